This design comes from an exercise in tuning for small area on the open sky130 flow, not from production work. At most, simulation tests tie the RTL to the original design; equivalence was not proved. Order is by start time. A run may have started before the one above it ended, and the first run may already hold edits. Some runs may be left out. An edit can pass the tests and still lose a function that they never use. Function not checked in runs 1 and 3: the RTL went through the layout flow alone.

==> flow/design.v <==
module nlp_fp16_add (
    input  wire [15:0] a,
    input  wire [15:0] b,
    output reg  [15:0] y
);
    wire       sa = a[15];
    wire       sb = b[15];
    wire [4:0] ea = a[14:10];
    wire [4:0] eb = b[14:10];
    wire [9:0] ma = a[9:0];
    wire [9:0] mb = b[9:0];
    wire a_nan  = (ea == 5'd31) && (ma != 10'd0);
    wire b_nan  = (eb == 5'd31) && (mb != 10'd0);
    wire a_inf  = (ea == 5'd31) && (ma == 10'd0);
    wire b_inf  = (eb == 5'd31) && (mb == 10'd0);
    wire a_zero = (ea == 5'd0);       
    wire b_zero = (eb == 5'd0);
    wire a_ge_b = {ea, ma} >= {eb, mb};
    wire        sg = a_ge_b ? sa : sb;
    wire        sl = a_ge_b ? sb : sa;
    wire [4:0]  eg = a_ge_b ? ea : eb;
    wire [4:0]  el = a_ge_b ? eb : ea;
    wire [9:0]  mg = a_ge_b ? ma : mb;
    wire [9:0]  ml = a_ge_b ? mb : ma;
    wire [4:0]  d  = eg - el;
    wire [13:0] x_ext = {1'b1, mg, 3'b000};
    wire [13:0] y_ext = {1'b1, ml, 3'b000};
    reg  [13:0] y_al;
    reg  [14:0] s_add;
    reg  [13:0] s;
    reg  [13:0] lost_mask;
    reg  signed [7:0] e;
    reg  [11:0] k12;
    reg         up;
    integer     i;
    reg         done;
    always @* begin
        lost_mask = (14'd1 << d) - 14'd1;
        done = 1'b0;
        if (d >= 5'd14)
            y_al = 14'd1;
        else
            y_al = (y_ext >> d) | {13'd0, |(y_ext & lost_mask)};
        e = {3'b000, eg};
        s_add = 15'd0;
        s = 14'd0;
        if (sg == sl) begin
            s_add = {1'b0, x_ext} + {1'b0, y_al};
            if (s_add[14]) begin
                s = s_add[14:1] | {13'd0, s_add[0]};
                e = e + 8'sd1;
            end else begin
                s = s_add[13:0];
            end
        end else begin
            s = x_ext - y_al;
            for (i = 0; i < 13; i = i + 1) begin
                if (!done && s != 14'd0 && !s[13]) begin
                    s = s << 1;
                    e = e - 8'sd1;
                end else begin
                    done = 1'b1;
                end
            end
        end
        up  = s[2] & (s[1] | s[0] | s[3]);
        k12 = {1'b0, s[13:3]} + {11'd0, up};
        if (k12 == 12'h800) begin
            k12 = 12'h400;
            e = e + 8'sd1;
        end
        if (a_nan)
            y = a;
        else if (b_nan)
            y = b;
        else if (a_inf && b_inf && (sa != sb))
            y = {sa, 5'h1f, 10'h200};
        else if (a_inf)
            y = a;
        else if (b_inf)
            y = b;
        else if (a_zero && b_zero)
            y = {sa & sb, 15'd0};
        else if (a_zero)
            y = b;
        else if (b_zero)
            y = a;
        else if (sg != sl && s == 14'd0)
            y = 16'h0000;
        else if (e >= 8'sd31)
            y = {sg, 5'h1f, 10'd0};
        else if (e <= 8'sd0)
            y = {sg, 15'd0};
        else
            y = {sg, e[4:0], k12[9:0]};
    end
endmodule
module nlp_fp16_max (
    input  wire [15:0] a,
    input  wire [15:0] b,
    output wire [15:0] y
);
    assign y = (a[15] != b[15]) ? (a[15] ? b : a) :
               (!a[15])         ? ((a[14:0] >= b[14:0]) ? a : b) :
                                  ((a[14:0] <= b[14:0]) ? a : b);
endmodule
module nlp_log2 (
    input  wire [15:0] x,
    output reg  [3:0]  code
);
    wire [4:0]  e = x[14:10];
    wire [4:0]  w = {1'b1, x[9:6]};
    wire [17:0] op1 = {13'd0, w} << 9;
    wire [17:0] op2 = {13'd0, w} << 8;
    wire [17:0] op3 = {13'd0, w} << 5;
    wire [17:0] sum = op1 + op2 - op3;
    reg  [17:0] sh;
    always @* begin
        if (e >= 5'd15)
            sh = sum << (e - 5'd15);
        else
            sh = sum >> (5'd15 - e);
        if (e <= 5'd13)
            code = 4'h0;
        else if (e >= 5'd19)
            code = 4'hf;
        else if (e == 5'd18 && sh[17])
            code = 4'hf;
        else
            code = sh[16:13];
    end
endmodule
module nlp_lod (
    input  wire [31:0] x,
    output reg  [3:0]  pos,
    output wire        flag,
    output wire [15:0] thr
);
    localparam [15:0] THR_F1 = 16'h3A8B;
    localparam [15:0] THR_F0 = 16'h388B;
    integer i;
    always @* begin
        pos = 4'd0;
        for (i = 0; i < 16; i = i + 1)
            if (x[16 + i])
                pos = i[3:0];
    end
    assign flag = x[5'd15 + {1'b0, pos}];
    assign thr  = flag ? THR_F1 : THR_F0;
endmodule
module nlp_rdiv (
    input  wire [4:0]  ky,
    input  wire [3:0]  ks,
    input  wire [15:0] thr,
    output wire [15:0] q
);
    wire [5:0] right_shift = {1'b0, ky} + {2'b00, ks};
    wire [5:0] exponent    = {1'b0, thr[14:10]};
    wire [5:0] diff        = exponent - right_shift;
    wire [4:0] new_exp     = (exponent >= right_shift) ? diff[4:0] : 5'd0;
    assign q = {thr[15], new_exp, thr[9:0]};
endmodule
module nlp_pipe_ma (
    input  wire        clk,
    input  wire        reset,
    input  wire        in_valid,
    input  wire [9:0]  in_addr,
    input  wire [63:0] in_word,
    input  wire [15:0] gmax_in,
    output wire        max_valid,
    output wire [9:0]  max_addr,
    output wire [15:0] max_data,
    output wire        vec_valid,
    output wire [9:0]  vec_addr,
    output wire [15:0] vec_out,
    output wire [31:0] acc_out
);
    reg        s1_v;
    reg [9:0]  s1_addr;
    reg [63:0] s1_lanes;
    reg        s2_v;
    reg [9:0]  s2_addr;
    reg [63:0] s2_lanes;
    reg [15:0] s2_r_ab;
    reg [15:0] s2_r_cd;
    reg        s3_v;
    reg [9:0]  s3_addr;
    reg [79:0] s3_diff;
    reg        s4_v;
    reg [9:0]  s4_addr;
    reg [19:0] s4_code;
    reg        s5_v;
    reg [9:0]  s5_addr;
    reg [15:0] s5_vec;
    reg [3:0]  s5_sh;
    reg [31:0] s5_p01;
    reg [31:0] s5_p23;
    reg [31:0] acc;
    wire [15:0] max_ab, max_cd;
    nlp_fp16_max u_max_ab (.a(s1_lanes[15:0]),  .b(s1_lanes[31:16]), .y(max_ab));
    nlp_fp16_max u_max_cd (.a(s1_lanes[47:32]), .b(s1_lanes[63:48]), .y(max_cd));
    wire [15:0] row_max;
    nlp_fp16_max u_max_row (.a(s2_r_ab), .b(s2_r_cd), .y(row_max));
    wire [79:0] diff;
    genvar g;
    generate
        for (g = 0; g < 4; g = g + 1) begin : g_lane_sub
            nlp_fp16_add u_sub (
                .a(s2_lanes[16*g +: 16]),
                .b(row_max ^ 16'h8000),
                .y(diff[16*g +: 16])
            );
        end
    endgenerate
    nlp_fp16_add u_sub_gmax (.a(row_max), .b(gmax_in ^ 16'h8000), .y(diff[79:64]));
    wire [19:0] code;
    generate
        for (g = 0; g < 5; g = g + 1) begin : g_log2
            nlp_log2 u_log2 (.x(s3_diff[16*g +: 16]), .code(code[4*g +: 4]));
        end
    endgenerate
    wire [31:0] lane_val0 = 32'h00010000 >> s4_code[3:0];
    wire [31:0] lane_val1 = 32'h00010000 >> s4_code[7:4];
    wire [31:0] lane_val2 = 32'h00010000 >> s4_code[11:8];
    wire [31:0] lane_val3 = 32'h00010000 >> s4_code[15:12];
    wire [31:0] tree_sum = s5_p01 + s5_p23;
    always @(posedge clk) begin
        if (reset) begin
            s1_v <= 1'b0;  s1_addr <= 10'd0;  s1_lanes <= 64'd0;
            s2_v <= 1'b0;  s2_addr <= 10'd0;  s2_lanes <= 64'd0;
            s2_r_ab <= 16'd0;  s2_r_cd <= 16'd0;
            s3_v <= 1'b0;  s3_addr <= 10'd0;  s3_diff <= 80'd0;
            s4_v <= 1'b0;  s4_addr <= 10'd0;  s4_code <= 20'd0;
            s5_v <= 1'b0;  s5_addr <= 10'd0;  s5_vec <= 16'd0;  s5_sh <= 4'd0;
            s5_p01 <= 32'd0;  s5_p23 <= 32'd0;
            acc <= 32'd0;
        end else begin
            s1_v <= in_valid;  s1_addr <= in_addr;  s1_lanes <= in_word;
            s2_v <= s1_v;  s2_addr <= s1_addr;  s2_lanes <= s1_lanes;
            s2_r_ab <= max_ab;  s2_r_cd <= max_cd;
            s3_v <= s2_v;  s3_addr <= s2_addr;  s3_diff <= diff;
            s4_v <= s3_v;  s4_addr <= s3_addr;  s4_code <= code;
            s5_v <= s4_v;  s5_addr <= s4_addr;
            s5_vec <= s4_code[15:0];
            s5_sh  <= s4_code[19:16];
            s5_p01 <= lane_val0 + lane_val1;
            s5_p23 <= lane_val2 + lane_val3;
            if (s5_v)
                acc <= (acc >> s5_sh) + tree_sum;
        end
    end
    assign max_valid = s2_v;
    assign max_addr  = s2_addr;
    assign max_data  = row_max;
    assign vec_valid = s5_v;
    assign vec_addr  = s5_addr;
    assign vec_out   = s5_vec;
    assign acc_out   = acc;
endmodule
module nlp_pipe_rp (
    input  wire        clk,
    input  wire        reset,
    input  wire        stall,
    input  wire [31:0] x_in,
    output wire [3:0]  ks_out,
    output wire [15:0] thr_out
);
    reg [3:0]  ks;
    reg [15:0] thr;
    wire [3:0]  lod_pos;
    wire        lod_flag;
    wire [15:0] lod_thr;
    nlp_lod u_lod (.x(x_in), .pos(lod_pos), .flag(lod_flag), .thr(lod_thr));
    always @(posedge clk) begin
        if (reset) begin
            ks  <= 4'd0;
            thr <= 16'd0;
        end else if (!stall) begin
            ks  <= lod_pos;
            thr <= lod_thr;
        end
    end
    assign ks_out  = ks;
    assign thr_out = thr;
endmodule
module nlp_pipe_div (
    input  wire        clk,
    input  wire        reset,
    input  wire        in_valid,
    input  wire [15:0] lmax_in,
    input  wire [15:0] gmax_in,
    input  wire [15:0] ky_in,
    input  wire [3:0]  ks_in,
    input  wire [15:0] thr_in,
    output wire        out_valid,
    output wire [63:0] out_word
);
    reg        t1_v;
    reg [15:0] t1_diff;
    reg [15:0] t1_ky;
    reg        t2_v;
    reg [3:0]  t2_code;
    reg [15:0] t2_ky;
    reg        t3_v;
    reg [19:0] t3_sum;
    reg        t4_v;
    reg [63:0] t4_q;
    reg        t5_v;
    reg [63:0] t5_out;
    wire [15:0] diff;
    nlp_fp16_add u_sub (.a(lmax_in), .b(gmax_in ^ 16'h8000), .y(diff));
    wire [3:0] code;
    nlp_log2 u_log2 (.x(t1_diff), .code(code));
    wire [19:0] sum;
    wire [63:0] q;
    genvar g;
    generate
        for (g = 0; g < 4; g = g + 1) begin : g_ch
            assign sum[5*g +: 5] = {1'b0, t2_code} + {1'b0, t2_ky[4*g +: 4]};
            nlp_rdiv u_rdiv (
                .ky(t3_sum[5*g +: 5]),
                .ks(ks_in),
                .thr(thr_in),
                .q(q[16*g +: 16])
            );
        end
    endgenerate
    always @(posedge clk) begin
        if (reset) begin
            t1_v <= 1'b0;  t1_diff <= 16'd0;  t1_ky <= 16'd0;
            t2_v <= 1'b0;  t2_code <= 4'd0;   t2_ky <= 16'd0;
            t3_v <= 1'b0;  t3_sum <= 20'd0;
            t4_v <= 1'b0;  t4_q <= 64'd0;
            t5_v <= 1'b0;  t5_out <= 64'd0;
        end else begin
            t1_v <= in_valid;  t1_diff <= diff;  t1_ky <= ky_in;
            t2_v <= t1_v;  t2_code <= code;  t2_ky <= t1_ky;
            t3_v <= t2_v;  t3_sum <= sum;
            t4_v <= t3_v;  t4_q <= q;
            t5_v <= t4_v;  t5_out <= t4_q;
        end
    end
    assign out_valid = t5_v;
    assign out_word  = t5_out;
endmodule
module nlp_softmax_core (
    input  wire        clk,
    input  wire        reset,
    input  wire        ma_in_valid,
    input  wire [9:0]  ma_in_addr,
    input  wire [63:0] ma_in_word,
    output wire        max_valid,
    output wire [9:0]  max_addr,
    output wire [15:0] max_data,
    output wire        vec_valid,
    output wire [9:0]  vec_addr,
    output wire [15:0] vec_out,
    output wire [31:0] acc_out,
    output wire [15:0] gmax_out,
    input  wire        rp_stall,
    output wire [3:0]  ks_out,
    output wire [15:0] thr_out,
    input  wire        div_in_valid,
    input  wire [15:0] div_lmax_in,
    input  wire [15:0] div_ky_in,
    output wire        div_out_valid,
    output wire [63:0] div_out_word
);
    reg  [15:0] gmax;
    wire [15:0] gmax_next;
    nlp_fp16_max u_gmax (.a(gmax), .b(max_data), .y(gmax_next));
    always @(posedge clk) begin
        if (reset)
            gmax <= 16'hFBFF;
        else if (max_valid)
            gmax <= gmax_next;
    end
    assign gmax_out = gmax;
    nlp_pipe_ma u_ma (
        .clk(clk), .reset(reset),
        .in_valid(ma_in_valid), .in_addr(ma_in_addr), .in_word(ma_in_word),
        .gmax_in(gmax),
        .max_valid(max_valid), .max_addr(max_addr), .max_data(max_data),
        .vec_valid(vec_valid), .vec_addr(vec_addr), .vec_out(vec_out),
        .acc_out(acc_out)
    );
    nlp_pipe_rp u_rp (
        .clk(clk), .reset(reset), .stall(rp_stall),
        .x_in(acc_out),
        .ks_out(ks_out), .thr_out(thr_out)
    );
    nlp_pipe_div u_div (
        .clk(clk), .reset(reset),
        .in_valid(div_in_valid), .lmax_in(div_lmax_in), .gmax_in(gmax),
        .ky_in(div_ky_in), .ks_in(ks_out), .thr_in(thr_out),
        .out_valid(div_out_valid), .out_word(div_out_word)
    );
endmodule
==> flow/run.sh <==
#!/bin/bash
# synth_recipe.tcl (not shown) runs the flow's synth.tcl, then flattens the netlist and writes it again
# the make line also repeats each setting of config.mk as NAME=value (left out here)
make -C /OpenROAD-flow-scripts/flow DESIGN_CONFIG=/design/flow/config.mk WORK_HOME=/design/flow/orfs CLKGATE_MAP_FILE= SYNTH_SCRIPT=/design/flow/synth_recipe.tcl finish
==> flow/config.mk <==
export PLATFORM = sky130hd
export DESIGN_NAME = nlp_softmax_core
export DESIGN_NICKNAME = nlp_softmax_core
export VERILOG_FILES = /design/flow/design.v
export SDC_FILE = /design/flow/constraint.sdc
export NUM_CORES = 4
export LEC_CHECK = 0
export CAP_MARGIN = 20
export CORE_MARGIN = 2
export CORE_UTILIZATION = 40
export SLEW_MARGIN = 20
==> flow/constraint.sdc <==
create_clock -name core_clock -period 25.0 [get_ports {clk}]
set_input_delay 5.0000 -clock core_clock [delete_from_list [all_inputs] [get_ports {clk}]]
set_output_delay 5.0000 -clock core_clock [all_outputs]
set_load 0.01 [all_outputs]
==> impl_metrics.json, run 1 <==
{
  "outcome": "complete, no violations",
  "avgSynthCellArea_um2": 7.19,
  "slew_headroom": 0.124,
  "synth_top_area_cell": "dfxtp_1",
  "drtAntennaViolNets": 0,
  "synthArstFlopShare": 0,
  "synth-edff-count": 0,
  "fin_setup_tns_ps": 0,
  "die_h_um": 438,
  "dr.pass1.iters": 6,
  "hold_buffers": 0,
  "postCtsSetupBuffers": 0,
  "synth_area_um2": 75300,
  "drv_slew": 0,
  "row_count": 159,
  "h-tree-depth": 2,
  "crit_slowest_cell": "ha_1",
  "num_vias": 81441,
  "numPortBuffers": 265,
  "fin_crit_sh": 0.922,
  "synth_common_cells": "nor2_1, nand2_1, a21oi_1, o21ai_0, ha_1",
  "rrSetupSlack_ps": 2320,
  "clk_latency_ps": 680,
  "clock-root-buffer": "clkbuf_16",
  "seq_area_frac_synth": 0.134,
  "cp_max_fo": 16,
  "synth_seq_cells": 502,
  "initial_utilization": 0.402,
  "path_delay_family": "compound AO/OA/AOI/OAI gates",
  "ys_top_cells_by_area": "dfxtp_1, ha_1, nor2_1, xnor2_1, nand2_1",
  "drt_wl_total_mm": 294,
  "synth.distinct_cells": 139,
  "skew_ps": 60.8,
  "cts_resized": 0,
  "grt_pass1_vias": 75242,
  "cp_data_required_time_ps": 25530,
  "areaGrowthSynthToFinish_pct": 9.03,
  "die_area_um2": 192000,
  "crit_arrival_ps": 23570,
  "synthCells": 10469,
  "endpoint_kind": "flop",
  "grt_pass1_wl_mm": 448,
  "worstSetupPathType": "in -> reg",
  "fmax_ghz": 0.0434,
  "cts_buffer_depth": 3,
  "fp.coreArea_um2": 187000,
  "final-setup-viol-count": 0,
  "fin_nets": 11079,
  "start_kind": "input pin",
  "synth.most_common_cell": "nor2_1",
  "clk_pin_slew_ps": 60,
  "min_period_ps": 23040,
  "crit_path_max_incr_delay_ps": 830,
  "drive_gt1_frac": 0.0647,
  "yosys_warnings": 7,
  "hpwl_mm": 229,
  "crit_buf_inv": 3,
  "cts_tree": "built",
  "rsz0062_at_grt": "no",
  "place_congestion": 1.01,
  "io_pins": 298,
  "yosysTopAreaCellShare": 0.134,
  "drc": 0,
  "min_path_type": "reg -> reg",
  "overflow": 0,
  "crit_top_cell": "ha_1",
  "grt_start_max_net_pins": 213,
  "grt_usage": 0.289,
  "timing_worst_slew_pin_value_ps": 1310,
  "numCtsBuffers": 58,
  "antenna_found_initial": 15,
  "drt_iter0_markers": 7688,
  "die_w_um": 438,
  "post_drt_wl_per_cell_um": 22.7,
  "synthFlopType": "dfxtp_1",
  "maxCapViolations": 0,
  "cts_sinks": 502,
  "vias_per_cell": 6.30,
  "hold_viol": 0
}
## area by class of cell
| class | count | area, um2 |
|---|---|---|
| timing repair buffer | 445 | 4020 |
| multi-input combinational | 8924 | 61100 |
| sequential | 502 | 10100 |
| tap | 2495 | 3120 |
| clock inverter | 43 | 477 |
| inverter | 449 | 1690 |
| antenna | 11 | 27.5 |
| clock buffer | 66 | 1530 |
| fill | 19356 | 105000 |
## cell families after synthesis
family,after synthesis,synth area share
AOI/OAI and AO/OA,3076,0.278
xor gates and xnor gates,662,0.0861
adders and majority gates,591,0.102
buffers and inverters,1074,0.0573
DFF,502,0.134
muxes,480,0.0742
other,1,0.0000498
and+or+nand+nor,4083,0.269
## path summary, 6_finish.rpt
path,start,to,depth (start not counted)
worst max-delay path,div_lmax_in[10],u_div.t1_diff[9],70
worst min-delay path,u_ma.s3_addr[9],u_ma.s4_addr[9],1
worst max register to register,u_ma.s2_r_ab[15],u_ma.s3_diff[62],80
worst min register to register,u_ma.s3_addr[9],u_ma.s4_addr[9],1
## sequential cells by signal, indices dropped and copies added, names as in the netlist, 17 cells and up, named ones only
name / count
u_div.t3_sum: 20
u_div.t4_q: 22
u_div.t5_out: 22
u_ma.acc: 31
u_ma.s1_lanes: 64
u_ma.s2_lanes: 64
u_ma.s3_diff: 45
u_ma.s4_code: 20
u_ma.s5_p01: 17
u_ma.s5_p23: 17
## layout by cell type, fill, tap and decap left out, drive strengths merged, types with 67 or more instances in the layout
| master | netlist | layout |
|---|---|---|
| a211oi | 206 | 206 |
| a21o | 144 | 144 |
| a21oi | 685 | 685 |
| a31oi | 151 | 151 |
| and2 | 115 | 115 |
| and3 | 133 | 133 |
| buf | 142 | 180 |
| clkbuf | 483 | 67 |
| clkdlybuf4s50 | 0 | 264 |
| dfxtp | 502 | 502 |
| ha | 550 | 550 |
| inv | 436 | 441 |
| mux2 | 93 | 93 |
| mux2i | 334 | 334 |
| nand2 | 931 | 931 |
| nand2b | 125 | 125 |
| nand3 | 338 | 338 |
| nand4 | 165 | 165 |
| nor2 | 1095 | 1095 |
| nor2b | 331 | 331 |
| nor3 | 337 | 337 |
| nor4 | 119 | 119 |
| o211ai | 129 | 129 |
| o21a | 77 | 77 |
| o21ai | 647 | 647 |
| o21bai | 73 | 73 |
| o22ai | 86 | 86 |
| o31ai | 79 | 79 |
| or2 | 67 | 67 |
| or3 | 92 | 92 |
| xnor2 | 447 | 447 |
| xor2 | 183 | 183 |
## metal layers
metal / GRT usage / up-vias / routed length, um
met2: 0.475 / 3490 / 134000
met1: 0.377 / 38765 / 124000
met3: 0.0424 / 655 / 22200
met5: 0 / - / 78
met4: 0.124 / 12 / 13600
li1: - / 38519 / -
## metrics by stage
step	hold WS [ps]	util	instance area (um2)	setup WS, ps	std cells
3_3_place_gp	416	0.427	80000	1780	12814
5_1_grt	411	0.438	82100	527	12929
2_1_floorplan	414	-	75400	3050	10500
4_1_cts	402	0.438	82000	2160	12923
6_report	404	0.438	82100	1960	12935
3_5_place_dp	420	0.427	80000	1480	12814
Power of run 1 is not shown: default switching activity piles up to over one toggle a cycle in this logic, so the estimate is an artifact.
==> inputs of run 2 (changes only) <==
==> flow/design.v (replaced) <==
module nlp_subcode (
    input  wire [15:0] a,
    input  wire [15:0] b,
    output reg  [3:0]  code
);
    wire [4:0] ea = a[14:10];
    wire [4:0] eb = b[14:10];
    wire [9:0] ma = a[9:0];
    wire [9:0] mb = b[9:0];
    wire special = (&ea) | (&eb);
    wire eff_add = a[15] ^ b[15];
    wire        a_ge_b = {ea, ma} >= {eb, mb};
    wire [4:0]  eg = a_ge_b ? ea : eb;
    wire [4:0]  el = a_ge_b ? eb : ea;
    wire [9:0]  mg = a_ge_b ? ma : mb;
    wire [9:0]  ml = a_ge_b ? mb : ma;
    wire        zl = (el == 5'd0);     
    wire [4:0]  d  = eg - el;
    wire [13:0] x_ext = {1'b1, mg, 3'b000};
    wire [13:0] y_ext = zl ? 14'd0 : {1'b1, ml, 3'b000};
    reg  [13:0] y_al;
    reg  [14:0] s;
    reg  [13:0] n;
    reg  [3:0]  lz;
    reg  signed [6:0] e;
    reg         up;
    reg  [5:0]  w;
    reg  [9:0]  w23;
    integer     i;
    always @* begin
        if (d >= 5'd14)
            y_al = {13'd0, |y_ext};
        else
            y_al = (y_ext >> d) | {13'd0, |(y_ext & ~(14'h3fff << d))};
        if (eff_add)
            s = {1'b0, x_ext} + {1'b0, y_al};
        else
            s = {1'b0, x_ext} - {1'b0, y_al};
        lz = 4'd0;
        for (i = 0; i < 14; i = i + 1)
            if (s[i])
                lz = 4'd13 - i[3:0];
        if (s[14]) begin
            n = s[14:1] | {13'd0, s[0]};
            e = {2'b00, eg} + 7'sd1;
        end else begin
            n = s[13:0] << lz;
            e = {2'b00, eg} - {3'b000, lz};
        end
        up = n[2] & (n[1] | n[0] | n[3]);
        w  = {1'b0, n[13:9]} + {5'd0, up & (&n[8:3])};
        if (w[5]) begin
            w = 6'b010000;
            e = e + 7'sd1;
        end
        w23 = {5'd0, w[4:0]} * 10'd23;
        if (special)
            code = 4'hf;
        else if (s == 15'd0 || e <= 7'sd13)
            code = 4'h0;
        else if (e >= 7'sd19)
            code = 4'hf;
        else begin
            case (e[2:0])
                3'd6: code = (w[4:0] >= 5'd23) ? 4'd1 : 4'd0;               
                3'd7: code = (w[4:0] >= 5'd23) ? 4'd2 : 4'd1;               
                3'd0: code = {1'b0, w23[9:7]};                           
                3'd1: code = w23[9:6];                           
                default: code = (w[4:0] >= 5'd23) ? 4'hf : w23[8:5];  
            endcase
        end
    end
endmodule
module nlp_fp16_max (
    input  wire [15:0] a,
    input  wire [15:0] b,
    output wire [15:0] y
);
    assign y = (a[15] != b[15]) ? (a[15] ? b : a) :
               (!a[15])         ? ((a[14:0] >= b[14:0]) ? a : b) :
                                  ((a[14:0] <= b[14:0]) ? a : b);
endmodule
module nlp_lod (
    input  wire [31:0] x,
    output reg  [3:0]  pos,
    output wire        flag
);
    integer i;
    always @* begin
        pos = 4'd0;
        for (i = 0; i < 16; i = i + 1)
            if (x[16 + i])
                pos = i[3:0];
    end
    assign flag = x[5'd15 + {1'b0, pos}];
endmodule
module nlp_rdiv (
    input  wire [3:0] s,
    input  wire [3:0] ks,
    output wire [3:0] e
);
    wire [4:0] sh = {1'b0, s} + {1'b0, ks};
    wire [4:0] df = 5'd14 - sh;
    assign e = (sh <= 5'd14) ? df[3:0] : 4'd0;
endmodule
module nlp_pipe_ma (
    input  wire        clk,
    input  wire        reset,
    input  wire        in_valid,
    input  wire [9:0]  in_addr,
    input  wire [63:0] in_word,
    input  wire [15:0] gmax_in,
    output wire        max_valid,
    output wire [9:0]  max_addr,
    output wire [15:0] max_data,
    output wire        vec_valid,
    output wire [9:0]  vec_addr,
    output wire [15:0] vec_out,
    output wire [31:0] acc_out
);
    reg  [5:1]  v;
    reg  [9:0]  a1, a2, a3, a4, a5;
    reg  [15:0] m1, m2;
    reg  [15:0] k1, k2, k3, k4, k5;
    reg  [3:0]  h3, h4, h5;
    reg  [31:0] acc;
    wire [15:0] max_ab, max_cd, row_max;
    nlp_fp16_max u_max_ab (.a(in_word[15:0]),  .b(in_word[31:16]), .y(max_ab));
    nlp_fp16_max u_max_cd (.a(in_word[47:32]), .b(in_word[63:48]), .y(max_cd));
    nlp_fp16_max u_max_row (.a(max_ab), .b(max_cd), .y(row_max));
    wire [15:0] code;
    genvar g;
    generate
        for (g = 0; g < 4; g = g + 1) begin : g_lane
            nlp_subcode u_sc (.a(in_word[16*g +: 16]), .b(row_max), .code(code[4*g +: 4]));
        end
    endgenerate
    wire [3:0] code5;
    nlp_subcode u_sc5 (.a(m2), .b(gmax_in), .code(code5));
    wire [31:0] lane_val0 = 32'h00010000 >> k5[3:0];
    wire [31:0] lane_val1 = 32'h00010000 >> k5[7:4];
    wire [31:0] lane_val2 = 32'h00010000 >> k5[11:8];
    wire [31:0] lane_val3 = 32'h00010000 >> k5[15:12];
    wire [31:0] tree_sum  = (lane_val0 + lane_val1) + (lane_val2 + lane_val3);
    always @(posedge clk) begin
        if (reset) begin
            v   <= 5'd0;
            acc <= 32'd0;
        end else begin
            v <= {v[4:1], in_valid};
            if (v[5])
                acc <= (acc >> h5) + tree_sum;
        end
    end
    always @(posedge clk) begin
        a1 <= in_addr;  a2 <= a1;  a3 <= a2;  a4 <= a3;  a5 <= a4;
        m1 <= row_max;  m2 <= m1;
        k1 <= code;  k2 <= k1;  k3 <= k2;  k4 <= k3;  k5 <= k4;
        h3 <= code5;  h4 <= h3;  h5 <= h4;
    end
    assign max_valid = v[2];
    assign max_addr  = a2;
    assign max_data  = m2;
    assign vec_valid = v[5];
    assign vec_addr  = a5;
    assign vec_out   = k5;
    assign acc_out   = acc;
endmodule
module nlp_pipe_rp (
    input  wire        clk,
    input  wire        reset,
    input  wire        stall,
    input  wire [31:0] x_in,
    output wire [3:0]  ks_out,
    output wire        thr_f,
    output wire        thr_nz,
    output wire [15:0] thr_out
);
    reg [3:0] ks;
    reg       f;
    reg       nz;
    wire [3:0] lod_pos;
    wire       lod_flag;
    nlp_lod u_lod (.x(x_in), .pos(lod_pos), .flag(lod_flag));
    always @(posedge clk) begin
        if (reset) begin
            ks <= 4'd0;
            f  <= 1'b0;
            nz <= 1'b0;
        end else if (!stall) begin
            ks <= lod_pos;
            f  <= lod_flag;
            nz <= 1'b1;
        end
    end
    assign ks_out  = ks;
    assign thr_f   = f;
    assign thr_nz  = nz;
    assign thr_out = nz ? {6'b001110, f, 9'h08B} : 16'h0000;
endmodule
module nlp_pipe_div (
    input  wire        clk,
    input  wire        reset,
    input  wire        in_valid,
    input  wire [15:0] lmax_in,
    input  wire [15:0] gmax_in,
    input  wire [15:0] ky_in,
    input  wire [3:0]  ks_in,
    input  wire        thr_f,
    input  wire        thr_nz,
    output wire        out_valid,
    output wire [63:0] out_word
);
    reg  [5:1]  v;
    reg  [15:0] u1, u2, u3;
    reg  [15:0] q4, q5;
    reg         f4, f5, z4, z5;
    wire [3:0] code;
    nlp_subcode u_sc (.a(lmax_in), .b(gmax_in), .code(code));
    wire [15:0] s;
    wire [15:0] e;
    genvar g;
    generate
        for (g = 0; g < 4; g = g + 1) begin : g_ch
            wire [4:0] sum = {1'b0, code} + {1'b0, ky_in[4*g +: 4]};
            assign s[4*g +: 4] = sum[4] ? 4'hf : sum[3:0];
            nlp_rdiv u_rdiv (.s(u3[4*g +: 4]), .ks(ks_in), .e(e[4*g +: 4]));
            assign out_word[16*g +: 16] = {2'b00, q5[4*g +: 4], f5, 1'b0, z5, 3'b000, z5, 1'b0, z5, z5};
        end
    endgenerate
    always @(posedge clk) begin
        if (reset)
            v <= 5'd0;
        else
            v <= {v[4:1], in_valid};
    end
    always @(posedge clk) begin
        u1 <= s;  u2 <= u1;  u3 <= u2;
        q4 <= thr_nz ? e : 16'd0;  q5 <= q4;
        f4 <= thr_f;  f5 <= f4;
        z4 <= thr_nz;  z5 <= z4;
    end
    assign out_valid = v[5];
endmodule
module nlp_softmax_core (
    input  wire        clk,
    input  wire        reset,
    input  wire        ma_in_valid,
    input  wire [9:0]  ma_in_addr,
    input  wire [63:0] ma_in_word,
    output wire        max_valid,
    output wire [9:0]  max_addr,
    output wire [15:0] max_data,
    output wire        vec_valid,
    output wire [9:0]  vec_addr,
    output wire [15:0] vec_out,
    output wire [31:0] acc_out,
    output wire [15:0] gmax_out,
    input  wire        rp_stall,
    output wire [3:0]  ks_out,
    output wire [15:0] thr_out,
    input  wire        div_in_valid,
    input  wire [15:0] div_lmax_in,
    input  wire [15:0] div_ky_in,
    output wire        div_out_valid,
    output wire [63:0] div_out_word
);
    reg  [15:0] gmax;
    wire [15:0] gmax_next;
    nlp_fp16_max u_gmax (.a(gmax), .b(max_data), .y(gmax_next));
    always @(posedge clk) begin
        if (reset)
            gmax <= 16'hFBFF;
        else if (max_valid)
            gmax <= gmax_next;
    end
    assign gmax_out = gmax;
    nlp_pipe_ma u_ma (
        .clk(clk), .reset(reset),
        .in_valid(ma_in_valid), .in_addr(ma_in_addr), .in_word(ma_in_word),
        .gmax_in(gmax),
        .max_valid(max_valid), .max_addr(max_addr), .max_data(max_data),
        .vec_valid(vec_valid), .vec_addr(vec_addr), .vec_out(vec_out),
        .acc_out(acc_out)
    );
    wire thr_f, thr_nz;
    nlp_pipe_rp u_rp (
        .clk(clk), .reset(reset), .stall(rp_stall),
        .x_in(acc_out),
        .ks_out(ks_out), .thr_f(thr_f), .thr_nz(thr_nz), .thr_out(thr_out)
    );
    nlp_pipe_div u_div (
        .clk(clk), .reset(reset),
        .in_valid(div_in_valid), .lmax_in(div_lmax_in), .gmax_in(gmax),
        .ky_in(div_ky_in), .ks_in(ks_out), .thr_f(thr_f), .thr_nz(thr_nz),
        .out_valid(div_out_valid), .out_word(div_out_word)
    );
endmodule
--- a/flow/config.mk
+++ b/flow/config.mk
@@ -7,2 +7,3 @@
 export LEC_CHECK = 0
+export ABC_AREA = 1
 export CAP_MARGIN = 20
==> impl_metrics.json, run 2 <==
{
  "die_area_um2": 114000,
  "synth_seq_cells": 322,
  "num_vias": 46983,
  "fin_nets": 7948,
  "timing_worst_slew_pin_value_ps": 1030,
  "clk_pin_slew_ps": 60,
  "crit_path_max_incr_delay_ps": 930,
  "fin_setup_tns_ps": 0,
  "outcome": "complete, no violations",
  "final-setup-viol-count": 0,
  "setup_slack_ps": 1820,
  "fp.coreArea_um2": 110000,
  "row_count": 122,
  "drt_wl_total_mm": 143,
  "numPortBuffers": 261,
  "drv_slew": 0,
  "min_period_ps": 23180,
  "fmax_ghz": 0.0431,
  "grt_start_max_net_pins": 62,
  "crit_arrival_ps": 23600,
  "endpoint_kind": "flop",
  "drtAntennaViolNets": 0,
  "cts_buffer_depth": 3,
  "cp_data_required_time_ps": 25420,
  "io_pins": 298,
  "yosysTopAreaCellShare": 0.145,
  "ys_top_cells_by_area": "dfxtp_1, ha_1, nand2_1, nand3_1, inv_1",
  "synth_area_um2": 44300,
  "nFillCells": 11845,
  "drc": 0,
  "skew_ps": 27.8,
  "pre_cts_slack_ps": 1240,
  "cp_max_fo": 36,
  "final_common_cell": "nand2_1",
  "synth-edff-count": 0,
  "grt_pass1_vias": 42859,
  "worstSetupPathType": "in -> reg",
  "largest-register": "u_ma.acc",
  "cts_tree": "built",
  "avgSynthCellArea_um2": 6.19,
  "clock-root-buffer": "clkbuf_16",
  "grt_pass1_wl_mm": 227,
  "min_path_type": "reg -> reg",
  "placed_area_um2": 47500,
  "h-tree-depth": 2,
  "vias_per_cell": 5.37,
  "synth_common_cells": "nand2_1, inv_1, nand3_1, o21ai_0, nor2_1",
  "maxCapViolations": 0,
  "reg2reg_from": "gmax[10]",
  "rsz0062_at_grt": "no",
  "slew_headroom": 0.292,
  "start_kind": "input pin",
  "synth_top_area_cell": "dfxtp_1",
  "areaGrowthSynthToFinish_pct": 10.4,
  "synthArstFlopShare": 0,
  "die_h_um": 337,
  "synthCells": 7163,
  "crit_top_cell": "nand2_1",
  "initial_utilization": 0.402,
  "hold_viol": 0,
  "final_core_util": 0.444,
  "drive_gt1_frac": 0.0494,
  "hold_buffers": 0,
  "seq_area_frac_synth": 0.145,
  "fin_crit_sh": 0.927,
  "clk_latency_ps": 560,
  "r2r_cells": 70,
  "place_congestion": 0.966,
  "crit_slowest_cell": "fa_1",
  "grt_usage": 0.244,
  "synthFlopType": "dfxtp_1",
  "overflow": 0,
  "numCtsBuffers": 39,
  "design_area_um2": 49000,
  "die_w_um": 337,
  "yosys_warnings": 6,
  "worstSetupStartpoint": "ma_in_word[62]",
  "antenna_found_initial": 9,
  "final_cell_mix": "nand2_1, inv_1, nand3_1",
  "post_drt_wl_per_cell_um": 16.3,
  "hold_start": "u_ma.a3[2]",
  "cts_sinks": 322,
  "min_path_cells": 0,
  "synth.most_common_cell": "nand2_1",
  "dr.pass1.iters": 8,
  "synth.distinct_cells": 75,
  "largest_reg_flops": 31,
  "hpwl_mm": 116,
  "drt_iter0_markers": 3961
}
[run 2: worst paths after layout]
check                 endpoint  slack, ps
hold reg to reg     u_ma.a4[2]        320
setup / recovery    u_ma.k1[1]       1820
setup reg to reg  u_div.u1[10]      10640
hold / removal      u_ma.a4[2]        320
[run 2: worst max-delay path: cells and delay by family]
kind	cells	cell delay [ps]
buffers and inverters	14	3390
and+or+nand+nor	45	6590
xor gates and xnor gates	1	140
AOI/OAI and AO/OA	21	4370
adders and majority gates	11	4030
[run 2: stage by stage]
stage / cells / hold slack [ps]
global route: 8756 / 326
global placement: 8685 / 310
detailed placement: 8685 / 312
CTS: 8756 / 320
floorplan: 7198 / 310
finish: 8757 / 319
[run 2: final cells by class]
class	instances	area, um2	area share
Tap cell	1488	1860	0.0380
Timing Repair Buffer	281	2760	0.0563
Inverter	980	3680	0.0752
Antenna cell	1	2.50	0.0000511
Multi-Input combinational cell	5614	32800	0.669
Clock buffer	46	1060	0.0217
Clock inverter	25	383	0.00782
Sequential cell	322	6450	0.132
[run 2: kinds of logic (layout without fill, tap and decap cells)]
kind of cell | count (synthesis) | after routing | share of synthesized area
mux | 30 | 30 | 0.00677
flops | 322 | 322 | 0.145
simple gates | 3366 | 3366 | 0.332
compound gates | 1414 | 1414 | 0.178
other cells | 1 | 37 | 0.0000846
xor+xnor | 169 | 169 | 0.0342
buf+inv | 1262 | 1332 | 0.119
fa+ha+maj | 599 | 599 | 0.184
[run 2: layer usage]
layer  up-vias  wire length, um  part of all wire  GRT usage
met5         -               25           0.00017          0
met4         4             4220             0.030     0.0675
met3       226             8680             0.061     0.0251
met2      1443            63900              0.45      0.404
met1     21479            66000              0.46      0.336
li1      23831                -                 -          -
[run 2: repair_timing]
| item | CTS | global route |
|---|---|---|
| gates resized for setup | 0 | 2 |
| endpoints found under the hold margin | 0 | 0 |
| setup endpoints to repair | 0 | 5 |
| setup buffers | 0 | 0 |
Power of run 2 is left out for the same reason.
==> inputs of run 3 (changes only) <==
--- a/flow/design.v
+++ b/flow/design.v
@@ -23,3 +23,2 @@
     reg  [13:0] n;
-    reg  [3:0]  lz;
     reg  signed [6:0] e;
@@ -28,4 +27,10 @@
     reg  [9:0]  w23;
+    reg  [3:0]  lz;
+    reg  [9:0]  t;
     integer     i;
     always @* begin
+        n  = 14'd0;
+        up = 1'b0;
+        t  = 10'd0;
+        lz = 4'd0;
         if (d >= 5'd14)
@@ -38,18 +43,28 @@
             s = {1'b0, x_ext} - {1'b0, y_al};
-        lz = 4'd0;
-        for (i = 0; i < 14; i = i + 1)
-            if (s[i])
-                lz = 4'd13 - i[3:0];
-        if (s[14]) begin
-            n = s[14:1] | {13'd0, s[0]};
-            e = {2'b00, eg} + 7'sd1;
+        if (s[14:12] != 3'd0) begin
+            if (s[14]) begin
+                n = s[14:1] | {13'd0, s[0]};
+                e = {2'b00, eg} + 7'sd1;
+            end else if (s[13]) begin
+                n = s[13:0];
+                e = {2'b00, eg};
+            end else begin
+                n = {s[12:0], 1'b0};
+                e = {2'b00, eg} - 7'sd1;
+            end
+            up = n[2] & (n[1] | n[0] | n[3]);
+            w  = {1'b0, n[13:9]} + {5'd0, up & (&n[8:3])};
+            if (w[5]) begin
+                w = 6'b010000;
+                e = e + 7'sd1;
+            end
         end else begin
-            n = s[13:0] << lz;
-            e = {2'b00, eg} - {3'b000, lz};
-        end
-        up = n[2] & (n[1] | n[0] | n[3]);
-        w  = {1'b0, n[13:9]} + {5'd0, up & (&n[8:3])};
-        if (w[5]) begin
-            w = 6'b010000;
-            e = e + 7'sd1;
+            t  = s[11:2];
+            lz = 4'd0;
+            for (i = 0; i < 10; i = i + 1)
+                if (t[i])
+                    lz = 4'd9 - i[3:0];
+            t = t << lz;
+            w = {1'b0, t[9:5]};
+            e = {2'b00, eg} - 7'sd2 - {3'b000, lz};
         end
@@ -64,7 +79,7 @@
             case (e[2:0])
-                3'd6: code = (w[4:0] >= 5'd23) ? 4'd1 : 4'd0;               
-                3'd7: code = (w[4:0] >= 5'd23) ? 4'd2 : 4'd1;               
-                3'd0: code = {1'b0, w23[9:7]};                           
-                3'd1: code = w23[9:6];                           
-                default: code = (w[4:0] >= 5'd23) ? 4'hf : w23[8:5];  
+                3'd6:    code = (w[4:0] >= 5'd23) ? 4'd1 : 4'd0;          
+                3'd7:    code = (w[4:0] >= 5'd23) ? 4'd2 : 4'd1;          
+                3'd0:    code = {1'b0, w23[9:7]};                         
+                3'd1:    code = w23[9:6];                                 
+                default: code = (w[4:0] >= 5'd23) ? 4'hf : w23[8:5];      
             endcase
@@ -78,5 +93,5 @@
 );
-    assign y = (a[15] != b[15]) ? (a[15] ? b : a) :
-               (!a[15])         ? ((a[14:0] >= b[14:0]) ? a : b) :
-                                  ((a[14:0] <= b[14:0]) ? a : b);
+    wire ge     = a[14:0] >= b[14:0];
+    wire pick_a = (a[15] ^ b[15]) ? b[15] : (a[15] ^ ge);
+    assign y = pick_a ? a : b;
 endmodule
@@ -122,4 +137,5 @@
     reg  [9:0]  a1, a2, a3, a4, a5;
+    reg  [63:0] l1;
     reg  [15:0] m1, m2;
-    reg  [15:0] k1, k2, k3, k4, k5;
+    reg  [15:0] k2, k3, k4, k5;
     reg  [3:0]  h3, h4, h5;
@@ -134,3 +150,3 @@
         for (g = 0; g < 4; g = g + 1) begin : g_lane
-            nlp_subcode u_sc (.a(in_word[16*g +: 16]), .b(row_max), .code(code[4*g +: 4]));
+            nlp_subcode u_sc (.a(l1[16*g +: 16]), .b(m1), .code(code[4*g +: 4]));
         end
@@ -144,2 +160,4 @@
     wire [31:0] tree_sum  = (lane_val0 + lane_val1) + (lane_val2 + lane_val3);
+    wire [31:0] acc_sh    = acc >> h5;
+    wire [31:0] acc_next  = {acc_sh[31:1] + tree_sum[31:1], acc_sh[0]};
     always @(posedge clk) begin
@@ -151,3 +169,3 @@
             if (v[5])
-                acc <= (acc >> h5) + tree_sum;
+                acc <= acc_next;
         end
@@ -156,4 +174,5 @@
         a1 <= in_addr;  a2 <= a1;  a3 <= a2;  a4 <= a3;  a5 <= a4;
+        l1 <= in_word;
         m1 <= row_max;  m2 <= m1;
-        k1 <= code;  k2 <= k1;  k3 <= k2;  k4 <= k3;  k5 <= k4;
+        k2 <= code;  k3 <= k2;  k4 <= k3;  k5 <= k4;
         h3 <= code5;  h4 <= h3;  h5 <= h4;
==> flow/flow/run.sh (new file) <==
#!/bin/bash
# Layout flow: the standard layout (standard.sh) with its synthesis's
# technology mapping changed (see synth_small.tcl). The standard synthesis is
# run as well, into orfs_ref/, and the registers of both netlists (names and
# cell types) are compared; if they differ the standard flow is used instead.
# Every tool's output goes to a log file in the work folder.
set -uo pipefail
W=$(pwd)
export SMALL_ABC_SCRIPT=$W/flow/abc_small.script

MAKELINE=$(grep '^make ' standard.sh)
REFLINE=${MAKELINE//WORK_HOME=$W\/orfs/WORK_HOME=$W\/orfs_ref}
MYLINE=${MAKELINE//SYNTH_SCRIPT=$W\/synth_recipe.tcl/SYNTH_SCRIPT=$W\/flow\/synth_small.tcl ADDER_MAP_FILE=$W\/flow\/adders_plain.v}
MYLINE=${MYLINE//\"\$\{@:-finish\}\"/}
REFLINE=${REFLINE//\"\$\{@:-finish\}\"/}

regs() {
  # instance name and cell type (drive strength dropped) of every flip-flop
  awk '/^ *sky130_fd_sc_hd__(df|sdf|edf|dlx|dlr)/ {c=$1; sub(/_[0-9]+$/, "", c); print c, $2}' "$1" | sort
}

eval "$REFLINE synth" > $W/ref_synth.log 2>&1 &
REFPID=$!
eval "$MYLINE synth" > $W/small_synth.log 2>&1
MYRC=$?
wait $REFPID
REFRC=$?

R=orfs/results/${FLOW_PLATFORM}/nlp_softmax_core/base/1_2_yosys.v
RR=orfs_ref/results/${FLOW_PLATFORM}/nlp_softmax_core/base/1_2_yosys.v
OK=0
if [[ $MYRC -eq 0 && $REFRC -eq 0 && -f $R && -f $RR ]]; then
  regs $R > $W/regs_small.txt
  regs $RR > $W/regs_ref.txt
  if [[ -s $W/regs_ref.txt ]] && cmp -s $W/regs_small.txt $W/regs_ref.txt; then
    OK=1
  fi
fi
echo "small synthesis rc=$MYRC reference rc=$REFRC registers match=$OK" > $W/flow_choice.log

if [[ $OK -eq 1 ]]; then
  eval "$MYLINE finish" > $W/layout.log 2>&1
else
  rm -rf $W/orfs
  bash standard.sh synth > $W/std_synth.log 2>&1
  bash standard.sh finish > $W/layout.log 2>&1
fi
RES=orfs/results/${FLOW_PLATFORM}/nlp_softmax_core/base
if [[ -f $RES/6_final.odb ]]; then
  : # left out here: write the final layout as DEF
fi
==> flow/flow/abc_small.script (new file) <==
strash
dc2
dch -f
dc2
dch -f
&get -n
&dch -f
&nf -R 1000
&put
==> flow/flow/adders_plain.v (new file) <==
// Adder map for the adder step of ORFS synthesis: every extracted full or half
// adder becomes plain gates, which ABC then maps with the rest of the logic.
(* techmap_celltype = "$fa" *)
module _plain_fa (A, B, C, X, Y);
  parameter WIDTH = 1;
  (* force_downto *)
  input  [WIDTH-1:0] A, B, C;
  (* force_downto *)
  output [WIDTH-1:0] X, Y;
  assign X = (A & B) | (A & C) | (B & C);
  assign Y = A ^ B ^ C;
endmodule
==> flow/flow/synth_small.tcl (new file) <==
proc synth {args} { yosys synth -nofsm -noshare {*}$args }
proc abc {args} {
  set i [lsearch -exact $args -script]
  if {$i >= 0} { lset args [expr {$i + 1}] $::env(SMALL_ABC_SCRIPT) }
  yosys abc {*}$args
}
source $::env(SCRIPTS_DIR)/synth.tcl
# left out here: clear keep_hierarchy, flatten, clean up, hide names made inside functions, write 1_2_yosys.v
==> flow/standard.sh (new file) <==
#!/bin/bash
# synth_recipe.tcl (not shown) runs the flow's synth.tcl, then flattens the netlist and writes it again
# the make line also repeats each setting of config.mk as NAME=value (left out here)
make -C /OpenROAD-flow-scripts/flow DESIGN_CONFIG=/design/flow/config.mk WORK_HOME=/design/flow/orfs CLKGATE_MAP_FILE= SYNTH_SCRIPT=/design/flow/synth_recipe.tcl "${@:-finish}"
removed: flow/run.sh
==> impl_metrics.json, run 3 <==
{
  "drt_iter0_markers": 2498,
  "largest_reg_flops": 64,
  "overflow": 0,
  "synth_area_um2": 32700,
  "grt_usage": 0.234,
  "hold_buffers": 0,
  "cts_tree": "built",
  "hold_viol": 0,
  "h-tree-depth": 2,
  "vias_per_cell": 5.60,
  "numPortBuffers": 261,
  "maxCapViolations": 0,
  "min_path_type": "reg -> reg",
  "die_area_um2": 84100,
  "synthArstFlopShare": 0,
  "final_common_cell": "nor2_1",
  "fp.coreArea_um2": 80800,
  "antenna_found_initial": 1,
  "grt_pass1_wl_mm": 163,
  "worstSetupPathType": "in -> reg",
  "synth-edff-count": 0,
  "rrSetupSlack_ps": 9890,
  "clock-root-buffer": "clkbuf_16",
  "avgSynthCellArea_um2": 7.18,
  "timing_worst_slew_pin_value_ps": 1060,
  "final-setup-viol-count": 0,
  "areaGrowthSynthToFinish_pct": 17.3,
  "initial_utilization": 0.405,
  "synthCells": 4561,
  "fin_crit_sh": 0.765,
  "row_count": 104,
  "place_congestion": 0.951,
  "drive_gt1_frac": 0.0300,
  "grt_pass1_vias": 30421,
  "grt_start_max_net_pins": 64,
  "die_w_um": 290,
  "crit_slowest_cell": "a21boi_0",
  "start_kind": "input pin",
  "hold_start": "u_ma.a4[6]",
  "worst_r2r_endpoint": "u_div.u1[10]",
  "crit_path_max_incr_delay_ps": 790,
  "min_path_cells": 0,
  "synthFlopType": "dfxtp_1",
  "fin_setup_tns_ps": 0,
  "drc": 0,
  "nFillCells": 8147,
  "cp_data_required_time_ps": 25470,
  "synth.distinct_cells": 69,
  "cp_max_fo": 24,
  "skew_ps": 50.5,
  "num_vias": 33543,
  "rsz0062_at_grt": "no",
  "fmax_ghz": 0.0523,
  "synth_seq_cells": 370,
  "drt_wl_total_mm": 103,
  "hold_end": "u_ma.a5[6]",
  "hpwl_mm": 81.1,
  "cts_resized": 0,
  "largest-register": "u_ma.l1",
  "drv_slew": 0,
  "reg_top3": "u_ma.l1: 64 flops, u_ma.acc: 32 flops",
  "cts_buffer_depth": 3,
  "dr.pass1.iters": 6,
  "r2r_cells": 57,
  "slew_headroom": 0.288,
  "die_h_um": 290,
  "register_area_um2": 7410,
  "cts_sinks": 370,
  "endpoint_kind": "flop",
  "multi_input_area_um2": 24200,
  "seq_area_frac_synth": 0.226,
  "synth_common_cells": "nor2_1, nand2_1, dfxtp_1, o21ai_0, a21oi_1",
  "crit_arrival_ps": 19590,
  "ys_top_cells_by_area": "dfxtp_1, xnor2_1, mux2i_1, nor2_1, nand2_1",
  "io_pins": 298,
  "yosys_warnings": 6,
  "outcome": "complete, no violations",
  "clk_pin_slew_ps": 60,
  "drtAntennaViolNets": 0,
  "postCtsSetupBuffers": 0,
  "synth.most_common_cell": "nor2_1",
  "fin_nets": 5009,
  "post_drt_wl_per_cell_um": 17.1,
  "min_period_ps": 19120,
  "synth_top_area_cell": "dfxtp_1",
  "reg2reg_from": "gmax[1]",
  "yosysTopAreaCellShare": 0.226,
  "numCtsBuffers": 42,
  "final_cell_mix": "nor2_1, nand2_1, dfxtp_1",
  "clk_latency_ps": 610
}
run 3: cell count changes in the layout (fill, tap and decap cells not counted), sizes merged, moves of 102 or more:
cell	previous run	this run
ha	510	0
o21ai	691	359
nand3	761	83
mux2i	30	221
xnor2	58	313
maj3	0	115
a21oi	440	338
inv	963	6
clkinv	29	256
nand2	1759	551
run 3: cell type report:
class / count / share of cell area
Multi-Input combinational cell: 3918 / 0.630
Clock buffer: 53 / 0.0295
Sequential cell: 370 / 0.193
Timing Repair Buffer: 321 / 0.0797
Clock inverter: 24 / 0.00874
Antenna cell: 2 / 0.000130
Tap cell: 1060 / 0.0346
Inverter: 245 / 0.0240
run 3: routing by layer:
metal  share of wire  up-vias  GRT usage
li1                -    17006          -
met1            0.45    15357      0.313
met2            0.46     1040      0.388
met3           0.064      140     0.0356
met4           0.025        0     0.0664
met5               0        -          0
run 3: logic make-up (layout without fill, tap and decap cells):
family | Yosys count | in the layout | share of synthesized area
xor+xnor | 487 | 487 | 0.131
mux | 249 | 249 | 0.0772
simple gates | 1744 | 1744 | 0.243
flops | 370 | 370 | 0.226
fa+ha+maj | 115 | 115 | 0.0352
buf+inv | 308 | 643 | 0.0425
compound gates | 1287 | 1287 | 0.245
other cells | 1 | 38 | 0.000115
run 3: worst max-delay path by stage:
stage	slack, ps	cells past startpoint	endpoint	startpoint
floorplan	6050	54	u_div.u1[10]	div_lmax_in[2]
CTS	6050	57	u_div.u1[10]	div_lmax_in[2]
global placement	5400	53	u_div.u1[6]	div_lmax_in[2]
global route	4590	56	u_div.u1[10]	div_lmax_in[2]
detailed placement	5480	57	u_div.u1[10]	div_lmax_in[2]
finish	5880	57	u_div.u1[10]	div_lmax_in[2]
run 3: critical path, delay by kind of cell:
family,cells,cell delay [ps]
buffers and inverters,5,1490
and+or+nand+nor,15,2880
adders and majority gates,6,2270
xor gates and xnor gates,4,1090
AOI/OAI and AO/OA,26,6480
muxes,1,370
run 3: stage by stage:
| stage | std cells | cell area (um2) | hold slack, ps | worst slack (ps) | utilization |
|---|---|---|---|---|---|
| final | 5993 | 38400 | 307 | 5880 | 0.475 |
| after global routing | 5991 | 38400 | 295 | 4590 | 0.475 |
| after CTS | 5991 | 38300 | 293 | 6050 | 0.474 |
| after detailed placement | 5914 | 36900 | 312 | 5480 | 0.456 |
| after global placement | 5914 | 36900 | 309 | 5400 | 0.456 |
| after floorplan | 4596 | 32900 | 310 | 6050 | - |
Power of run 3 is left out for the same reason.
==> inputs of run 4 (changes only) <==
--- a/flow/design.v
+++ b/flow/design.v
@@ -16,3 +16,3 @@
     wire [9:0]  ml = a_ge_b ? mb : ma;
-    wire        zl = (el == 5'd0);     
+    wire        zl = (el == 5'd0);
     wire [4:0]  d  = eg - el;
@@ -22,15 +22,94 @@
     reg  [14:0] s;
-    reg  [13:0] n;
-    reg  signed [6:0] e;
-    reg         up;
-    reg  [5:0]  w;
-    reg  [9:0]  w23;
-    reg  [3:0]  lz;
+    reg  [11:0] nf;
+    reg  [5:0]  ef;
+    reg  [5:0]  wf;
     reg  [9:0]  t;
+    reg  [3:0]  lz;
+    reg  [5:0]  ec;
+    reg  [4:0]  w;
+    reg  [5:0]  e;
+    reg  [9:0]  w23;
     integer     i;
     always @* begin
-        n  = 14'd0;
-        up = 1'b0;
-        t  = 10'd0;
+        if (d >= 5'd14)
+            y_al = {13'd0, |y_ext};
+        else
+            y_al = (y_ext >> d) | {13'd0, |(y_ext & ~(14'h3fff << d))};
+        if (eff_add)
+            s = {1'b0, x_ext} + {1'b0, y_al};
+        else
+            s = {1'b0, x_ext} - {1'b0, y_al};
+        if (s[14]) begin
+            nf = s[14:3];  ef = {1'b0, eg} + 6'd1;
+        end else if (s[13]) begin
+            nf = s[13:2];  ef = {1'b0, eg};
+        end else begin
+            nf = s[12:1];  ef = {1'b0, eg} - 6'd1;
+        end
+        wf = {1'b0, nf[11:7]} + {5'd0, &nf[6:0]};
+        t  = s[11:2];
         lz = 4'd0;
+        for (i = 0; i < 10; i = i + 1)
+            if (t[i])
+                lz = 4'd9 - i[3:0];
+        t = t << lz;
+        ec = {1'b0, eg} - 6'd2 - {2'b00, lz};
+        if (s[14:12] != 3'd0) begin
+            w = wf[5] ? 5'b10000 : wf[4:0];
+            e = ef + {5'd0, wf[5]};
+        end else begin
+            w = t[9:5];
+            e = ec;
+        end
+        w23 = {5'd0, w} * 10'd23;
+        if (special)
+            code = 4'hf;
+        else if (s == 15'd0 || e[5] || e <= 6'd13)
+            code = 4'h0;
+        else if (e >= 6'd19)
+            code = 4'hf;
+        else begin
+            case (e[2:0])
+                3'd6:    code = (w >= 5'd23) ? 4'd1 : 4'd0;
+                3'd7:    code = (w >= 5'd23) ? 4'd2 : 4'd1;
+                3'd0:    code = {1'b0, w23[9:7]};
+                3'd1:    code = w23[9:6];
+                default: code = (w >= 5'd23) ? 4'hf : w23[8:5];
+            endcase
+        end
+    end
+endmodule
+module nlp_subcode_lane (
+    input  wire [15:0] a,
+    input  wire [15:0] b,
+    output reg  [3:0]  code
+);
+    wire [4:0] ea = a[14:10];
+    wire [4:0] eb = b[14:10];
+    wire [9:0] ma = a[9:0];
+    wire [9:0] mb = b[9:0];
+    wire special = (&ea) | (&eb);
+    wire eff_add = a[15] ^ b[15];
+    wire        a_ge_b = eff_add ? (ea >= eb) : b[15];
+    wire [4:0]  eg = a_ge_b ? ea : eb;
+    wire [4:0]  el = a_ge_b ? eb : ea;
+    wire [9:0]  mg = a_ge_b ? ma : mb;
+    wire [9:0]  ml = a_ge_b ? mb : ma;
+    wire        zl = (el == 5'd0);
+    wire [4:0]  d  = eg - el;
+    wire [13:0] x_ext = {1'b1, mg, 3'b000};
+    wire [13:0] y_ext = zl ? 14'd0 : {1'b1, ml, 3'b000};
+    reg  [13:0] y_al;
+    reg  [14:0] s;
+    reg  [11:0] nf;
+    reg  [5:0]  ef;
+    reg  [5:0]  wf;
+    reg  [9:0]  t;
+    reg  [3:0]  lz;
+    reg  [5:0]  ec;
+    reg  [4:0]  w;
+    reg  [5:0]  e;
+    reg  [9:0]  w23;
+    integer     i;
+    always @* begin
         if (d >= 5'd14)
@@ -43,35 +122,30 @@
             s = {1'b0, x_ext} - {1'b0, y_al};
+        if (s[14]) begin
+            nf = s[14:3];  ef = {1'b0, eg} + 6'd1;
+        end else if (s[13]) begin
+            nf = s[13:2];  ef = {1'b0, eg};
+        end else begin
+            nf = s[12:1];  ef = {1'b0, eg} - 6'd1;
+        end
+        wf = {1'b0, nf[11:7]} + {5'd0, &nf[6:0]};
+        t  = s[11:2];
+        lz = 4'd0;
+        for (i = 0; i < 10; i = i + 1)
+            if (t[i])
+                lz = 4'd9 - i[3:0];
+        t = t << lz;
+        ec = {1'b0, eg} - 6'd2 - {2'b00, lz};
         if (s[14:12] != 3'd0) begin
-            if (s[14]) begin
-                n = s[14:1] | {13'd0, s[0]};
-                e = {2'b00, eg} + 7'sd1;
-            end else if (s[13]) begin
-                n = s[13:0];
-                e = {2'b00, eg};
-            end else begin
-                n = {s[12:0], 1'b0};
-                e = {2'b00, eg} - 7'sd1;
-            end
-            up = n[2] & (n[1] | n[0] | n[3]);
-            w  = {1'b0, n[13:9]} + {5'd0, up & (&n[8:3])};
-            if (w[5]) begin
-                w = 6'b010000;
-                e = e + 7'sd1;
-            end
+            w = wf[5] ? 5'b10000 : wf[4:0];
+            e = ef + {5'd0, wf[5]};
         end else begin
-            t  = s[11:2];
-            lz = 4'd0;
-            for (i = 0; i < 10; i = i + 1)
-                if (t[i])
-                    lz = 4'd9 - i[3:0];
-            t = t << lz;
-            w = {1'b0, t[9:5]};
-            e = {2'b00, eg} - 7'sd2 - {3'b000, lz};
+            w = t[9:5];
+            e = ec;
         end
-        w23 = {5'd0, w[4:0]} * 10'd23;
+        w23 = {5'd0, w} * 10'd23;
         if (special)
             code = 4'hf;
-        else if (s == 15'd0 || e <= 7'sd13)
+        else if (s == 15'd0 || e[5] || e <= 6'd13)
             code = 4'h0;
-        else if (e >= 7'sd19)
+        else if (e >= 6'd19)
             code = 4'hf;
@@ -79,7 +153,7 @@
             case (e[2:0])
-                3'd6:    code = (w[4:0] >= 5'd23) ? 4'd1 : 4'd0;          
-                3'd7:    code = (w[4:0] >= 5'd23) ? 4'd2 : 4'd1;          
-                3'd0:    code = {1'b0, w23[9:7]};                         
-                3'd1:    code = w23[9:6];                                 
-                default: code = (w[4:0] >= 5'd23) ? 4'hf : w23[8:5];      
+                3'd6:    code = (w >= 5'd23) ? 4'd1 : 4'd0;
+                3'd7:    code = (w >= 5'd23) ? 4'd2 : 4'd1;
+                3'd0:    code = {1'b0, w23[9:7]};
+                3'd1:    code = w23[9:6];
+                default: code = (w >= 5'd23) ? 4'hf : w23[8:5];
             endcase
@@ -150,3 +224,3 @@
         for (g = 0; g < 4; g = g + 1) begin : g_lane
-            nlp_subcode u_sc (.a(l1[16*g +: 16]), .b(m1), .code(code[4*g +: 4]));
+            nlp_subcode_lane u_sc (.a(l1[16*g +: 16]), .b(m1), .code(code[4*g +: 4]));
         end
--- a/flow/flow/run.sh
+++ b/flow/flow/run.sh
@@ -2,3 +2,4 @@
 # Layout flow: the standard layout (standard.sh) with its synthesis's
-# technology mapping changed (see synth_small.tcl). The standard synthesis is
+# technology mapping changed (see synth_small.tcl) and the port buffers made
+# of the smallest buffer cell. The standard synthesis is
 # run as well, into orfs_ref/, and the registers of both netlists (names and
@@ -14,2 +15,4 @@
 MYLINE=${MYLINE//\"\$\{@:-finish\}\"/}
+# port buffers of the smallest buffer cell rather than the delay buffer
+MYLINE="$MYLINE BUFFER_PORTS_ARGS='-buffer_cell sky130_fd_sc_hd__buf_1'"
 REFLINE=${REFLINE//\"\$\{@:-finish\}\"/}
==> flow/flow/abc_small.script (replaced) <==
strash
dc2
dch -f
dc2
dch -f
dc2
&get -n
&dch -f
&put
amap
--- a/flow/config.mk
+++ b/flow/config.mk
@@ -10,3 +10,4 @@
 export CORE_MARGIN = 2
-export CORE_UTILIZATION = 40
+export CORE_UTILIZATION = 55
+export PLACE_DENSITY = 0.68
 export SLEW_MARGIN = 20
==> impl_metrics.json, run 4 <==
{
  "drt_iter0_markers": 3196,
  "synth.most_common_cell": "nor2_1",
  "min_path_type": "reg -> reg",
  "synth-simple-area-share": 0.289,
  "postCtsSetupBuffers": 0,
  "io_pins": 298,
  "grt_start_max_net_pins": 52,
  "rrSetupSlack_ps": 9600,
  "cts_buffer_depth": 3,
  "clk_pin_slew_ps": 60,
  "synthArstFlopShare": 0,
  "synth-compound-area-share": 0.389,
  "timing_worst_slew_pin_value_ps": 1040,
  "synth_common_cells": "nor2_1, clkinv_1, o21ai_0, nand2_1, o22ai_1",
  "overflow": 0,
  "avgSynthCellArea_um2": 6.20,
  "numCtsBuffers": 40,
  "yosys_warnings": 7,
  "reg_top3": "u_ma.l1: 64 flops, u_ma.acc: 32 flops",
  "grt_pass1_vias": 31499,
  "synth_top_area_cell": "dfxtp_1",
  "outcome": "complete, no violations",
  "die_w_um": 239,
  "clk_latency_ps": 590,
  "cts_resized": 0,
  "final_cell_mix": "nor2_1, clkinv_1, nand2_1, o21ai_0, o22ai_1",
  "ys_top_cells_by_area": "dfxtp_1, nor2_1, o22ai_1, o21ai_0, a21oi_1",
  "h-tree-depth": 2,
  "nFillCells": 5497,
  "drt_wl_total_mm": 100,
  "worstSetupPathType": "in -> reg",
  "hold_buffers": 0,
  "fp.coreArea_um2": 55000,
  "largest-register": "u_ma.l1",
  "cp_data_required_time_ps": 25520,
  "r2r_cells": 62,
  "synthMuxAreaShare": 0,
  "final-setup-viol-count": 0,
  "fin_crit_sh": 0.765,
  "synth-adder-area-share": 0,
  "instances_no_fill": 6025,
  "cts_tree": "built",
  "maxCapViolations": 0,
  "initial_utilization": 0.555,
  "rsz0062_at_grt": "no",
  "synthCells": 4915,
  "clock-root-buffer": "clkbuf_16",
  "fmax_ghz": 0.0523,
  "yosysTopAreaCellShare": 0.243,
  "synth_area_um2": 30500,
  "place_congestion": 1.04,
  "areaGrowthSynthToFinish_pct": 11.1,
  "hpwl_mm": 78.2,
  "hold_viol": 0,
  "drc": 0,
  "crit_path_max_incr_delay_ps": 760,
  "numPortBuffers": 261,
  "die_area_um2": 57300,
  "synth_comb_area_leader": "compound AO/OA/AOI/OAI gates",
  "cts_sinks": 370,
  "grt_usage": 0.334,
  "die_h_um": 239,
  "pre_cts_slack_ps": 5600,
  "slew_headroom": 0.300,
  "dr.pass1.iters": 9,
  "min_period_ps": 19120,
  "synthFlopType": "dfxtp_1",
  "antenna_found_initial": 3,
  "crit_slowest_cell": "o21ai_0",
  "largest_reg_flops": 64,
  "drive_gt1_frac": 0.0235,
  "post_drt_wl_per_cell_um": 16.6,
  "setup_slack_ps": 5880,
  "start_kind": "input pin",
  "synth-xor-area-share": 0.00201,
  "vias_per_cell": 6.11,
  "skew_ps": 31.3,
  "synth-edff-count": 0,
  "drtAntennaViolNets": 0,
  "fin_setup_tns_ps": 0,
  "final_common_cell": "nor2_1",
  "dp_cells": 5951,
  "synth_seq_cells": 370,
  "seq_area_frac_synth": 0.243,
  "crit_arrival_ps": 19630,
  "synth.distinct_cells": 58,
  "drv_slew": 0,
  "endpoint_kind": "flop",
  "grt_pass1_wl_mm": 158,
  "min_path_cells": 0,
  "num_vias": 36787,
  "fin_nets": 5356,
  "row_count": 86,
  "cp_max_fo": 31
}
[run 4: through the flow]
step           hold slack, ps  instance area, um2  utilization
4_1_cts                   293               33900        0.616
5_1_grt                   301               33900        0.616
3_5_place_dp              312               32500        0.591
2_1_floorplan             310               30600            -
3_3_place_gp              310               32500        0.591
6_report                  294               33900        0.616
[run 4: path summary, 6_finish.rpt]
| check | startpoint | to |
|---|---|---|
| setup / recovery | div_lmax_in[6] | u_div.u1[1] |
| hold reg to reg | u_ma.k4[9] | u_ma.k5[9] |
| hold / removal | u_ma.k4[9] | u_ma.k5[9] |
| setup reg to reg | gmax[5] | u_div.u1[1] |
[run 4: metal layers]
metal,track usage,vias to the layer above,wire length (um)
met5,0,-,13
met4,0.130,2,3910
met3,0.0485,251,7890
met2,0.559,1519,45400
met1,0.432,16357,43000
li1,-,18658,-
[run 4: worst max-delay path: cells and delay by family]
| family | cells | cell delay [ps] |
|---|---|---|
| AOI/OAI and AO/OA | 36 | 8460 |
| and+or+nand+nor | 19 | 3850 |
| buffers and inverters | 7 | 2300 |
[run 4: layout make-up]
cell class / count / area, um2 / area share
diodes: 2 / 5.00 / 0.000148
clock buffers: 53 / 1090 / 0.0322
clock inverters: 19 / 280 / 0.00827
inverters: 502 / 1880 / 0.0556
multi-input cells: 4015 / 20900 / 0.616
flip-flops and latches: 370 / 7410 / 0.219
well taps: 748 / 936 / 0.0276
repair buffers: 316 / 1390 / 0.0411
[run 4: logic make-up (layout without fill, tap and decap cells)]
| kind of cell | Yosys count | after routing |
|---|---|---|
| and+or+nand+nor | 2086 | 2086 |
| other | 1 | 38 |
| AOI/OAI and AO/OA | 1886 | 1886 |
| DFF | 370 | 370 |
| buffers and inverters | 565 | 890 |
| xor gates and xnor gates | 7 | 7 |
Power of run 4 is not shown: the default activity estimate is doubtful for this run.
==> inputs of run 5 (changes only) <==
--- a/flow/design.v
+++ b/flow/design.v
@@ -229,9 +229,11 @@
     nlp_subcode u_sc5 (.a(m2), .b(gmax_in), .code(code5));
-    wire [31:0] lane_val0 = 32'h00010000 >> k5[3:0];
-    wire [31:0] lane_val1 = 32'h00010000 >> k5[7:4];
-    wire [31:0] lane_val2 = 32'h00010000 >> k5[11:8];
-    wire [31:0] lane_val3 = 32'h00010000 >> k5[15:12];
-    wire [31:0] tree_sum  = (lane_val0 + lane_val1) + (lane_val2 + lane_val3);
-    wire [31:0] acc_sh    = acc >> h5;
-    wire [31:0] acc_next  = {acc_sh[31:1] + tree_sum[31:1], acc_sh[0]};
+    wire [3:0]  sh = v[5] ? h5 : 4'd0;
+    wire [16:1] o0 = v[5] ? (16'h8000 >> k5[3:0])   : 16'd0;
+    wire [16:1] o1 = v[5] ? (16'h8000 >> k5[7:4])   : 16'd0;
+    wire [16:1] o2 = v[5] ? (16'h8000 >> k5[11:8])  : 16'd0;
+    wire [16:1] o3 = v[5] ? (16'h8000 >> k5[15:12]) : 16'd0;
+    wire [17:1] p01 = (k5[3:0] == k5[7:4])   ? {o0, 1'b0} : {1'b0, o0 | o1};
+    wire [17:1] p23 = (k5[11:8] == k5[15:12]) ? {o2, 1'b0} : {1'b0, o2 | o3};
+    wire [31:0] acc_sh   = acc >> sh;
+    wire [31:1] acc_next = acc_sh[31:1] + {14'd0, p01} + {14'd0, p23};
     always @(posedge clk) begin
@@ -242,4 +244,3 @@
             v <= {v[4:1], in_valid};
-            if (v[5])
-                acc <= acc_next;
+            acc <= {acc_next, acc_sh[0]};
         end
@@ -361,4 +362,5 @@
     reg  [15:0] gmax;
-    wire [15:0] gmax_next;
-    nlp_fp16_max u_gmax (.a(gmax), .b(max_data), .y(gmax_next));
+    wire        ge = gmax[14:0] >= max_data[14:0];
+    wire        keep = !max_valid ||
+                       ((gmax[15] ^ max_data[15]) ? max_data[15] : (gmax[15] ^ ge));
     always @(posedge clk) begin
@@ -366,4 +368,4 @@
             gmax <= 16'hFBFF;
-        else if (max_valid)
-            gmax <= gmax_next;
+        else
+            gmax <= keep ? gmax : max_data;
     end
--- a/flow/config.mk
+++ b/flow/config.mk
@@ -11,2 +11,3 @@
 export CORE_UTILIZATION = 55
+export CTS_BUF_LIST = sky130_fd_sc_hd__clkbuf_4
 export PLACE_DENSITY = 0.68
==> impl_metrics.json, run 5 <==
{
  "outcome": "complete, no violations",
  "synth_top_area_cell": "dfxtp_1",
  "synth.most_common_cell": "nor2_1",
  "synthCells": 4653,
  "endpoint_kind": "flop",
  "min_path_type": "reg -> reg",
  "hold_viol": 0,
  "fmax_ghz": 0.0522,
  "worstSetupPathType": "in -> reg",
  "crit_top_cell": "o21ai_0",
  "maxCapViolations": 0,
  "synthArstFlopShare": 0,
  "vias_per_cell": 6.12,
  "min_period_ps": 19150,
  "crit_buf_inv": 12,
  "instances_no_fill": 5795,
  "final_cell_mix": "nor2_1, clkinv_1, o22ai_1",
  "cts_tree": "built",
  "synth-edff-count": 0,
  "path_delay_family": "compound AO/OA/AOI/OAI gates",
  "rsz0062_at_grt": "no",
  "initial_utilization": 0.559,
  "postCtsSetupBuffers": 0,
  "yosysTopAreaCellShare": 0.250,
  "cp_data_required_time_ps": 25740,
  "crit_slowest_cell": "a211oi_1",
  "use_met3": 0.0542,
  "skew_ps": 64.5,
  "drtAntennaViolNets": 0,
  "overflow": 0,
  "num_vias": 35457,
  "drv_slew": 0,
  "clk_latency_ps": 890,
  "avgSynthCellArea_um2": 6.36,
  "design_area_um2": 32700,
  "die_h_um": 236,
  "fp.coreArea_um2": 52900,
  "grt_pass1_vias": 30707,
  "synth_seq_cells": 370,
  "drt_iter0_markers": 3187,
  "crit_arrival_ps": 19890,
  "pre_cts_slack_ps": 5160,
  "numPortBuffers": 261,
  "start_kind": "input pin",
  "crit_path_max_incr_delay_ps": 660,
  "dr.pass1.iters": 9,
  "use_met2": 0.530,
  "hold_buffers": 0,
  "post_drt_wl_per_cell_um": 16.1,
  "synth_area_um2": 29600,
  "fin_crit_sh": 0.766,
  "h-tree-depth": 3,
  "cp_max_fo": 27,
  "fin_setup_tns_ps": 0,
  "antenna_found_initial": 2,
  "largest-register": "u_ma.l1",
  "final_common_cell": "nor2_1",
  "cts_buffer_depth": 3,
  "yosys_warnings": 7,
  "areaGrowthSynthToFinish_pct": 10.7,
  "place_congestion": 0.980,
  "io_pins": 298,
  "drive_gt1_frac": 0.0413,
  "grt_start_max_net_pins": 42,
  "drt_wl_total_mm": 93.6,
  "dp_cells": 5630,
  "die_area_um2": 55600,
  "setup_slack_ps": 5850,
  "row_count": 84,
  "ys_top_cells_by_area": "dfxtp_1, nor2_1, o22ai_1, o21ai_0, clkinv_1",
  "grt_usage": 0.320,
  "die_w_um": 236,
  "placed_area_um2": 31500,
  "drc": 0,
  "reg_top3": "u_ma.l1: 64 flops, u_ma.acc: 32 flops",
  "cts_resized": 0,
  "hpwl_mm": 72.6,
  "synthFlopType": "dfxtp_1",
  "cts_sinks": 370,
  "grt_pass1_wl_mm": 150,
  "timing_worst_slew_pin_value_ps": 1070,
  "gr-usage-met1": 0.419,
  "synth_common_cells": "nor2_1, clkinv_1, o22ai_1, nand2_1, o21ai_0",
  "clk_pin_slew_ps": 70,
  "clock-root-buffer": "clkbuf_4",
  "numCtsBuffers": 94,
  "seq_area_frac_synth": 0.250,
  "slew_headroom": 0.269,
  "busiest_layer": "met2",
  "fin_nets": 5149,
  "final-setup-viol-count": 0,
  "largest_reg_flops": 64,
  "synth.distinct_cells": 57
}
==> run 5: cell count changes in the layout (fill, tap and decap cells not counted), sizes merged, moves of 20 or more <==
cell    delta
nor4      -25
o21ai     -65
o21a      +24
clkbuf    +79
a21oi     -49
nor3      +20
a31oi     -23
nor2     -170
o22ai     +54
nand2     -31
==> run 5: path summary, 6_finish.rpt <==
path	depth (start not counted)	to	from	slack [ps]
worst max register to register	79	u_div.u1[14]	gmax[1]	9320
worst min-delay path	0	u_ma.a5[4]	u_ma.a4[4]	280
worst max-delay path	79	u_div.u1[14]	div_lmax_in[0]	5850
worst min register to register	0	u_ma.a5[4]	u_ma.a4[4]	280
==> run 5: per-stage QoR <==
step	hold slack, ps	util
after CTS	261	0.619
final	280	0.619
after floorplan	310	-
after detailed placement	312	0.596
after global placement	310	0.596
after global routing	272	0.619
==> run 5: kinds of logic (layout without fill, tap and decap cells) <==
kind of cell | count (synthesis) | in the layout | share of synthesized area
DFF | 370 | 370 | 0.250
AOI/OAI and AO/OA | 1847 | 1847 | 0.400
and+or+nand+nor | 1876 | 1876 | 0.270
xor gates and xnor gates | 1 | 1 | 0.000296
other | 1 | 40 | 0.000127
buffers and inverters | 558 | 973 | 0.0788
==> run 5: final cells by class <==
type / instances / area, um2
timing repair buffer: 317 / 1400
sequential: 370 / 7410
clock inverter: 30 / 206
multi-input combinational: 3760 / 20000
tap: 688 / 861
fill: 5212 / 20100
clock buffer: 131 / 983
inverter: 495 / 1860
antenna: 4 / 10.0
==> run 5: per-layer routing <==
| layer | share of wire | wire length [um] | up-vias |
|---|---|---|---|
| met5 | 0 | 0 | - |
| met4 | 0.032 | 3010 | 0 |
| met3 | 0.080 | 7500 | 215 |
| met2 | 0.45 | 42400 | 1470 |
| met1 | 0.43 | 40700 | 15752 |
| li1 | - | - | 18020 |
Power of run 5 is not shown: the default activity estimate is doubtful for this run.
==> inputs of run 6 (changes only) <==
--- a/flow/design.v
+++ b/flow/design.v
@@ -165,6 +165,7 @@
     input  wire [15:0] b,
-    output wire [15:0] y
+    output wire [15:0] y,
+    output wire        pick_a
 );
-    wire ge     = a[14:0] >= b[14:0];
-    wire pick_a = (a[15] ^ b[15]) ? b[15] : (a[15] ^ ge);
+    wire ge = a[14:0] >= b[14:0];
+    assign pick_a = (a[15] ^ b[15]) ? b[15] : (a[15] ^ ge);
     assign y = pick_a ? a : b;
@@ -213,2 +214,3 @@
     reg  [15:0] m1, m2;
+    reg  [1:0]  x1;
     reg  [15:0] k2, k3, k4, k5;
@@ -217,12 +219,20 @@
     wire [15:0] max_ab, max_cd, row_max;
-    nlp_fp16_max u_max_ab (.a(in_word[15:0]),  .b(in_word[31:16]), .y(max_ab));
-    nlp_fp16_max u_max_cd (.a(in_word[47:32]), .b(in_word[63:48]), .y(max_cd));
-    nlp_fp16_max u_max_row (.a(max_ab), .b(max_cd), .y(row_max));
+    wire        pick_a, pick_c, pick_ab;
+    nlp_fp16_max u_max_ab (.a(in_word[15:0]),  .b(in_word[31:16]), .y(max_ab), .pick_a(pick_a));
+    nlp_fp16_max u_max_cd (.a(in_word[47:32]), .b(in_word[63:48]), .y(max_cd), .pick_a(pick_c));
+    nlp_fp16_max u_max_row (.a(max_ab), .b(max_cd), .y(row_max), .pick_a(pick_ab));
+    wire [1:0]  row_idx = pick_ab ? {1'b0, ~pick_a} : {1'b1, ~pick_c};
+    wire [15:0] ua = (x1 == 2'd0) ? l1[31:16] : l1[15:0];
+    wire [15:0] ub = (x1 <= 2'd1) ? l1[47:32] : l1[31:16];
+    wire [15:0] uc = (x1 <= 2'd2) ? l1[63:48] : l1[47:32];
+    wire [3:0]  ca, cb, cc;
+    nlp_subcode_lane u_sca (.a(ua), .b(m1), .code(ca));
+    nlp_subcode_lane u_scb (.a(ub), .b(m1), .code(cb));
+    nlp_subcode_lane u_scc (.a(uc), .b(m1), .code(cc));
+    wire [3:0]  cm = (&m1[14:10]) ? 4'hf : 4'h0;
     wire [15:0] code;
-    genvar g;
-    generate
-        for (g = 0; g < 4; g = g + 1) begin : g_lane
-            nlp_subcode_lane u_sc (.a(l1[16*g +: 16]), .b(m1), .code(code[4*g +: 4]));
-        end
-    endgenerate
+    assign code[3:0]   = (x1 == 2'd0) ? cm : ca;
+    assign code[7:4]   = (x1 == 2'd0) ? ca : (x1 == 2'd1) ? cm : cb;
+    assign code[11:8]  = (x1 <= 2'd1) ? cb : (x1 == 2'd2) ? cm : cc;
+    assign code[15:12] = (x1 == 2'd3) ? cm : cc;
     wire [3:0] code5;
@@ -251,2 +261,3 @@
         m1 <= row_max;  m2 <= m1;
+        x1 <= row_idx;
         k2 <= code;  k3 <= k2;  k4 <= k3;  k5 <= k4;
==> impl_metrics.json, run 6 <==
{
  "maxCapViolations": 0,
  "cp_data_required_time_ps": 25700,
  "crit_arrival_ps": 19120,
  "synthFlopType": "dfxtp_1",
  "fin_setup_tns_ps": 0,
  "hpwl_mm": 70.1,
  "min_path_type": "reg -> reg",
  "reg_top3": "u_ma.l1: 64 flops, u_ma.acc: 32 flops",
  "synthCells": 4264,
  "fmax_ghz": 0.0543,
  "areaGrowthSynthToFinish_pct": 11.0,
  "crit_buf_inv": 8,
  "cts_buffer_depth": 3,
  "numCtsBuffers": 94,
  "overflow": 0,
  "crit_cells": 71,
  "ys_top_cells_by_area": "dfxtp_1, nor2_1, o22ai_1, clkinv_1, o21ai_0",
  "crit_path_max_incr_delay_ps": 810,
  "fin_crit_sh": 0.737,
  "die_w_um": 228,
  "avgSynthCellArea_um2": 6.49,
  "min_period_ps": 18430,
  "rrSetupSlack_ps": 9160,
  "start_kind": "input pin",
  "numPortBuffers": 261,
  "vias_per_cell": 6.06,
  "drc": 0,
  "place_congestion": 0.963,
  "drv_slew": 0,
  "worstSetupPathType": "in -> reg",
  "synth.distinct_cells": 52,
  "synth_area_um2": 27700,
  "seq_area_frac_synth": 0.269,
  "dr.pass1.iters": 9,
  "largest_reg_flops": 64,
  "cp_max_fo": 27,
  "synth_top_area_cell": "dfxtp_1",
  "drt_iter0_markers": 2954,
  "drtAntennaViolNets": 0,
  "endpoint_kind": "flop",
  "min_path_cells": 0,
  "final_cell_mix": "nor2_1, clkinv_1, o22ai_1",
  "grt_start_max_net_pins": 40,
  "rsz0062_at_grt": "no",
  "die_area_um2": 52100,
  "slew_headroom": 0.237,
  "clk_pin_slew_ps": 60,
  "num_vias": 32589,
  "clock-root-buffer": "clkbuf_4",
  "hold_buffers": 0,
  "holdWs_ps": 290,
  "final_common_cell": "nor2_1",
  "largest-register": "u_ma.l1",
  "hold_viol": 0,
  "clk_latency_ps": 890,
  "postCtsSetupBuffers": 0,
  "antenna_found_initial": 4,
  "worst_r2r_endpoint": "u_ma.k2[13]",
  "yosys_warnings": 7,
  "initial_utilization": 0.555,
  "cts_tree": "built",
  "synth.most_common_cell": "nor2_1",
  "crit_slowest_cell": "o21ai_0",
  "synth_common_cells": "nor2_1, clkinv_1, o22ai_1, nand2_1, dfxtp_1",
  "grt_usage": 0.328,
  "crit_top_cell": "nor2_1",
  "die_h_um": 228,
  "synth-edff-count": 0,
  "drt_wl_total_mm": 89.0,
  "pre_cts_slack_ps": 6110,
  "post_drt_wl_per_cell_um": 16.5,
  "final-setup-viol-count": 0,
  "yosysTopAreaCellShare": 0.269,
  "cts_sinks": 372,
  "drive_gt1_frac": 0.0413,
  "fin_nets": 4747,
  "synthArstFlopShare": 0,
  "timing_worst_slew_pin_value_ps": 1120,
  "grt_pass1_vias": 28497,
  "crit_path_end": "u_div.u1[9]",
  "cts_resized": 0,
  "row_count": 82,
  "fp.coreArea_um2": 49900,
  "skew_ps": 74.2,
  "h-tree-depth": 3,
  "setup_slack_ps": 6570,
  "worstSetupStartpoint": "div_lmax_in[10]",
  "outcome": "complete, no violations",
  "reg2reg_from": "u_ma.x1[1]",
  "r2r_cells": 65,
  "path_delay_family": "compound AO/OA/AOI/OAI gates",
  "io_pins": 298,
  "grt_pass1_wl_mm": 143,
  "synth_seq_cells": 372
}
==> run 6: cell types whose count changed after synthesis, sizes merged, moves of 20 or more <==
cell and delta:
nor2 -112, o22ai -47, o21a +20, nand2 -51, nor3 -22, o21ai -49
a21oi -55, o22a +23
==> run 6: cell type report <==
cell class | count | area [um2]
clock inverters | 35 | 234
inverters | 487 | 1830
multi-input cells | 3377 | 18100
diodes | 5 | 12.5
repair buffers | 304 | 1300
fillers | 4933 | 19200
well taps | 672 | 841
flip-flops and latches | 372 | 7450
clock buffers | 127 | 953
==> run 6: metal layers <==
layer  global-route usage  part of all wire  vias up
li1                     -                 -    16513
met4                0.123             0.032        0
met1                0.441              0.44    14474
met5                    0                 0        -
met3               0.0513             0.082      204
met2                0.530              0.44     1398
==> run 6: cells by family (layout without fill, tap and decap cells) <==
| family | Yosys count | count (layout) | share of synthesized area |
|---|---|---|---|
| and+or+nand+nor | 1660 | 1660 | 0.256 |
| other | 1 | 41 | 0.000136 |
| buffers and inverters | 550 | 953 | 0.0832 |
| AOI/OAI and AO/OA | 1680 | 1680 | 0.392 |
| DFF | 372 | 372 | 0.269 |
| xor gates and xnor gates | 1 | 1 | 0.000317 |
==> run 6: worst min path at each step <==
stage / endpoint / from / slack, ps
final: u_ma.k3[5] / u_ma.k2[5] / 290
after global routing: u_div.u3[3] / u_div.u2[3] / 290
after detailed placement: u_div.q5[11] / u_div.q4[11] / 310
after CTS: u_ma.k3[5] / u_ma.k2[5] / 280
after global placement: u_ma.a5[7] / u_ma.a4[7] / 310
after floorplan: u_div.f5 / u_div.f4 / 310
==> run 6: through the flow <==
stage / util / cell area, um2 / instances
final: 0.616 / 30700 / 5379
after global routing: 0.616 / 30700 / 5377
after CTS: 0.615 / 30700 / 5374
after detailed placement: 0.592 / 29500 / 5212
after global placement: 0.592 / 29500 / 5212
after floorplan: - / 27800 / 4299
Power of run 6 is not shown: default switching activity piles up to over one toggle a cycle in this logic, so the estimate is an artifact.
==> inputs of run 7 (changes only) <==
--- a/flow/design.v
+++ b/flow/design.v
@@ -3,3 +3,4 @@
     input  wire [15:0] b,
-    output reg  [3:0]  code
+    output reg  [3:0]  code,
+    output wire        a_ge_b      
 );
@@ -11,3 +12,3 @@
     wire eff_add = a[15] ^ b[15];
-    wire        a_ge_b = {ea, ma} >= {eb, mb};
+    assign      a_ge_b = {ea, ma} >= {eb, mb};
     wire [4:0]  eg = a_ge_b ? ea : eb;
@@ -188,8 +189,7 @@
     input  wire [3:0] s,
-    input  wire [3:0] ks,
+    input  wire [4:0] t,
     output wire [3:0] e
 );
-    wire [4:0] sh = {1'b0, s} + {1'b0, ks};
-    wire [4:0] df = 5'd14 - sh;
-    assign e = (sh <= 5'd14) ? df[3:0] : 4'd0;
+    wire [4:0] df = t - {1'b0, s};
+    assign e = (!t[4] && ({1'b0, s} <= t)) ? df[3:0] : 4'd0;
 endmodule
@@ -208,3 +208,4 @@
     output wire [15:0] vec_out,
-    output wire [31:0] acc_out
+    output wire [31:0] acc_out,
+    output wire        max_ge_gmax      
 );
@@ -212,3 +213,3 @@
     reg  [9:0]  a1, a2, a3, a4, a5;
-    reg  [63:0] l1;
+    reg  [15:0] ua, ub, uc;
     reg  [15:0] m1, m2;
@@ -224,5 +225,5 @@
     wire [1:0]  row_idx = pick_ab ? {1'b0, ~pick_a} : {1'b1, ~pick_c};
-    wire [15:0] ua = (x1 == 2'd0) ? l1[31:16] : l1[15:0];
-    wire [15:0] ub = (x1 <= 2'd1) ? l1[47:32] : l1[31:16];
-    wire [15:0] uc = (x1 <= 2'd2) ? l1[63:48] : l1[47:32];
+    wire [15:0] ua_in = (row_idx == 2'd0) ? in_word[31:16] : in_word[15:0];
+    wire [15:0] ub_in = (row_idx <= 2'd1) ? in_word[47:32] : in_word[31:16];
+    wire [15:0] uc_in = (row_idx <= 2'd2) ? in_word[63:48] : in_word[47:32];
     wire [3:0]  ca, cb, cc;
@@ -238,3 +239,3 @@
     wire [3:0] code5;
-    nlp_subcode u_sc5 (.a(m2), .b(gmax_in), .code(code5));
+    nlp_subcode u_sc5 (.a(m2), .b(gmax_in), .code(code5), .a_ge_b(max_ge_gmax));
     wire [3:0]  sh = v[5] ? h5 : 4'd0;
@@ -259,3 +260,3 @@
         a1 <= in_addr;  a2 <= a1;  a3 <= a2;  a4 <= a3;  a5 <= a4;
-        l1 <= in_word;
+        ua <= ua_in;  ub <= ub_in;  uc <= uc_in;
         m1 <= row_max;  m2 <= m1;
@@ -323,5 +324,6 @@
     wire [3:0] code;
-    nlp_subcode u_sc (.a(lmax_in), .b(gmax_in), .code(code));
+    nlp_subcode u_sc (.a(lmax_in), .b(gmax_in), .code(code), .a_ge_b());
     wire [15:0] s;
     wire [15:0] e;
+    wire [4:0]  t = thr_nz ? (5'd14 - {1'b0, ks_in}) : 5'h1f;
     genvar g;
@@ -331,3 +333,3 @@
             assign s[4*g +: 4] = sum[4] ? 4'hf : sum[3:0];
-            nlp_rdiv u_rdiv (.s(u3[4*g +: 4]), .ks(ks_in), .e(e[4*g +: 4]));
+            nlp_rdiv u_rdiv (.s(u3[4*g +: 4]), .t(t), .e(e[4*g +: 4]));
             assign out_word[16*g +: 16] = {2'b00, q5[4*g +: 4], f5, 1'b0, z5, 3'b000, z5, 1'b0, z5, z5};
@@ -343,3 +345,3 @@
         u1 <= s;  u2 <= u1;  u3 <= u2;
-        q4 <= thr_nz ? e : 16'd0;  q5 <= q4;
+        q4 <= e;  q5 <= q4;
         f4 <= thr_f;  f5 <= f4;
@@ -373,5 +375,5 @@
     reg  [15:0] gmax;
-    wire        ge = gmax[14:0] >= max_data[14:0];
+    wire        max_ge_gmax;
     wire        keep = !max_valid ||
-                       ((gmax[15] ^ max_data[15]) ? max_data[15] : (gmax[15] ^ ge));
+                       ((gmax[15] ^ max_data[15]) ? max_data[15] : (gmax[15] ^ !max_ge_gmax));
     always @(posedge clk) begin
@@ -389,3 +391,3 @@
         .vec_valid(vec_valid), .vec_addr(vec_addr), .vec_out(vec_out),
-        .acc_out(acc_out)
+        .acc_out(acc_out), .max_ge_gmax(max_ge_gmax)
     );
==> flow/flow/abc_small.script (replaced) <==
strash
balance -l
resub -K 6 -l
rewrite -l
resub -K 6 -N 2 -l
refactor -l
resub -K 8 -l
balance -l
resub -K 8 -N 2 -l
rewrite -l
resub -K 10 -l
rewrite -z -l
resub -K 10 -N 2 -l
balance -l
resub -K 12 -l
refactor -z -l
resub -K 12 -N 2 -l
rewrite -z -l
balance -l
strash
balance -l
resub -K 6 -l
rewrite -l
resub -K 6 -N 2 -l
refactor -l
resub -K 8 -l
balance -l
resub -K 8 -N 2 -l
rewrite -l
resub -K 10 -l
rewrite -z -l
resub -K 10 -N 2 -l
balance -l
resub -K 12 -l
refactor -z -l
resub -K 12 -N 2 -l
rewrite -z -l
balance -l
dch -f
&get -n
&dch -f
&put
amap -m -F 3 -A 8
==> impl_metrics.json, run 7 <==
{
  "outcome": "complete, no violations",
  "hold_end": "u_ma.k5[0]",
  "largest-register": "u_ma.acc",
  "overflow": 0,
  "hpwl_mm": 67.4,
  "skew_ps": 91.6,
  "synth-simple-area-share": 0.212,
  "synth-edff-count": 0,
  "largest_reg_flops": 32,
  "cts_buffer_depth": 3,
  "crit_slowest_cell": "clkinv_1",
  "start_kind": "input pin",
  "cts_tree": "built",
  "cts_sinks": 356,
  "fin_crit_sh": 0.756,
  "worstSetupPathType": "in -> reg",
  "drt_wl_total_mm": 86.0,
  "initial_utilization": 0.553,
  "io_pins": 298,
  "postCtsSetupBuffers": 0,
  "final_common_cell": "nor2_1",
  "placed_area_um2": 28700,
  "synth-compound-area-share": 0.429,
  "maxCapViolations": 0,
  "dr.pass1.iters": 6,
  "slew_headroom": 0.244,
  "synthArstFlopShare": 0,
  "row_count": 81,
  "clk_pin_slew_ps": 60,
  "synth-adder-area-share": 0,
  "drtAntennaViolNets": 0,
  "cts_resized": 0,
  "synthMuxAreaShare": 0,
  "final-setup-viol-count": 0,
  "reg2reg_from": "gmax[1]",
  "grt_usage": 0.329,
  "crit_arrival_ps": 19580,
  "rsz0062_at_grt": "no",
  "drc": 0,
  "areaGrowthSynthToFinish_pct": 11.5,
  "synth-xor-area-share": 0,
  "numCtsBuffers": 92,
  "r2r_cells": 68,
  "ys_top_cells_by_area": "dfxtp_1, o22ai_1, nor2_1, clkinv_1, o21ai_0",
  "synth_comb_area_leader": "compound AO/OA/AOI/OAI gates",
  "synthCells": 4121,
  "grt_pass1_wl_mm": 138,
  "num_vias": 32146,
  "synth_seq_cells": 356,
  "synth_common_cells": "nor2_1, o22ai_1, clkinv_1, o21ai_0, dfxtp_1",
  "min_period_ps": 18910,
  "grt_start_max_net_pins": 37,
  "hold_viol": 0,
  "die_area_um2": 50700,
  "synth_top_area_cell": "dfxtp_1",
  "synthFlopType": "dfxtp_1",
  "h-tree-depth": 3,
  "numPortBuffers": 261,
  "synth_area_um2": 26900,
  "cp_max_fo": 29,
  "avgSynthCellArea_um2": 6.53,
  "die_h_um": 225,
  "crit_path_max_incr_delay_ps": 880,
  "rrSetupSlack_ps": 9770,
  "grt_pass1_vias": 28019,
  "post_drt_wl_per_cell_um": 16.6,
  "clk_latency_ps": 870,
  "fp.coreArea_um2": 48600,
  "yosysTopAreaCellShare": 0.265,
  "drv_slew": 0,
  "fin_nets": 4604,
  "final_cell_mix": "nor2_1, o22ai_1, clkinv_1",
  "worst_r2r_endpoint": "u_ma.h3[1]",
  "die_w_um": 225,
  "seq_area_frac_synth": 0.265,
  "yosys_warnings": 7,
  "drive_gt1_frac": 0.0451,
  "hold_start": "u_ma.k4[0]",
  "vias_per_cell": 6.19,
  "design_area_um2": 30000,
  "timing_worst_slew_pin_value_ps": 1120,
  "cp_data_required_time_ps": 25670,
  "hold_buffers": 0,
  "drt_iter0_markers": 2820,
  "synth.distinct_cells": 55,
  "antenna_found_initial": 3,
  "place_congestion": 0.985,
  "min_path_type": "reg -> reg",
  "fin_setup_tns_ps": 0,
  "clock-root-buffer": "clkbuf_4",
  "fmax_ghz": 0.0529,
  "min_path_cells": 0,
  "endpoint_kind": "flop",
  "synth.most_common_cell": "nor2_1"
}
run 7: metal layers:
layer  vias up  wire (um)  global-route usage
met4         0       3210               0.130
li1      16195          -                   -
met2      1415      38300               0.536
met3       220       7250              0.0579
met5         -          0                   0
met1     14316      37300               0.432
run 7: worst max-delay path by stage:
stage | startpoint | to | slack (ps)
after detailed placement | div_lmax_in[2] | u_div.u1[5] | 5670
after global routing | div_lmax_in[2] | u_div.u1[13] | 4340
after CTS | div_lmax_in[2] | u_div.u1[13] | 6510
after global placement | div_lmax_in[2] | u_div.u1[12] | 5570
final | div_lmax_in[2] | u_div.u1[13] | 6090
after floorplan | div_lmax_in[13] | u_div.u1[13] | 6620
run 7: final cells by class:
cell class                 instances  area, um2
inverter                         547       2050
clock buffer                     133        998
tap                              622        778
multi-input combinational       3190      17400
timing repair buffer             306       1320
clock inverter                    34        256
antenna                            2       5.00
fill                            4828      18700
sequential                       356       7130
run 7: logic make-up after synthesis:
family	after synthesis
buffers and inverters	610
flip-flops	356
other	1
AND/OR/NAND/NOR	1360
AO/OA/AOI/OAI	1794
run 7: critical path, delay by kind of cell:
| kind | cells | cell delay (ps) |
|---|---|---|
| AO/OA/AOI/OAI | 42 | 8610 |
| buffers and inverters | 8 | 2750 |
| AND/OR/NAND/NOR | 23 | 3200 |
run 7: through the flow:
step,cells,setup WS [ps],util,hold slack (ps)
2_1_floorplan,4156,6620,-,310
3_3_place_gp,5020,5570,0.590,310
3_5_place_dp,5021,5670,0.590,312
4_1_cts,5188,6510,0.616,262
5_1_grt,5189,4340,0.616,274
6_report,5190,6090,0.616,261
Power of run 7 is left out for the same reason.
==> inputs of run 8 (changes only) <==
--- a/flow/config.mk
+++ b/flow/config.mk
@@ -11,3 +11,5 @@
 export CORE_UTILIZATION = 55
-export CTS_BUF_LIST = sky130_fd_sc_hd__clkbuf_4
+export CTS_BUF_LIST = sky130_fd_sc_hd__clkbuf_8
+export CTS_CLUSTER_DIAMETER = 50
+export CTS_CLUSTER_SIZE = 16
 export PLACE_DENSITY = 0.68
==> impl_metrics.json, run 8 <==
{
  "cts_sinks": 356,
  "die_w_um": 225,
  "dr.pass1.iters": 9,
  "final_core_util": 0.609,
  "synthCells": 4121,
  "synth_common_cells": "nor2_1, o22ai_1, clkinv_1, o21ai_0, dfxtp_1",
  "overflow": 0,
  "io_pins": 298,
  "numPortBuffers": 261,
  "yosysTopAreaCellShare": 0.265,
  "clk_pin_slew_ps": 90,
  "postCtsSetupBuffers": 0,
  "synthArstFlopShare": 0,
  "synth-adder-area-share": 0,
  "grt_start_max_net_pins": 37,
  "maxCapViolations": 0,
  "crit_slowest_cell": "clkinv_1",
  "grt_pass1_wl_mm": 137,
  "fin_nets": 4553,
  "min_path_type": "reg -> reg",
  "vias_per_cell": 6.22,
  "cts_tree": "built",
  "numCtsBuffers": 41,
  "synthFlopType": "dfxtp_1",
  "synth_top_area_cell": "dfxtp_1",
  "place_congestion": 0.985,
  "drive_gt1_frac": 0.0275,
  "skew_ps": 55.5,
  "hold_viol": 0,
  "fin_crit_sh": 0.761,
  "fin_setup_tns_ps": 0,
  "hold_buffers": 0,
  "row_count": 81,
  "synth-simple-area-share": 0.212,
  "crit_path_max_incr_delay_ps": 880,
  "min_period_ps": 19030,
  "drc": 0,
  "timing_worst_slew_pin_value_ps": 1120,
  "drt_wl_total_mm": 85.4,
  "crit_arrival_ps": 19570,
  "clk_latency_ps": 650,
  "grt_pass1_vias": 27517,
  "fp.coreArea_um2": 48600,
  "holdWs_ps": 299,
  "num_vias": 31678,
  "cts_buffer_depth": 3,
  "die_area_um2": 50700,
  "synth_comb_area_leader": "compound AO/OA/AOI/OAI gates",
  "crit_top_cell": "nor2_1",
  "drv_slew": 0,
  "slew_headroom": 0.245,
  "largest_reg_flops": 32,
  "antenna_found_initial": 2,
  "fmax_ghz": 0.0526,
  "final-setup-viol-count": 0,
  "drtAntennaViolNets": 0,
  "final_common_cell": "nor2_1",
  "synthMuxAreaShare": 0,
  "yosys_warnings": 7,
  "die_h_um": 225,
  "final_cell_mix": "nor2_1, o22ai_1, clkinv_1",
  "drt_iter0_markers": 2940,
  "grt_usage": 0.325,
  "h-tree-depth": 2,
  "start_kind": "input pin",
  "avgSynthCellArea_um2": 6.53,
  "clock-root-buffer": "clkbuf_8",
  "synth-xor-area-share": 0,
  "largest-register": "u_ma.acc",
  "synth-compound-area-share": 0.429,
  "synth_area_um2": 26900,
  "synth.distinct_cells": 55,
  "post_drt_wl_per_cell_um": 16.8,
  "cts_resized": 0,
  "rsz0062_at_grt": "no",
  "synth.most_common_cell": "nor2_1",
  "outcome": "complete, no violations",
  "synth-edff-count": 0,
  "synth_seq_cells": 356,
  "worstSetupPathType": "in -> reg",
  "ys_top_cells_by_area": "dfxtp_1, o22ai_1, nor2_1, clkinv_1, o21ai_0",
  "hpwl_mm": 67.4,
  "cp_max_fo": 29,
  "seq_area_frac_synth": 0.265,
  "areaGrowthSynthToFinish_pct": 10.1,
  "cp_data_required_time_ps": 25540,
  "initial_utilization": 0.553,
  "endpoint_kind": "flop"
}
-- run 8: worst paths after layout --
kind             startpoint     endpoint  slack [ps]  cells past startpoint
max          div_lmax_in[2]  u_div.u1[5]        5970                     72
min              u_ma.k2[1]   u_ma.k3[1]         300                      0
max reg2reg     u_ma.m1[12]   u_ma.k2[4]        9760                     66
min reg2reg      u_ma.k2[1]   u_ma.k3[1]         300                      0
-- run 8: area by class of cell --
cell class,instances,area (um2)
Antenna cell,1,2.50
Clock buffer,42,578
Clock inverter,26,315
Fill cell,4842,19000
Inverter,547,2050
Multi-Input combinational cell,3190,17400
Sequential cell,356,7130
Tap cell,622,778
Timing Repair Buffer,306,1320
-- run 8: metrics by stage --
stage                     instances  worst slack, ps  cell area (um2)
final                          5090             5970            29600
after global placement         5020             5570            28700
after global routing           5089             4170            29600
after floorplan                4156             6620            27000
after detailed placement       5021             5670            28700
after CTS                      5089             6310            29600
-- run 8: cells by family (layout without fill, tap and decap cells) --
family,after synthesis,after routing
other,1,37
AOI/OAI and AO/OA,1794,1794
buffers and inverters,610,921
DFF,356,356
and+or+nand+nor,1360,1360
-- run 8: worst max-delay path: cells and delay by family --
family | cells | cell delay [ps]
AND/OR/NAND/NOR | 22 | 3180
buffers and inverters | 9 | 2860
AO/OA/AOI/OAI | 41 | 8490
-- run 8: per-layer routing --
| metal | track usage | share of wire |
|---|---|---|
| met1 | 0.434 | 0.44 |
| met2 | 0.532 | 0.44 |
| met3 | 0.0489 | 0.079 |
| met4 | 0.120 | 0.037 |
| met5 | 0 | 0 |
Power of run 8 is left out for the same reason.
==> inputs of run 9 (changes only) <==
--- a/flow/flow/run.sh
+++ b/flow/flow/run.sh
@@ -17,2 +17,6 @@
 MYLINE="$MYLINE BUFFER_PORTS_ARGS='-buffer_cell sky130_fd_sc_hd__buf_1'"
+# adders as yosys's plain carry chains, not mapped to Kogge-Stone carry
+# lookahead before ABC (a non-empty SYNTH_OPERATIONS_ARGS replaces that map;
+# -nofsm is already given to every synth call)
+MYLINE="$MYLINE SYNTH_OPERATIONS_ARGS=-nofsm"
 REFLINE=${REFLINE//\"\$\{@:-finish\}\"/}
--- a/flow/flow/synth_small.tcl
+++ b/flow/flow/synth_small.tcl
@@ -1,2 +1,4 @@
 proc synth {args} { yosys synth -nofsm -noshare {*}$args }
+# the adder step still runs its techmap and opt passes, but extracts nothing
+proc extract_fa {args} {}
 proc abc {args} {
==> impl_metrics.json, run 9 <==
{
  "outcome": "complete, no violations",
  "start_kind": "input pin",
  "post_drt_wl_per_cell_um": 17.3,
  "min_period_ps": 19950,
  "pre_cts_slack_ps": 4850,
  "die_area_um2": 50400,
  "final_cell_mix": "nor2_1, clkinv_1, o22ai_1",
  "grt_pass1_vias": 27533,
  "place_congestion": 1.02,
  "final_common_cell": "nor2_1",
  "numPortBuffers": 261,
  "largest_reg_flops": 32,
  "ys_top_cells_by_area": "dfxtp_1, o22ai_1, nor2_1, o21ai_0, clkinv_1",
  "synth-edff-count": 0,
  "vias_per_cell": 6.25,
  "initial_utilization": 0.559,
  "fp.coreArea_um2": 47800,
  "dr.pass1.iters": 6,
  "crit_arrival_ps": 20500,
  "maxCapViolations": 0,
  "drv_slew": 0,
  "endpoint_kind": "flop",
  "synth.distinct_cells": 51,
  "synth_area_um2": 26700,
  "io_pins": 298,
  "fin_crit_sh": 0.798,
  "drt_wl_total_mm": 87.5,
  "seq_area_frac_synth": 0.266,
  "slew_headroom": 0.321,
  "timing_worst_slew_pin_value_ps": 1020,
  "skew_ps": 34.7,
  "areaGrowthSynthToFinish_pct": 10.0,
  "hpwl_mm": 68.6,
  "synthCells": 4102,
  "largest-register": "u_ma.acc",
  "fmax_ghz": 0.0501,
  "clock-root-buffer": "clkbuf_8",
  "crit_top_cell": "nor2_1",
  "min_path_type": "reg -> reg",
  "cts_buffer_depth": 3,
  "cts_resized": 0,
  "fin_setup_tns_ps": 0,
  "grt_pass1_wl_mm": 139,
  "antenna_found_initial": 2,
  "crit_path_max_incr_delay_ps": 820,
  "h-tree-depth": 2,
  "worstSetupPathType": "in -> reg",
  "setup_slack_ps": 5050,
  "clk_pin_slew_ps": 90,
  "final-setup-viol-count": 0,
  "postCtsSetupBuffers": 0,
  "hold_viol": 0,
  "drive_gt1_frac": 0.0268,
  "crit_buf_inv": 12,
  "num_vias": 31659,
  "die_w_um": 225,
  "cp_max_fo": 29,
  "path_delay_family": "compound AO/OA/AOI/OAI gates",
  "grt_usage": 0.333,
  "synth_seq_cells": 356,
  "yosysTopAreaCellShare": 0.266,
  "hold_buffers": 0,
  "fin_nets": 4533,
  "grt_start_max_net_pins": 39,
  "drc": 0,
  "rsz0062_at_grt": "no",
  "die_h_um": 225,
  "synthFlopType": "dfxtp_1",
  "yosys_warnings": 7,
  "cts_sinks": 356,
  "synthArstFlopShare": 0,
  "crit_slowest_cell": "a311oi_1",
  "cp_data_required_time_ps": 25550,
  "cts_tree": "built",
  "synth_common_cells": "nor2_1, clkinv_1, o22ai_1, o21ai_0, dfxtp_1",
  "overflow": 0,
  "drt_iter0_markers": 2934,
  "synth_top_area_cell": "dfxtp_1",
  "row_count": 80,
  "drtAntennaViolNets": 0,
  "avgSynthCellArea_um2": 6.52,
  "clk_latency_ps": 650,
  "numCtsBuffers": 39,
  "synth.most_common_cell": "nor2_1"
}
## run 9: cell types whose count changed after synthesis, sizes merged, moves of 19 or more
cell / delta
o22ai: -69
clkinv: -36
nand2: +31
o221ai: +25
o32a: -22
o21ai: +21
a21oi: +20
o32ai: +19
## run 9: through the flow
step | instance area (um2) | hold WS, ps | cells | utilization
6_report | 29400 | 314 | 5063 | 0.615
3_3_place_gp | 28500 | 310 | 4995 | 0.597
5_1_grt | 29400 | 314 | 5062 | 0.615
2_1_floorplan | 26900 | 310 | 4137 | -
4_1_cts | 29400 | 302 | 5060 | 0.615
3_5_place_dp | 28500 | 312 | 4995 | 0.597
## run 9: logic make-up (layout without fill, tap and decap cells)
kind of cell / Yosys count / in the layout / share of synthesized area
buffers and inverters: 574 / 883 / 0.0894
XOR/XNOR: 2 / 2 / 0.000655
other: 1 / 38 / 0.000140
AO/OA/AOI/OAI: 1770 / 1770 / 0.423
AND/OR/NAND/NOR: 1399 / 1399 / 0.220
flip-flops: 356 / 356 / 0.266
## run 9: path summary, 6_finish.rpt
path	start	endpoint	slack, ps	cells after the start
worst max-delay path	div_lmax_in[10]	u_div.u1[9]	5050	72
worst min-delay path	u_ma.k2[13]	u_ma.k3[13]	310	0
worst max register to register	gmax[10]	u_div.u1[9]	8870	71
worst min register to register	u_ma.k2[13]	u_ma.k3[13]	310	0
## run 9: layer usage
metal,wire length (um),global-route usage,part of all wire,up-vias
met3,6430,0.0400,0.073,245
li1,-,-,-,15940
met4,4080,0.147,0.047,0
met5,0,0,0,-
met2,39700,0.557,0.45,1296
met1,37300,0.432,0.43,14178
## run 9: final cells by class
type / instances / area (um2)
clock buffer: 39 / 537
inverter: 511 / 1920
antenna: 2 / 5.00
fill: 4754 / 18400
timing repair buffer: 307 / 1330
tap: 615 / 769
sequential: 356 / 7130
multi-input combinational: 3207 / 17400
clock inverter: 26 / 329
## run 9: worst register-to-register path, delay by kind of cell, from the launching register on
family | cells | cell delay (ps)
buf+inv | 11 | 3620
simple gates | 27 | 3750
compound gates | 33 | 8190
flops | 1 | 500
Power of run 9 is left out for the same reason.
==> inputs of run 10 (changes only) <==
--- a/flow/config.mk
+++ b/flow/config.mk
@@ -11,5 +11,5 @@
 export CORE_UTILIZATION = 55
-export CTS_BUF_LIST = sky130_fd_sc_hd__clkbuf_8
-export CTS_CLUSTER_DIAMETER = 50
-export CTS_CLUSTER_SIZE = 16
+export CTS_BUF_LIST = sky130_fd_sc_hd__clkbuf_16
+export CTS_CLUSTER_DIAMETER = 70
+export CTS_CLUSTER_SIZE = 30
 export PLACE_DENSITY = 0.68
==> impl_metrics.json, run 10 <==
{
  "yosys_warnings": 7,
  "drt_wl_total_mm": 87.4,
  "crit_path_max_incr_delay_ps": 820,
  "largest-register": "u_ma.acc",
  "die_area_um2": 50400,
  "synth_top_area_cell": "dfxtp_1",
  "clk_latency_ps": 620,
  "vias_per_cell": 6.25,
  "cts_resized": 0,
  "cp_max_fo": 29,
  "crit_top_cell": "nor2_1",
  "grt_pass1_vias": 27466,
  "timing_worst_slew_pin_value_ps": 1030,
  "io_pins": 298,
  "synth_common_cells": "nor2_1, clkinv_1, o22ai_1, o21ai_0, dfxtp_1",
  "numCtsBuffers": 25,
  "dr.pass1.iters": 8,
  "initial_utilization": 0.559,
  "reg2reg_from": "gmax[10]",
  "row_count": 80,
  "die_w_um": 225,
  "worst_r2r_endpoint": "u_div.u1[9]",
  "synth-edff-count": 0,
  "rsz0062_at_grt": "no",
  "avgSynthCellArea_um2": 6.52,
  "seq_area_frac_synth": 0.266,
  "min_path_type": "reg -> reg",
  "fmax_ghz": 0.0499,
  "crit_slowest_cell": "a311oi_1",
  "cts_sinks": 356,
  "skew_ps": 37.5,
  "final-setup-viol-count": 0,
  "worstSetupStartpoint": "div_lmax_in[10]",
  "yosysTopAreaCellShare": 0.266,
  "areaGrowthSynthToFinish_pct": 10.3,
  "fin_nets": 4519,
  "outcome": "complete, no violations",
  "final_cell_mix": "nor2_1, clkinv_1, o22ai_1",
  "nFillCells": 4740,
  "grt_start_max_net_pins": 39,
  "final_common_cell": "nor2_1",
  "h-tree-depth": 1,
  "crit_path_end": "u_div.u1[9]",
  "hpwl_mm": 68.6,
  "place_congestion": 1.02,
  "drv_slew": 0,
  "largest_reg_flops": 32,
  "num_vias": 31501,
  "grt_pass1_wl_mm": 138,
  "r2r_cells": 74,
  "ys_top_cells_by_area": "dfxtp_1, o22ai_1, nor2_1, o21ai_0, clkinv_1",
  "start_kind": "input pin",
  "rrSetupSlack_ps": 8860,
  "die_h_um": 225,
  "synth_seq_cells": 356,
  "drt_iter0_markers": 2978,
  "clk_pin_slew_ps": 110,
  "synth.distinct_cells": 51,
  "synthFlopType": "dfxtp_1",
  "slew_headroom": 0.315,
  "antenna_found_initial": 0,
  "crit_arrival_ps": 20550,
  "fin_setup_tns_ps": 0,
  "fin_crit_sh": 0.801,
  "postCtsSetupBuffers": 0,
  "worstSetupPathType": "in -> reg",
  "cts_tree": "built",
  "cp_data_required_time_ps": 25520,
  "endpoint_kind": "flop",
  "drc": 0,
  "synth_area_um2": 26700,
  "overflow": 0,
  "numPortBuffers": 261,
  "drive_gt1_frac": 0.0215,
  "grt_usage": 0.330,
  "hold_buffers": 0,
  "maxCapViolations": 0,
  "synthCells": 4102,
  "min_period_ps": 20030,
  "synthArstFlopShare": 0,
  "drtAntennaViolNets": 0,
  "clock-root-buffer": "clkbuf_16",
  "synth.most_common_cell": "nor2_1",
  "hold_viol": 0,
  "fp.coreArea_um2": 47800,
  "post_drt_wl_per_cell_um": 17.3,
  "cts_buffer_depth": 3
}
## run 10: cell counts after synthesis
Identical to the previous run, type by type.
## run 10: final cells by class
class | instances | area, um2 | share of cell area
timing repair buffer | 307 | 1330 | 0.0449
antenna | 1 | 2.50 | 0.0000848
clock inverter | 18 | 317 | 0.0107
inverter | 511 | 1920 | 0.0650
tap | 615 | 769 | 0.0261
sequential | 356 | 7130 | 0.242
clock buffer | 25 | 626 | 0.0212
multi-input combinational | 3207 | 17400 | 0.590
## run 10: kinds of logic (layout without fill, tap and decap cells)
logic type | count (synthesis) | count (layout) | share of synthesized area
xor+xnor | 2 | 2 | 0.000655
simple gates | 1399 | 1399 | 0.220
flops | 356 | 356 | 0.266
compound gates | 1770 | 1770 | 0.423
buf+inv | 574 | 861 | 0.0894
other cells | 1 | 37 | 0.000140
## run 10: how the worst min path moves through the flow
stage | from | endpoint | slack, ps | cells past startpoint
global route | u_ma.k2[0] | u_ma.k3[0] | 300 | 0
floorplan | u_div.f4 | u_div.f5 | 310 | 0
detailed placement | u_div.q4[15] | u_div.q5[15] | 310 | 0
global placement | u_ma.k2[2] | u_ma.k3[2] | 310 | 0
CTS | u_ma.k2[0] | u_ma.k3[0] | 300 | 0
finish | u_ma.k2[0] | u_ma.k3[0] | 300 | 0
## run 10: routing by layer
metal | GRT usage | vias to the layer above | share of wire
met5 | 0 | - | 0
met4 | 0.138 | 0 | 0.042
met3 | 0.0368 | 211 | 0.072
met2 | 0.555 | 1307 | 0.46
met1 | 0.430 | 14071 | 0.43
li1 | - | 15912 | -
## run 10: worst max-delay path: cells and delay by family
kind	cells	cell delay (ps)
compound gates	34	8110
simple gates	29	3890
buf+inv	12	3540
## run 10: metrics by stage
| step | std cells | instance area [um2] | hold WS (ps) | util | worst slack [ps] |
|---|---|---|---|---|---|
| floorplan | 4137 | 26900 | 310 | - | 5300 |
| global placement | 4995 | 28500 | 310 | 0.597 | 5250 |
| detailed placement | 4995 | 28500 | 312 | 0.597 | 4850 |
| CTS | 5038 | 29500 | 296 | 0.616 | 5440 |
| global route | 5039 | 29500 | 302 | 0.617 | 3250 |
| finish | 5040 | 29500 | 301 | 0.617 | 4970 |
Power of run 10 is left out for the same reason.
==> inputs of run 11 (changes only) <==
--- a/flow/design.v
+++ b/flow/design.v
@@ -31,4 +31,4 @@
     reg  [5:0]  e;
-    reg  [9:0]  w23;
     integer     i;
+    localparam [4095:0] CODE_TAB = 4096'h00000000000000000000000000000000000000000000000000000000000000000000000000000000000000000000000000000000000000000000000000000000000000000000000000000000000000000000000000000000000000000000000000000000000000000000000000000000000000000000000000000000000000000000000000000000000000000000000000000000000000000000000000000000000000000000000000000000000000000000000000000000000000000000000000000000000000000000000000000000000000000000000000000000000000000000000000000000000000000000000000000000000000000000000000000000fffffffffffffffffffffffffffffffffffffffffffffffffffffffffffffffffffffffffffffffffffffffffffffffffffffffffffffffffffffffffffffffffffffffffffffffffffffffffffffffffffffffffffffffffffffffffffffffffffffffffffffffffffffffffffedccbbaaa99888777666555554444433333322222222221111111111111111000000000000000000000000000000000000000000000000000000000000000000000000000000000000000000000000000000000000000000000000000000000000000000000000000000000000000000000000000000000000000000000000000000000000000000000000000000000000000;
     always @* begin
@@ -64,18 +64,8 @@
         end
-        w23 = {5'd0, w} * 10'd23;
         if (special)
             code = 4'hf;
-        else if (s == 15'd0 || e[5] || e <= 6'd13)
+        else if (s == 15'd0)
             code = 4'h0;
-        else if (e >= 6'd19)
-            code = 4'hf;
-        else begin
-            case (e[2:0])
-                3'd6:    code = (w >= 5'd23) ? 4'd1 : 4'd0;
-                3'd7:    code = (w >= 5'd23) ? 4'd2 : 4'd1;
-                3'd0:    code = {1'b0, w23[9:7]};
-                3'd1:    code = w23[9:6];
-                default: code = (w >= 5'd23) ? 4'hf : w23[8:5];
-            endcase
-        end
+        else
+            code = CODE_TAB[4*{e, w[3:0]} +: 4];
     end
@@ -112,4 +102,4 @@
     reg  [5:0]  e;
-    reg  [9:0]  w23;
     integer     i;
+    localparam [4095:0] CODE_TAB = 4096'h00000000000000000000000000000000000000000000000000000000000000000000000000000000000000000000000000000000000000000000000000000000000000000000000000000000000000000000000000000000000000000000000000000000000000000000000000000000000000000000000000000000000000000000000000000000000000000000000000000000000000000000000000000000000000000000000000000000000000000000000000000000000000000000000000000000000000000000000000000000000000000000000000000000000000000000000000000000000000000000000000000000000000000000000000000000fffffffffffffffffffffffffffffffffffffffffffffffffffffffffffffffffffffffffffffffffffffffffffffffffffffffffffffffffffffffffffffffffffffffffffffffffffffffffffffffffffffffffffffffffffffffffffffffffffffffffffffffffffffffffffedccbbaaa99888777666555554444433333322222222221111111111111111000000000000000000000000000000000000000000000000000000000000000000000000000000000000000000000000000000000000000000000000000000000000000000000000000000000000000000000000000000000000000000000000000000000000000000000000000000000000000;
     always @* begin
@@ -145,18 +135,8 @@
         end
-        w23 = {5'd0, w} * 10'd23;
         if (special)
             code = 4'hf;
-        else if (s == 15'd0 || e[5] || e <= 6'd13)
+        else if (s == 15'd0)
             code = 4'h0;
-        else if (e >= 6'd19)
-            code = 4'hf;
-        else begin
-            case (e[2:0])
-                3'd6:    code = (w >= 5'd23) ? 4'd1 : 4'd0;
-                3'd7:    code = (w >= 5'd23) ? 4'd2 : 4'd1;
-                3'd0:    code = {1'b0, w23[9:7]};
-                3'd1:    code = w23[9:6];
-                default: code = (w >= 5'd23) ? 4'hf : w23[8:5];
-            endcase
-        end
+        else
+            code = CODE_TAB[4*{e, w[3:0]} +: 4];
     end
--- a/flow/config.mk
+++ b/flow/config.mk
@@ -11,5 +11,5 @@
 export CORE_UTILIZATION = 55
-export CTS_BUF_LIST = sky130_fd_sc_hd__clkbuf_16
-export CTS_CLUSTER_DIAMETER = 70
-export CTS_CLUSTER_SIZE = 30
+export CTS_BUF_LIST = sky130_fd_sc_hd__clkbuf_8
+export CTS_CLUSTER_DIAMETER = 50
+export CTS_CLUSTER_SIZE = 16
 export PLACE_DENSITY = 0.68
==> impl_metrics.json, run 11 <==
{
  "outcome": "complete, no violations",
  "min_period_ps": 18070,
  "synth.distinct_cells": 55,
  "hold_buffers": 0,
  "antenna_found_initial": 2,
  "initial_utilization": 0.556,
  "die_w_um": 221,
  "cts_buffer_depth": 3,
  "synth_area_um2": 25800,
  "row_count": 79,
  "synth-xor-area-share": 0.000339,
  "crit_path_max_incr_delay_ps": 610,
  "worstSetupPathType": "in -> reg",
  "overflow": 0,
  "fin_nets": 4336,
  "endpoint_kind": "flop",
  "path_delay_family": "compound AO/OA/AOI/OAI gates",
  "ys_top_cells_by_area": "dfxtp_1, o22ai_1, nor2_1, clkinv_1, o21ai_0",
  "min_path_type": "reg -> reg",
  "start_kind": "input pin",
  "maxCapViolations": 0,
  "synth-simple-area-share": 0.211,
  "crit_buf_inv": 8,
  "fin_setup_tns_ps": 0,
  "grt_start_max_net_pins": 39,
  "hold_viol": 0,
  "setup_slack_ps": 6930,
  "synth_common_cells": "nor2_1, o22ai_1, clkinv_1, o21ai_0, dfxtp_1",
  "final-setup-viol-count": 0,
  "cts_sinks": 356,
  "largest-register": "u_ma.acc",
  "place_congestion": 0.997,
  "postCtsSetupBuffers": 0,
  "synthArstFlopShare": 0,
  "drv_slew": 0,
  "numCtsBuffers": 39,
  "vias_per_cell": 6.27,
  "final_core_util": 0.612,
  "grt_pass1_vias": 26126,
  "cp_data_required_time_ps": 25580,
  "num_vias": 30468,
  "grt_usage": 0.328,
  "post_drt_wl_per_cell_um": 17.3,
  "synthMuxAreaShare": 0,
  "dr.pass1.iters": 6,
  "drt_iter0_markers": 3007,
  "cp_max_fo": 29,
  "synthCells": 3913,
  "fp.coreArea_um2": 46500,
  "synth-adder-area-share": 0,
  "die_h_um": 221,
  "synth.most_common_cell": "nor2_1",
  "h-tree-depth": 2,
  "crit_slowest_cell": "clkinv_1",
  "synth_comb_area_leader": "compound AO/OA/AOI/OAI gates",
  "nFillCells": 4579,
  "final_cell_mix": "nor2_1, o22ai_1, clkinv_1",
  "drt_wl_total_mm": 83.8,
  "hpwl_mm": 65.5,
  "avgSynthCellArea_um2": 6.60,
  "drtAntennaViolNets": 0,
  "largest_reg_flops": 32,
  "skew_ps": 21.1,
  "numPortBuffers": 261,
  "seq_area_frac_synth": 0.276,
  "synthFlopType": "dfxtp_1",
  "fin_crit_sh": 0.723,
  "clk_pin_slew_ps": 90,
  "drc": 0,
  "cts_resized": 0,
  "crit_top_cell": "nor2_1",
  "yosys_warnings": 7,
  "final_common_cell": "nor2_1",
  "timing_worst_slew_pin_value_ps": 1100,
  "die_area_um2": 48700,
  "yosysTopAreaCellShare": 0.276,
  "slew_headroom": 0.270,
  "cts_tree": "built",
  "drive_gt1_frac": 0.0261,
  "grt_pass1_wl_mm": 131,
  "clk_latency_ps": 650,
  "crit_arrival_ps": 18660,
  "fmax_ghz": 0.0553,
  "clock-root-buffer": "clkbuf_8",
  "synth-edff-count": 0,
  "synth-compound-area-share": 0.420,
  "rsz0062_at_grt": "no",
  "io_pins": 298,
  "synth_top_area_cell": "dfxtp_1",
  "synth_seq_cells": 356,
  "areaGrowthSynthToFinish_pct": 10.1,
  "pre_cts_slack_ps": 6630
}
[run 11: cell types whose count changed after synthesis, sizes merged, moves of 12 or more]
cell and change:
o22ai +22, a21o -12, nor2 -88, nand2 -25, a222oi +12, or3 -13
o21ai -28, o221ai -28, a31oi +12, o221a -13, a21oi -50
[run 11: cell families after synthesis]
kind of cell	count (synthesis)
DFF	356
and+or+nand+nor	1287
xor gates and xnor gates	1
buffers and inverters	574
AOI/OAI and AO/OA	1694
other	1
[run 11: worst paths after layout]
path / from / endpoint / slack [ps] / cells past startpoint
worst max-delay path: div_lmax_in[10] / u_div.u1[10] / 6930 / 70
worst min register to register: u_ma.a3[9] / u_ma.a4[9] / 320 / 0
worst max register to register: gmax[10] / u_div.u1[10] / 10780 / 69
worst min-delay path: u_ma.a3[9] / u_ma.a4[9] / 320 / 0
[run 11: per-layer routing]
metal / wire (um) / track usage / vias up
li1: - / - / 15268
met1: 36200 / 0.434 / 13679
met2: 37300 / 0.530 / 1299
met3: 6730 / 0.0525 / 222
met4: 3570 / 0.140 / 0
met5: 0 / 0 / -
[run 11: layout make-up]
class	instances	area, um2	area share
Antenna cell	3	7.51	0.000264
Clock buffer	40	551	0.0193
Clock inverter	24	330	0.0116
Inverter	511	1920	0.0674
Multi-Input combinational cell	3018	16500	0.580
Sequential cell	356	7130	0.250
Tap cell	607	759	0.0267
Timing Repair Buffer	299	1260	0.0445
[run 11: stage by stage]
stage	cell area (um2)	hold slack, ps	instances
final	28500	323	4858
after global routing	28400	325	4856
after CTS	28400	323	4855
after detailed placement	27600	312	4791
after global placement	27600	310	4791
after floorplan	26000	310	3948
Power of run 11 is not shown: the default activity estimate is doubtful for this run.
==> inputs of run 12 (changes only) <==
--- a/flow/design.v
+++ b/flow/design.v
@@ -29,2 +29,3 @@
     reg  [5:0]  ec;
+    reg  [5:0]  eo;
     reg  [4:0]  w;
@@ -38,12 +39,9 @@
             y_al = (y_ext >> d) | {13'd0, |(y_ext & ~(14'h3fff << d))};
-        if (eff_add)
-            s = {1'b0, x_ext} + {1'b0, y_al};
-        else
-            s = {1'b0, x_ext} - {1'b0, y_al};
+        s = {1'b0, x_ext} + ({1'b0, y_al} ^ {15{~eff_add}}) + {14'd0, ~eff_add};
         if (s[14]) begin
-            nf = s[14:3];  ef = {1'b0, eg} + 6'd1;
+            nf = s[14:3];  ef = 6'd1;
         end else if (s[13]) begin
-            nf = s[13:2];  ef = {1'b0, eg};
+            nf = s[13:2];  ef = 6'd0;
         end else begin
-            nf = s[12:1];  ef = {1'b0, eg} - 6'd1;
+            nf = s[12:1];  ef = 6'h3f;
         end
@@ -56,10 +54,11 @@
         t = t << lz;
-        ec = {1'b0, eg} - 6'd2 - {2'b00, lz};
+        ec = 6'h3e - {2'b00, lz};
         if (s[14:12] != 3'd0) begin
-            w = wf[5] ? 5'b10000 : wf[4:0];
-            e = ef + {5'd0, wf[5]};
+            w  = wf[5] ? 5'b10000 : wf[4:0];
+            eo = wf[5] ? ef + 6'd1 : ef;
         end else begin
-            w = t[9:5];
-            e = ec;
+            w  = t[9:5];
+            eo = ec;
         end
+        e = {1'b0, eg} + eo;
         if (special)
@@ -100,2 +99,3 @@
     reg  [5:0]  ec;
+    reg  [5:0]  eo;
     reg  [4:0]  w;
@@ -109,12 +109,9 @@
             y_al = (y_ext >> d) | {13'd0, |(y_ext & ~(14'h3fff << d))};
-        if (eff_add)
-            s = {1'b0, x_ext} + {1'b0, y_al};
-        else
-            s = {1'b0, x_ext} - {1'b0, y_al};
+        s = {1'b0, x_ext} + ({1'b0, y_al} ^ {15{~eff_add}}) + {14'd0, ~eff_add};
         if (s[14]) begin
-            nf = s[14:3];  ef = {1'b0, eg} + 6'd1;
+            nf = s[14:3];  ef = 6'd1;
         end else if (s[13]) begin
-            nf = s[13:2];  ef = {1'b0, eg};
+            nf = s[13:2];  ef = 6'd0;
         end else begin
-            nf = s[12:1];  ef = {1'b0, eg} - 6'd1;
+            nf = s[12:1];  ef = 6'h3f;
         end
@@ -127,10 +124,11 @@
         t = t << lz;
-        ec = {1'b0, eg} - 6'd2 - {2'b00, lz};
+        ec = 6'h3e - {2'b00, lz};
         if (s[14:12] != 3'd0) begin
-            w = wf[5] ? 5'b10000 : wf[4:0];
-            e = ef + {5'd0, wf[5]};
+            w  = wf[5] ? 5'b10000 : wf[4:0];
+            eo = wf[5] ? ef + 6'd1 : ef;
         end else begin
-            w = t[9:5];
-            e = ec;
+            w  = t[9:5];
+            eo = ec;
         end
+        e = {1'b0, eg} + eo;
         if (special)
@@ -173,3 +171,3 @@
     wire [4:0] df = t - {1'b0, s};
-    assign e = (!t[4] && ({1'b0, s} <= t)) ? df[3:0] : 4'd0;
+    assign e = df[4] ? 4'd0 : df[3:0];
 endmodule
==> impl_metrics.json, run 12 <==
{
  "min_period_ps": 19010,
  "clk_pin_slew_ps": 90,
  "clock-root-buffer": "clkbuf_8",
  "synth_seq_cells": 356,
  "fp.coreArea_um2": 43300,
  "cp_max_fo": 29,
  "r2r_cells": 79,
  "hpwl_mm": 65.0,
  "die_area_um2": 45600,
  "crit_path_max_incr_delay_ps": 650,
  "crit_arrival_ps": 19520,
  "yosys_warnings": 7,
  "synth_top_area_cell": "dfxtp_1",
  "cts_tree": "built",
  "drv_slew": 0,
  "largest-register": "u_ma.acc",
  "maxCapViolations": 0,
  "final_core_util": 0.615,
  "ys_top_cells_by_area": "dfxtp_1, o22ai_1, nor2_1, clkinv_1, a21oi_1",
  "dr.pass1.iters": 9,
  "overflow": 0,
  "nFillCells": 4014,
  "final_cell_mix": "nor2_1, o22ai_1, clkinv_1",
  "drtAntennaViolNets": 0,
  "synth-xor-area-share": 0.00145,
  "synthCells": 3591,
  "fin_crit_sh": 0.761,
  "final_common_cell": "nor2_1",
  "rsz0062_at_grt": "no",
  "crit_slowest_cell": "clkinv_1",
  "crit_top_cell": "nor2_1",
  "synthMuxAreaShare": 0,
  "fin_setup_tns_ps": 0,
  "worst_r2r_endpoint": "u_div.u1[1]",
  "synthFlopType": "dfxtp_1",
  "die_h_um": 214,
  "start_kind": "input pin",
  "min_path_cells": 0,
  "synth-adder-area-share": 0,
  "numCtsBuffers": 37,
  "reg2reg_from": "gmax[10]",
  "hold_buffers": 0,
  "cts_buffer_depth": 3,
  "grt_usage": 0.349,
  "worstSetupPathType": "in -> reg",
  "timing_worst_slew_pin_value_ps": 1150,
  "outcome": "complete, no violations",
  "synth-simple-area-share": 0.211,
  "synth.distinct_cells": 52,
  "postCtsSetupBuffers": 0,
  "drive_gt1_frac": 0.0258,
  "io_pins": 298,
  "die_w_um": 214,
  "hold_end": "u_ma.k3[7]",
  "synth_area_um2": 24200,
  "synthArstFlopShare": 0,
  "row_count": 76,
  "hold_viol": 0,
  "grt_pass1_vias": 26319,
  "areaGrowthSynthToFinish_pct": 10.1,
  "cts_resized": 0,
  "design_area_um2": 26600,
  "antenna_found_initial": 0,
  "synth_comb_area_leader": "compound AO/OA/AOI/OAI gates",
  "cp_data_required_time_ps": 25510,
  "grt_start_max_net_pins": 38,
  "slew_headroom": 0.230,
  "final-setup-viol-count": 0,
  "place_congestion": 1.03,
  "drt_wl_total_mm": 83.4,
  "yosysTopAreaCellShare": 0.295,
  "endpoint_kind": "flop",
  "avgSynthCellArea_um2": 6.73,
  "synth-edff-count": 0,
  "min_path_type": "reg -> reg",
  "h-tree-depth": 2,
  "numPortBuffers": 261,
  "rrSetupSlack_ps": 9860,
  "drt_iter0_markers": 3290,
  "vias_per_cell": 6.49,
  "n_antenna_cell": 0,
  "grt_pass1_wl_mm": 131,
  "fmax_ghz": 0.0526,
  "clk_latency_ps": 650,
  "seq_area_frac_synth": 0.295,
  "fin_nets": 4007,
  "num_vias": 29187,
  "synth_common_cells": "nor2_1, o22ai_1, clkinv_1, dfxtp_1, a21oi_1",
  "post_drt_wl_per_cell_um": 18.5,
  "drc": 0,
  "hold_start": "u_ma.k2[7]",
  "initial_utilization": 0.559,
  "placed_area_um2": 25800,
  "cts_sinks": 356,
  "synth-compound-area-share": 0.413,
  "skew_ps": 41.1,
  "largest_reg_flops": 32,
  "synth.most_common_cell": "nor2_1"
}
[run 12: cell count changes after synthesis, sizes merged, moves of 25 or more]
cell / change
nor3: -25
a21o: +44
nor2: +101
nand2: -94
a21oi: +26
clkinv: -124
o22ai: -46
o21ai: -84
[run 12: area by class of cell]
type | instances | area [um2] | area share
Sequential cell | 356 | 7130 | 0.268
Inverter | 387 | 1450 | 0.0546
Clock buffer | 39 | 537 | 0.0202
Tap cell | 585 | 732 | 0.0275
Timing Repair Buffer | 294 | 1230 | 0.0464
Clock inverter | 19 | 220 | 0.00827
Multi-Input combinational cell | 2820 | 15300 | 0.575
[run 12: cell families (layout without fill, tap and decap cells)]
family / count (synthesis) / after routing
buffers and inverters: 450 / 739
and+or+nand+nor: 1228 / 1228
DFF: 356 / 356
AOI/OAI and AO/OA: 1552 / 1552
xor gates and xnor gates: 4 / 4
other: 1 / 36
[run 12: worst max-delay path by stage]
| stage | startpoint | end | slack [ps] | cells after the start |
|---|---|---|---|---|
| final | div_lmax_in[10] | u_div.u1[1] | 5990 | 80 |
| after global routing | div_lmax_in[10] | u_div.u1[1] | 4390 | 80 |
| after CTS | div_lmax_in[10] | u_div.u1[1] | 6440 | 80 |
| after detailed placement | div_lmax_in[10] | u_div.u1[1] | 5820 | 80 |
| after global placement | div_lmax_in[10] | u_div.u1[1] | 6700 | 85 |
| after floorplan | div_lmax_in[10] | u_div.u1[1] | 6230 | 75 |
[run 12: metal layers]
metal  wire (um)  GRT usage
met5           0          0
met4        4250      0.176
met3        6790     0.0543
met2       39400      0.604
met1       32900      0.420
[run 12: per-stage QoR]
stage / cells / hold WS [ps] / worst slack, ps
after floorplan: 3626 / 310 / 6230
after global placement: 4440 / 310 / 6700
after detailed placement: 4440 / 312 / 5820
after CTS: 4498 / 312 / 6440
after global routing: 4500 / 328 / 4390
final: 4500 / 313 / 5990
[run 12: critical path, delay by kind of cell]
kind / cells / cell delay [ps]
AND/OR/NAND/NOR: 43 / 5350
buffers and inverters: 12 / 2950
AO/OA/AOI/OAI: 25 / 6180
Power of run 12 is not shown: the default activity estimate is doubtful for this run.
==> inputs of run 13 (changes only) <==
--- a/flow/design.v
+++ b/flow/design.v
@@ -21,3 +21,3 @@
     wire [13:0] y_ext = zl ? 14'd0 : {1'b1, ml, 3'b000};
-    reg  [13:0] y_al;
+    reg  [13:0] y_al, y1, y2, y3, y4;
     reg  [14:0] s;
@@ -35,6 +35,7 @@
     always @* begin
-        if (d >= 5'd14)
-            y_al = {13'd0, |y_ext};
-        else
-            y_al = (y_ext >> d) | {13'd0, |(y_ext & ~(14'h3fff << d))};
+        y1 = d[0] ? {1'b0, y_ext[13:1]} | {13'd0, y_ext[0]} : y_ext;
+        y2 = d[1] ? {2'b0, y1[13:2]} | {13'd0, |y1[1:0]} : y1;
+        y3 = d[2] ? {4'b0, y2[13:4]} | {13'd0, |y2[3:0]} : y2;
+        y4 = d[3] ? {8'b0, y3[13:8]} | {13'd0, |y3[7:0]} : y3;
+        y_al = d[4] ? {13'd0, |y4} : y4;
         s = {1'b0, x_ext} + ({1'b0, y_al} ^ {15{~eff_add}}) + {14'd0, ~eff_add};
@@ -91,3 +92,3 @@
     wire [13:0] y_ext = zl ? 14'd0 : {1'b1, ml, 3'b000};
-    reg  [13:0] y_al;
+    reg  [13:0] y_al, y1, y2, y3, y4;
     reg  [14:0] s;
@@ -105,6 +106,7 @@
     always @* begin
-        if (d >= 5'd14)
-            y_al = {13'd0, |y_ext};
-        else
-            y_al = (y_ext >> d) | {13'd0, |(y_ext & ~(14'h3fff << d))};
+        y1 = d[0] ? {1'b0, y_ext[13:1]} | {13'd0, y_ext[0]} : y_ext;
+        y2 = d[1] ? {2'b0, y1[13:2]} | {13'd0, |y1[1:0]} : y1;
+        y3 = d[2] ? {4'b0, y2[13:4]} | {13'd0, |y2[3:0]} : y2;
+        y4 = d[3] ? {8'b0, y3[13:8]} | {13'd0, |y3[7:0]} : y3;
+        y_al = d[4] ? {13'd0, |y4} : y4;
         s = {1'b0, x_ext} + ({1'b0, y_al} ^ {15{~eff_add}}) + {14'd0, ~eff_add};
==> impl_metrics.json, run 13 <==
{
  "drtAntennaViolNets": 0,
  "synthCells": 3546,
  "final_common_cell": "nor2_1",
  "numCtsBuffers": 38,
  "outcome": "complete, no violations",
  "place_congestion": 1.02,
  "grt_pass1_vias": 25584,
  "timing_worst_slew_pin_value_ps": 1080,
  "dp_cells": 4391,
  "crit_path_max_incr_delay_ps": 720,
  "synthArstFlopShare": 0,
  "synth_top_area_cell": "dfxtp_1",
  "clock-root-buffer": "clkbuf_8",
  "row_count": 76,
  "antenna_found_initial": 0,
  "clk_pin_slew_ps": 90,
  "final-setup-viol-count": 0,
  "cts_resized": 0,
  "hold_start": "u_div.u1[3]",
  "largest_reg_flops": 32,
  "grt_usage": 0.340,
  "num_vias": 28381,
  "h-tree-depth": 2,
  "crit_buf_inv": 8,
  "reg2reg_from": "gmax[10]",
  "cts_buffer_depth": 3,
  "ys_top_cells_by_area": "dfxtp_1, o22ai_1, nor2_1, a21oi_1, clkinv_1",
  "synth-adder-area-share": 0,
  "crit_top_cell": "nor2_1",
  "final_core_util": 0.614,
  "synth.distinct_cells": 52,
  "drt_wl_total_mm": 80.8,
  "largest-register": "u_ma.acc",
  "instances_no_fill": 4453,
  "areaGrowthSynthToFinish_pct": 10.2,
  "fmax_ghz": 0.0535,
  "design_area_um2": 26400,
  "dr.pass1.iters": 6,
  "drc": 0,
  "yosysTopAreaCellShare": 0.297,
  "fp.coreArea_um2": 43100,
  "synthFlopType": "dfxtp_1",
  "cts_tree": "built",
  "fin_setup_tns_ps": 0,
  "crit_slowest_cell": "o22ai_1",
  "synth-simple-area-share": 0.214,
  "drt_iter0_markers": 3138,
  "cts_sinks": 356,
  "cp_data_required_time_ps": 25530,
  "seq_area_frac_synth": 0.297,
  "rsz0062_at_grt": "no",
  "hold_buffers": 0,
  "cp_max_fo": 30,
  "worstSetupStartpoint": "div_lmax_in[10]",
  "n_antenna_cell": 0,
  "grt_pass1_wl_mm": 126,
  "synth_seq_cells": 356,
  "fin_nets": 3958,
  "numPortBuffers": 261,
  "synth_common_cells": "nor2_1, o22ai_1, clkinv_1, dfxtp_1, a21oi_1",
  "die_area_um2": 45300,
  "skew_ps": 32.3,
  "grt_start_max_net_pins": 39,
  "initial_utilization": 0.557,
  "die_h_um": 213,
  "overflow": 0,
  "worstSetupPathType": "in -> reg",
  "min_period_ps": 18680,
  "io_pins": 298,
  "yosys_warnings": 7,
  "post_drt_wl_per_cell_um": 18.1,
  "clk_latency_ps": 640,
  "start_kind": "input pin",
  "synth-compound-area-share": 0.412,
  "vias_per_cell": 6.37,
  "synth-edff-count": 0,
  "final_cell_mix": "nor2_1, o22ai_1, clkinv_1",
  "avgSynthCellArea_um2": 6.76,
  "crit_arrival_ps": 19210,
  "slew_headroom": 0.270,
  "postCtsSetupBuffers": 0,
  "placed_area_um2": 25600,
  "min_path_type": "reg -> reg",
  "fin_crit_sh": 0.747,
  "synthMuxAreaShare": 0,
  "synth.most_common_cell": "nor2_1",
  "drive_gt1_frac": 0.0259,
  "hpwl_mm": 62.4,
  "die_w_um": 213,
  "maxCapViolations": 0,
  "hold_viol": 0,
  "synth_area_um2": 24000,
  "drv_slew": 0,
  "endpoint_kind": "flop",
  "synth_comb_area_leader": "compound AO/OA/AOI/OAI gates",
  "path_delay_family": "compound AO/OA/AOI/OAI gates",
  "synth-xor-area-share": 0.000730
}
==> run 13: cell type report <==
| type | instances | area [um2] |
|---|---|---|
| Multi-Input combinational cell | 2801 | 15200 |
| Clock buffer | 39 | 537 |
| Clock inverter | 22 | 275 |
| Timing Repair Buffer | 289 | 1200 |
| Fill cell | 4091 | 16600 |
| Sequential cell | 356 | 7130 |
| Tap cell | 585 | 732 |
| Inverter | 361 | 1360 |
==> run 13: cells by family after synthesis <==
| family | count (synthesis) |
|---|---|
| other | 1 |
| AO/OA/AOI/OAI | 1529 |
| XOR/XNOR | 2 |
| flip-flops | 356 |
| AND/OR/NAND/NOR | 1234 |
| buffers and inverters | 424 |
==> run 13: worst register-to-register path: cells and delay by family (launching register included) <==
family / cells / cell delay (ps)
flops: 1 / 470
simple gates: 42 / 5750
compound gates: 22 / 5960
buf+inv: 7 / 2600
==> run 13: metal layers <==
layer	up-vias	routed length, um	GRT usage	share of wire
li1	13875	-	-	-
met1	12792	32100	0.411	0.40
met2	1422	37900	0.587	0.47
met3	292	6810	0.0497	0.084
met4	0	4010	0.173	0.050
met5	-	0	0	0
==> run 13: metrics by stage <==
step / hold slack, ps / worst slack (ps)
after CTS: 324 / 6650
after floorplan: 310 / 5790
after detailed placement: 312 / 6030
after global routing: 322 / 4380
after global placement: 310 / 6780
final: 327 / 6320
==> run 13: path summary, 6_finish.rpt <==
path / to / slack (ps) / depth (start not counted)
setup reg to reg: u_div.u1[13] / 10150 / 71
setup / recovery: u_div.u1[13] / 6320 / 72
hold reg to reg: u_div.u2[3] / 330 / 0
hold / removal: u_div.u2[3] / 330 / 0
Power of run 13 is not shown: the default activity estimate is doubtful for this run.
==> inputs of run 14 (changes only) <==
--- a/flow/config.mk
+++ b/flow/config.mk
@@ -14,2 +14,3 @@
 export CTS_CLUSTER_SIZE = 16
+export GPL_TIMING_DRIVEN = 0
 export PLACE_DENSITY = 0.68
==> impl_metrics.json, run 14 <==
{
  "outcome": "complete, no violations",
  "grt_start_max_net_pins": 39,
  "min_period_ps": 19490,
  "fin_nets": 4007,
  "maxCapViolations": 0,
  "setup_slack_ps": 5510,
  "min_path_type": "reg -> reg",
  "h-tree-depth": 2,
  "start_kind": "input pin",
  "fin_setup_tns_ps": 0,
  "num_vias": 28871,
  "final_cell_mix": "nor2_1, o22ai_1, clkinv_1",
  "avgSynthCellArea_um2": 6.76,
  "dr.pass1.iters": 9,
  "rsz0062_at_grt": "no",
  "yosysTopAreaCellShare": 0.297,
  "grt_usage": 0.337,
  "synthArstFlopShare": 0,
  "grt_pass1_wl_mm": 125,
  "cts_buffer_depth": 3,
  "synth_area_um2": 24000,
  "hold_viol": 0,
  "synth_common_cells": "nor2_1, o22ai_1, clkinv_1, dfxtp_1, a21oi_1",
  "cp_data_required_time_ps": 25560,
  "initial_utilization": 0.557,
  "place_congestion": 0.996,
  "register_area_um2": 7130,
  "slew_headroom": 0.262,
  "endpoint_kind": "flop",
  "skew_ps": 28.0,
  "numCtsBuffers": 39,
  "timing_worst_slew_pin_value_ps": 1110,
  "clk_latency_ps": 630,
  "clk_pin_slew_ps": 90,
  "fp.coreArea_um2": 43100,
  "vias_per_cell": 6.40,
  "synth.most_common_cell": "nor2_1",
  "die_h_um": 213,
  "synthFlopType": "dfxtp_1",
  "synth-edff-count": 0,
  "grt_pass1_vias": 25889,
  "worstSetupPathType": "in -> reg",
  "fmax_ghz": 0.0513,
  "pre_cts_slack_ps": 5280,
  "worstSetupStartpoint": "div_lmax_in[10]",
  "hpwl_mm": 62.2,
  "die_area_um2": 45300,
  "crit_top_cell": "nor2_1",
  "crit_arrival_ps": 20040,
  "synth_seq_cells": 356,
  "drt_iter0_markers": 3141,
  "post_drt_wl_per_cell_um": 17.8,
  "synth_top_area_cell": "dfxtp_1",
  "fin_crit_sh": 0.779,
  "areaGrowthSynthToFinish_pct": 12.3,
  "seq_area_frac_synth": 0.297,
  "postCtsSetupBuffers": 0,
  "cp_max_fo": 27,
  "antenna_found_initial": 3,
  "crit_path_max_incr_delay_ps": 760,
  "yosys_warnings": 7,
  "multi_input_area_um2": 15300,
  "overflow": 0,
  "row_count": 76,
  "drtAntennaViolNets": 0,
  "cts_resized": 0,
  "nFillCells": 4000,
  "instances_no_fill": 4510,
  "reg2reg_from": "gmax[10]",
  "synth.distinct_cells": 52,
  "drv_slew": 0,
  "largest_reg_flops": 32,
  "dp_cells": 4440,
  "hold_buffers": 0,
  "io_pins": 298,
  "cts_sinks": 356,
  "drt_wl_total_mm": 80.4,
  "largest-register": "u_ma.acc",
  "crit_slowest_cell": "o22ai_1",
  "drive_gt1_frac": 0.0408,
  "clock-root-buffer": "clkbuf_8",
  "final-setup-viol-count": 0,
  "die_w_um": 213,
  "drc": 0,
  "cts_tree": "built",
  "ys_top_cells_by_area": "dfxtp_1, o22ai_1, nor2_1, a21oi_1, clkinv_1",
  "final_common_cell": "nor2_1",
  "hold_start": "u_div.u1[9]",
  "synthCells": 3546,
  "numPortBuffers": 261
}
-- run 14: through the flow --
stage / cell area (um2) / utilization / hold WS, ps
after global placement: 25800 / 0.600 / 310
after global routing: 26900 / 0.625 / 320
final: 26900 / 0.625 / 312
after detailed placement: 26100 / 0.605 / 312
after floorplan: 24100 / - / 310
after CTS: 26900 / 0.625 / 307
-- run 14: per-layer routing --
layer | global-route usage | vias to the layer above | share of wire
met4 | 0.162 | 0 | 0.046
li1 | - | 13982 | -
met3 | 0.0443 | 277 | 0.086
met1 | 0.422 | 13098 | 0.40
met2 | 0.573 | 1514 | 0.47
met5 | 0 | - | 0
-- run 14: cells by family (layout without fill, tap and decap cells) --
group	after synthesis	in the layout	synth area share
AO/OA/AOI/OAI	1529	1529	0.412
flip-flops	356	356	0.297
other	1	40	0.000156
AND/OR/NAND/NOR	1234	1234	0.214
buffers and inverters	424	764	0.0762
XOR/XNOR	2	2	0.000730
-- run 14: final cells by class --
type                            instances  area share
Sequential cell                       356       0.265
Inverter                              361      0.0503
Antenna cell                            4    0.000372
Tap cell                              585      0.0272
Clock inverter                         25      0.0110
Timing Repair Buffer                  274      0.0412
Buffer                                 63      0.0176
Clock buffer                           41      0.0209
Multi-Input combinational cell       2801       0.567
-- run 14: critical path: cells and delay by family --
family / cells / cell delay, ps
buffers and inverters: 8 / 2420
AND/OR/NAND/NOR: 48 / 6400
AO/OA/AOI/OAI: 22 / 6200
-- run 14: worst paths after layout --
| check | end | slack [ps] | cells past startpoint |
|---|---|---|---|
| hold / removal | u_div.u2[9] | 310 | 0 |
| hold reg to reg | u_div.u2[9] | 310 | 0 |
| setup / recovery | u_div.u1[5] | 5510 | 78 |
| setup reg to reg | u_div.u1[5] | 9400 | 77 |
Power of run 14 is not shown: the default activity estimate is doubtful for this run.
==> inputs of run 15 (changes only) <==
--- a/flow/design.v
+++ b/flow/design.v
@@ -12,3 +12,4 @@
     wire eff_add = a[15] ^ b[15];
-    assign      a_ge_b = {ea, ma} >= {eb, mb};
+    wire [15:0] mag_df = {1'b0, ea, ma} - {1'b0, eb, mb};
+    assign      a_ge_b = ~mag_df[15];
     wire [4:0]  eg = a_ge_b ? ea : eb;
@@ -149,3 +150,4 @@
 );
-    wire ge = a[14:0] >= b[14:0];
+    wire [15:0] df = {1'b0, a[14:0]} - {1'b0, b[14:0]};
+    wire        ge = ~df[15];
     assign pick_a = (a[15] ^ b[15]) ? b[15] : (a[15] ^ ge);
--- a/flow/config.mk
+++ b/flow/config.mk
@@ -14,3 +14,2 @@
 export CTS_CLUSTER_SIZE = 16
-export GPL_TIMING_DRIVEN = 0
 export PLACE_DENSITY = 0.68
==> impl_metrics.json, run 15 <==
{
  "outcome": "complete, no violations",
  "initial_utilization": 0.556,
  "timing_worst_slew_pin_value_ps": 1050,
  "numPortBuffers": 261,
  "maxCapViolations": 0,
  "cts_sinks": 356,
  "endpoint_kind": "flop",
  "design_area_um2": 26300,
  "crit_arrival_ps": 19510,
  "hold_viol": 0,
  "clock-root-buffer": "clkbuf_8",
  "skew_ps": 63.0,
  "final-setup-viol-count": 0,
  "final_cell_mix": "nor2_1, o22ai_1, clkinv_1, dfxtp_1, o21ai_0",
  "synth_area_um2": 23800,
  "cp_max_fo": 29,
  "largest-register": "u_ma.acc",
  "die_h_um": 212,
  "io_pins": 298,
  "cp_data_required_time_ps": 25540,
  "overflow": 0,
  "clk_pin_slew_ps": 90,
  "rrSetupSlack_ps": 9890,
  "grt_pass1_wl_mm": 123,
  "drtAntennaViolNets": 0,
  "slew_headroom": 0.297,
  "areaGrowthSynthToFinish_pct": 10.4,
  "final_common_cell": "nor2_1",
  "yosysTopAreaCellShare": 0.299,
  "dr_wl_met2_mm": 36.4,
  "drv_slew": 0,
  "reg2reg_from": "gmax[10]",
  "drt-met1-wl_mm": 32.5,
  "crit_path_max_incr_delay_ps": 840,
  "fin_crit_sh": 0.759,
  "crit_slowest_cell": "o221ai_1",
  "synth.most_common_cell": "nor2_1",
  "ys_top_cells_by_area": "dfxtp_1, o22ai_1, nor2_1, a21oi_1, o21ai_0",
  "wl_met3_mm": 6.11,
  "grt_start_max_net_pins": 37,
  "die_area_um2": 45000,
  "h-tree-depth": 2,
  "final_core_util": 0.614,
  "cts_tree": "built",
  "grt_usage": 0.332,
  "postCtsSetupBuffers": 0,
  "post_drt_wl_per_cell_um": 17.7,
  "fin_nets": 3926,
  "drt_wl_total_mm": 78.1,
  "num_vias": 27952,
  "rsz0062_at_grt": "no",
  "highest_layer": "met4",
  "drive_gt1_frac": 0.0261,
  "hpwl_mm": 60.6,
  "row_count": 76,
  "fp.coreArea_um2": 42900,
  "synthFlopType": "dfxtp_1",
  "fin_setup_tns_ps": 0,
  "worstSetupStartpoint": "div_lmax_in[10]",
  "crit_top_cell": "nor2_1",
  "synth_seq_cells": 356,
  "grt_pass1_vias": 24822,
  "synth-edff-count": 0,
  "largest_reg_flops": 32,
  "vias_per_cell": 6.33,
  "avgSynthCellArea_um2": 6.80,
  "cts_buffer_depth": 3,
  "synth.distinct_cells": 54,
  "hold_start": "u_ma.k3[13]",
  "placed_area_um2": 25500,
  "seq_area_frac_synth": 0.299,
  "yosys_warnings": 7,
  "worstSetupPathType": "in -> reg",
  "min_period_ps": 18970,
  "dr.pass1.iters": 8,
  "numCtsBuffers": 36,
  "synthArstFlopShare": 0,
  "cts_resized": 0,
  "setup_slack_ps": 6030,
  "synthCells": 3509,
  "min_path_type": "reg -> reg",
  "n_antenna_cell": 0,
  "synth_top_area_cell": "dfxtp_1",
  "start_kind": "input pin",
  "drt_iter0_markers": 2855,
  "pre_cts_slack_ps": 5940,
  "die_w_um": 212,
  "hold_buffers": 0,
  "place_congestion": 0.970,
  "synth_common_cells": "nor2_1, o22ai_1, clkinv_1, dfxtp_1",
  "drc": 0,
  "clk_latency_ps": 650,
  "fmax_ghz": 0.0527,
  "antenna_found_initial": 0
}
## run 15: area by class of cell
| type | instances | area [um2] |
|---|---|---|
| fillers | 4086 | 16600 |
| multi-input cells | 2769 | 15100 |
| flip-flops and latches | 356 | 7130 |
| inverters | 356 | 1340 |
| repair buffers | 296 | 1260 |
| well taps | 585 | 732 |
| clock buffers | 37 | 509 |
| clock inverters | 20 | 268 |
## run 15: cell families after synthesis
group                     Yosys count  share of synthesized area
DFF                               356                      0.299
other                               1                   0.000157
buffers and inverters             419                     0.0759
AOI/OAI and AO/OA                1533                      0.415
and+or+nand+nor                  1198                      0.209
xor gates and xnor gates            2                   0.000735
## run 15: final timing paths
kind                                     end  depth (start not counted)
worst min-delay path             u_ma.k4[13]                          0
worst min register to register   u_ma.k4[13]                          0
worst max register to register  u_div.u1[14]                         75
worst max-delay path            u_div.u1[14]                         76
## run 15: stage by stage
stage | hold WS [ps] | cells
after CTS | 313 | 4418
after floorplan | 310 | 3544
after global routing | 311 | 4419
after global placement | 310 | 4360
after detailed placement | 312 | 4361
final | 308 | 4419
## run 15: metal layers
metal,GRT usage,up-vias
met4,0.144,0
met2,0.564,1343
met5,0,-
met3,0.0403,182
li1,-,13732
met1,0.424,12695
## run 15: critical path: cells and delay by family
| family | cells | cell delay [ps] |
|---|---|---|
| AOI/OAI and AO/OA | 23 | 6810 |
| buffers and inverters | 7 | 2020 |
| and+or+nand+nor | 46 | 5680 |
Power of run 15 is not shown: the default activity estimate is doubtful for this run.
==> inputs of run 16 (changes only) <==
==> flow/flow/abc_small.script (replaced) <==
strash
&get -n
&fraig -x
&put
scorr
dc2
dch -f
dc2
dch -f
dc2
&get -n
&dch -f
&put
amap -m -F 3 -A 8
==> impl_metrics.json, run 16 <==
{
  "outcome": "complete, no violations",
  "io_pins": 298,
  "endpoint_kind": "flop",
  "clock-root-buffer": "clkbuf_8",
  "grt_start_max_net_pins": 37,
  "row_count": 75,
  "slew_headroom": 0.258,
  "drt_wl_total_mm": 77.2,
  "synth_area_um2": 23600,
  "post_drt_wl_per_cell_um": 17.8,
  "min_period_ps": 19240,
  "cp_data_required_time_ps": 25520,
  "drc": 0,
  "vias_per_cell": 6.36,
  "largest-register": "u_ma.acc",
  "synthCells": 3470,
  "register_area_um2": 7130,
  "synth_common_cells": "nor2_1, o22ai_1, clkinv_1, dfxtp_1, a21oi_1",
  "crit_top_cell": "nor2_1",
  "cts_resized": 0,
  "start_kind": "input pin",
  "synth-edff-count": 0,
  "ys_top_cells_by_area": "dfxtp_1, o22ai_1, nor2_1, a21oi_1, o21ai_0",
  "fp.coreArea_um2": 42100,
  "numPortBuffers": 261,
  "drv_slew": 0,
  "final_core_util": 0.618,
  "yosysTopAreaCellShare": 0.302,
  "fmax_ghz": 0.0520,
  "die_w_um": 211,
  "hpwl_mm": 60.3,
  "rsz0062_at_grt": "no",
  "die_h_um": 211,
  "synthFlopType": "dfxtp_1",
  "grt_pass1_vias": 24860,
  "final_cell_mix": "nor2_1, o22ai_1, dfxtp_1",
  "areaGrowthSynthToFinish_pct": 10.5,
  "final_common_cell": "nor2_1",
  "fin_nets": 3891,
  "hold_buffers": 0,
  "fin_crit_sh": 0.769,
  "dr.pass1.iters": 8,
  "cp_max_fo": 29,
  "avgSynthCellArea_um2": 6.79,
  "clk_latency_ps": 630,
  "grt_usage": 0.332,
  "place_congestion": 1.00,
  "cts_buffer_depth": 3,
  "yosys_warnings": 7,
  "skew_ps": 44.9,
  "timing_worst_slew_pin_value_ps": 1110,
  "fin_setup_tns_ps": 0,
  "clk_pin_slew_ps": 90,
  "drt_iter0_markers": 2462,
  "numCtsBuffers": 37,
  "initial_utilization": 0.559,
  "synth_seq_cells": 356,
  "largest_reg_flops": 32,
  "nFillCells": 3998,
  "drtAntennaViolNets": 0,
  "num_vias": 27592,
  "n_antenna_cell": 0,
  "postCtsSetupBuffers": 0,
  "final-setup-viol-count": 0,
  "multi_input_area_um2": 14800,
  "worstSetupPathType": "in -> reg",
  "cts_tree": "built",
  "maxCapViolations": 0,
  "synth.most_common_cell": "nor2_1",
  "h-tree-depth": 2,
  "die_area_um2": 44500,
  "cts_sinks": 356,
  "setup_slack_ps": 5760,
  "min_path_type": "reg -> reg",
  "crit_path_max_incr_delay_ps": 870,
  "overflow": 0,
  "crit_slowest_cell": "a21oi_1",
  "synthArstFlopShare": 0,
  "antenna_found_initial": 2,
  "synth.distinct_cells": 54,
  "drive_gt1_frac": 0.0279,
  "pre_cts_slack_ps": 5150,
  "hold_viol": 0,
  "seq_area_frac_synth": 0.302,
  "synth_top_area_cell": "dfxtp_1",
  "crit_arrival_ps": 19750,
  "grt_pass1_wl_mm": 121
}
## run 16: worst max-delay path, delay by kind of cell
kind | cells | cell delay, ps
AO/OA/AOI/OAI | 29 | 7060
buffers and inverters | 8 | 2020
AND/OR/NAND/NOR | 49 | 5670
## run 16: layout make-up
type | count | area share
clock buffer | 41 | 0.0217
clock inverter | 19 | 0.00922
inverter | 356 | 0.0513
multi-input combinational | 2730 | 0.570
sequential | 356 | 0.274
tap | 539 | 0.0259
timing repair buffer | 299 | 0.0485
## run 16: stage by stage
stage	hold WS [ps]	std cells	instance area [um2]
global placement	310	4280	25200
detailed placement	312	4280	25200
CTS	301	4340	26000
global route	302	4340	26100
finish	316	4340	26100
floorplan	310	3505	23700
## run 16: layer usage
| layer | GRT usage | routed length (um) |
|---|---|---|
| met1 | 0.415 | 32000 |
| met2 | 0.561 | 35600 |
| met3 | 0.0575 | 6270 |
| met4 | 0.146 | 3260 |
| met5 | 0 | 27 |
## run 16: path summary, 6_finish.rpt
| check | startpoint | end | slack, ps | cells after the start |
|---|---|---|---|---|
| setup / recovery | div_lmax_in[2] | u_div.u1[1] | 5760 | 86 |
| setup reg to reg | gmax[1] | u_div.u1[1] | 9490 | 86 |
| hold / removal | u_ma.k2[0] | u_ma.k3[0] | 320 | 0 |
| hold reg to reg | u_ma.k2[0] | u_ma.k3[0] | 320 | 0 |
## run 16: logic make-up (layout without fill, tap and decap cells)
kind of cell,Yosys count,after routing,synth area share
other,1,36,0.000159
DFF,356,356,0.302
AOI/OAI and AO/OA,1531,1531,0.414
and+or+nand+nor,1161,1161,0.206
xor gates and xnor gates,2,2,0.000743
buffers and inverters,419,715,0.0767
Power of run 16 is not shown: the default activity estimate is doubtful for this run.
==> inputs of run 17 (changes only) <==
--- a/flow/design.v
+++ b/flow/design.v
@@ -158,3 +158,3 @@
     output reg  [3:0]  pos,
-    output wire        flag
+    output reg         flag
 );
@@ -162,8 +162,10 @@
     always @* begin
-        pos = 4'd0;
+        pos  = 4'd0;
+        flag = x[15];
         for (i = 0; i < 16; i = i + 1)
-            if (x[16 + i])
-                pos = i[3:0];
+            if (x[16 + i]) begin
+                pos  = i[3:0];
+                flag = x[15 + i];
+            end
     end
-    assign flag = x[5'd15 + {1'b0, pos}];
 endmodule
==> impl_metrics.json, run 17 <==
{
  "nFillCells": 3992,
  "seq_area_frac_synth": 0.302,
  "synth.distinct_cells": 54,
  "worstSetupPathType": "in -> reg",
  "fin_crit_sh": 0.721,
  "initial_utilization": 0.561,
  "synth_area_um2": 23600,
  "grt_pass1_wl_mm": 120,
  "synthCells": 3472,
  "fmax_ghz": 0.0555,
  "ys_top_cells_by_area": "dfxtp_1, o22ai_1, nor2_1, a21oi_1, o21ai_0",
  "synth_seq_cells": 356,
  "crit_path_max_incr_delay_ps": 820,
  "start_kind": "input pin",
  "drt_iter0_markers": 2478,
  "place_congestion": 1.01,
  "synth.most_common_cell": "nor2_1",
  "grt_usage": 0.327,
  "overflow": 0,
  "die_area_um2": 44600,
  "synthFlopType": "dfxtp_1",
  "cts_sinks": 356,
  "antenna_found_initial": 5,
  "setup_slack_ps": 6980,
  "hpwl_mm": 60.1,
  "row_count": 75,
  "cts_buffer_depth": 3,
  "fp.coreArea_um2": 42100,
  "die_w_um": 211,
  "endpoint_kind": "flop",
  "worstSetupStartpoint": "div_lmax_in[2]",
  "synth_top_area_cell": "dfxtp_1",
  "drv_slew": 0,
  "grt_pass1_vias": 24489,
  "hold_viol": 0,
  "hold_start": "u_ma.k3[9]",
  "hold_buffers": 0,
  "synth-edff-count": 0,
  "cts_tree": "built",
  "holdWs_ps": 298,
  "final-setup-viol-count": 0,
  "maxCapViolations": 0,
  "yosysTopAreaCellShare": 0.302,
  "min_period_ps": 18020,
  "slew_headroom": 0.313,
  "dr.pass1.iters": 9,
  "num_vias": 27436,
  "die_h_um": 211,
  "final_cell_mix": "nor2_1, o22ai_1, clkinv_1",
  "crit_arrival_ps": 18560,
  "min_path_type": "reg -> reg",
  "final_core_util": 0.618,
  "numPortBuffers": 261,
  "cp_max_fo": 28,
  "avgSynthCellArea_um2": 6.80,
  "yosys_warnings": 7,
  "h-tree-depth": 2,
  "areaGrowthSynthToFinish_pct": 10.3,
  "synth_common_cells": "nor2_1, o22ai_1, clkinv_1, dfxtp_1, a21oi_1",
  "clk_latency_ps": 630,
  "crit_top_cell": "nor2_1",
  "drive_gt1_frac": 0.0255,
  "grt_start_max_net_pins": 36,
  "fin_setup_tns_ps": 0,
  "largest-register": "u_ma.acc",
  "cp_data_required_time_ps": 25550,
  "reg2reg_from": "gmax[1]",
  "cts_resized": 0,
  "crit_slowest_cell": "o221ai_1",
  "skew_ps": 41.4,
  "rsz0062_at_grt": "no",
  "drc": 0,
  "io_pins": 298,
  "clk_pin_slew_ps": 100,
  "final_common_cell": "nor2_1",
  "fin_nets": 3887,
  "timing_worst_slew_pin_value_ps": 1030,
  "drtAntennaViolNets": 0,
  "post_drt_wl_per_cell_um": 17.6,
  "largest_reg_flops": 32,
  "synthArstFlopShare": 0,
  "clock-root-buffer": "clkbuf_8",
  "postCtsSetupBuffers": 0,
  "drt_wl_total_mm": 76.3,
  "pre_cts_slack_ps": 6100,
  "outcome": "complete, no violations",
  "crit_buf_inv": 5,
  "path_delay_family": "simple AND/OR/NAND/NOR gates",
  "vias_per_cell": 6.32,
  "numCtsBuffers": 38
}
[run 17: cell count changes in the layout (fill, tap and decap cells not counted), sizes merged, moves of 8 or more]
cell,delta
nor2,-16
o21a,+14
o22ai,-12
clkinv,+20
o22a,+12
o21ai,+8
[run 17: cell type report]
cell class | instances | area, um2 | share of cell area
inverters | 376 | 1410 | 0.0542
diodes | 1 | 2.50 | 0.0000961
well taps | 539 | 674 | 0.0259
clock buffers | 39 | 537 | 0.0206
flip-flops and latches | 356 | 7130 | 0.274
multi-input cells | 2712 | 14800 | 0.568
clock inverters | 24 | 263 | 0.0101
repair buffers | 292 | 1230 | 0.0473
[run 17: cells by family (layout without fill, tap and decap cells)]
group / after synthesis / after routing / share of synthesized area
DFF: 356 / 356 / 0.302
buffers and inverters: 439 / 731 / 0.0798
and+or+nand+nor: 1132 / 1132 / 0.200
AOI/OAI and AO/OA: 1544 / 1544 / 0.418
other: 1 / 37 / 0.000159
[run 17: layer usage]
| layer | vias up | track usage | part of all wire |
|---|---|---|---|
| met3 | 213 | 0.0614 | 0.087 |
| met1 | 12395 | 0.414 | 0.41 |
| met5 | - | 0 | 0.00069 |
| met2 | 1205 | 0.546 | 0.46 |
| li1 | 13615 | - | - |
| met4 | 8 | 0.140 | 0.039 |
[run 17: metrics by stage]
stage	instance area (um2)	cells
3_5_place_dp	25200	4275
3_3_place_gp	25200	4274
6_report	26000	4339
2_1_floorplan	23800	3507
5_1_grt	26000	4339
4_1_cts	26000	4338
[run 17: worst reg2reg max path: cells and delay by family, from the launching register on]
| family | cells | cell delay (ps) |
|---|---|---|
| AO/OA/AOI/OAI | 31 | 5630 |
| buffers and inverters | 5 | 1380 |
| AND/OR/NAND/NOR | 46 | 6460 |
| flip-flops | 1 | 590 |
[run 17: worst paths after layout]
kind	slack [ps]	cells after the start	to
max	6980	82	u_div.u1[6]
min	300	0	u_ma.k4[9]
max reg2reg	10860	82	u_div.u1[6]
min reg2reg	300	0	u_ma.k4[9]
Power of run 17 is not shown: the default activity estimate is doubtful for this run.
==> inputs of run 18 (changes only) <==
--- a/flow/design.v
+++ b/flow/design.v
@@ -158,3 +158,3 @@
     output reg  [3:0]  pos,
-    output reg         flag
+    output wire        flag
 );
@@ -162,10 +162,8 @@
     always @* begin
-        pos  = 4'd0;
-        flag = x[15];
+        pos = 4'd0;
         for (i = 0; i < 16; i = i + 1)
-            if (x[16 + i]) begin
-                pos  = i[3:0];
-                flag = x[15 + i];
-            end
+            if (x[16 + i])
+                pos = i[3:0];
     end
+    assign flag = x[5'd15 + {1'b0, pos}];
 endmodule
--- a/flow/config.mk
+++ b/flow/config.mk
@@ -12,4 +12,4 @@
 export CTS_BUF_LIST = sky130_fd_sc_hd__clkbuf_8
-export CTS_CLUSTER_DIAMETER = 50
-export CTS_CLUSTER_SIZE = 16
+export CTS_CLUSTER_DIAMETER = 60
+export CTS_CLUSTER_SIZE = 20
 export PLACE_DENSITY = 0.68
==> impl_metrics.json, run 18 <==
{
  "postCtsSetupBuffers": 0,
  "num_vias": 27581,
  "n_antenna_cell": 0,
  "grt_start_max_net_pins": 37,
  "cts_resized": 0,
  "avgSynthCellArea_um2": 6.79,
  "synth_common_cells": "nor2_1, o22ai_1, clkinv_1, dfxtp_1, a21oi_1",
  "yosysTopAreaCellShare": 0.302,
  "final_core_util": 0.615,
  "vias_per_cell": 6.38,
  "fp.coreArea_um2": 42100,
  "synth-adder-area-share": 0,
  "skew_ps": 26.7,
  "numPortBuffers": 261,
  "final_cell_mix": "nor2_1, o22ai_1, dfxtp_1",
  "largest_reg_flops": 32,
  "crit_cells": 86,
  "setup_slack_ps": 5830,
  "slew_headroom": 0.255,
  "path_delay_family": "compound AO/OA/AOI/OAI gates",
  "clk_latency_ps": 670,
  "cts_buffer_depth": 3,
  "final-setup-viol-count": 0,
  "worstSetupPathType": "in -> reg",
  "die_area_um2": 44500,
  "drt_wl_total_mm": 77.3,
  "seq_area_frac_synth": 0.302,
  "min_period_ps": 19170,
  "yosys_warnings": 7,
  "synth.distinct_cells": 54,
  "antenna_found_initial": 2,
  "min_path_cells": 0,
  "drt_iter0_markers": 2462,
  "io_pins": 298,
  "ys_top_cells_by_area": "dfxtp_1, o22ai_1, nor2_1, a21oi_1, o21ai_0",
  "crit_path_max_incr_delay_ps": 880,
  "overflow": 0,
  "endpoint_kind": "flop",
  "synth.most_common_cell": "nor2_1",
  "synth-xor-area-share": 0.000743,
  "fmax_ghz": 0.0522,
  "hold_buffers": 0,
  "largest-register": "u_ma.acc",
  "synthCells": 3470,
  "clock-root-buffer": "clkbuf_8",
  "outcome": "complete, no violations",
  "post_drt_wl_per_cell_um": 17.9,
  "die_h_um": 211,
  "instances_no_fill": 4326,
  "drv_slew": 0,
  "grt_pass1_wl_mm": 121,
  "die_w_um": 211,
  "fin_crit_sh": 0.767,
  "synth_comb_area_leader": "compound AO/OA/AOI/OAI gates",
  "dr.pass1.iters": 9,
  "synthArstFlopShare": 0,
  "crit_slowest_cell": "a21oi_1",
  "cp_max_fo": 29,
  "cts_tree": "built",
  "drtAntennaViolNets": 0,
  "min_path_type": "reg -> reg",
  "rrSetupSlack_ps": 9500,
  "maxCapViolations": 0,
  "h-tree-depth": 1,
  "cts_sinks": 356,
  "final_common_cell": "nor2_1",
  "crit_buf_inv": 8,
  "crit_arrival_ps": 19750,
  "synthMuxAreaShare": 0,
  "synth-compound-area-share": 0.414,
  "drive_gt1_frac": 0.0248,
  "timing_worst_slew_pin_value_ps": 1120,
  "synth_area_um2": 23600,
  "grt_usage": 0.330,
  "fin_setup_tns_ps": 0,
  "grt_pass1_vias": 24807,
  "synthFlopType": "dfxtp_1",
  "numCtsBuffers": 29,
  "rsz0062_at_grt": "no",
  "r2r_cells": 86,
  "clk_pin_slew_ps": 110,
  "hold_viol": 0,
  "synth_top_area_cell": "dfxtp_1",
  "initial_utilization": 0.559,
  "synth-simple-area-share": 0.206,
  "row_count": 75,
  "pre_cts_slack_ps": 5150,
  "drc": 0,
  "hpwl_mm": 60.3,
  "dp_cells": 4280,
  "synth-edff-count": 0,
  "synth_seq_cells": 356,
  "fin_nets": 3883,
  "areaGrowthSynthToFinish_pct": 9.91,
  "crit_top_cell": "nor2_1",
  "cp_data_required_time_ps": 25570,
  "start_kind": "input pin",
  "place_congestion": 1.00
}
## run 18: changes by cell type in the layout (fill, tap and decap cells not counted), moves of 7 or more
cell,before,now
a21oi_1,296,304
buf_4,30,38
clkbuf_8,39,30
clkinv_1,376,355
nor2_1,613,630
nor2b_1,17,24
o21a_1,38,24
o21ai_0,294,287
o22a_1,93,81
o22ai_1,475,487
## run 18: final timing paths
path,start,endpoint
worst min-delay path,u_ma.k2[1],u_ma.k3[1]
worst max register to register,gmax[1],u_div.u1[1]
worst min register to register,u_ma.k2[1],u_ma.k3[1]
worst max-delay path,div_lmax_in[2],u_div.u1[1]
## run 18: metal layers
layer,share of wire,up-vias,track usage
li1,-,13621,-
met1,0.41,12473,0.417
met2,0.46,1257,0.563
met3,0.078,226,0.0476
met4,0.044,4,0.141
met5,0.00035,-,0
## run 18: layout make-up
cell class / count / area [um2]
timing repair buffer: 299 / 1260
clock buffer: 30 / 413
fill: 3983 / 16200
sequential: 356 / 7130
tap: 539 / 674
multi-input combinational: 2730 / 14800
inverter: 356 / 1340
clock inverter: 16 / 245
## run 18: kinds of logic (layout without fill, tap and decap cells)
logic type / count (synthesis) / count (layout)
AO/OA/AOI/OAI: 1531 / 1531
XOR/XNOR: 2 / 2
buffers and inverters: 419 / 701
flip-flops: 356 / 356
other: 1 / 36
AND/OR/NAND/NOR: 1161 / 1161
## run 18: through the flow
stage / cell area, um2 / hold slack [ps]
after global placement: 25200 / 310
after global routing: 25900 / 312
after detailed placement: 25200 / 312
final: 25900 / 309
after CTS: 25900 / 319
after floorplan: 23700 / 310
Power of run 18 is not shown: the default activity estimate is doubtful for this run.
==> inputs of run 19 (changes only) <==
--- a/flow/design.v
+++ b/flow/design.v
@@ -158,3 +158,3 @@
     output reg  [3:0]  pos,
-    output wire        flag
+    output reg         flag
 );
@@ -162,8 +162,10 @@
     always @* begin
-        pos = 4'd0;
+        pos  = 4'd0;
+        flag = x[15];
         for (i = 0; i < 16; i = i + 1)
-            if (x[16 + i])
-                pos = i[3:0];
+            if (x[16 + i]) begin
+                pos  = i[3:0];
+                flag = x[15 + i];
+            end
     end
-    assign flag = x[5'd15 + {1'b0, pos}];
 endmodule
==> impl_metrics.json, run 19 <==
{
  "crit_slowest_cell": "o221ai_1",
  "drv_slew": 0,
  "cp_data_required_time_ps": 25620,
  "register_area_um2": 7130,
  "areaGrowthSynthToFinish_pct": 9.90,
  "crit_top_cell": "nor2_1",
  "worstSetupPathType": "in -> reg",
  "drt_wl_total_mm": 76.2,
  "synth-edff-count": 0,
  "crit_buf_inv": 5,
  "initial_utilization": 0.561,
  "grt_usage": 0.326,
  "cts_resized": 0,
  "holdWs_ps": 328,
  "fin_crit_sh": 0.718,
  "timing_worst_slew_pin_value_ps": 1050,
  "path_delay_family": "simple AND/OR/NAND/NOR gates",
  "synth_top_area_cell": "dfxtp_1",
  "cts_tree": "built",
  "slew_headroom": 0.298,
  "drc": 0,
  "hold_buffers": 0,
  "yosys_warnings": 7,
  "fin_setup_tns_ps": 0,
  "die_area_um2": 44600,
  "cts_buffer_depth": 3,
  "cp_max_fo": 28,
  "postCtsSetupBuffers": 0,
  "die_h_um": 211,
  "seq_area_frac_synth": 0.302,
  "final_common_cell": "nor2_1",
  "n_antenna_cell": 0,
  "endpoint_kind": "flop",
  "synth.most_common_cell": "nor2_1",
  "dp_cells": 4275,
  "grt_pass1_wl_mm": 120,
  "die_w_um": 211,
  "io_pins": 298,
  "dr.pass1.iters": 8,
  "row_count": 75,
  "synthArstFlopShare": 0,
  "largest-register": "u_ma.acc",
  "hold_viol": 0,
  "h-tree-depth": 1,
  "avgSynthCellArea_um2": 6.80,
  "grt_start_max_net_pins": 36,
  "outcome": "complete, no violations",
  "yosysTopAreaCellShare": 0.302,
  "fmax_ghz": 0.0557,
  "drive_gt1_frac": 0.0243,
  "pre_cts_slack_ps": 6100,
  "skew_ps": 28.3,
  "start_kind": "input pin",
  "num_vias": 27416,
  "drt_iter0_markers": 2587,
  "post_drt_wl_per_cell_um": 17.6,
  "synth_seq_cells": 356,
  "synthFlopType": "dfxtp_1",
  "crit_path_max_incr_delay_ps": 840,
  "multi_input_area_um2": 14800,
  "ys_top_cells_by_area": "dfxtp_1, o22ai_1, nor2_1, a21oi_1, o21ai_0",
  "synth_area_um2": 23600,
  "vias_per_cell": 6.34,
  "instances_no_fill": 4327,
  "nFillCells": 4014,
  "rsz0062_at_grt": "no",
  "drtAntennaViolNets": 0,
  "maxCapViolations": 0,
  "largest_reg_flops": 32,
  "setup_slack_ps": 7040,
  "hpwl_mm": 60.1,
  "cts_sinks": 356,
  "final_cell_mix": "nor2_1, o22ai_1, clkinv_1",
  "grt_pass1_vias": 24435,
  "clk_pin_slew_ps": 110,
  "synth_common_cells": "nor2_1, o22ai_1, clkinv_1, dfxtp_1, a21oi_1",
  "numCtsBuffers": 31,
  "crit_arrival_ps": 18580,
  "clock-root-buffer": "clkbuf_8",
  "numPortBuffers": 261,
  "antenna_found_initial": 4,
  "clk_latency_ps": 680,
  "final-setup-viol-count": 0,
  "fin_nets": 3880,
  "synth.distinct_cells": 54,
  "min_period_ps": 17960,
  "overflow": 0,
  "min_path_type": "reg -> reg",
  "fp.coreArea_um2": 42100,
  "synthCells": 3472,
  "place_congestion": 1.01
}
[run 19: cell count changes after synthesis, moves of 8 or more]
cell,change
nor2_1,-16
o21ai_0,+8
o21a_1,+14
o22a_1,+12
clkinv_1,+20
o22ai_1,-12
[run 19: final cells by class]
cell class,count,area share
clock buffer,32,0.0170
clock inverter,20,0.0107
inverter,376,0.0544
multi-input combinational,2712,0.570
sequential,356,0.275
tap,539,0.0260
timing repair buffer,292,0.0475
[run 19: metrics by stage]
step | cell area (um2) | utilization
6_report | 26000 | 0.616
5_1_grt | 26000 | 0.616
4_1_cts | 25900 | 0.616
3_5_place_dp | 25200 | 0.599
3_3_place_gp | 25200 | 0.598
2_1_floorplan | 23800 | -
[run 19: metal layers]
layer  wire length (um)  track usage  vias to the layer above
met5                 92            0                        -
met4               3040        0.131                        8
met3               6460       0.0566                      219
met2              35200        0.545                     1213
met1              31500        0.416                    12361
li1                   -            -                    13615
[run 19: path summary, 6_finish.rpt]
check                                    start           to  slack [ps]  cells after the start
worst min register to register      u_ma.k3[6]   u_ma.k4[6]         330                      0
worst max register to register         gmax[1]  u_div.u1[6]       10890                     82
worst max-delay path            div_lmax_in[2]  u_div.u1[6]        7040                     83
worst min-delay path                u_ma.k3[6]   u_ma.k4[6]         330                      0
[run 19: worst register-to-register path, delay by kind of cell, from the launching register on]
kind / cells / cell delay [ps]
DFF: 1 / 590
AOI/OAI and AO/OA: 31 / 5690
buffers and inverters: 5 / 1350
and+or+nand+nor: 46 / 6460
[run 19: cell families after synthesis]
family	share of synthesized area
compound gates	0.418
buf+inv	0.0798
flops	0.302
other cells	0.000159
simple gates	0.200
Power of run 19 is not shown: the default activity estimate is doubtful for this run.

[what the ideal ports hide]
In the flow no input, the clock included, has a driving cell. The finished layouts below were timed again as built, in two steps.
Step 1 sets driving cells, clkbuf_16 on the clock port and buf_2 on the other inputs (assumed; they add their load-dependent delay and slew).
Step 2 moves the port delays by t, midway between the first and last clock arrival at a register: inputs arrive t later, outputs are due t later. That takes back most of the time a late clock gives input paths.
Slacks: ideal / step 1 / step 2; pairs: ideal / step 1.
| run | shift t [ns] | setup slack, ns | latest minus earliest clock arrival (ns) | pins driven straight from the clock port |
|---|---|---|---|---|
| run 1 | 0.724 | 1.956 / 2.004 / 1.281 | 0.064 / 0.063 | 1 |
| run 2 | 0.616 | 1.816 / 1.852 / 1.236 | 0.040 / 0.040 | 1 |
| run 3 | 0.645 | 5.877 / 5.910 / 5.265 | 0.052 / 0.051 | 1 |
| run 4 | 0.645 | 5.881 / 5.888 / 5.243 | 0.035 / 0.035 | 1 |
| run 5 | 0.906 | 5.853 / 5.887 / 4.981 | 0.079 / 0.080 | 1 |
| run 6 | 0.917 | 6.572 / 6.607 / 5.690 | 0.074 / 0.074 | 1 |
| run 7 | 0.877 | 6.094 / 6.118 / 5.240 | 0.094 / 0.095 | 1 |
| run 8 | 0.675 | 5.971 / 5.990 / 5.315 | 0.056 / 0.056 | 1 |
| run 9 | 0.698 | 5.051 / 5.081 / 4.383 | 0.038 / 0.038 | 1 |
| run 10 | 0.661 | 4.973 / 5.003 / 4.342 | 0.037 / 0.038 | 1 |
| run 11 | 0.706 | 6.926 / 6.956 / 6.249 | 0.029 / 0.029 | 1 |
| run 12 | 0.677 | 5.987 / 5.993 / 5.316 | 0.041 / 0.042 | 1 |
| run 13 | 0.686 | 6.321 / 6.320 / 5.634 | 0.048 / 0.048 | 1 |
| run 14 | 0.681 | 5.515 / 5.521 / 4.840 | 0.043 / 0.044 | 1 |
| run 15 | 0.671 | 6.026 / 6.048 / 5.377 | 0.066 / 0.066 | 1 |
| run 16 | 0.661 | 5.764 / 5.796 / 5.136 | 0.049 / 0.049 | 1 |
| run 17 | 0.668 | 6.983 / 7.017 / 6.349 | 0.043 / 0.043 | 1 |
| run 18 | 0.712 | 5.825 / 5.857 / 5.145 | 0.033 / 0.033 | 1 |
| run 19 | 0.718 | 7.040 / 7.068 / 6.350 | 0.036 / 0.035 | 1 |
After both steps every run listed still meets setup and hold. The setup slack of run 6, which loses most, moves by +0.035 ns with the drivers and by -0.882 ns with both steps.
